Context: an optimization exercise on an open-source flow, tuned for small area. The choices shown serve that exercise and are no tape-out recipe.
Where RTL was checked, it was by simulation tests only, not by an equivalence proof against the original.
Order is by start time. A run may have started before the one above it ended, and the first run may already hold edits.
Some runs may be left out. An edit can pass the tests and still lose a function that they never use.
Only the layout flow was run in runs 3 to 6; the RTL was not checked for function there.
The flow treats the clock pin as an ideal source, which a real chip does not have.
Power is estimated from default activity; no workload was simulated.

[design/flow/run.sh]
#!/bin/bash
# synth_recipe.tcl (not shown) runs the flow's synth.tcl, then flattens the netlist and writes it again
# the make line also repeats each setting of config.mk as NAME=value (left out here)
make -C /OpenROAD-flow-scripts/flow DESIGN_CONFIG=/design/flow/config.mk WORK_HOME=/design/flow/orfs CLKGATE_MAP_FILE= SYNTH_SCRIPT=/design/flow/synth_recipe.tcl finish
[design/flow/config.mk]
export PLATFORM = sky130hd
export DESIGN_NAME = ooktx
export DESIGN_NICKNAME = ooktx
export VERILOG_FILES = /design/flow/design.v
export SDC_FILE = /design/flow/constraint.sdc
export NUM_CORES = 4
export LEC_CHECK = 0
export CAP_MARGIN = 20
export CORE_MARGIN = 2
export CORE_UTILIZATION = 40
export SLEW_MARGIN = 20
[design/flow/design.v]
module ooktx #(
    parameter SEQ_MAX = 310             
) (
    input  wire        clk,
    input  wire        rst,
    input  wire        us_tick,
    input  wire        bus_sel,
    input  wire        bus_wr,
    input  wire [4:0]  bus_addr,
    input  wire [31:0] bus_wdata,
    output reg  [31:0] bus_rdata,
    output reg         bus_err,
    output wire        ook_out
);
    localparam [1:0] PH_IDLE = 2'd0, PH_BIT = 2'd1, PH_GAP = 2'd2;
    localparam [31:0] GAP_US = 32'd35000;
    localparam [2:0]  N_REPLAY = 3'd5;
    localparam [1:0] D_0 = 2'd0, D_1 = 2'd1, D_X = 2'd2;
    reg [1:0]  cmd_var;
    reg        cmd_act;
    reg [3:0]  cmd_unit;
    reg [7:0]  cmd_reps;
    reg [31:0] ident;
    reg        st_done, st_errbusy, st_errvar, st_oor;
    reg [31:0] now;
    reg [15:0] len;
    reg [1:0]  phase;
    reg [7:0]  rep;
    reg [2:0]  replay;
    reg [15:0] bitidx;
    reg [31:0] deadline;
    reg        pin;
    reg [SEQ_MAX-1:0] seq;              
    reg [1:0]  cap_var;                 
    reg [7:0]  cap_reps;
    assign ook_out = pin;
    function [31:0] pulse_width(input [1:0] v);
        case (v)
            2'd0:    pulse_width = 32'd250;
            2'd1:    pulse_width = 32'd350;
            default: pulse_width = 32'd420;
        endcase
    endfunction
    function [7:0] lrn_exp(input [1:0] d);
        lrn_exp = (d == D_1) ? 8'b11000000 : 8'b10000001;
    endfunction
    function [7:0] tri_exp(input [1:0] d);
        case (d)
            D_0:     tri_exp = 8'b10001000;
            D_1:     tri_exp = 8'b01110111;
            default: tri_exp = 8'b10001110;
        endcase
    endfunction
    function [7:0] smp_house(input [3:0] h);
        case (h)
            4'hA: smp_house = {D_0, D_0, D_0, D_0};
            4'hB: smp_house = {D_0, D_0, D_0, D_X};
            4'hC: smp_house = {D_0, D_0, D_X, D_0};
            4'hD: smp_house = {D_0, D_0, D_X, D_X};
            4'hE: smp_house = {D_0, D_X, D_0, D_0};
            default: smp_house = {D_0, D_X, D_0, D_X};
        endcase
    endfunction
    function [7:0] smp_unit(input [3:0] u);
        case (u)
            4'd1: smp_unit = {D_0, D_0, D_0, D_0};
            4'd2: smp_unit = {D_0, D_0, D_0, D_X};
            4'd3: smp_unit = {D_0, D_0, D_X, D_0};
            4'd4: smp_unit = {D_0, D_0, D_X, D_X};
            4'd5: smp_unit = {D_0, D_X, D_0, D_0};
            4'd6: smp_unit = {D_0, D_X, D_0, D_X};
            4'd7: smp_unit = {D_0, D_X, D_X, D_0};
            default: smp_unit = {D_0, D_X, D_X, D_X};
        endcase
    endfunction
    function [11:0] hle_house(input [3:0] h);
        case (h)
            4'hA: hle_house = {D_0, D_0, D_0, D_0, D_0, D_0};
            4'hB: hle_house = {D_0, D_0, D_0, D_0, D_0, D_X};
            4'hC: hle_house = {D_0, D_0, D_0, D_0, D_X, D_0};
            4'hD: hle_house = {D_0, D_0, D_0, D_0, D_X, D_X};
            4'hE: hle_house = {D_0, D_0, D_0, D_X, D_0, D_0};
            default: hle_house = {D_0, D_0, D_0, D_X, D_0, D_X};
        endcase
    endfunction
    function [7:0] hle_unit(input [3:0] u);
        case (u)
            4'd1: hle_unit = {D_0, D_0, D_0, D_0};
            4'd2: hle_unit = {D_0, D_0, D_0, D_X};
            4'd3: hle_unit = {D_0, D_0, D_X, D_0};
            default: hle_unit = {D_0, D_0, D_X, D_X};
        endcase
    endfunction
    reg [63:0] dv;
    reg [5:0]  nd;
    reg        enc_lrn;
    reg        enc_oor;
    reg [SEQ_MAX-1:0] enc_seq, lrn_seq, tri_seq;
    reg [15:0] enc_len;
    reg [7:0]  ex;
    reg [3:0]  house, unit;
    reg        house_ok, unit_ok;
    reg [1:0]  act_t;
    reg [51:0] lrn_id;
    integer    i, k;
    always @* begin
        enc_lrn  = (cmd_var == 2'd0);
        house    = ident[7:4];
        unit     = ident[3:0];
        act_t    = cmd_act ? D_X : D_0;
        dv       = 64'd0;
        nd       = 6'd0;
        house_ok = 1'b0;
        unit_ok  = 1'b0;
        for (i = 0; i < 26; i = i + 1)
            lrn_id[51 - 2 * i -: 2] = ident[25 - i] ? D_1 : D_0;
        case (cmd_var)
            2'd0: begin
                unit_ok = (cmd_unit >= 4'd1) && (cmd_unit <= 4'd4);
                case (cmd_unit)
                    4'd1: dv = {lrn_id, D_0, (cmd_act ? D_0 : D_1), D_1, D_1, D_1, D_1};
                    4'd2: dv = {lrn_id, D_0, (cmd_act ? D_0 : D_1), D_1, D_1, D_1, D_0};
                    4'd3: dv = {lrn_id, D_0, (cmd_act ? D_0 : D_1), D_1, D_1, D_0, D_1};
                    4'd4: dv = {lrn_id, D_0, (cmd_act ? D_0 : D_1), D_1, D_1, D_0, D_0};
                    default: dv = {lrn_id, D_0, (cmd_act ? D_0 : D_1), D_1, D_1, 4'b0};
                endcase
                nd = unit_ok ? 6'd32 : 6'd30;
            end
            2'd1: begin
                house_ok = (house >= 4'hA);
                unit_ok  = (unit >= 4'd1) && (unit <= 4'd8);
                case ({house_ok, unit_ok})
                    2'b11: begin dv = {smp_house(house), smp_unit(unit), D_0, D_X, act_t, 42'd0}; nd = 6'd11; end
                    2'b10: begin dv = {smp_house(house), D_0, D_X, act_t, 50'd0};                 nd = 6'd7;  end
                    2'b01: begin dv = {smp_unit(unit), D_0, D_X, act_t, 50'd0};                   nd = 6'd7;  end
                    default: begin dv = {D_0, D_X, act_t, 58'd0};                                 nd = 6'd3;  end
                endcase
            end
            default: begin
                house_ok = (house >= 4'hA);
                unit_ok  = (unit >= 4'd1) && (unit <= 4'd4);
                case ({house_ok, unit_ok})
                    2'b11: begin dv = {hle_house(house), hle_unit(unit), D_X, D_0, act_t, 38'd0}; nd = 6'd13; end
                    2'b10: begin dv = {hle_house(house), D_X, D_0, act_t, 46'd0};                 nd = 6'd9;  end
                    2'b01: begin dv = {hle_unit(unit), D_X, D_0, act_t, 50'd0};                   nd = 6'd7;  end
                    default: begin dv = {D_X, D_0, act_t, 58'd0};                                 nd = 6'd3;  end
                endcase
            end
        endcase
        enc_oor = !(unit_ok && (enc_lrn || house_ok));
        lrn_seq    = {SEQ_MAX{1'b0}};
        tri_seq    = {SEQ_MAX{1'b0}};
        lrn_seq[0] = 1'b1;
        for (i = 0; i <= 32; i = i + 1) begin
            if (i < 32 && i < nd) begin
                ex = lrn_exp(dv[63 - 2 * (i % 32) -: 2]);
                for (k = 0; k < 8; k = k + 1)
                    lrn_seq[11 + 8 * i + k] = ex[7 - k];
                ex = tri_exp(dv[63 - 2 * (i % 32) -: 2]);
                for (k = 0; k < 8; k = k + 1)
                    tri_seq[8 * i + k] = ex[7 - k];
            end
            if (i == nd) begin                       
                lrn_seq[11 + 8 * i] = 1'b1;
                tri_seq[8 * i]      = 1'b1;
            end
        end
        enc_seq = enc_lrn ? lrn_seq : tri_seq;
        enc_len = (enc_lrn ? 16'd11 : 16'd0) + 16'd8 * nd + (enc_lrn ? 16'd43 : 16'd16);
    end
    reg [31:0] t_now, t_deadline, w_cap;
    reg [1:0]  t_phase;
    reg [7:0]  t_rep;
    reg [2:0]  t_replay;
    reg [15:0] t_bit;
    reg        t_pin, t_done;
    always @* begin
        t_now      = now;
        t_deadline = deadline;
        t_phase    = phase;
        t_rep      = rep;
        t_replay   = replay;
        t_bit      = bitidx;
        t_pin      = pin;
        t_done     = st_done;
        w_cap      = pulse_width(cap_var);
        if (us_tick) begin
            t_now = now + 32'd1;
            if (phase == PH_BIT && t_now == deadline) begin
                if (bitidx + 16'd1 < len) begin
                    t_bit      = bitidx + 16'd1;
                    t_deadline = deadline + w_cap;
                    t_pin      = seq[t_bit];
                end else if (replay + 3'd1 < N_REPLAY) begin
                    t_bit      = 16'd0;
                    t_replay   = replay + 3'd1;
                    t_deadline = deadline + w_cap;
                    t_pin      = seq[0];
                end else begin
                    t_bit      = 16'd0;
                    t_replay   = 3'd0;
                    t_phase    = PH_GAP;
                    t_deadline = deadline + GAP_US;
                end
            end else if (phase == PH_GAP && t_now == deadline) begin
                if (rep + 8'd1 < cap_reps) begin
                    t_rep      = rep + 8'd1;
                    t_phase    = PH_BIT;
                    t_deadline = deadline + w_cap;
                    t_pin      = seq[0];
                end else begin
                    t_rep    = 8'd0;
                    t_replay = 3'd0;
                    t_bit    = 16'd0;
                    t_phase  = PH_IDLE;
                    t_done   = 1'b1;
                end
            end
        end
    end
    wire        legal  = (bus_addr[1:0] == 2'b00) && (bus_addr[4:2] != 3'd7);
    wire        acc_rd = !rst && bus_sel && !bus_wr && legal;
    wire        acc_wr = !rst && bus_sel && bus_wr && legal;
    wire [2:0]  reg_ix = bus_addr[4:2];
    wire        start  = acc_wr && (reg_ix == 3'd2) && bus_wdata[0];
    always @* begin
        bus_err   = !rst && bus_sel && !legal;
        bus_rdata = 32'd0;
        if (acc_rd) begin
            case (reg_ix)
                3'd0: bus_rdata = {16'd0, cmd_reps, cmd_unit, 1'b0, cmd_act, cmd_var};
                3'd1: bus_rdata = ident;
                3'd3: bus_rdata = {24'd0, t_phase, t_pin, st_oor, st_errvar, st_errbusy,
                                   t_done, (t_phase != PH_IDLE)};
                3'd4: bus_rdata = t_now;
                3'd5: bus_rdata = {16'd0, len};
                3'd6: bus_rdata = {t_rep, 5'd0, t_replay, t_bit};
                default: bus_rdata = 32'd0;
            endcase
        end
    end
    always @(posedge clk) begin
        if (rst) begin
            cmd_var    <= 2'd0;
            cmd_act    <= 1'b0;
            cmd_unit   <= 4'd1;
            cmd_reps   <= 8'd4;
            ident      <= 32'd0;
            st_done    <= 1'b0;
            st_errbusy <= 1'b0;
            st_errvar  <= 1'b0;
            st_oor     <= 1'b0;
            now        <= 32'd0;
            len        <= 16'd0;
            phase      <= PH_IDLE;
            rep        <= 8'd0;
            replay     <= 3'd0;
            bitidx     <= 16'd0;
            deadline   <= 32'd0;
            pin        <= 1'b0;
        end else begin
            now      <= t_now;
            deadline <= t_deadline;
            phase    <= t_phase;
            rep      <= t_rep;
            replay   <= t_replay;
            bitidx   <= t_bit;
            pin      <= t_pin;
            st_done  <= t_done;
            if (acc_wr) begin
                case (reg_ix)
                    3'd0: begin
                        cmd_var  <= bus_wdata[1:0];
                        cmd_act  <= bus_wdata[2];
                        cmd_unit <= bus_wdata[7:4];
                        cmd_reps <= bus_wdata[15:8];
                    end
                    3'd1: ident <= bus_wdata;
                    3'd3: begin
                        if (bus_wdata[1]) st_done    <= 1'b0;
                        if (bus_wdata[2]) st_errbusy <= 1'b0;
                        if (bus_wdata[3]) st_errvar  <= 1'b0;
                    end
                    3'd4: if (t_phase == PH_IDLE) now <= bus_wdata;
                    default: ;
                endcase
            end
            if (start) begin
                if (t_phase != PH_IDLE) begin
                    st_errbusy <= 1'b1;
                end else if (cmd_var == 2'd3) begin
                    st_errvar <= 1'b1;
                end else begin
                    seq      <= enc_seq;
                    len      <= enc_len;
                    cap_var  <= cmd_var;
                    cap_reps <= cmd_reps;
                    st_oor   <= enc_oor;
                    if (cmd_reps == 8'd0) begin
                        st_done <= 1'b1;
                    end else begin
                        st_done  <= 1'b0;
                        rep      <= 8'd0;
                        replay   <= 3'd0;
                        bitidx   <= 16'd0;
                        phase    <= PH_BIT;
                        deadline <= t_now + pulse_width(cmd_var);
                        pin      <= enc_seq[0];
                    end
                end
            end
        end
    end
endmodule
[design/flow/constraint.sdc]
create_clock -name core_clock -period 20.0 [get_ports {clk}]
set_input_delay 4.0000 -clock core_clock [delete_from_list [all_inputs] [get_ports {clk}]]
set_output_delay 4.0000 -clock core_clock [all_outputs]
set_load 0.01 [all_outputs]
==> reports/metrics.csv, run 1 <==
metric;value;unit
ctsHoldBuffers;0;
gr-total-overflow;0;
slew_viol_final;0;
synth_edf_count;185;
vdd_drop_max;0.0505;mV
yosys_most_used_dff;edfxtp_1;
critical_path.slowest_cell;clkdlybuf4s50_1;
register_area;0.00862;mm^2
die_width;232;um
cp_common_cell;clkdlybuf4s50_1;
io_pins;76;
setup_viol;0;
syn_inst;2295;
synth_top_cell_by_area;edfxtp_1;
worst_pin_slew;1.10;ns
post-cts-setup-buffers;0;
multi_input_area;0.0114;mm^2
yosys_warnings;1;
coreArea;0.0514;mm^2
synth_cell_type_count;95;
ys_async_sr_fraction;0;%
antenna_found_initial;2;
place_ws;8.39;ns
drt-initial-drc-count;1798;
critPathKind;input port to output pin;
status;no timing/DRC/antenna violations;
clockBufferDepth;3;
firstDrtPassIters;6;
post_cts_resized;0;
dp_hpwl;54.2;mm
start_kind;input port;
max_stage_delay;0.92;ns
die_h;232;um
diodes;0;
first_global_vias;17900;
row_count;83;
end_kind;output pin;
dp.cells;2980;
initial_core_util;40.5;%
synth.avg_cell_area;9.08;um^2
vias_per_cell;6.04;
placed_cell_area;0.0223;mm^2
grt_pass1_wl;112;mm
worst_clock_skew;0.0250;ns
layout.cells.non_filler;3054;
critPathMaxFanout;24;
ant_nets;0;
layout_commonest_cell;nor2_1;
synth_top_area_share;26.7;%
drive_gt1_share;9.48;%
cts-root-buf;clkbuf_16;
finalWirelength;75.3;mm
netlist_area;0.0208;mm^2
final_area;0.0237;mm^2
min_path_type;register to register;
drc_errors;0;
nFillCells;4927;
grt.total_usage;27.7;%
fin_crit_sh;58.8;%
power_density;65.8;mW/mm^2
clock_sinks;338;
worst_slack;8.25;ns
cts_tree;built;
clk_latency;0.58;ns
grt_setup_unrepaired;no;
avgRoutedWirePerCell;24.6;um
p_leak;7.91;nW
p_total;1.56;mW
arrival;7.75;ns
worstPathRequired;16.00;ns
final_cell_mix;nor2_1 (248), nand2_1 (240), edfxtp_1 (185);
cap_viol_max_count;0;
io_buffers;75;
final_hold_viol_count;0;
cts_buffers;40;
crit_chain;clkdlybuf4s50_1, a311oi_1, nand3_1, a311o_1, nand2b_1, o22ai_1, clkdlybuf4s50_1;
synth-seq-cells;338;
vias;18400;
fin_nets;2431;
finalSetupTns;0;ns
max_slew_margin;26.5;%
dieArea;0.0540;mm^2
synthTopCellsByArea;edfxtp_1 (27%), dfxtp_1 (15%), mux4_2 (4.8%);
grt_max_degree;102;
gp_congestion;0.948;
period_minus_slack;11.75;ns
fmaxAchievable;85.1;MHz
seq_area_frac_synth;41.3;%
syn_to_final_growth;13.8;%
clkTransAtPathRegs;0.06;ns
htreeDepth;2;
## final cells by class
| cell class | instances | share of cell area, % |
|---|---|---|
| clock buffer | 61 | 4.97 |
| multi-input combinational | 1732 | 47.9 |
| tap | 680 | 3.59 |
| clock inverter | 12 | 0.833 |
| inverter | 108 | 1.73 |
| sequential | 338 | 36.3 |
| timing repair buffer | 123 | 4.67 |
## flip-flops by register name, summed over array words and instances, names as in the netlist, 16 cells and up
name / flops
seq: 175
bitidx: 16
deadline: 32
now: 32
ident: 32
## path summary, 6_finish.rpt
kind | end | slack [ns] | cells past startpoint | from
setup / recovery | bus_rdata[6] | 8.25 | 7 | bus_addr[2]
hold reg to reg | ident[31] | 0.46 | 2 | ident[31]
setup reg to reg | seq[78] | 13.09 | 11 | now[2]
hold / removal | ident[31] | 0.46 | 2 | ident[31]
## per-layer routing
layer / track usage, % / routed length (um) / up-vias
li1: - / - / 8396
met1: 35.8 / 30300 / 8926
met2: 44.1 / 34400 / 900
met3: 5.71 / 6680 / 209
met4: 13.0 / 3840 / 2
met5: 0 / 16 / -
## power by group
group / switching [mW] / internal [mW]
registers: 0.00203 / 0.728
clock network: 0.310 / 0.462
logic: 0.0404 / 0.0193
total: 0.352 / 1.21
## per-stage QoR
stage	hold slack, ns	utilization [%]
finish	0.457	46.1
detailed placement	0.450	43.4
CTS	0.459	46.1
global route	0.487	46.1
global placement	0.443	43.4
floorplan	0.421	-
## synthesized netlist by cell type, types with 7 or more instances
master     count
a2111oi_0     10
a211o_1        9
a211oi_1      32
a211oi_2      12
a21o_1        13
a21oi_1      140
a221oi_1       8
a22oi_1       18
a311oi_1       9
a31oi_1       30
and2_1        32
and3_1        23
buf_1         14
buf_2         23
clkbuf_1     119
dfxtp_1      153
edfxtp_1     185
ha_1          43
inv_1        106
mux2i_1       62
mux4_2        44
nand2_1      240
nand2b_1      35
nand3_1       77
nand4_1       34
nor2_1       248
nor2b_1       14
nor3_1        85
nor4_1        31
o211ai_1      17
o21a_1        11
o21ai_0       64
o22ai_1       31
or2_2         19
or3_1         22
or4_1          7
xnor2_1       76
xor2_1        50
## cell families (layout without fill, tap and decap cells)
group | count (synthesis) | in the layout | synth area share [%]
AND/OR/NAND/NOR | 911 | 911 | 21.3
AO/OA/AOI/OAI | 483 | 483 | 15.7
flip-flops | 338 | 338 | 41.3
buffers and inverters | 276 | 304 | 5.34
XOR/XNOR | 127 | 127 | 5.41
multiplexers | 112 | 112 | 8.06
adder cells (fa/ha/maj) | 46 | 46 | 2.87
other | 2 | 53 | 0.0360
## worst max-delay path, delay by kind of cell
| kind | cells | cell delay [ns] |
|---|---|---|
| AO/OA/AOI/OAI | 3 | 1.52 |
| AND/OR/NAND/NOR | 2 | 0.66 |
| buffers and inverters | 2 | 1.55 |
==> run 2: changes to the inputs <==
==> design/flow/design.v (replaced) <==
module ooktx (
    input  wire        clk,
    input  wire        rst,
    input  wire        us_tick,
    input  wire        bus_sel,
    input  wire        bus_wr,
    input  wire [4:0]  bus_addr,
    input  wire [31:0] bus_wdata,
    output reg  [31:0] bus_rdata,
    output reg         bus_err,
    output wire        ook_out
);
    localparam [1:0] PH_IDLE = 2'd0, PH_BIT = 2'd1, PH_GAP = 2'd2;
    localparam [8:0] GAP_W  = 9'd350;           
    localparam [8:0] GAP_N  = 9'd100;
    reg [1:0]  cmd_var;
    reg        cmd_act;
    reg [3:0]  cmd_unit;
    reg [7:0]  cmd_reps;
    reg [31:0] ident;
    reg        st_done, st_errbusy, st_errvar;
    reg [31:0] now;
    reg [1:0]  cv;                  
    reg        ca;                  
    reg [25:0] cid;                 
    reg        cuok;                
    reg [1:0]  cx;                  
    reg [7:0]  creps;
    reg [1:0]  ph;
    reg [7:0]  rep;
    reg [2:0]  rpl;
    reg [8:0]  k;                   
    reg [8:0]  wc;                  
    reg        pin;
    reg        dl;                  
    assign ook_out = pin;
    function [8:0] wm1(input [1:0] v);
        case (v)
            2'd0:    wm1 = 9'd249;
            2'd1:    wm1 = 9'd349;
            default: wm1 = 9'd419;
        endcase
    endfunction
    wire       lrn  = (cv == 2'd0);
    wire       hle  = cv[1];
    wire       hok  = cx[1];
    wire [2:0] hv   = cid[6:4] - 3'd2;          
    wire [2:0] uv   = cid[2:0] - 3'd1;          
    wire [3:0] hn   = hok ? (hle ? 4'd6 : 4'd4) : 4'd0;
    wire [3:0] un   = cuok ? 4'd4 : 4'd0;
    wire [5:0] nd   = lrn ? (cuok ? 6'd32 : 6'd30) : (6'd3 + hn + un);
    wire [8:0] lm1  = {nd, 3'b000} + (lrn ? 9'd53 : 9'd15);
    wire [15:0] len = (cv == 2'd3) ? 16'd0 : {7'd0, lm1 + 9'd1};
    wire       oor  = (cv != 2'd3) && !(cuok && (lrn || hok));
    function tri_digit(input [5:0] q);
        reg [5:0] j;
        begin
            j = q;
            tri_digit = 1'b0;
            if (j < hn) begin
                tri_digit = (hn - 1 - j < 3) ? hv[hn - 1 - j] : 1'b0;
            end else begin
                j = j - hn;
                if (j < un) begin
                    tri_digit = (3 - j < 3) ? uv[3 - j] : 1'b0;
                end else begin
                    j = j - un;
                    case (j)
                        6'd0: tri_digit = hle;
                        6'd1: tri_digit = !hle;
                        6'd2: tri_digit = ca;
                        default: tri_digit = 1'b0;
                    endcase
                end
            end
        end
    endfunction
    function lrn_v(input [5:0] q);
        begin
            if (q >= 6'd1 && q <= 6'd26) lrn_v = cid[26 - q];
            else case (q)
                6'd28: lrn_v = !ca;
                6'd29: lrn_v = 1'b1;
                6'd30: lrn_v = 1'b1;
                6'd31: lrn_v = cx[0];
                6'd32: lrn_v = cx[1];
                default: lrn_v = 1'b0;
            endcase
        end
    endfunction
    function fbit(input [8:0] kk);
        reg [5:0] q;
        reg [2:0] b;
        begin
            q = kk[8:3];
            b = kk[2:0];
            if (lrn) begin
                case (b)
                    3'd2: fbit = (q >= 6'd2) && (q <= nd + 6'd1) && !dl;
                    3'd3: fbit = (q >= 6'd1) && (q <= nd + 6'd1);
                    3'd4: fbit = lrn_v(q);
                    default: fbit = (kk == 9'd0);
                endcase
            end else begin
                if (q < nd)
                    fbit = (b == 3'd0) || (b == 3'd4) || ((b == 3'd5 || b == 3'd6) && tri_digit(q));
                else
                    fbit = (q == nd) && (b == 3'd0);
            end
        end
    endfunction
    wire        busy = (ph != PH_IDLE);
    reg  [31:0] t_now;
    reg  [1:0]  t_ph;
    reg  [7:0]  t_rep;
    reg  [2:0]  t_rpl;
    reg  [8:0]  t_k, t_wc;
    reg         t_pin, t_dl, t_done;
    always @* begin
        t_now  = now + {31'd0, us_tick};
        t_ph   = ph;
        t_rep  = rep;
        t_rpl  = rpl;
        t_k    = k;
        t_wc   = wc;
        t_pin  = pin;
        t_dl   = dl;
        t_done = st_done;
        if (us_tick && busy) begin
            if (wc != 9'd0) begin
                t_wc = wc - 9'd1;
            end else begin
                t_wc = wm1(cv);
                t_k  = k + 9'd1;
                if (ph == PH_BIT) begin
                    if (k == lm1) begin
                        t_k = 9'd0;
                        if (rpl == 3'd4) begin
                            t_rpl = 3'd0;
                            t_ph  = PH_GAP;
                            t_wc  = GAP_W - 9'd1;
                        end else begin
                            t_rpl = rpl + 3'd1;
                        end
                    end
                end else begin
                    if (k == GAP_N - 9'd1) begin
                        t_k = 9'd0;
                        if (rep + 8'd1 == creps) begin
                            t_ph   = PH_IDLE;
                            t_done = 1'b1;
                        end else begin
                            t_rep = rep + 8'd1;
                            t_ph  = PH_BIT;
                        end
                    end else begin
                        t_wc = GAP_W - 9'd1;
                    end
                end
                t_pin = (t_ph == PH_BIT) && fbit(t_k);
                if (t_k[2:0] == 3'd4) t_dl = lrn_v(t_k[8:3]);
            end
        end
    end
    wire t_busy = (t_ph != PH_IDLE);
    wire       legal  = (bus_addr[1:0] == 2'b00) && (bus_addr[4:2] != 3'd7);
    wire       acc_wr = !rst && bus_sel && bus_wr && legal;
    wire [2:0] reg_ix = bus_addr[4:2];
    wire       start  = acc_wr && (reg_ix == 3'd2) && bus_wdata[0];
    always @* begin
        bus_err   = !legal;
        bus_rdata = 32'd0;
        if (bus_addr[1:0] == 2'b00) begin
            case (reg_ix)
                3'd0: bus_rdata = {16'd0, cmd_reps, cmd_unit, 1'b0, cmd_act, cmd_var};
                3'd1: bus_rdata = ident;
                3'd3: bus_rdata = {24'd0, t_ph, t_pin, oor, st_errvar, st_errbusy, t_done, t_busy};
                3'd4: bus_rdata = t_now;
                3'd5: bus_rdata = len;
                3'd6: if (t_busy) bus_rdata = {t_rep, 5'd0, t_rpl, 7'd0, (t_ph == PH_BIT) ? t_k : 9'd0};
                default: bus_rdata = 32'd0;
            endcase
        end
    end
    always @(posedge clk) begin
        if (rst) begin
            cmd_var    <= 2'd0;
            cmd_act    <= 1'b0;
            cmd_unit   <= 4'd1;
            cmd_reps   <= 8'd4;
            ident      <= 32'd0;
            st_done    <= 1'b0;
            st_errbusy <= 1'b0;
            st_errvar  <= 1'b0;
            now        <= 32'd0;
            cv         <= 2'd3;
            ph         <= PH_IDLE;
            pin        <= 1'b0;
        end else begin
            now     <= t_now;
            ph      <= t_ph;
            rep     <= t_rep;
            rpl     <= t_rpl;
            k       <= t_k;
            wc      <= t_wc;
            pin     <= t_pin;
            dl      <= t_dl;
            st_done <= t_done;
            if (acc_wr) begin
                case (reg_ix)
                    3'd0: begin
                        cmd_var  <= bus_wdata[1:0];
                        cmd_act  <= bus_wdata[2];
                        cmd_unit <= bus_wdata[7:4];
                        cmd_reps <= bus_wdata[15:8];
                    end
                    3'd1: ident <= bus_wdata;
                    3'd3: begin
                        if (bus_wdata[1]) st_done    <= 1'b0;
                        if (bus_wdata[2]) st_errbusy <= 1'b0;
                        if (bus_wdata[3]) st_errvar  <= 1'b0;
                    end
                    3'd4: if (!t_busy) now <= bus_wdata;
                    default: ;
                endcase
            end
            if (start) begin
                if (t_busy) begin
                    st_errbusy <= 1'b1;
                end else if (cmd_var == 2'd3) begin
                    st_errvar <= 1'b1;
                end else begin
                    cv    <= cmd_var;
                    ca    <= cmd_act;
                    cid   <= ident[25:0];
                    creps <= cmd_reps;
                    if (cmd_var == 2'd0) begin
                        cuok <= (cmd_unit >= 4'd1) && (cmd_unit <= 4'd4);
                        cx   <= (cmd_unit >= 4'd1) && (cmd_unit <= 4'd4)
                                ? {cmd_unit[0], cmd_unit[1] ^ cmd_unit[0]} : 2'b00;
                    end else begin
                        cuok <= (ident[3:0] >= 4'd1) &&
                                (ident[3:0] <= (cmd_var == 2'd1 ? 4'd8 : 4'd4));
                        cx   <= {ident[7:4] >= 4'hA, 1'b0};
                    end
                    if (cmd_reps == 8'd0) begin
                        st_done <= 1'b1;
                    end else begin
                        st_done <= 1'b0;
                        ph      <= PH_BIT;
                        rep     <= 8'd0;
                        rpl     <= 3'd0;
                        k       <= 9'd0;
                        wc      <= wm1(cmd_var);
                        pin     <= 1'b1;
                    end
                end
            end
        end
    end
endmodule
==> reports/metrics.csv, run 2 <==
metric;value;unit
status;no timing/DRC/antenna violations;
coreArea;0.0245;mm^2
drc_errors;0;
cts_tree;built;
setup_viol;0;
fin_crit_sh;60.8;%
synth_edf_count;68;
gp_congestion;0.905;
final_cell_mix;nand2_1 (166), nor2_1 (141), a21oi_1 (95);
power_density;64.2;mW/mm^2
drt-initial-drc-count;788;
critPathKind;register to output pin;
register_area;0.00378;mm^2
fin_nets;1336;
post_cts_resized;0;
start_kind;register;
finish.utilization;47.6;%
die_h;162;um
synth.avg_cell_area;8.40;um^2
dieArea;0.0264;mm^2
grt_setup_unrepaired;no;
max_stage_delay;0.91;ns
ys_async_sr_fraction;0;%
finalSetupTns;0;ns
fmaxAchievable;82.3;MHz
end_kind;output pin;
yosysMostFrequentCell;nand2_1;
p_total;748;uW
worstPathRequired;16.00;ns
syn_to_final_growth;16.1;%
dp.cells;1544;
yosys_warnings;1;
ctsHoldBuffers;0;
multi_input_area;0.00585;mm^2
clk_latency;0.43;ns
arrival;8.15;ns
cts-root-buf;clkbuf_16;
seq_area_frac_synth;37.7;%
worst_clock_skew;0.0138;ns
period_minus_slack;12.15;ns
dp_hpwl;23.3;mm
synth_common_cells;nand2_1 (166), nor2_1 (141), a21oi_1 (96), dfxtp_1 (87), edfxtp_1 (68);
synth_top_cell_by_area;edfxtp_1;
clockBufferDepth;2;
clock_sinks;155;
firstDrtPassIters;9;
vias;9126;
critPathMaxFanout;25;
row_count;57;
grt_max_degree;57;
synthTopCellsByArea;edfxtp_1 (20%), dfxtp_1 (17%), ha_1 (6.6%);
die_width;162;um
max_slew_margin;33.6;%
vias_per_cell;5.79;
htreeDepth;4;
vdd_drop_max;0.0667;mV
layout.cells.non_filler;1577;
synth_top_area_share;20.4;%
gr-total-overflow;0;
slew_viol_final;0;
io_pins;76;
clkTransAtPathRegs;0.07;ns
antenna_found_initial;1;
post-cts-setup-buffers;0;
first_global_vias;8616;
drive_gt1_share;5.51;%
final_hold_viol_count;0;
grt_pass1_wl;49.7;mm
ant_nets;0;
p_leak;4.20;nW
critical_path.slowest_cell;edfxtp_1;
yosys_most_used_dff;dfxtp_1;
avgRoutedWirePerCell;20.1;um
worst_pin_slew;0.993;ns
syn_inst;1194;
cap_viol_max_count;0;
synth-seq-cells;155;
netlist_area;0.0100;mm^2
grt.total_usage;24.3;%
cts_buffers;17;
finalWirelength;31.7;mm
layout_commonest_cell;nand2_1;
nFillCells;2393;
io_buffers;75;
initial_core_util;41.0;%
largest_registers;ident: 32 flops, now: 32 flops, cid: 26 flops;
synth_cell_type_count;80;
min_path_type;register to register;
-- run 2: power by group --
group / internal (mW) / switching (mW)
clock network: 0.184 / 0.140
registers: 0.334 / 0.00657
logic: 0.0327 / 0.0510
total: 0.550 / 0.198
-- run 2: final cells by class --
cell class | count | share of cell area (%)
tap | 324 | 3.48
multi-input combinational | 929 | 50.2
sequential | 155 | 32.5
inverter | 47 | 1.51
timing repair buffer | 89 | 7.30
clock buffer | 23 | 4.39
clock inverter | 9 | 0.612
antenna | 1 | 0.0215
-- run 2: worst max-delay path: cells and delay by family, from the launching register on --
kind,cells,cell delay [ns]
muxes,1,0.24
DFF,1,0.91
and+or+nand+nor,8,1.96
xor gates and xnor gates,1,0.57
adders and majority gates,3,1.11
AOI/OAI and AO/OA,10,1.86
buffers and inverters,4,1.05
-- run 2: cell families (layout without fill, tap and decap cells) --
| family | count (synthesis) | after routing | share of synthesized area, % |
|---|---|---|---|
| xor gates and xnor gates | 65 | 65 | 5.68 |
| AOI/OAI and AO/OA | 288 | 288 | 19.3 |
| buffers and inverters | 110 | 168 | 4.18 |
| and+or+nand+nor | 493 | 493 | 23.0 |
| muxes | 28 | 28 | 3.08 |
| other | 0 | 1 | 0 |
| adders and majority gates | 55 | 55 | 7.01 |
| DFF | 155 | 155 | 37.7 |
-- run 2: routing by layer --
layer,vias up,global-route usage (%),part of all wire (%)
met4,2,6.48,2.0
met3,41,3.36,6.3
li1,4392,-,-
met5,-,0,0.035
met1,4360,34.0,45
met2,331,39.7,46
-- run 2: path summary, 6_finish.rpt --
| path | slack, ns | end | from | cells after the start |
|---|---|---|---|---|
| setup / recovery | 7.85 | bus_rdata[5] | cx[1] | 27 |
| hold / removal | 0.46 | ident[31] | ident[31] | 2 |
| setup reg to reg | 12.80 | pin | cx[1] | 26 |
| hold reg to reg | 0.46 | ident[31] | ident[31] | 2 |
-- run 2: stage by stage --
step | hold slack, ns | setup slack, ns | cell area [um^2]
4_1_cts | 0.460 | 7.89 | 11600
2_1_floorplan | 0.429 | 10.12 | 10000
6_report | 0.460 | 7.85 | 11600
3_5_place_dp | 0.450 | 8.20 | 11100
3_3_place_gp | 0.445 | 8.29 | 11100
5_1_grt | 0.481 | 7.38 | 11600
==> run 3: changes to the inputs <==
==> design/flow/design.v (replaced) <==
module ooktx (
    input  wire        clk,
    input  wire        rst,
    input  wire        us_tick,
    input  wire        bus_sel,
    input  wire        bus_wr,
    input  wire [4:0]  bus_addr,
    input  wire [31:0] bus_wdata,
    output reg  [31:0] bus_rdata,
    output wire        bus_err,
    output wire        ook_out
);
    localparam [1:0] PH_IDLE = 2'd0, PH_BIT = 2'd1, PH_GAP = 2'd2;
    reg [1:0]  cmd_var;
    reg        cmd_act;
    reg [3:0]  cmd_unit;
    reg [7:0]  cmd_reps;
    reg [31:0] ident;
    reg        st_done, st_errbusy, st_errvar;
    reg [31:0] now;
    reg [1:0]  cv;                  
    reg        ca;                  
    reg [25:0] cid;                 
    reg        cuok;                
    reg [1:0]  cx;                  
    reg [7:0]  creps;
    reg [1:0]  ph;
    reg [7:0]  rep;
    reg [2:0]  rpl;
    reg [8:0]  k;                   
    reg [8:0]  wc;                  
    reg        pin;
    reg        dl;                  
    assign ook_out = pin;
    wire       lrn   = ~cv[1] & ~cv[0];
    wire       hle   = cv[1];
    wire       hok   = cx[1];
    wire       valid = ~(cv[1] & cv[0]);
    wire [2:0] hv    = {cid[6] & cid[5], cid[6] & ~cid[5], cid[4]};
    wire [2:0] uv    = {cid[3] | (cid[2] & (cid[1] | cid[0])), ~(cid[1] ^ cid[0]), ~cid[0]};
    wire [5:0] q  = k[8:3];         
    wire [2:0] kb = k[2:0];         
    reg [3:0] tnd;
    always @* begin
        case ({hle, hok, cuok})
            3'b000, 3'b100:         tnd = 4'd3;
            3'b001, 3'b010, 3'b101: tnd = 4'd7;
            3'b011:                 tnd = 4'd11;
            3'b110:                 tnd = 4'd9;
            default:                tnd = 4'd13;
        endcase
    end
    wire q_hi = q[5] | q[4];
    wire tlt  = ~q_hi & (q[3:0] < tnd);
    wire tend = ~q_hi & (q[3:0] == tnd + 4'd1);
    wire [3:0] q4  = q[3:0];
    wire [3:0] hq  = hle ? q4 - 4'd2 : q4;          
    wire [3:0] us  = hok ? (hle ? 4'd6 : 4'd4) : 4'd0;
    wire [3:0] uq  = q4 - us;                         
    reg td;
    always @* begin
        td = 1'b0;
        if (hok && hq == 4'd1) td = hv[2];
        if (hok && hq == 4'd2) td = hv[1];
        if (hok && hq == 4'd3) td = hv[0];
        if (cuok && uq == 4'd1) td = uv[2];
        if (cuok && uq == 4'd2) td = uv[1];
        if (cuok && uq == 4'd3) td = uv[0];
        if (q4 == tnd - (hle ? 4'd3 : 4'd2)) td = 1'b1;
        if (q4 == tnd - 4'd1) td = ca;
        if (q_hi) td = 1'b0;
    end
    wire id_slot = (q != 6'd0) && (q <= 6'd26);
    reg  lv;
    always @* begin
        case (q)
            6'd28:   lv = ~ca;
            6'd29:   lv = 1'b1;
            6'd30:   lv = 1'b1;
            6'd31:   lv = cx[0];
            6'd32:   lv = cx[1];
            default: lv = id_slot & cid[25];
        endcase
    end
    wire inr  = ~q[5] | (cuok & (q[4:1] == 4'd0));
    wire lend = (k == {4'b1001, cuok, 4'b0101});    
    reg fnext;
    always @* begin
        fnext = 1'b0;
        if (lrn) begin
            case (kb)
                3'd1: fnext = (q[5:1] != 5'd0) & inr & ~dl;    
                3'd2: fnext = (q != 6'd0) & inr;                
                3'd3: fnext = lv;                               
                default: ;
            endcase
        end else begin
            case (kb)
                3'd3, 3'd7: fnext = tlt;                        
                3'd4, 3'd5: fnext = td;                         
                default: ;
            endcase
        end
    end
    function [31:0] inc(input [31:0] a, input ci);
        integer i;
        reg c;
        begin
            c = ci;
            for (i = 0; i < 32; i = i + 1) begin
                inc[i] = a[i] ^ c;
                c = c & a[i];
            end
        end
    endfunction
    function [8:0] dec9(input [8:0] a);
        integer i;
        reg b;
        begin
            b = 1'b1;
            for (i = 0; i < 9; i = i + 1) begin
                dec9[i] = a[i] ^ b;
                b = b & ~a[i];
            end
        end
    endfunction
    wire       busy    = ph[0] | ph[1];
    wire       tb      = us_tick & busy;
    wire       wz      = (wc == 9'd0);
    wire       se      = tb & wz;                   
    wire       kend    = ph[0] ? (lrn ? lend : (tend & (kb == 3'd7)))
                               : (k == 9'd99);
    wire       rpl4    = rpl[2];
    wire [7:0] rep_inc = inc({24'd0, rep}, 1'b1);
    wire       replast = (rep_inc == creps);
    wire       fend    = se & ph[0] & kend;         
    wire       gend    = se & ph[1] & kend;         
    wire [31:0] t_now  = inc(now, us_tick);
    wire [1:0]  t_ph   = (fend & rpl4) ? PH_GAP :
                         gend ? (replast ? PH_IDLE : PH_BIT) : ph;
    wire        t_busy = t_ph[0] | t_ph[1];
    wire        t_done = st_done | (gend & replast);
    wire [8:0]  t_k    = se ? (kend ? 9'd0 : inc({23'd0, k}, 1'b1)) : k;
    wire [2:0]  t_rpl  = fend ? (rpl4 ? 3'd0 : inc({29'd0, rpl}, 1'b1)) : rpl;
    wire [7:0]  t_rep  = (gend & ~replast) ? rep_inc : rep;
    wire        t_pin  = se ? ((ph[0] & ~kend) ? fnext : t_ph[0]) : pin;
    wire        rot    = se & ph[0] & lrn & (kb == 3'd3) & id_slot;
    function [8:0] wm1(input [1:0] v, input gap);
        wm1 = gap ? 9'd349 : (v == 2'd0) ? 9'd249 : v[1] ? 9'd419 : 9'd349;
    endfunction
    wire [8:0]  t_wc   = tb ? (wz ? wm1(cv, t_ph[1]) : dec9(wc)) : wc;
    wire       a_ok   = (bus_addr[1:0] == 2'b00);
    wire [2:0] reg_ix = bus_addr[4:2];
    assign bus_err    = ~a_ok | (reg_ix == 3'd7);
    wire       wr     = bus_sel & bus_wr & a_ok;
    wire       wr_cmd = wr & (reg_ix == 3'd0);
    wire       wr_id  = wr & (reg_ix == 3'd1);
    wire       start  = wr & (reg_ix == 3'd2) & bus_wdata[0];
    wire       wr_st  = wr & (reg_ix == 3'd3);
    wire       wr_now = wr & (reg_ix == 3'd4) & ~t_busy;
    wire       acc    = start & ~t_busy & ~(cmd_var[1] & cmd_var[0]);
    wire [15:0] len  = ~valid ? 16'd0 :
                       lrn    ? {7'd0, 4'b1001, cuok, 4'b0110} :
                                {9'd0, tnd + 4'd2, 3'b000};
    wire        oor  = valid & ~(cuok & (lrn | hok));
    wire s_cmd = a_ok & (reg_ix == 3'd0);
    wire s_id  = a_ok & (reg_ix == 3'd1);
    wire s_st  = a_ok & (reg_ix == 3'd3);
    wire s_now = a_ok & (reg_ix == 3'd4);
    wire s_len = a_ok & (reg_ix == 3'd5);
    wire s_pos = a_ok & (reg_ix == 3'd6);
    wire s_rep = s_pos & t_busy;
    wire s_bit = s_pos & t_ph[0];
    always @* begin
        bus_rdata = ({32{s_id}} & ident) | ({32{s_now}} & t_now)
                  | {16'd0, {16{s_cmd}} & {cmd_reps, cmd_unit, 1'b0, cmd_act, cmd_var}}
                  | {24'd0, {8{s_st}} & {t_ph, t_pin, oor, st_errvar, st_errbusy, t_done, t_busy}}
                  | ({32{s_len}} & len)
                  | {{8{s_rep}} & t_rep, 5'd0, {3{s_bit}} & t_rpl, 7'd0, {9{s_bit}} & t_k};
    end
    wire uok_l = ~cmd_unit[3] & (cmd_unit[2] ? (~cmd_unit[1] & ~cmd_unit[0])
                                             : (cmd_unit[1] | cmd_unit[0]));
    wire [3:0] iu = ident[3:0];
    wire uok_4 = ~iu[3] & (iu[2] ? (~iu[1] & ~iu[0]) : (iu[1] | iu[0]));
    wire uok_8 = (~iu[3] & (iu[2] | iu[1] | iu[0])) | (iu == 4'd8);
    wire hok_t = ident[7] & (ident[6] | ident[5]);
    always @(posedge clk) begin
        if (rst) begin
            cmd_var    <= 2'd0;
            cmd_act    <= 1'b0;
            cmd_unit   <= 4'd1;
            cmd_reps   <= 8'd4;
            ident      <= 32'd0;
            st_done    <= 1'b0;
            st_errbusy <= 1'b0;
            st_errvar  <= 1'b0;
            now        <= 32'd0;
            cv         <= 2'd3;
            ph         <= PH_IDLE;
            pin        <= 1'b0;
        end else begin
            now     <= wr_now ? bus_wdata : t_now;
            ph      <= t_ph;
            rep     <= t_rep;
            rpl     <= t_rpl;
            k       <= t_k;
            wc      <= t_wc;
            pin     <= t_pin;
            st_done <= t_done & ~(wr_st & bus_wdata[1]);
            if (se & ph[0] & (kb == 3'd3)) dl <= lv;
            if (rot) cid <= {cid[24:0], cid[25]};
            if (wr_cmd) begin
                cmd_var  <= bus_wdata[1:0];
                cmd_act  <= bus_wdata[2];
                cmd_unit <= bus_wdata[7:4];
                cmd_reps <= bus_wdata[15:8];
            end
            if (wr_id) ident <= bus_wdata;
            if (wr_st & bus_wdata[2]) st_errbusy <= 1'b0;
            if (wr_st & bus_wdata[3]) st_errvar  <= 1'b0;
            if (start & t_busy) st_errbusy <= 1'b1;
            if (start & ~t_busy & cmd_var[1] & cmd_var[0]) st_errvar <= 1'b1;
            if (acc) begin
                cv    <= cmd_var;
                ca    <= cmd_act;
                cid   <= ident[25:0];
                creps <= cmd_reps;
                cuok  <= (cmd_var == 2'd0) ? uok_l : cmd_var[1] ? uok_4 : uok_8;
                cx    <= {(cmd_var == 2'd0) ? (uok_l & cmd_unit[0]) : hok_t,
                          uok_l & (cmd_unit[1] ^ cmd_unit[0])};
                st_done <= (cmd_reps == 8'd0);
                if (cmd_reps != 8'd0) begin
                    ph  <= PH_BIT;
                    rep <= 8'd0;
                    rpl <= 3'd0;
                    k   <= 9'd0;
                    wc  <= wm1(cmd_var, 1'b0);
                    pin <= 1'b1;
                end
            end
        end
    end
endmodule
==> design/flow/flow/run.sh (new file) <==
#!/bin/bash
# Own layout flow: the standard ORFS flow with two changes.
#  1. The final technology mapping (Yosys abc) uses flow/area.abc, an
#     area-oriented ABC script, instead of ORFS's speed script. Everything
#     else in synthesis is the standard flow's synthesis (synth_recipe.tcl), so the
#     registers and their names are the standard synthesis's.
#  2. Port buffers are buf_1 cells (BUFFER_PORTS_ARGS).
# Each tool's output goes to a log file in this folder; ORFS's own logs are
# under orfs/logs.
set -euo pipefail
W=$(pwd)
cat > "$W/own_synth.tcl" <<EOF
proc abc {args} {
  set i [lsearch -exact \$args -script]
  if {\$i >= 0} { lset args [expr {\$i + 1}] {$W/flow/area.abc} }
  yosys abc {*}\$args
}
source {$W/synth_recipe.tcl}
EOF
sed "s#/synth_recipe\.tcl#/own_synth.tcl#" standard.sh > own_standard.sh
grep -q own_synth.tcl own_standard.sh
bash own_standard.sh "BUFFER_PORTS_ARGS=-buffer_cell sky130_fd_sc_hd__buf_1" finish > "$W/orfs_make.log" 2>&1
test -s out/final.def
==> design/flow/flow/area.abc (new file) <==
&get -n
&st
&dch
&nf -R 1000
&put
==> design/flow/standard.sh (new file) <==
#!/bin/bash
# synth_recipe.tcl (not shown) runs the flow's synth.tcl, then flattens the netlist and writes it again
# the make line also repeats each setting of config.mk as NAME=value (left out here)
make -C /OpenROAD-flow-scripts/flow DESIGN_CONFIG=/design/flow/config.mk WORK_HOME=/design/flow/orfs CLKGATE_MAP_FILE= SYNTH_SCRIPT=/design/flow/synth_recipe.tcl "${@:-finish}"
removed: design/flow/run.sh
==> reports/metrics.csv, run 3 <==
metric;value;unit
syn_inst;881;
min_path_type;register to register;
antenna_found_initial;0;
finalSetupTns;0;ns
drt-initial-drc-count;581;
synth_top_area_share;24.9;%
post_cts_resized;0;
row_count;52;
critPathMaxFanout;3;
htreeDepth;4;
yosys_most_used_dff;dfxtp_1;
synthTopCellsByArea;edfxtp_1 (25%), dfxtp_1 (21%), ha_1 (11%);
slew_viol_final;0;
vias_per_cell;5.47;
clockBufferDepth;2;
yosysMostFrequentCell;nor2_1;
critical_path.slowest_cell;ha_1;
fmaxAchievable;69.6;MHz
coreArea;0.0202;mm^2
final_hold_viol_count;0;
worst_slack;5.63;ns
fin_crit_sh;71.8;%
synth.avg_cell_area;9.33;um^2
max_stage_delay;0.22;ns
period_minus_slack;14.37;ns
layout_commonest_cell;nor2_1;
p_total;704;uW
largest_registers;ident: 32 flops, now: 32 flops, cid: 26 flops;
min_path_cells;2;
worst_pin_slew;1.11;ns
gr-total-overflow;0;
seq_area_frac_synth;46.1;%
drc_errors;0;
r2r_cells;34;
cts-root-buf;clkbuf_16;
use_met2;33.5;%
initial_core_util;40.7;%
netlist_area;0.00822;mm^2
synth_cell_type_count;52;
critPathKind;input port to output pin;
layout.cells.non_filler;1273;
gp_congestion;0.866;
io_pins;76;
met1_usage;30.1;%
status;no timing/DRC/antenna violations;
syn_to_final_growth;16.8;%
max_slew_margin;26.2;%
end_kind;output pin;
place_ws;5.64;ns
avgRoutedWirePerCell;17.7;um
vdd_drop_max;0.0615;mV
grt_max_degree;106;
p_leak;3.88;nW
worstPathRequired;16.00;ns
setup_viol;0;
vias;6958;
synth_edf_count;68;
start_kind;input port;
die_h;147;um
final_cell_mix;nor2_1 (207), o21ai_0 (112), dfxtp_1 (87);
clock_sinks;155;
dp_hpwl;15.8;mm
ctsHoldBuffers;0;
first_global_vias;6553;
synth_top_cell_by_area;edfxtp_1;
cts_buffers;17;
firstDrtPassIters;8;
grt_busiest_layer;met2;
die_width;147;um
grt_setup_unrepaired;no;
hold_slack;0.467;ns
grt.total_usage;21.3;%
met3_usage;4.72;%
finalWirelength;22.6;mm
yosys_warnings;1;
io_buffers;75;
ys_async_sr_fraction;0;%
grt_pass1_wl;36.1;mm
worst_clock_skew;0.00837;ns
cp_common_cell;ha_1;
cap_viol_max_count;0;
arrival;10.37;ns
synth_common_cells;nor2_1 (208), o21ai_0 (112), dfxtp_1 (87), ha_1 (73), edfxtp_1 (68);
post-cts-setup-buffers;0;
dieArea;0.0217;mm^2
diodes;0;
dp.cells;1240;
synth-seq-cells;155;
clk_latency;0.43;ns
power_density;73.4;mW/mm^2
fin_nets;1106;
cts_tree;built;
clkTransAtPathRegs;0.07;ns
drive_gt1_share;5.48;%
ant_nets;0;
[run 3: cell types whose count changed after synthesis, moves of 22 or more]
cell	delta
inv_1	-45
nand2_1	-105
o21ai_0	+67
a211oi_1	-24
clkbuf_1	-59
a21oi_1	-62
nor2_1	+67
xor2_1	-22
xnor2_1	-22
clkinv_1	+26
mux2_1	+24
[run 3: cell families (layout without fill, tap and decap cells)]
| kind of cell | count (synthesis) | after routing | synth area share, % |
|---|---|---|---|
| mux | 34 | 34 | 4.51 |
| buf+inv | 26 | 148 | 1.19 |
| flops | 155 | 155 | 46.1 |
| compound gates | 227 | 227 | 16.7 |
| xor+xnor | 21 | 21 | 2.24 |
| simple gates | 344 | 344 | 18.0 |
| fa+ha+maj | 74 | 74 | 11.4 |
[run 3: final cells by class]
| class | count | area (um^2) |
|---|---|---|
| fillers | 1982 | 10600 |
| multi-input cells | 700 | 4370 |
| flip-flops and latches | 155 | 3780 |
| clock buffers | 18 | 450 |
| repair buffers | 90 | 402 |
| well taps | 270 | 338 |
| clock inverters | 14 | 155 |
| inverters | 26 | 97.6 |
[run 3: per-stage QoR]
stage	util, %	area [um^2]
finish	47.6	9590
global route	47.6	9590
CTS	47.5	9580
detailed placement	44.5	8970
global placement	44.5	8970
floorplan	-	8220
[run 3: path summary, 6_finish.rpt]
kind	startpoint	end	slack, ns
min reg2reg	cmd_unit[1]	cmd_unit[1]	0.47
max	us_tick	bus_rdata[31]	5.63
min	cmd_unit[1]	cmd_unit[1]	0.47
max reg2reg	now[0]	now[31]	13.53
[run 3: worst max-delay path, delay by kind of cell]
family	cells	cell delay (ns)
buffers and inverters	2	0.26
XOR/XNOR	1	0.17
adder cells (fa/ha/maj)	31	5.70
AO/OA/AOI/OAI	2	0.26
[run 3: power by group]
part	internal (mW)	total, mW	switching (mW)
clock	0.184	0.328	0.144
sequential	0.335	0.340	0.00562
combinational	0.0131	0.0358	0.0227
[run 3: layer usage]
layer	part of all wire (%)	routed length, um
met2	47	10500
met3	6.0	1350
met4	1.1	257
met1	46	10400
met5	0	0
==> run 4: changes to the inputs <==
--- a/design/flow/config.mk
+++ b/design/flow/config.mk
@@ -8,4 +8,5 @@
 export CAP_MARGIN = 20
 export CORE_MARGIN = 2
 export CORE_UTILIZATION = 40
+export CTS_BUF_LIST = sky130_fd_sc_hd__clkbuf_8
 export SLEW_MARGIN = 20
==> reports/metrics.csv, run 4 <==
metric;value;unit
seq_area_frac_synth;46.1;%
setup_viol;0;
firstDrtPassIters;5;
first_global_vias;6530;
ant_nets;0;
fin_crit_sh;71.9;%
fmaxAchievable;69.6;MHz
start_kind;input port;
io_pins;76;
synth-seq-cells;155;
clkTransAtPathRegs;0.09;ns
coreArea;0.0202;mm^2
r2r_cells;34;
worst_clock_skew;0.0134;ns
grt_setup_unrepaired;no;
htreeDepth;4;
power_density;66.7;mW/mm^2
die_width;147;um
place_ws;5.64;ns
largest_registers;ident: 32 flops, now: 32 flops, cid: 26 flops;
clockBufferDepth;2;
synthTopCellsByArea;edfxtp_1 (25%), dfxtp_1 (21%), ha_1 (11%);
p_total;626;uW
syn_inst;881;
slew_viol_final;0;
vias;6986;
drive_gt1_share;5.49;%
dp_hpwl;15.8;mm
synth.avg_cell_area;9.33;um^2
grt_pass1_wl;36.0;mm
worstPathRequired;16.00;ns
drc_errors;0;
clk_latency;0.48;ns
gp_congestion;0.866;
dieArea;0.0217;mm^2
finalSetupTns;0;ns
die_h;147;um
yosys_warnings;1;
worst_pin_slew;1.11;ns
synth_cell_type_count;52;
grt.total_usage;21.3;%
yosysMostFrequentCell;nor2_1;
vias_per_cell;5.49;
post-cts-setup-buffers;0;
status;no timing/DRC/antenna violations;
post_cts_resized;0;
synth_common_cells;nor2_1 (208), o21ai_0 (112), dfxtp_1 (87), ha_1 (73), edfxtp_1 (68);
min_path_cells;2;
max_stage_delay;0.22;ns
synth_top_cell_by_area;edfxtp_1;
arrival;10.37;ns
avgRoutedWirePerCell;17.7;um
final_cell_mix;nor2_1 (207), o21ai_0 (112), dfxtp_1 (87);
diodes;0;
max_slew_margin;25.7;%
critPathMaxFanout;3;
hold_slack;0.468;ns
antenna_found_initial;0;
fin_nets;1105;
finalWirelength;22.5;mm
critical_path.slowest_cell;ha_1;
period_minus_slack;14.37;ns
synth_edf_count;68;
drt-initial-drc-count;591;
end_kind;output pin;
critPathKind;input port to output pin;
initial_core_util;40.7;%
cap_viol_max_count;0;
gr-total-overflow;0;
row_count;52;
cts_buffers;17;
min_path_type;register to register;
nFillCells;2005;
yosys_most_used_dff;dfxtp_1;
layout_commonest_cell;nor2_1;
final_hold_viol_count;0;
clock_sinks;155;
cp_common_cell;ha_1;
io_buffers;75;
register_area;0.00378;mm^2
syn_to_final_growth;14.3;%
ys_async_sr_fraction;0;%
synth_top_area_share;24.9;%
vdd_drop_max;0.0447;mV
cts-root-buf;clkbuf_8;
worst_slack;5.63;ns
ctsHoldBuffers;0;
grt_max_degree;106;
multi_input_area;0.00437;mm^2
p_leak;3.79;nW
netlist_area;0.00822;mm^2
cts_tree;built;
[run 4: changes by cell type in the layout (fill, tap and decap cells not counted), sizes merged]
| cell | delta |
|---|---|
| bufinv | +1 |
| clkbuf | -1 |
| buf | -1 |
[run 4: per-layer routing]
| layer | vias to the layer above | global-route usage (%) | part of all wire (%) |
|---|---|---|---|
| met1 | 3317 | 30.1 | 46 |
| met4 | 0 | 4.86 | 1.1 |
| met2 | 210 | 33.4 | 46 |
| met5 | - | 0 | 0 |
| li1 | 3438 | - | - |
| met3 | 21 | 4.63 | 6.6 |
[run 4: critical path, delay by kind of cell]
kind / cells / cell delay, ns
xor+xnor: 1 / 0.17
compound gates: 2 / 0.25
fa+ha+maj: 31 / 5.67
buf+inv: 2 / 0.27
[run 4: logic make-up after synthesis]
kind of cell	after synthesis	synth area share, %
buffers and inverters	26	1.19
adders and majority gates	74	11.4
DFF	155	46.1
and+or+nand+nor	344	18.0
muxes	34	4.51
AOI/OAI and AO/OA	227	16.7
xor gates and xnor gates	21	2.24
[run 4: stage by stage]
| stage | utilization, % | instances | instance area [um^2] |
|---|---|---|---|
| final | 46.6 | 1272 | 9390 |
| after global routing | 46.6 | 1272 | 9390 |
| after CTS | 46.6 | 1272 | 9390 |
| after detailed placement | 44.5 | 1240 | 8970 |
| after global placement | 44.5 | 1240 | 8970 |
| after floorplan | - | 881 | 8220 |
[run 4: cell type report]
type                       count  area share, %
inverter                      26           1.04
sequential                   155           40.3
tap                          270           3.60
clock inverter                15           1.97
timing repair buffer          89           4.12
multi-input combinational    700           46.5
clock buffer                  17           2.49
[run 4: where the power goes]
group	switching, mW	internal [mW]
clock	0.135	0.116
combinational	0.0227	0.0130
sequential	0.00566	0.334
[run 4: final timing paths]
| kind | endpoint | slack, ns | start |
|---|---|---|---|
| worst max-delay path | bus_rdata[31] | 5.63 | us_tick |
| worst min-delay path | st_errvar | 0.47 | st_errvar |
| worst max register to register | now[31] | 13.51 | now[0] |
| worst min register to register | st_errvar | 0.47 | st_errvar |
==> run 5: changes to the inputs <==
--- a/design/flow/design.v
+++ b/design/flow/design.v
@@ -184,22 +184,30 @@
     wire uok_4 = ~iu[3] & (iu[2] ? (~iu[1] & ~iu[0]) : (iu[1] | iu[0]));
     wire uok_8 = (~iu[3] & (iu[2] | iu[1] | iu[0])) | (iu == 4'd8);
     wire hok_t = ident[7] & (ident[6] | ident[5]);
+    wire        c_ld  = wr_cmd & ~rst, c_kp  = ~wr_cmd & ~rst;
+    wire        i_ld  = wr_id & ~rst,  i_kp  = ~wr_id & ~rst;
+    wire        n_ld  = wr_now & ~rst, n_stp = ~wr_now & ~rst;
+    wire [14:0] cmd_q = {cmd_reps, cmd_unit, cmd_act, cmd_var};
+    wire [14:0] cmd_w = {bus_wdata[15:4], bus_wdata[2:0]};
+    wire [14:0] cmd_d = ({15{c_ld}} & cmd_w) | ({15{c_kp}} & cmd_q)
+                      | {5'd0, rst, 5'd0, rst, 3'd0};
+    wire id_ld = acc & ~rst, id_rot = rot & ~acc & ~rst, id_kp = ~id_ld & ~id_rot;
+    always @(posedge clk) begin
+        cid <= ({26{id_ld}} & ident[25:0]) | ({26{id_rot}} & {cid[24:0], cid[25]})
+             | ({26{id_kp}} & cid);
+        {cmd_reps, cmd_unit, cmd_act, cmd_var} <= cmd_d;
+        ident <= ({32{i_ld}} & bus_wdata) | ({32{i_kp}} & ident);
+        now   <= ({32{n_ld}} & bus_wdata) | ({32{n_stp}} & t_now);
+    end
     always @(posedge clk) begin
         if (rst) begin
-            cmd_var    <= 2'd0;
-            cmd_act    <= 1'b0;
-            cmd_unit   <= 4'd1;
-            cmd_reps   <= 8'd4;
-            ident      <= 32'd0;
             st_done    <= 1'b0;
             st_errbusy <= 1'b0;
             st_errvar  <= 1'b0;
-            now        <= 32'd0;
             cv         <= 2'd3;
             ph         <= PH_IDLE;
             pin        <= 1'b0;
         end else begin
-            now     <= wr_now ? bus_wdata : t_now;
             ph      <= t_ph;
             rep     <= t_rep;
             rpl     <= t_rpl;
@@ -208,14 +216,6 @@
             pin     <= t_pin;
             st_done <= t_done & ~(wr_st & bus_wdata[1]);
             if (se & ph[0] & (kb == 3'd3)) dl <= lv;
-            if (rot) cid <= {cid[24:0], cid[25]};
-            if (wr_cmd) begin
-                cmd_var  <= bus_wdata[1:0];
-                cmd_act  <= bus_wdata[2];
-                cmd_unit <= bus_wdata[7:4];
-                cmd_reps <= bus_wdata[15:8];
-            end
-            if (wr_id) ident <= bus_wdata;
             if (wr_st & bus_wdata[2]) st_errbusy <= 1'b0;
             if (wr_st & bus_wdata[3]) st_errvar  <= 1'b0;
             if (start & t_busy) st_errbusy <= 1'b1;
@@ -223,7 +223,6 @@
             if (acc) begin
                 cv    <= cmd_var;
                 ca    <= cmd_act;
-                cid   <= ident[25:0];
                 creps <= cmd_reps;
                 cuok  <= (cmd_var == 2'd0) ? uok_l : cmd_var[1] ? uok_4 : uok_8;
                 cx    <= {(cmd_var == 2'd0) ? (uok_l & cmd_unit[0]) : hok_t,
--- a/design/flow/config.mk
+++ b/design/flow/config.mk
@@ -5,8 +5,8 @@
 export SDC_FILE = /design/flow/constraint.sdc
 export NUM_CORES = 4
 export LEC_CHECK = 0
-export CAP_MARGIN = 20
+export CAP_MARGIN = 0
 export CORE_MARGIN = 2
 export CORE_UTILIZATION = 40
 export CTS_BUF_LIST = sky130_fd_sc_hd__clkbuf_8
-export SLEW_MARGIN = 20
+export SLEW_MARGIN = 0
==> reports/metrics.csv, run 5 <==
metric;value;unit
clkTransAtPathRegs;0.09;ns
final_area;0.00887;mm^2
layout_commonest_cell;dfxtp_1;
gp_congestion;0.846;
grt_max_degree;40;
fin_crit_sh;72.5;%
largest_registers;ident: 32 flops, now: 32 flops, cid: 26 flops;
die_width;143;um
status;no timing/DRC/antenna violations;
cap_viol_max_count;0;
gr-total-overflow;0;
drt-initial-drc-count;697;
antenna_found_initial;1;
row_count;50;
dieArea;0.0205;mm^2
synth_edf_count;42;
arrival;10.51;ns
dp_hpwl;15.5;mm
die_h;143;um
final_cell_mix;dfxtp_1 (113), nand2_1 (91), a22o_1 (85);
io_buffers;75;
placed_cell_area;0.00850;mm^2
r2r_start;now[0];
post-cts-setup-buffers;0;
grt_setup_unrepaired;no;
clk_latency;0.47;ns
post_cts_resized;0;
worst_pin_slew;1.21;ns
max_slew_margin;18.6;%
syn_to_final_growth;14.6;%
min_path_type;register to register;
clockBufferDepth;2;
slew_viol_final;0;
yosys_most_used_dff;dfxtp_1;
synth_top_area_share;29.2;%
avgRoutedWirePerCell;19.1;um
worst_slack;5.49;ns
end_kind;output pin;
synth_top_cell_by_area;dfxtp_1;
htreeDepth;4;
place_ws;5.48;ns
synth.avg_cell_area;10.0;um^2
cp_common_cell;ha_1;
synthTopCellsByArea;dfxtp_1 (29%), edfxtp_1 (16%), ha_1 (12%);
final_hold_viol_count;0;
cts-root-buf;clkbuf_8;
critPathMaxFanout;3;
critPathTopFamily;adder cells;
critPathKind;input port to output pin;
yosysMostFrequentCell;dfxtp_1;
drc_errors;0;
vias;6633;
start_kind;input port;
coreArea;0.0188;mm^2
ys_async_sr_fraction;0;%
power_density;66.9;mW/mm^2
p_leak;3.48;nW
seq_area_frac_synth;45.5;%
fmaxAchievable;68.9;MHz
vias_per_cell;5.74;
synth_cell_type_count;47;
layout.cells.non_filler;1155;
p_total;593;uW
netlist_area;0.00774;mm^2
setup_viol;0;
cts_tree;built;
cts_buffers;17;
ctsHoldBuffers;0;
initial_core_util;41.1;%
ant_nets;0;
max_stage_delay;0.22;ns
first_global_vias;6316;
worstPathRequired;16.00;ns
dp.cells;1122;
yosys_warnings;1;
finalSetupTns;0;ns
synth_common_cells;dfxtp_1 (113), nand2_1 (91), a22o_1 (85), ha_1 (72), nor2_1 (56);
fin_nets;996;
io_pins;76;
critical_path.slowest_cell;ha_1;
worstHoldStart;cid[21];
syn_inst;774;
critPathLaunch;us_tick;
vdd_drop_max;0.0536;mV
firstDrtPassIters;6;
period_minus_slack;14.51;ns
grt.total_usage;22.2;%
synth-seq-cells;155;
drive_gt1_share;5.82;%
finalWirelength;22.1;mm
worst_clock_skew;0.0227;ns
grt_pass1_wl;34.8;mm
crit_buf_inv;2;
clock_sinks;155;
run 5: cell count changes after synthesis, sizes merged, moves of 26 or more:
cell and delta:
edfxtp -26, nand2 +30, a22o +79, nor2 -152, o21ai -69, dfxtp +26
run 5: worst min-delay path, stage by stage (launching register included):
cell     delay (ns)
dfxtp_1        0.32
nand2_1        0.05
nand2_1        0.04
run 5: area by class of cell:
cell class | instances | area, um^2
repair buffers | 88 | 379
fillers | 1831 | 9960
diodes | 1 | 2.50
clock inverters | 14 | 119
inverters | 36 | 135
flip-flops and latches | 155 | 3520
multi-input cells | 583 | 4140
clock buffers | 18 | 248
well taps | 260 | 325
run 5: cells by family after synthesis:
| logic type | after synthesis | share of synthesized area, % |
|---|---|---|
| AOI/OAI and AO/OA | 254 | 24.0 |
| xor gates and xnor gates | 22 | 2.49 |
| adders and majority gates | 73 | 11.9 |
| buffers and inverters | 36 | 1.75 |
| DFF | 155 | 45.5 |
| muxes | 8 | 1.05 |
| and+or+nand+nor | 226 | 13.3 |
run 5: final timing paths:
path,endpoint,depth (start not counted),slack (ns)
worst max-delay path,bus_rdata[31],36,5.49
worst max register to register,now[31],33,13.51
worst min register to register,cid[21],2,0.44
worst min-delay path,cid[21],2,0.44
run 5: per-stage QoR:
step | hold WS, ns | util [%]
global route | 0.458 | 47.1
floorplan | 0.416 | -
CTS | 0.443 | 47.1
finish | 0.440 | 47.1
global placement | 0.427 | 45.1
detailed placement | 0.429 | 45.1
run 5: where the power goes:
part	switching, mW	internal [mW]
Clock	0.123	0.102
Combinational	0.0235	0.0126
Sequential	0.00534	0.327
Total	0.152	0.441
run 5: per-layer routing:
metal	up-vias	GRT usage, %	routed length [um]
met5	-	0	0
met4	0	6.15	269
met3	17	4.63	1300
met2	200	34.3	9940
met1	3188	31.4	10600
li1	3228	-	-
==> run 6: changes to the inputs <==
--- a/design/flow/config.mk
+++ b/design/flow/config.mk
@@ -9,4 +9,6 @@
 export CORE_MARGIN = 2
 export CORE_UTILIZATION = 40
 export CTS_BUF_LIST = sky130_fd_sc_hd__clkbuf_8
+export CTS_CLUSTER_DIAMETER = 100
+export CTS_CLUSTER_SIZE = 30
 export SLEW_MARGIN = 0
==> reports/metrics.csv, run 6 <==
metric;value;unit
status;no timing/DRC/antenna violations;
synth_cell_type_count;47;
worstPathRequired;16.00;ns
dp_hpwl;15.5;mm
synth-seq-cells;155;
io_buffers;75;
ant_nets;0;
switchingPower;152;uW
clk_latency;0.47;ns
syn_to_final_growth;14.6;%
initial_core_util;41.1;%
gr-total-overflow;0;
grt_pass1_wl;34.8;mm
row_count;50;
critPathMaxFanout;3;
critPathKind;input port to output pin;
synthTopCellsByArea;dfxtp_1 (29%), edfxtp_1 (16%), ha_1 (12%);
clkTransAtPathRegs;0.09;ns
cp_common_cell;ha_1;
synthAdderAreaFrac;11.9;%
grt.total_usage;22.2;%
fin_nets;996;
dieArea;0.0205;mm^2
final_cell_mix;dfxtp_1 (113), nand2_1 (91), a22o_1 (85);
p_comb_share;6.1;%
drt-initial-drc-count;697;
max_slew_margin;18.6;%
fmaxAchievable;68.9;MHz
clock_sinks;155;
layout.cells.non_filler;1155;
antenna_found_initial;1;
synth_common_cells;dfxtp_1 (113), nand2_1 (91), a22o_1 (85), ha_1 (72), nor2_1 (56);
post_cts_resized;0;
post-cts-setup-buffers;0;
p_seq_share;56.0;%
yosys_warnings;1;
r2r-end;now[31];
finalWirelength;22.1;mm
htreeDepth;4;
r2r_cells;33;
layout_commonest_cell;dfxtp_1;
max_stage_delay;0.22;ns
met2WireLength;9.94;mm
yosys_most_used_dff;dfxtp_1;
ys_async_sr_fraction;0;%
drc_errors;0;
synth.avg_cell_area;10.0;um^2
ctsHoldBuffers;0;
arrival;10.51;ns
grt_max_degree;40;
cts_tree;built;
drive_gt1_share;5.82;%
setup_viol;0;
yosysMostFrequentCell;dfxtp_1;
grt_setup_unrepaired;no;
io_pins;76;
p_leak;3.48;nW
rrSetupSlack;13.51;ns
end_kind;output pin;
seq_area_frac_synth;45.5;%
worstHoldStart;cid[21];
power_switching_share;25.7;%
first_global_vias;6316;
syn_inst;774;
synth_top_area_share;29.2;%
final_hold_viol_count;0;
synth_comb_area_leader;compound AO/OA/AOI/OAI gates;
min_to;cid[21];
cts-root-buf;clkbuf_8;
fin_crit_sh;72.5;%
synth-compound-area-share;24.0;%
die_h;143;um
worst_clock_skew;0.0227;ns
period_minus_slack;14.51;ns
worst_pin_slew;1.21;ns
routedLengthMet1;10.6;mm
topRoutingLayerUsed;met4;
dp.cells;1122;
finalSetupTns;0;ns
cap_viol_max_count;0;
wl_met3;1.30;mm
min_path_cells;2;
vdd_drop_max;0.0536;mV
muxShareOfSynthArea;1.05;%
largest_registers;ident: 32 flops, now: 32 flops, cid: 26 flops;
power_density;66.9;mW/mm^2
critical_path.slowest_cell;ha_1;
die_width;143;um
worst_slack;5.49;ns
internal_power;441;uW
synthSimpleGateAreaFrac;13.3;%
slew_viol_final;0;
vias_per_cell;5.74;
clockBufferDepth;2;
synth_top_cell_by_area;dfxtp_1;
synth_edf_count;42;
r2r_start;now[0];
place_ws;5.48;ns
cts_buffers;17;
coreArea;0.0188;mm^2
pwr-share-clk;38.0;%
firstDrtPassIters;6;
min_path_type;register to register;
netlist_area;0.00774;mm^2
avgRoutedWirePerCell;19.1;um
vias;6633;
synthXorXnorAreaFrac;2.49;%
start_kind;input port;
gp_congestion;0.846;
==> run 6: area by class of cell <==
| cell class | count | area (um^2) |
|---|---|---|
| clock buffers | 18 | 248 |
| well taps | 260 | 325 |
| fillers | 1831 | 9960 |
| inverters | 36 | 135 |
| multi-input cells | 583 | 4140 |
| clock inverters | 14 | 119 |
| flip-flops and latches | 155 | 3520 |
| diodes | 1 | 2.50 |
| repair buffers | 88 | 379 |
==> run 6: critical path, delay by kind of cell <==
| kind | cells | cell delay (ns) |
|---|---|---|
| AOI/OAI and AO/OA | 2 | 0.19 |
| adders and majority gates | 31 | 5.79 |
| xor gates and xnor gates | 1 | 0.21 |
| buffers and inverters | 2 | 0.34 |
==> run 6: worst max-delay path by stage <==
stage	from	endpoint	slack (ns)	depth (start not counted)
CTS	us_tick	bus_rdata[31]	5.43	36
finish	us_tick	bus_rdata[31]	5.49	36
global route	us_tick	bus_rdata[31]	5.12	36
floorplan	us_tick	bus_rdata[31]	6.16	34
detailed placement	us_tick	bus_rdata[31]	5.48	36
global placement	us_tick	bus_rdata[31]	5.54	36
==> run 6: power groups by stage <==
stage                     Clock (mW)  Sequential (mW)  Combinational (mW)
after floorplan                    0            0.337              0.0205
after global placement             0            0.339              0.0355
after detailed placement           0            0.339              0.0359
after CTS                      0.230            0.332              0.0361
after global routing           0.243            0.333              0.0404
final                          0.225            0.332              0.0361
==> run 6: metal layers <==
layer  global-route usage, %  up-vias
met5                       0        -
met4                    6.15        0
met3                    4.63       17
li1                        -     3228
met2                    34.3      200
met1                    31.4     3188
==> run 6: kinds of logic after synthesis <==
| logic type | count (synthesis) |
|---|---|
| XOR/XNOR | 22 |
| adder cells (fa/ha/maj) | 73 |
| AO/OA/AOI/OAI | 254 |
| AND/OR/NAND/NOR | 226 |
| multiplexers | 8 |
| buffers and inverters | 36 |
| flip-flops | 155 |
==> run 6: stage by stage <==
step | hold slack, ns | power, mW | instance area [um^2] | util [%]
after global placement | 0.427 | 0.375 | 8500 | 45.1
after floorplan | 0.416 | 0.358 | 7740 | -
after detailed placement | 0.429 | 0.375 | 8500 | 45.1
final | 0.440 | 0.593 | 8870 | 47.1
after CTS | 0.443 | 0.598 | 8870 | 47.1
after global routing | 0.458 | 0.616 | 8870 | 47.1
==> run 7: changes to the inputs <==
--- a/design/flow/design.v
+++ b/design/flow/design.v
@@ -148,7 +148,6 @@
     function [8:0] wm1(input [1:0] v, input gap);
         wm1 = gap ? 9'd349 : (v == 2'd0) ? 9'd249 : v[1] ? 9'd419 : 9'd349;
     endfunction
-    wire [8:0]  t_wc   = tb ? (wz ? wm1(cv, t_ph[1]) : dec9(wc)) : wc;
     wire       a_ok   = (bus_addr[1:0] == 2'b00);
     wire [2:0] reg_ix = bus_addr[4:2];
     assign bus_err    = ~a_ok | (reg_ix == 3'd7);
@@ -192,7 +191,22 @@
     wire [14:0] cmd_d = ({15{c_ld}} & cmd_w) | ({15{c_kp}} & cmd_q)
                       | {5'd0, rst, 5'd0, rst, 3'd0};
     wire id_ld = acc & ~rst, id_rot = rot & ~acc & ~rst, id_kp = ~id_ld & ~id_rot;
+    wire       go    = acc & (cmd_reps != 8'd0) & ~rst;
+    wire       wc_ld = se | go;
+    wire       wc_dn = tb & ~wz & ~rst;
+    wire       wc_kp = ~tb & ~go;
+    wire [8:0] wc_r  = wm1(go ? cmd_var : cv, t_ph[1] & ~go);
+    wire       k_inc = se & ~kend & ~rst;
+    wire       k_kp  = ~se & ~go;
+    wire       r_inc = gend & ~replast & ~rst;
+    wire       r_kp  = ~(gend & ~replast) & ~go;
+    wire       p_inc = fend & ~rpl4 & ~rst;
+    wire       p_kp  = ~fend & ~go;
     always @(posedge clk) begin
+        wc  <= ({9{wc_ld}} & wc_r) | ({9{wc_dn}} & dec9(wc)) | ({9{wc_kp}} & wc);
+        k   <= ({9{k_inc}} & inc({23'd0, k}, 1'b1)) | ({9{k_kp}} & k);
+        rep <= ({8{r_inc}} & rep_inc) | ({8{r_kp}} & rep);
+        rpl <= ({3{p_inc}} & inc({29'd0, rpl}, 1'b1)) | ({3{p_kp}} & rpl);
         cid <= ({26{id_ld}} & ident[25:0]) | ({26{id_rot}} & {cid[24:0], cid[25]})
              | ({26{id_kp}} & cid);
         {cmd_reps, cmd_unit, cmd_act, cmd_var} <= cmd_d;
@@ -209,10 +223,6 @@
             pin        <= 1'b0;
         end else begin
             ph      <= t_ph;
-            rep     <= t_rep;
-            rpl     <= t_rpl;
-            k       <= t_k;
-            wc      <= t_wc;
             pin     <= t_pin;
             st_done <= t_done & ~(wr_st & bus_wdata[1]);
             if (se & ph[0] & (kb == 3'd3)) dl <= lv;
@@ -230,10 +240,6 @@
                 st_done <= (cmd_reps == 8'd0);
                 if (cmd_reps != 8'd0) begin
                     ph  <= PH_BIT;
-                    rep <= 8'd0;
-                    rpl <= 3'd0;
-                    k   <= 9'd0;
-                    wc  <= wm1(cmd_var, 1'b0);
                     pin <= 1'b1;
                 end
             end
--- a/design/flow/config.mk
+++ b/design/flow/config.mk
@@ -9,6 +9,4 @@
 export CORE_MARGIN = 2
 export CORE_UTILIZATION = 40
 export CTS_BUF_LIST = sky130_fd_sc_hd__clkbuf_8
-export CTS_CLUSTER_DIAMETER = 100
-export CTS_CLUSTER_SIZE = 30
 export SLEW_MARGIN = 0
==> reports/metrics.csv, run 7 <==
metric;value;unit
status;no timing/DRC/antenna violations;
vias_per_cell;5.78;
post_cts_resized;0;
vdd_drop_max;0.0386;mV
max_slew_margin;27.0;%
clockBufferDepth;2;
critPathTopFamily;adder cells;
io_buffers;75;
worst_pin_slew;1.09;ns
synth_cell_type_count;48;
dp_hpwl;15.2;mm
die_h;141;um
finalWirelength;21.2;mm
rrSetupSlack;13.52;ns
end_kind;output pin;
max_stage_delay;0.22;ns
worst_clock_skew;0.0100;ns
diodes;0;
avgRoutedWirePerCell;18.7;um
cp_common_cell;ha_1;
layout.cells.non_filler;1133;
cap_viol_max_count;0;
antenna_found_initial;0;
clk_latency;0.45;ns
fin_crit_sh;72.1;%
ctsHoldBuffers;0;
row_count;50;
crit_buf_inv;2;
post-cts-setup-buffers;0;
final_cell_mix;dfxtp_1 (142), nand2_1 (109), a22o_1 (90);
synth-seq-cells;155;
final_hold_viol_count;0;
yosysMostFrequentCell;dfxtp_1;
drive_gt1_share;5.34;%
grt_pass1_wl;33.7;mm
synth_common_cells;dfxtp_1 (142), nand2_1 (109), a22o_1 (90), ha_1 (71), a22oi_1 (48);
yosys_warnings;1;
layout_commonest_cell;dfxtp_1;
syn_to_final_growth;15.0;%
first_global_vias;6311;
period_minus_slack;14.42;ns
synthTopCellsByArea;dfxtp_1 (38%), ha_1 (12%), a22o_1 (10%);
drc_errors;0;
die_width;141;um
netlist_area;0.00753;mm^2
worstPathRequired;16.00;ns
min_path_type;register to register;
grt.total_usage;21.6;%
synth_top_cell_by_area;dfxtp_1;
synth_top_area_share;37.8;%
io_pins;76;
seq_area_frac_synth;42.9;%
finalSetupTns;0;ns
firstDrtPassIters;6;
critical_path.slowest_cell;ha_1;
drt-initial-drc-count;474;
synth.avg_cell_area;9.65;um^2
ys_async_sr_fraction;0;%
largest_registers;ident: 32 flops, now: 32 flops, cid: 26 flops;
initial_core_util;40.5;%
grt_setup_unrepaired;no;
arrival;10.42;ns
gr-total-overflow;0;
power_density;71.4;mW/mm^2
p_leak;3.54;nW
critPathKind;input port to output pin;
yosys_most_used_dff;dfxtp_1;
slew_viol_final;0;
grt_max_degree;40;
vias;6547;
fin_nets;1000;
critPathMaxFanout;2;
clkTransAtPathRegs;0.08;ns
dp.cells;1101;
synth_edf_count;13;
gp_congestion;0.851;
cts_tree;built;
cts-root-buf;clkbuf_8;
clock_sinks;155;
ant_nets;0;
coreArea;0.0186;mm^2
start_kind;input port;
dieArea;0.0199;mm^2
htreeDepth;4;
setup_viol;0;
syn_inst;780;
cts_buffers;17;
fmaxAchievable;69.4;MHz
-- run 7: layout make-up --
cell class	count	area, um^2
Timing Repair Buffer	87	372
Multi-Input combinational cell	587	4200
Fill cell	1805	9930
Clock buffer	18	248
Clock inverter	14	169
Tap cell	234	293
Sequential cell	155	3230
Inverter	38	143
-- run 7: worst reg2reg max path: cells and delay by family, from the launching register on --
kind                     cells  cell delay [ns]
adder cells (fa/ha/maj)     31             5.72
AO/OA/AOI/OAI                1             0.18
flip-flops                   1             0.31
XOR/XNOR                     1             0.17
-- run 7: per-stage QoR --
stage	setup slack (ns)	instance area, um^2	hold WS, ns	power, mW	util [%]
2_1_floorplan	6.18	7530	0.416	0.357	-
3_3_place_gp	5.66	8240	0.424	0.375	44.3
3_5_place_dp	5.55	8240	0.429	0.376	44.3
4_1_cts	5.53	8650	0.442	0.622	46.6
5_1_grt	5.24	8650	0.455	0.643	46.6
6_report	5.58	8650	0.439	0.618	46.6
-- run 7: cells by family after synthesis --
family                   Yosys count  share of synthesized area (%)
XOR/XNOR                          23                           2.68
AO/OA/AOI/OAI                    269                           26.4
adder cells (fa/ha/maj)           72                           12.1
flip-flops                       155                           42.9
AND/OR/NAND/NOR                  213                           12.7
multiplexers                      10                           1.33
buffers and inverters             38                           1.89
-- run 7: metal layers --
layer,GRT usage (%),vias up,routed length (um)
li1,-,3221,-
met1,30.1,3141,10000
met2,34.2,161,9800
met3,3.94,24,1010
met4,6.42,0,366
met5,0,-,0
-- run 7: final timing paths --
path                               from       endpoint  cells past startpoint
worst max-delay path            us_tick  bus_rdata[31]                     36
worst min-delay path            cid[24]        cid[24]                      2
worst max register to register   now[0]        now[31]                     33
worst min register to register  cid[24]        cid[24]                      2
-- run 7: power by group --
part           internal (mW)  switching, mW  total, mW  leakage, nW
sequential             0.317        0.00686      0.323         1.28
combinational         0.0174         0.0278     0.0452         2.05
clock                  0.127          0.122      0.249        0.214
total                  0.461          0.157      0.618         3.54
==> run 8: changes to the inputs <==
--- a/design/flow/design.v
+++ b/design/flow/design.v
@@ -53,23 +53,23 @@
     wire q_hi = q[5] | q[4];
     wire tlt  = ~q_hi & (q[3:0] < tnd);
     wire tend = ~q_hi & (q[3:0] == tnd + 4'd1);
-    wire [3:0] q4  = q[3:0];
-    wire [3:0] hq  = hle ? q4 - 4'd2 : q4;          
-    wire [3:0] us  = hok ? (hle ? 4'd6 : 4'd4) : 4'd0;
-    wire [3:0] uq  = q4 - us;                         
-    reg td;
-    always @* begin
-        td = 1'b0;
-        if (hok && hq == 4'd1) td = hv[2];
-        if (hok && hq == 4'd2) td = hv[1];
-        if (hok && hq == 4'd3) td = hv[0];
-        if (cuok && uq == 4'd1) td = uv[2];
-        if (cuok && uq == 4'd2) td = uv[1];
-        if (cuok && uq == 4'd3) td = uv[0];
-        if (q4 == tnd - (hle ? 4'd3 : 4'd2)) td = 1'b1;
-        if (q4 == tnd - 4'd1) td = ca;
-        if (q_hi) td = 1'b0;
-    end
+    wire [3:0] p    = q[3:0] - {2'b00, hle & hok, 1'b0};
+    wire [2:0] f1   = hok ? hv : uv;
+    wire [2:0] g    = p[2] ? uv : f1;
+    wire       gsel = p[2] ? (hok & cuok) : (hok | cuok);
+    reg        gb;
+    always @* begin
+        case (p[1:0])
+            2'd1:    gb = g[2];
+            2'd2:    gb = g[1];
+            2'd3:    gb = g[0];
+            default: gb = 1'b0;
+        endcase
+    end
+    wire [1:0] ps   = {hok & cuok, hok ^ cuok};      
+    wire       td   = ~q_hi & ((~p[3] & gsel & gb)
+                             | (p == {ps, 1'b0, ~hle})
+                             | ((p == {ps, 2'b10}) & ca));
     wire id_slot = (q != 6'd0) && (q <= 6'd26);
     reg  lv;
     always @* begin
@@ -113,41 +113,33 @@
             end
         end
     endfunction
-    function [8:0] dec9(input [8:0] a);
-        integer i;
-        reg b;
-        begin
-            b = 1'b1;
-            for (i = 0; i < 9; i = i + 1) begin
-                dec9[i] = a[i] ^ b;
-                b = b & ~a[i];
-            end
-        end
-    endfunction
     wire       busy    = ph[0] | ph[1];
     wire       tb      = us_tick & busy;
-    wire       wz      = (wc == 9'd0);
-    wire       se      = tb & wz;                   
+    function [8:0] wm1(input [1:0] v, input gap);
+        wm1 = gap ? 9'd349 : (v == 2'd0) ? 9'd249 : v[1] ? 9'd419 : 9'd349;
+    endfunction
+    wire       wend    = (wc == wm1(cv, ph[1]));    
+    wire       se      = tb & wend;                 
     wire       kend    = ph[0] ? (lrn ? lend : (tend & (kb == 3'd7)))
                                : (k == 9'd99);
     wire       rpl4    = rpl[2];
-    wire [7:0] rep_inc = inc({24'd0, rep}, 1'b1);
-    wire       replast = (rep_inc == creps);
+    wire       gtop    = se & ph[1] & kend;         
+    wire [7:0] rep_inc = inc({24'd0, rep}, gtop);   
+    wire       replast = (rep_inc == creps);        
     wire       fend    = se & ph[0] & kend;         
-    wire       gend    = se & ph[1] & kend;         
+    wire       gend    = gtop;
     wire [31:0] t_now  = inc(now, us_tick);
     wire [1:0]  t_ph   = (fend & rpl4) ? PH_GAP :
                          gend ? (replast ? PH_IDLE : PH_BIT) : ph;
     wire        t_busy = t_ph[0] | t_ph[1];
     wire        t_done = st_done | (gend & replast);
-    wire [8:0]  t_k    = se ? (kend ? 9'd0 : inc({23'd0, k}, 1'b1)) : k;
-    wire [2:0]  t_rpl  = fend ? (rpl4 ? 3'd0 : inc({29'd0, rpl}, 1'b1)) : rpl;
-    wire [7:0]  t_rep  = (gend & ~replast) ? rep_inc : rep;
+    wire        k_clr  = se & kend;
+    wire        p_clr  = fend & rpl4;
+    wire [8:0]  t_k    = {9{~k_clr}} & inc({23'd0, k}, se);
+    wire [2:0]  t_rpl  = {3{~p_clr}} & inc({29'd0, rpl}, fend);
+    wire [7:0]  t_rep  = rep_inc;                   
     wire        t_pin  = se ? ((ph[0] & ~kend) ? fnext : t_ph[0]) : pin;
     wire        rot    = se & ph[0] & lrn & (kb == 3'd3) & id_slot;
-    function [8:0] wm1(input [1:0] v, input gap);
-        wm1 = gap ? 9'd349 : (v == 2'd0) ? 9'd249 : v[1] ? 9'd419 : 9'd349;
-    endfunction
     wire       a_ok   = (bus_addr[1:0] == 2'b00);
     wire [2:0] reg_ix = bus_addr[4:2];
     assign bus_err    = ~a_ok | (reg_ix == 3'd7);
@@ -192,21 +184,11 @@
                       | {5'd0, rst, 5'd0, rst, 3'd0};
     wire id_ld = acc & ~rst, id_rot = rot & ~acc & ~rst, id_kp = ~id_ld & ~id_rot;
     wire       go    = acc & (cmd_reps != 8'd0) & ~rst;
-    wire       wc_ld = se | go;
-    wire       wc_dn = tb & ~wz & ~rst;
-    wire       wc_kp = ~tb & ~go;
-    wire [8:0] wc_r  = wm1(go ? cmd_var : cv, t_ph[1] & ~go);
-    wire       k_inc = se & ~kend & ~rst;
-    wire       k_kp  = ~se & ~go;
-    wire       r_inc = gend & ~replast & ~rst;
-    wire       r_kp  = ~(gend & ~replast) & ~go;
-    wire       p_inc = fend & ~rpl4 & ~rst;
-    wire       p_kp  = ~fend & ~go;
     always @(posedge clk) begin
-        wc  <= ({9{wc_ld}} & wc_r) | ({9{wc_dn}} & dec9(wc)) | ({9{wc_kp}} & wc);
-        k   <= ({9{k_inc}} & inc({23'd0, k}, 1'b1)) | ({9{k_kp}} & k);
-        rep <= ({8{r_inc}} & rep_inc) | ({8{r_kp}} & rep);
-        rpl <= ({3{p_inc}} & inc({29'd0, rpl}, 1'b1)) | ({3{p_kp}} & rpl);
+        wc  <= {9{~(se | go)}} & inc({23'd0, wc}, tb);
+        k   <= {9{~go}} & t_k;
+        rep <= {8{~go}} & t_rep;
+        rpl <= {3{~go}} & t_rpl;
         cid <= ({26{id_ld}} & ident[25:0]) | ({26{id_rot}} & {cid[24:0], cid[25]})
              | ({26{id_kp}} & cid);
         {cmd_reps, cmd_unit, cmd_act, cmd_var} <= cmd_d;
==> design/flow/flow/run.sh (replaced) <==
#!/bin/bash
set -euo pipefail
W=$(pwd)
cat > "$W/own_synth.tcl" <<EOF
proc abc {args} {
  set i [lsearch -exact \$args -script]
  if {\$i >= 0} { lset args [expr {\$i + 1}] {$W/flow/area.abc} }
  yosys abc {*}\$args
}
source {$W/synth_recipe.tcl}
EOF
sed "s#/synth_recipe\.tcl#/own_synth.tcl#" standard.sh > own_standard.sh
grep -q own_synth.tcl own_standard.sh
bash own_standard.sh "BUFFER_PORTS_ARGS=-buffer_cell sky130_fd_sc_hd__buf_1" \
    "CTS_ARGS=-sink_clustering_enable -repair_clock_nets -buf_list sky130_fd_sc_hd__clkbuf_8 -dont_use_dummy_load" \
    finish > "$W/orfs_make.log" 2>&1
test -s out/final.def
==> design/flow/flow/area.abc (replaced) <==
strash
dc2
&get -n
&st
&dch
&nf -R 1000 -p
&st
&synch2
&nf -R 1000 -p
&put
--- a/design/flow/config.mk
+++ b/design/flow/config.mk
@@ -7,6 +7,6 @@
 export LEC_CHECK = 0
 export CAP_MARGIN = 0
 export CORE_MARGIN = 2
-export CORE_UTILIZATION = 40
+export CORE_UTILIZATION = 60
 export CTS_BUF_LIST = sky130_fd_sc_hd__clkbuf_8
 export SLEW_MARGIN = 0
==> reports/metrics.csv, run 8 <==
metric;value;unit
cts-root-buf;clkbuf_8;
antenna_found_initial;0;
p_total;503;uW
htreeDepth;4;
drt-initial-drc-count;625;
worst_pin_slew;1.14;ns
firstDrtPassIters;17;
vias_per_cell;6.51;
ctsHoldBuffers;0;
synth_top_area_share;39.9;%
dieArea;0.0128;mm^2
synth_edf_count;13;
grt_max_degree;41;
drive_gt1_share;4.68;%
p_leak;3.43;nW
critPathKind;input port to output pin;
io_buffers;75;
min_path_cells;2;
synthSimpleGateAreaFrac;14.4;%
seq_area_frac_synth;45.4;%
synth_top_cell_by_area;dfxtp_1;
synth_cell_type_count;44;
r2r_cells;30;
synth_common_cells;dfxtp_1 (142), nand2_1 (90), a22o_1 (82), ha_1 (72), nor2_1 (40);
worstPathRequired;16.00;ns
worst_slack;5.48;ns
largest_registers;ident: 32 flops, now: 32 flops, cid: 26 flops;
post_cts_resized;0;
post-cts-setup-buffers;0;
min_path_type;register to register;
grt.total_usage;30.2;%
critPathMaxFanout;2;
synthTopCellsByArea;dfxtp_1 (40%), ha_1 (13%), a22o_1 (10%);
synthXorXnorAreaFrac;2.58;%
finish.utilization;68.9;%
diodes;0;
io_pins;76;
synth-compound-area-share;22.9;%
syn_to_final_growth;11.5;%
placed_cell_area;0.00770;mm^2
end_kind;output pin;
status;no timing/DRC/antenna violations;
finalSetupTns;0;ns
arrival;10.52;ns
clk_latency;0.45;ns
yosys_most_used_dff;dfxtp_1;
yosysMostFrequentCell;dfxtp_1;
row_count;39;
final_hold_viol_count;0;
die_width;113;um
place_ws;5.50;ns
clock_sinks;155;
dp_hpwl;13.3;mm
max_slew_margin;23.7;%
finalWirelength;18.7;mm
setup_viol;0;
vias;6220;
grt_setup_unrepaired;no;
die_h;113;um
period_minus_slack;14.52;ns
critical_path.slowest_cell;a222oi_1;
synth.avg_cell_area;10.0;um^2
slew_viol_final;0;
muxShareOfSynthArea;0.158;%
avgRoutedWirePerCell;19.5;um
clockBufferDepth;2;
initial_core_util;61.8;%
gp_congestion;0.894;
critPathTopFamily;adder cells;
power_density;63.4;mW/mm^2
synth_comb_area_leader;compound AO/OA/AOI/OAI gates;
worst_clock_skew;0.0246;ns
yosys_warnings;1;
cp_common_cell;ha_1;
first_global_vias;5965;
vdd_drop_max;0.0570;mV
ys_async_sr_fraction;0;%
netlist_area;0.00712;mm^2
syn_inst;710;
fmaxAchievable;68.9;MHz
fin_nets;928;
cts_buffers;17;
clkTransAtPathRegs;0.07;ns
cp.depth;35;
synth-seq-cells;155;
grt_pass1_wl;30.4;mm
crit_buf_inv;3;
final_cell_mix;dfxtp_1 (142), nand2_1 (90), a22o_1 (82);
start_kind;input port;
layout_commonest_cell;dfxtp_1;
cap_viol_max_count;0;
cts_tree;built;
max_stage_delay;0.33;ns
gr-total-overflow;0;
ant_nets;0;
fin_crit_sh;72.6;%
final_area;0.00794;mm^2
coreArea;0.0115;mm^2
nFillCells;951;
drc_errors;0;
synthAdderAreaFrac;12.7;%
==> run 8: worst min-delay path, cell delays in order (launching register included) <==
cell     delay (ns)
dfxtp_1        0.31
nand2_1        0.05
nand2_1        0.04
==> run 8: path summary, 6_finish.rpt <==
path | start | end | slack, ns
max reg2reg | cuok | cid[25] | 12.11
min reg2reg | cid[22] | cid[22] | 0.44
max | us_tick | bus_rdata[30] | 5.48
min | cid[22] | cid[22] | 0.44
==> run 8: final cells by class <==
cell class,count,area [um^2],area share (%)
Timing Repair Buffer,85,357,4.49
Multi-Input combinational cell,520,3800,47.9
Tap cell,143,179,2.25
Clock buffer,17,234,2.95
Sequential cell,155,3230,40.7
Inverter,35,131,1.66
==> run 8: logic make-up (layout without fill, tap and decap cells) <==
family,after synthesis,in the layout
XOR/XNOR,21,21
AO/OA/AOI/OAI,209,209
multiplexers,1,1
flip-flops,155,155
adder cells (fa/ha/maj),72,72
AND/OR/NAND/NOR,217,217
buffers and inverters,35,137
==> run 8: layer usage <==
| layer | routed length (um) | vias up | global-route usage [%] |
|---|---|---|---|
| li1 | - | 2923 | - |
| met2 | 8200 | 296 | 46.5 |
| met1 | 8460 | 2961 | 43.0 |
| met4 | 422 | 0 | 10.6 |
| met3 | 1580 | 40 | 5.73 |
| met5 | 0 | - | 0 |
==> run 8: metrics by stage <==
| step | hold slack [ns] | std cells |
|---|---|---|
| after global routing | 0.455 | 955 |
| after floorplan | 0.416 | 710 |
| final | 0.438 | 955 |
| after global placement | 0.425 | 938 |
| after CTS | 0.439 | 955 |
| after detailed placement | 0.429 | 938 |
==> run 8: power by group <==
part | internal [mW] | total (mW) | leakage, nW | switching [mW]
combinational | 0.00498 | 0.0167 | 2.03 | 0.0117
clock | 0.0749 | 0.172 | 0.122 | 0.0970
sequential | 0.314 | 0.314 | 1.27 | 0.000804
total | 0.393 | 0.503 | 3.43 | 0.110
==> run 9: changes to the inputs <==
--- a/design/flow/config.mk
+++ b/design/flow/config.mk
@@ -9,4 +9,5 @@
 export CORE_MARGIN = 2
 export CORE_UTILIZATION = 60
 export CTS_BUF_LIST = sky130_fd_sc_hd__clkbuf_8
+export PLACE_DENSITY = 0.85
 export SLEW_MARGIN = 0
==> reports/metrics.csv, run 9 <==
metric;value;unit
worst_slack;5.35;ns
cts_tree;built;
period_minus_slack;14.65;ns
crit_buf_inv;3;
synth.avg_cell_area;10.0;um^2
fin_nets;928;
min_path_cells;2;
vdd_drop_max;0.0616;mV
finalWirelength;19.6;mm
ys_async_sr_fraction;0;%
layout.cells.non_filler;955;
final_hold_viol_count;0;
clkTransAtPathRegs;0.07;ns
slew_viol_final;0;
io_buffers;75;
io_pins;76;
gp_congestion;0.973;
yosys_warnings;1;
fmaxAchievable;68.2;MHz
synth_common_cells;dfxtp_1 (142), nand2_1 (90), a22o_1 (82), ha_1 (72), nor2_1 (40);
largest_registers;ident: 32 flops, now: 32 flops, cid: 26 flops;
synth-seq-cells;155;
hold_slack;0.444;ns
cap_viol_max_count;0;
critPathKind;input port to output pin;
worst_clock_skew;0.0244;ns
power_density;63.6;mW/mm^2
row_count;39;
status;no timing/DRC/antenna violations;
grt.total_usage;31.2;%
ctsHoldBuffers;0;
yosysMostFrequentCell;dfxtp_1;
die_width;113;um
firstDrtPassIters;17;
dieArea;0.0128;mm^2
gr-total-overflow;0;
synth_top_area_share;39.9;%
clockBufferDepth;2;
grt_pass1_wl;31.4;mm
layout_commonest_cell;dfxtp_1;
vias;6367;
diodes;0;
place_ws;5.39;ns
vias_per_cell;6.67;
critPathMaxFanout;2;
worstPathRequired;16.00;ns
arrival;10.65;ns
fin_crit_sh;73.3;%
htreeDepth;4;
clock_sinks;155;
drt-initial-drc-count;757;
final_cell_mix;dfxtp_1 (142), nand2_1 (90), a22o_1 (82);
syn_to_final_growth;11.5;%
synthTopCellsByArea;dfxtp_1 (40%), ha_1 (13%), a22o_1 (10%);
cp.depth;35;
grt_max_degree;42;
initial_core_util;61.8;%
ant_nets;0;
cts_buffers;17;
drive_gt1_share;4.68;%
p_leak;3.43;nW
yosys_most_used_dff;dfxtp_1;
setup_viol;0;
antenna_found_initial;0;
worst_pin_slew;1.26;ns
critical_path.slowest_cell;a222oi_1;
cp_common_cell;ha_1;
start_kind;input port;
first_global_vias;6238;
die_h;113;um
cts-root-buf;clkbuf_8;
end_kind;output pin;
avgRoutedWirePerCell;20.5;um
syn_inst;710;
netlist_area;0.00712;mm^2
max_slew_margin;15.8;%
clk_latency;0.46;ns
synth_top_cell_by_area;dfxtp_1;
max_stage_delay;0.38;ns
grt_setup_unrepaired;no;
critPathTopFamily;adder cells;
dp_hpwl;13.6;mm
synth_edf_count;13;
post_cts_resized;0;
synth_cell_type_count;44;
coreArea;0.0115;mm^2
seq_area_frac_synth;45.4;%
r2r_cells;29;
min_path_type;register to register;
drc_errors;0;
finalSetupTns;0;ns
dp.cells;938;
post-cts-setup-buffers;0;
[run 9: path summary, 6_finish.rpt]
kind / slack, ns / endpoint / startpoint
setup / recovery: 5.35 / bus_rdata[30] / us_tick
hold / removal: 0.44 / cid[22] / cid[22]
setup reg to reg: 11.75 / k[0] / cuok
hold reg to reg: 0.44 / cid[22] / cid[22]
[run 9: report_power, final]
part           internal (mW)  total, mW  leakage, nW  switching (mW)
Combinational        0.00498     0.0174         2.03          0.0124
Clock                 0.0748      0.173        0.122          0.0977
Sequential             0.314      0.314         1.27        0.000853
Total                  0.393      0.504         3.43           0.111
[run 9: final cells by class]
type / count / area, um^2
clock buffer: 17 / 234
timing repair buffer: 85 / 357
inverter: 35 / 131
tap: 143 / 179
multi-input combinational: 520 / 3800
fill: 892 / 3580
sequential: 155 / 3230
[run 9: metrics by stage]
stage	power (mW)	area (um^2)	utilization (%)
after CTS	0.505	7940	68.9
final	0.504	7940	68.9
after global placement	0.337	7700	66.9
after floorplan	0.328	7120	-
after global routing	0.518	7940	68.9
after detailed placement	0.338	7700	66.9
[run 9: cell families (layout without fill, tap and decap cells)]
family | after synthesis | in the layout | share of synthesized area [%]
simple gates | 217 | 217 | 14.4
compound gates | 209 | 209 | 22.9
flops | 155 | 155 | 45.4
fa+ha+maj | 72 | 72 | 12.7
buf+inv | 35 | 137 | 1.85
xor+xnor | 21 | 21 | 2.58
mux | 1 | 1 | 0.158
[run 9: routing by layer]
layer | global-route usage, % | share of wire, % | vias to the layer above
li1 | - | - | 2924
met1 | 41.4 | 41 | 3028
met2 | 50.1 | 47 | 358
met3 | 5.78 | 8.9 | 57
met4 | 13.7 | 2.7 | 0
met5 | 0 | 0 | -
[run 9: worst reg2reg max path, delay by kind of cell (launching register included)]
kind | cells | cell delay, ns
xor gates and xnor gates | 3 | 0.49
AOI/OAI and AO/OA | 4 | 1.40
DFF | 1 | 0.53
buffers and inverters | 2 | 0.60
and+or+nand+nor | 10 | 2.90
muxes | 1 | 0.32
adders and majority gates | 9 | 1.91
==> run 10: changes to the inputs <==
==> design/flow/flow/area.abc (replaced) <==
strash
ifraig
dc2
&get -n
&st
&dch
&nf -R 1000 -p
&st
&synch2
&nf -R 1000 -p
&put
--- a/design/flow/config.mk
+++ b/design/flow/config.mk
@@ -9,5 +9,4 @@
 export CORE_MARGIN = 2
 export CORE_UTILIZATION = 60
 export CTS_BUF_LIST = sky130_fd_sc_hd__clkbuf_8
-export PLACE_DENSITY = 0.85
 export SLEW_MARGIN = 0
==> reports/metrics.csv, run 10 <==
metric;value;unit
vdd_drop_max;0.0584;mV
syn_inst;707;
max_slew_margin;15.4;%
fin_nets;927;
row_count;39;
yosys_most_used_dff;dfxtp_1;
ant_nets;0;
ys_async_sr_fraction;0;%
critPathMaxFanout;2;
crit_buf_inv;3;
seq_area_frac_synth;45.4;%
yosysMostFrequentCell;dfxtp_1;
synth-seq-cells;155;
diodes;0;
clockBufferDepth;2;
die_width;113;um
coreArea;0.0115;mm^2
vias;6058;
hold_slack;0.445;ns
cp_common_cell;ha_1;
firstDrtPassIters;17;
synth_edf_count;13;
worstHoldStart;cid[15];
critPathTopFamily;adder cells;
antenna_found_initial;0;
first_global_vias;6051;
vias_per_cell;6.35;
cts_buffers;17;
start_kind;input port;
layout_commonest_cell;dfxtp_1;
dieArea;0.0127;mm^2
clk_latency;0.45;ns
grt_setup_unrepaired;no;
fmaxAchievable;68.8;MHz
synth_top_cell_by_area;dfxtp_1;
clkTransAtPathRegs;0.08;ns
netlist_area;0.00712;mm^2
power_density;62.9;mW/mm^2
critical_path.slowest_cell;a222oi_1;
yosys_warnings;1;
slew_viol_final;0;
initial_core_util;61.8;%
die_h;113;um
synthTopCellsByArea;dfxtp_1 (40%), ha_1 (13%), a22o_1 (10%);
synth.avg_cell_area;10.1;um^2
grt.total_usage;30.1;%
end_kind;output pin;
final_hold_viol_count;0;
grt_max_degree;40;
largest_registers;ident: 32 flops, now: 32 flops, cid: 26 flops;
min_path_type;register to register;
cts-root-buf;clkbuf_8;
clock_sinks;155;
worst_pin_slew;1.26;ns
worst_clock_skew;0.0333;ns
htreeDepth;4;
drive_gt1_share;4.56;%
post-cts-setup-buffers;0;
final_cell_mix;dfxtp_1 (142), nand2_1 (96), a22o_1 (84);
synth_cell_type_count;45;
synth_top_area_share;39.9;%
drt-initial-drc-count;509;
r2r_start;cuok;
cts_tree;built;
synth_common_cells;dfxtp_1 (142), nand2_1 (96), a22o_1 (84), ha_1 (72), nor2_1 (43);
fin_crit_sh;72.6;%
finalWirelength;18.5;mm
gp_congestion;0.882;
arrival;10.53;ns
grt_pass1_wl;30.2;mm
setup_viol;0;
period_minus_slack;14.53;ns
critPathKind;input port to output pin;
post_cts_resized;0;
gr-total-overflow;0;
max_stage_delay;0.34;ns
critPathLaunch;us_tick;
finalSetupTns;0;ns
dp_hpwl;13.5;mm
status;no timing/DRC/antenna violations;
p_leak;3.42;nW
io_pins;76;
syn_to_final_growth;11.5;%
worstPathRequired;16.00;ns
io_buffers;75;
cap_viol_max_count;0;
avgRoutedWirePerCell;19.4;um
ctsHoldBuffers;0;
drc_errors;0;
==> run 10: cell types whose count changed after synthesis, sizes merged, moves of 6 or more <==
| cell | change |
|---|---|
| nor3 | -6 |
| nand2 | +6 |
| nor2b | +16 |
| and3 | -12 |
| and2 | -7 |
==> run 10: tightest hold or removal path: cells and delay by family (launching register included) <==
kind	cells	cell delay (ns)
simple gates	2	0.09
flops	1	0.31
==> run 10: final timing paths <==
| path | end | cells past startpoint | slack (ns) |
|---|---|---|---|
| setup / recovery | bus_rdata[30] | 35 | 5.47 |
| hold / removal | cid[15] | 2 | 0.44 |
| setup reg to reg | wc[3] | 25 | 13.14 |
| hold reg to reg | cid[15] | 2 | 0.44 |
==> run 10: final cells by class <==
| type | count | area (um^2) |
|---|---|---|
| repair buffers | 87 | 372 |
| well taps | 143 | 179 |
| flip-flops and latches | 155 | 3230 |
| multi-input cells | 520 | 3800 |
| clock buffers | 17 | 234 |
| inverters | 32 | 120 |
| fillers | 942 | 3580 |
==> run 10: power breakdown <==
group          internal, mW  total [mW]  switching, mW
combinational       0.00521      0.0169         0.0117
clock                0.0748       0.168         0.0933
sequential            0.314       0.314       0.000846
==> run 10: routing by layer <==
metal	vias up	part of all wire, %	global-route usage [%]
li1	2894	-	-
met1	2885	45	40.8
met4	0	2.0	10.0
met2	253	46	48.0
met5	-	0	0
met3	26	7.1	6.86
==> run 10: per-stage QoR <==
step | cell area, um^2 | setup slack [ns] | instances | total power, mW | utilization (%)
after global routing | 7940 | 5.20 | 954 | 0.518 | 68.9
after global placement | 7700 | 5.58 | 937 | 0.338 | 66.9
after detailed placement | 7700 | 5.49 | 937 | 0.338 | 66.9
after CTS | 7940 | 5.48 | 954 | 0.503 | 68.9
after floorplan | 7120 | 6.09 | 707 | 0.328 | -
final | 7940 | 5.47 | 954 | 0.499 | 68.9
==> run 10: logic make-up (layout without fill, tap and decap cells) <==
| family | Yosys count | count (layout) | share of synthesized area, % |
|---|---|---|---|
| muxes | 2 | 2 | 0.299 |
| and+or+nand+nor | 212 | 212 | 14.0 |
| AOI/OAI and AO/OA | 213 | 213 | 23.4 |
| buffers and inverters | 32 | 136 | 1.69 |
| DFF | 155 | 155 | 45.4 |
| adders and majority gates | 72 | 72 | 12.7 |
| xor gates and xnor gates | 21 | 21 | 2.58 |
==> run 11: changes to the inputs <==
==> design/flow/flow/area.abc (replaced) <==
strash
dc2
&get -n
&st
&dch
&nf -R 1000 -p -F 8 -A 4
&st
&synch2
&nf -R 1000 -p -F 8
&put
==> reports/metrics.csv, run 11 <==
metric;value;unit
status;no timing/DRC/antenna violations;
diodes;0;
placed_cell_area;0.00772;mm^2
final_area;0.00795;mm^2
initial_core_util;61.8;%
synth_edf_count;13;
r2r_cells;29;
max_slew_margin;25.4;%
synth_cell_type_count;46;
fin_nets;928;
cts-root-buf;clkbuf_8;
syn_to_final_growth;11.7;%
synth-seq-cells;155;
grt.total_usage;30.9;%
antenna_found_initial;0;
power_density;63.3;mW/mm^2
min_path_type;register to register;
die_h;113;um
vias_per_cell;6.52;
start_kind;input port;
grt_setup_unrepaired;no;
end_kind;output pin;
critPathTopFamily;adder cells;
layout_commonest_cell;dfxtp_1;
synth_top_area_share;39.9;%
io_buffers;75;
dp_hpwl;13.7;mm
grt_max_degree;35;
final_hold_viol_count;0;
cp.depth;35;
dieArea;0.0128;mm^2
finish.utilization;69.1;%
hold_slack;0.438;ns
drt-initial-drc-count;790;
r2r-end;k[3];
htreeDepth;4;
gr-total-overflow;0;
netlist_area;0.00712;mm^2
setup_viol;0;
crit_buf_inv;3;
critPathMaxFanout;2;
first_global_vias;5911;
grt_pass1_wl;30.5;mm
slew_viol_final;0;
avgRoutedWirePerCell;20.1;um
largest_registers;ident: 32 flops, now: 32 flops, cid: 26 flops;
finalWirelength;19.1;mm
p_leak;3.42;nW
synthTopCellsByArea;dfxtp_1 (40%), ha_1 (13%), a22o_1 (10%);
clk_latency;0.47;ns
coreArea;0.0115;mm^2
post-cts-setup-buffers;0;
cts_buffers;17;
cap_viol_max_count;0;
clock_sinks;155;
vdd_drop_max;0.0509;mV
fin_crit_sh;72.8;%
firstDrtPassIters;20;
critPathKind;input port to output pin;
worst_slack;5.44;ns
seq_area_frac_synth;45.4;%
p_total;503;uW
row_count;39;
ctsHoldBuffers;0;
cp_common_cell;ha_1;
gp_congestion;0.906;
critical_path.slowest_cell;a222oi_1;
min_to;cid[24];
period_minus_slack;14.56;ns
die_width;113;um
worst_pin_slew;1.11;ns
ant_nets;0;
worstHoldStart;cid[24];
io_pins;76;
synth_top_cell_by_area;dfxtp_1;
post_cts_resized;0;
dp.cells;938;
worstPathRequired;16.00;ns
nFillCells;968;
synth_common_cells;dfxtp_1 (142), nand2_1 (88), a22o_1 (82), ha_1 (72), nor2_1 (39);
layout.cells.non_filler;955;
clockBufferDepth;2;
fmaxAchievable;68.7;MHz
rrSetupSlack;11.39;ns
final_cell_mix;dfxtp_1 (142), nand2_1 (88), a22o_1 (82);
synth.avg_cell_area;10.1;um^2
cts_tree;built;
finalSetupTns;0;ns
yosysMostFrequentCell;dfxtp_1;
drc_errors;0;
yosys_warnings;1;
place_ws;5.48;ns
arrival;10.56;ns
ys_async_sr_fraction;0;%
max_stage_delay;0.34;ns
r2r_start;cuok;
vias;6225;
drive_gt1_share;4.93;%
syn_inst;708;
clkTransAtPathRegs;0.07;ns
min_path_cells;2;
worst_clock_skew;0.0311;ns
yosys_most_used_dff;dfxtp_1;
[run 11: logic make-up (layout without fill, tap and decap cells)]
family,Yosys count,in the layout,share of synthesized area (%)
AOI/OAI and AO/OA,208,208,22.9
adders and majority gates,72,72,12.7
muxes,1,1,0.158
DFF,155,155,45.4
xor gates and xnor gates,22,22,2.71
and+or+nand+nor,215,215,14.4
buffers and inverters,35,139,1.85
[run 11: layer usage]
metal	share of wire (%)	track usage, %
met5	0	0
met4	1.7	10.2
met1	45	42.5
met3	7.7	6.43
met2	46	49.1
[run 11: worst max-delay path by stage]
stage,start,end,slack (ns)
final,us_tick,bus_rdata[30],5.44
after global routing,us_tick,bus_rdata[30],5.10
after CTS,us_tick,bus_rdata[30],5.41
after detailed placement,us_tick,bus_rdata[30],5.48
after global placement,us_tick,bus_rdata[30],5.57
after floorplan,us_tick,bus_rdata[30],6.09
[run 11: cell type report]
class	count	area, um^2	share of cell area, %
timing repair buffer	87	372	4.67
inverter	35	131	1.65
multi-input combinational	518	3800	47.8
sequential	155	3230	40.6
tap	143	179	2.25
clock buffer	17	234	2.94
[run 11: report_power, final]
part	leakage (nW)	internal [mW]	switching, mW	total [mW]
clock network	0.122	0.0748	0.0969	0.172
logic	2.02	0.00511	0.0121	0.0172
registers	1.27	0.314	0.000855	0.314
[run 11: worst reg2reg max path: cells and delay by family (launching register included)]
family	cells	cell delay, ns
buffers and inverters	2	0.60
AND/OR/NAND/NOR	11	3.29
flip-flops	1	0.54
XOR/XNOR	2	0.37
adder cells (fa/ha/maj)	9	2.01
AO/OA/AOI/OAI	4	1.37
multiplexers	1	0.32
==> run 12: changes to the inputs <==
--- a/design/flow/flow/run.sh
+++ b/design/flow/flow/run.sh
@@ -12,6 +12,6 @@
 sed "s#/synth_recipe\.tcl#/own_synth.tcl#" standard.sh > own_standard.sh
 grep -q own_synth.tcl own_standard.sh
 bash own_standard.sh "BUFFER_PORTS_ARGS=-buffer_cell sky130_fd_sc_hd__buf_1" \
-    "CTS_ARGS=-sink_clustering_enable -repair_clock_nets -buf_list sky130_fd_sc_hd__clkbuf_8 -dont_use_dummy_load" \
+    "CTS_ARGS=-sink_clustering_enable -repair_clock_nets -buf_list sky130_fd_sc_hd__clkbuf_8 -root_buf sky130_fd_sc_hd__clkbuf_2 -dont_use_dummy_load" \
     finish > "$W/orfs_make.log" 2>&1
 test -s out/final.def
==> design/flow/flow/area.abc (replaced) <==
strash
dc2
&get -n
&st
&dch
&nf -R 1000 -p
&st
&synch2
&nf -R 1000 -p
&put
==> reports/metrics.csv, run 12 <==
metric;value;unit
status;no timing/DRC/antenna violations;
critPathKind;input port to output pin;
vias;6147;
worst_clock_skew;0.0297;ns
p_leak;3.43;nW
r2r-end;cid[25];
end_kind;output pin;
io_pins;76;
final_cell_mix;dfxtp_1 (142), nand2_1 (90), a22o_1 (82);
max_stage_delay;0.32;ns
diodes;0;
cts-root-buf;clkbuf_2;
gp_congestion;0.894;
syn_inst;710;
vdd_drop_max;0.0572;mV
grt_setup_unrepaired;no;
max_slew_margin;22.0;%
period_minus_slack;14.52;ns
antenna_found_initial;0;
min_path_type;register to register;
cp_common_cell;ha_1;
fmaxAchievable;68.9;MHz
synth-seq-cells;155;
final_hold_viol_count;0;
yosys_warnings;1;
power_density;63.0;mW/mm^2
initial_core_util;61.8;%
synthTopCellsByArea;dfxtp_1 (40%), ha_1 (13%), a22o_1 (10%);
row_count;39;
drt-initial-drc-count;745;
finalWirelength;18.6;mm
critPathMaxFanout;2;
seq_area_frac_synth;45.4;%
vias_per_cell;6.44;
synth_common_cells;dfxtp_1 (142), nand2_1 (90), a22o_1 (82), ha_1 (72), nor2_1 (40);
yosysMostFrequentCell;dfxtp_1;
drive_gt1_share;4.68;%
finalSetupTns;0;ns
synth-compound-area-share;22.9;%
nFillCells;952;
die_width;113;um
io_buffers;75;
cap_viol_max_count;0;
multi_input_area;0.00380;mm^2
synth_top_cell_by_area;dfxtp_1;
min_to;cid[22];
cts_buffers;17;
critPathLaunch;us_tick;
worst_pin_slew;1.16;ns
synthAdderAreaFrac;12.7;%
register_area;0.00323;mm^2
htreeDepth;4;
synth_comb_area_leader;compound AO/OA/AOI/OAI gates;
clkTransAtPathRegs;0.08;ns
fin_crit_sh;72.6;%
start_kind;input port;
yosys_most_used_dff;dfxtp_1;
placed_cell_area;0.00770;mm^2
layout.cells.non_filler;955;
firstDrtPassIters;19;
syn_to_final_growth;11.4;%
ys_async_sr_fraction;0;%
gr-total-overflow;0;
hold_slack;0.439;ns
netlist_area;0.00712;mm^2
avgRoutedWirePerCell;19.5;um
fin_nets;928;
coreArea;0.0115;mm^2
drc_errors;0;
grt_max_degree;41;
layout_commonest_cell;dfxtp_1;
critical_path.slowest_cell;a222oi_1;
worstHoldStart;cid[22];
slew_viol_final;0;
dp_hpwl;13.3;mm
grt.total_usage;30.3;%
post-cts-setup-buffers;0;
ctsHoldBuffers;0;
clockBufferDepth;2;
synth_top_area_share;39.9;%
clock_sinks;155;
muxShareOfSynthArea;0.158;%
post_cts_resized;0;
dp.cells;938;
synth_edf_count;13;
synth.avg_cell_area;10.0;um^2
largest_registers;ident: 32 flops, now: 32 flops, cid: 26 flops;
rrSetupSlack;12.13;ns
arrival;10.52;ns
grt_pass1_wl;30.4;mm
setup_viol;0;
synthXorXnorAreaFrac;2.58;%
die_h;113;um
r2r_cells;30;
final_area;0.00793;mm^2
cts_tree;built;
worstPathRequired;16.00;ns
first_global_vias;5959;
r2r_start;cuok;
min_path_cells;2;
clk_latency;0.81;ns
dieArea;0.0128;mm^2
synth_cell_type_count;44;
ant_nets;0;
synthSimpleGateAreaFrac;14.4;%
[run 12: kinds of logic after synthesis]
kind of cell               count (synthesis)
and+or+nand+nor                          217
AOI/OAI and AO/OA                        209
DFF                                      155
adders and majority gates                 72
buffers and inverters                     35
xor gates and xnor gates                  21
muxes                                      1
[run 12: final cells by class]
| cell class | count | area share (%) |
|---|---|---|
| Multi-Input combinational cell | 520 | 48.0 |
| Clock buffer | 17 | 2.84 |
| Sequential cell | 155 | 40.8 |
| Timing Repair Buffer | 85 | 4.50 |
| Inverter | 35 | 1.66 |
| Tap cell | 143 | 2.26 |
[run 12: where the power goes]
group,switching (mW),internal [mW]
logic,0.0117,0.00499
registers,0.000812,0.313
clock network,0.0971,0.0715
[run 12: worst max path at each step]
stage / end / slack [ns] / cells after the start
after global routing: bus_rdata[30] / 5.13 / 35
after global placement: bus_rdata[30] / 5.57 / 35
after CTS: bus_rdata[30] / 5.47 / 35
final: bus_rdata[30] / 5.48 / 35
after floorplan: bus_rdata[30] / 6.09 / 33
after detailed placement: bus_rdata[30] / 5.50 / 35
[run 12: routing by layer]
metal | vias to the layer above | share of wire (%) | track usage, %
met5 | - | 0 | 0
met4 | 0 | 1.7 | 10.9
met3 | 29 | 7.6 | 5.41
met2 | 277 | 45 | 46.7
met1 | 2920 | 46 | 43.0
li1 | 2921 | - | -
[run 12: through the flow]
stage | total power [mW] | util (%) | setup slack (ns)
after floorplan | 0.328 | - | 6.09
after global placement | 0.337 | 66.9 | 5.57
after detailed placement | 0.338 | 66.9 | 5.50
after CTS | 0.502 | 68.8 | 5.47
after global routing | 0.515 | 68.8 | 5.13
final | 0.500 | 68.8 | 5.48
[run 12: critical path: cells and delay by family]
family | cells | cell delay [ns]
compound gates | 1 | 0.32
fa+ha+maj | 31 | 5.79
buf+inv | 3 | 0.38
==> run 13: changes to the inputs <==
--- a/design/flow/config.mk
+++ b/design/flow/config.mk
@@ -9,4 +9,6 @@
 export CORE_MARGIN = 2
 export CORE_UTILIZATION = 60
 export CTS_BUF_LIST = sky130_fd_sc_hd__clkbuf_8
+export GPL_ROUTABILITY_DRIVEN = 0
+export GPL_TIMING_DRIVEN = 0
 export SLEW_MARGIN = 0
==> reports/metrics.csv, run 13 <==
metric;value;unit
clkTransAtPathRegs;0.08;ns
die_h;113;um
critPathKind;input port to output pin;
synth_edf_count;13;
synth_cell_type_count;44;
end_kind;output pin;
io_buffers;75;
p_total;501;uW
avgRoutedWirePerCell;19.4;um
drt-initial-drc-count;663;
cap_viol_max_count;0;
finalSetupTns;0;ns
gr-total-overflow;0;
fin_crit_sh;73.4;%
crit_buf_inv;3;
row_count;39;
setup_viol;0;
first_global_vias;5897;
grt_setup_unrepaired;no;
critical_path.slowest_cell;a222oi_1;
synth_top_area_share;39.9;%
min_path_type;register to register;
dp_hpwl;13.6;mm
grt_pass1_wl;29.8;mm
worstPathRequired;16.00;ns
yosysMostFrequentCell;dfxtp_1;
grt.total_usage;30.0;%
r2r_start;cuok;
drc_errors;0;
htreeDepth;4;
critPathMaxFanout;2;
fmaxAchievable;68.1;MHz
rrSetupSlack;12.00;ns
layout_commonest_cell;dfxtp_1;
finalWirelength;18.6;mm
max_stage_delay;0.33;ns
seq_area_frac_synth;45.4;%
synth-seq-cells;155;
power_density;62.3;mW/mm^2
arrival;10.68;ns
syn_inst;710;
yosys_most_used_dff;dfxtp_1;
fin_nets;930;
start_kind;input port;
slew_viol_final;0;
period_minus_slack;14.68;ns
grt_max_degree;35;
synth_top_cell_by_area;dfxtp_1;
synth_common_cells;dfxtp_1 (142), nand2_1 (90), a22o_1 (82), ha_1 (72), nor2_1 (40);
drive_gt1_share;5.04;%
cts-root-buf;clkbuf_2;
clock_sinks;155;
initial_core_util;61.8;%
ant_nets;0;
critPathTopFamily;adder cells;
worst_pin_slew;1.31;ns
firstDrtPassIters;19;
synthTopCellsByArea;dfxtp_1 (40%), ha_1 (13%), a22o_1 (10%);
hold_slack;0.438;ns
vdd_drop_max;0.0599;mV
cts_buffers;17;
coreArea;0.0115;mm^2
status;no timing/DRC/antenna violations;
cts_tree;built;
io_pins;76;
clockBufferDepth;2;
post-cts-setup-buffers;0;
post_cts_resized;0;
yosys_warnings;1;
syn_to_final_growth;13.0;%
worst_clock_skew;0.0230;ns
p_leak;3.46;nW
die_width;113;um
antenna_found_initial;1;
netlist_area;0.00712;mm^2
clk_latency;0.82;ns
vias_per_cell;6.46;
dieArea;0.0128;mm^2
synth.avg_cell_area;10.0;um^2
ctsHoldBuffers;0;
final_cell_mix;dfxtp_1 (142), nand2_1 (90), a22o_1 (82);
min_path_cells;2;
ys_async_sr_fraction;0;%
worstHoldStart;cid[18];
cp_common_cell;ha_1;
final_hold_viol_count;0;
largest_registers;ident: 32 flops, now: 32 flops, cid: 26 flops;
r2r_cells;29;
max_slew_margin;12.6;%
vias;6186;
min_to;cid[18];
r2r-end;wc[6];
-- run 13: final cells by class --
class | instances | area (um^2)
well taps | 143 | 179
repair buffers | 87 | 442
fillers | 928 | 3470
multi-input cells | 520 | 3830
inverters | 35 | 131
clock buffers | 17 | 225
flip-flops and latches | 155 | 3230
diodes | 1 | 2.50
-- run 13: worst max path at each step --
stage                          endpoint    start  cells after the start  slack, ns
after floorplan           bus_rdata[30]  us_tick                     33       6.09
final                     bus_rdata[30]  us_tick                     35       5.32
after global routing      bus_rdata[30]  us_tick                     35       5.07
after detailed placement  bus_rdata[30]  us_tick                     35       5.35
after CTS                 bus_rdata[30]  us_tick                     35       5.33
after global placement    bus_rdata[30]  us_tick                     35       5.43
-- run 13: metrics by stage --
| step | util [%] | std cells | setup slack [ns] | area [um^2] |
|---|---|---|---|---|
| after global routing | 69.9 | 958 | 5.07 | 8050 |
| after detailed placement | 67.9 | 940 | 5.35 | 7820 |
| final | 69.9 | 958 | 5.32 | 8050 |
| after global placement | 65.8 | 928 | 5.43 | 7580 |
| after floorplan | - | 710 | 6.09 | 7120 |
| after CTS | 69.9 | 957 | 5.33 | 8040 |
-- run 13: layer usage --
metal	GRT usage, %	vias to the layer above	share of wire [%]
met5	0	-	0
li1	-	2932	-
met4	9.27	0	1.3
met1	40.7	2973	45
met3	8.14	32	7.6
met2	47.2	249	46
-- run 13: power by group --
group / internal (mW) / switching (mW) / leakage, nW
clock network: 0.0716 / 0.0976 / 0.119
registers: 0.313 / 0.000773 / 1.27
logic: 0.00561 / 0.0123 / 2.07
-- run 13: cell families after synthesis --
kind of cell               count (synthesis)  share of synthesized area [%]
buffers and inverters                     35                           1.85
xor gates and xnor gates                  21                           2.58
muxes                                      1                          0.158
and+or+nand+nor                          217                           14.4
AOI/OAI and AO/OA                        209                           22.9
adders and majority gates                 72                           12.7
DFF                                      155                           45.4
-- run 13: worst reg2reg max path, delay by kind of cell (launching register included) --
kind | cells | cell delay [ns]
simple gates | 10 | 2.90
fa+ha+maj | 9 | 1.92
flops | 1 | 0.54
buf+inv | 2 | 0.41
compound gates | 4 | 1.33
xor+xnor | 3 | 0.48
mux | 1 | 0.31
==> run 14: changes to the inputs <==
--- a/design/flow/design.v
+++ b/design/flow/design.v
@@ -40,20 +40,38 @@
     wire [2:0] uv    = {cid[3] | (cid[2] & (cid[1] | cid[0])), ~(cid[1] ^ cid[0]), ~cid[0]};
     wire [5:0] q  = k[8:3];         
     wire [2:0] kb = k[2:0];         
-    reg [3:0] tnd;
+    wire q_hi = q[5] | q[4];
+    wire [3:0] q4 = q[3:0];
+    reg       tlt0, tend0;
+    reg [3:0] tl8;
     always @* begin
         case ({hle, hok, cuok})
-            3'b000, 3'b100:         tnd = 4'd3;
-            3'b001, 3'b010, 3'b101: tnd = 4'd7;
-            3'b011:                 tnd = 4'd11;
-            3'b110:                 tnd = 4'd9;
-            default:                tnd = 4'd13;
+            3'b000, 3'b100: begin
+                tlt0 = (q4[3:2] == 2'b00) & ~(q4[1] & q4[0]);            
+                tend0 = (q4 == 4'd4);  tl8 = 4'd5;
+            end
+            3'b001, 3'b010, 3'b101: begin
+                tlt0 = ~q4[3] & ~(q4[2] & q4[1] & q4[0]);               
+                tend0 = (q4 == 4'd8);  tl8 = 4'd9;
+            end
+            3'b011: begin
+                tlt0 = ~q4[3] | (~q4[2] & ~(q4[1] & q4[0]));            
+                tend0 = (q4 == 4'd12); tl8 = 4'd13;
+            end
+            3'b110: begin
+                tlt0 = ~q4[3] | (q4[2:0] == 3'd0);                       
+                tend0 = (q4 == 4'd10); tl8 = 4'd11;
+            end
+            default: begin
+                tlt0 = ~(q4[3] & q4[2]) | (q4[1:0] == 2'd0);             
+                tend0 = (q4 == 4'd14); tl8 = 4'd15;
+            end
         endcase
     end
-    wire q_hi = q[5] | q[4];
-    wire tlt  = ~q_hi & (q[3:0] < tnd);
-    wire tend = ~q_hi & (q[3:0] == tnd + 4'd1);
-    wire [3:0] p    = q[3:0] - {2'b00, hle & hok, 1'b0};
+    wire tlt  = ~q_hi & tlt0;
+    wire tend = ~q_hi & tend0;
+    wire       ho   = hle & hok;
+    wire [3:0] p    = ho ? {q4[3] ^ (~q4[2] & ~q4[1]), q4[2] ^ ~q4[1], ~q4[1], q4[0]} : q4;
     wire [2:0] f1   = hok ? hv : uv;
     wire [2:0] g    = p[2] ? uv : f1;
     wire       gsel = p[2] ? (hok & cuok) : (hok | cuok);
@@ -70,7 +88,7 @@
     wire       td   = ~q_hi & ((~p[3] & gsel & gb)
                              | (p == {ps, 1'b0, ~hle})
                              | ((p == {ps, 2'b10}) & ca));
-    wire id_slot = (q != 6'd0) && (q <= 6'd26);
+    wire id_slot = ~q[5] & (q[4:0] != 5'd0) & ~(q[4] & q[3] & (q[2] | (q[1] & q[0])));
     reg  lv;
     always @* begin
         case (q)
@@ -152,7 +170,7 @@
     wire       acc    = start & ~t_busy & ~(cmd_var[1] & cmd_var[0]);
     wire [15:0] len  = ~valid ? 16'd0 :
                        lrn    ? {7'd0, 4'b1001, cuok, 4'b0110} :
-                                {9'd0, tnd + 4'd2, 3'b000};
+                                {9'd0, tl8, 3'b000};
     wire        oor  = valid & ~(cuok & (lrn | hok));
     wire s_cmd = a_ok & (reg_ix == 3'd0);
     wire s_id  = a_ok & (reg_ix == 3'd1);
--- a/design/flow/flow/run.sh
+++ b/design/flow/flow/run.sh
@@ -11,7 +11,8 @@
 EOF
 sed "s#/synth_recipe\.tcl#/own_synth.tcl#" standard.sh > own_standard.sh
 grep -q own_synth.tcl own_standard.sh
-bash own_standard.sh "BUFFER_PORTS_ARGS=-buffer_cell sky130_fd_sc_hd__buf_1" \
+bash own_standard.sh "ADDER_MAP_FILE=" \
+    "BUFFER_PORTS_ARGS=-buffer_cell sky130_fd_sc_hd__buf_1" \
     "CTS_ARGS=-sink_clustering_enable -repair_clock_nets -buf_list sky130_fd_sc_hd__clkbuf_8 -root_buf sky130_fd_sc_hd__clkbuf_2 -dont_use_dummy_load" \
     finish > "$W/orfs_make.log" 2>&1
 test -s out/final.def
==> design/flow/flow/area.abc (replaced) <==
strash
ifraig
dc2
&get -n
&st
&dch
&nf -R 1000 -p
&st
&synch2
&nf -R 1000 -p
&put
--- a/design/flow/config.mk
+++ b/design/flow/config.mk
@@ -9,6 +9,4 @@
 export CORE_MARGIN = 2
 export CORE_UTILIZATION = 60
 export CTS_BUF_LIST = sky130_fd_sc_hd__clkbuf_8
-export GPL_ROUTABILITY_DRIVEN = 0
-export GPL_TIMING_DRIVEN = 0
 export SLEW_MARGIN = 0
==> reports/metrics.csv, run 14 <==
metric;value;unit
status;no timing/DRC/antenna violations;
finalWirelength;19.8;mm
end_kind;output pin;
vias_per_cell;6.42;
antenna_found_initial;0;
synth_common_cells;nand2_1 (149), dfxtp_1 (142), o21ai_0 (69), nor2_1 (64), a22o_1 (45);
coreArea;0.0113;mm^2
yosysMostFrequentCell;nand2_1;
cts-root-buf;clkbuf_2;
cts_tree;built;
layout_commonest_cell;nand2_1;
synth_top_area_share;41.2;%
vias;6610;
pwr-share-clk;33.6;%
yosys_warnings;1;
rrSetupSlack;13.96;ns
arrival;8.63;ns
fin_nets;930;
min_path_type;register to register;
setup_viol;0;
p_comb_share;3.9;%
die_h;111;um
synthTopCellsByArea;dfxtp_1 (41%), nand2_1 (8.1%), a22o_1 (5.7%);
multi_input_area;0.00366;mm^2
start_kind;input port;
ant_nets;0;
nFillCells;926;
io_buffers;75;
fmaxAchievable;79.2;MHz
critPathMaxFanout;5;
period_minus_slack;12.63;ns
gr-total-overflow;0;
post_cts_resized;0;
drc_errors;0;
grt_pass1_wl;33.1;mm
power_density;65.2;mW/mm^2
grt_setup_unrepaired;no;
cts_buffers;17;
critPathKind;input port to output pin;
final_area;0.00775;mm^2
finalSetupTns;0;ns
io_pins;76;
dieArea;0.0124;mm^2
p_leak;2.75;nW
die_width;111;um
largest_registers;ident: 32 flops, now: 32 flops, cid: 26 flops;
internal_power;391;uW
vdd_drop_max;0.0529;mV
clkTransAtPathRegs;0.08;ns
gp_congestion;0.863;
syn_to_final_growth;12.2;%
avgRoutedWirePerCell;19.3;um
worst_pin_slew;1.16;ns
fin_crit_sh;63.2;%
post-cts-setup-buffers;0;
max_slew_margin;22.8;%
register_area;0.00323;mm^2
synth.avg_cell_area;8.86;um^2
row_count;39;
ys_async_sr_fraction;0;%
synth_top_cell_by_area;dfxtp_1;
diodes;0;
syn_inst;779;
clockBufferDepth;2;
synth_cell_type_count;53;
clock_sinks;155;
final_hold_viol_count;0;
switchingPower;114;uW
power_switching_share;22.5;%
seq_area_frac_synth;46.8;%
placed_cell_area;0.00752;mm^2
cap_viol_max_count;0;
worstPathRequired;16.00;ns
slew_viol_final;0;
drive_gt1_share;4.29;%
p_seq_share;62.5;%
ctsHoldBuffers;0;
dp_hpwl;14.1;mm
final_cell_mix;nand2_1 (149), dfxtp_1 (142), buf_1 (75);
initial_core_util;61.0;%
grt.total_usage;33.4;%
p_total;505;uW
netlist_area;0.00691;mm^2
synth_edf_count;13;
yosys_most_used_dff;dfxtp_1;
htreeDepth;4;
grt_max_degree;35;
hold_slack;0.439;ns
worst_clock_skew;0.0290;ns
drt-initial-drc-count;694;
clk_latency;0.78;ns
synth-seq-cells;155;
firstDrtPassIters;7;
first_global_vias;6395;
-- run 14: cell count changes after synthesis, moves of 21 or more --
cell	previous run	this run
ha_1	72	0
nor2_1	40	64
nand2_1	90	149
xor2_1	8	35
clkinv_1	35	14
o21ai_0	22	69
a22o_1	82	45
-- run 14: cell type report --
type / count / share of cell area (%)
Tap cell: 143 / 2.31
Sequential cell: 155 / 41.7
Multi-Input combinational cell: 610 / 47.3
Inverter: 14 / 0.678
Clock buffer: 17 / 2.91
Timing Repair Buffer: 90 / 5.09
-- run 14: through the flow --
step | setup slack [ns] | std cells | utilization (%)
CTS | 7.45 | 1029 | 68.4
global route | 6.91 | 1029 | 68.4
global placement | 7.63 | 1012 | 66.4
detailed placement | 7.50 | 1012 | 66.4
floorplan | 7.97 | 779 | -
finish | 7.37 | 1029 | 68.4
-- run 14: final timing paths --
kind,from,endpoint,depth (start not counted)
worst min register to register,cid[24],cid[24],2
worst max-delay path,us_tick,bus_rdata[31],21
worst max register to register,cv[1],wc[2],21
worst min-delay path,cid[24],cid[24],2
-- run 14: layer usage --
metal | GRT usage (%) | wire (um) | vias up
li1 | - | - | 3103
met1 | 46.0 | 8570 | 3140
met2 | 52.8 | 9320 | 332
met3 | 6.78 | 1590 | 35
met4 | 11.1 | 369 | 0
met5 | 0 | 0 | -
-- run 14: power by group through the flow --
stage | clock [mW] | combinational (mW) | sequential [mW]
CTS | 0.173 | 0.0190 | 0.316
detailed placement | 0 | 0.0189 | 0.323
global placement | 0 | 0.0184 | 0.323
finish | 0.170 | 0.0195 | 0.316
floorplan | 0 | 0.00830 | 0.322
global route | 0.184 | 0.0211 | 0.316
-- run 14: critical path: stages --
cell and delay, ns:
buf_1 0.16, and3_1 0.37, nand4_1 0.21, nand2b_1 0.21, nand2b_1 0.18, nand2b_1 0.18
nand2b_1 0.18, nand2b_1 0.20, and4b_1 0.34, and3_1 0.24, nand3_1 0.15, nor2b_1 0.29
nand3_1 0.16, nor2_1 0.34, nand4_1 0.27, nor2_1 0.26, and3_1 0.25, nand3_1 0.11
xor2_1 0.17, o221ai_1 0.19, buf_1 0.17
-- run 14: kinds of logic (layout without fill, tap and decap cells) --
| kind of cell | count (synthesis) | after routing | share of synthesized area [%] |
|---|---|---|---|
| and+or+nand+nor | 311 | 311 | 20.5 |
| xor gates and xnor gates | 60 | 60 | 7.61 |
| muxes | 1 | 1 | 0.145 |
| DFF | 155 | 155 | 46.8 |
| buffers and inverters | 14 | 121 | 0.761 |
| AOI/OAI and AO/OA | 238 | 238 | 24.2 |
==> run 15: changes to the inputs <==
==> design/flow/flow/area.abc (replaced) <==
&get -n
&st
&dch
&nf -R 1000
&put
strash
&get -n
&st
&dch
&nf -R 1000
&put
==> reports/metrics.csv, run 15 <==
metric;value;unit
status;no timing/DRC/antenna violations;
syn_to_final_growth;12.2;%
clock_sinks;155;
final_area;0.00774;mm^2
worst_slack;7.28;ns
place_ws;7.38;ns
routedLengthMet1;8.48;mm
drc_errors;0;
final_hold_viol_count;0;
critPathLaunch;us_tick;
synth_cell_type_count;47;
r2r_start;cv[1];
die_h;111;um
htreeDepth;4;
topRoutingLayerUsed;met4;
cap_viol_max_count;0;
synth_top_area_share;41.2;%
worstPathRequired;16.00;ns
end_kind;output pin;
p_leak;2.84;nW
gr-total-overflow;0;
grt_setup_unrepaired;no;
post_cts_resized;0;
hold_slack;0.440;ns
firstDrtPassIters;6;
seq_area_frac_synth;46.9;%
clkTransAtPathRegs;0.09;ns
critPathKind;input port to output pin;
netlist_area;0.00690;mm^2
synth_edf_count;13;
ctsHoldBuffers;0;
post-cts-setup-buffers;0;
max_slew_margin;18.3;%
final_cell_mix;dfxtp_1 (142), nand2_1 (138), nor2_1 (81);
fin_nets;942;
finalSetupTns;0;ns
drt-initial-drc-count;906;
drive_gt1_share;4.45;%
fmaxAchievable;78.6;MHz
yosys_warnings;1;
vias_per_cell;6.39;
row_count;39;
largest_registers;ident: 32 flops, now: 32 flops, cid: 26 flops;
grt_pass1_wl;33.3;mm
dieArea;0.0124;mm^2
grt_max_degree;40;
cts_buffers;17;
syn_inst;791;
vias;6663;
wl_met3;1.47;mm
worst_clock_skew;0.0305;ns
vdd_drop_max;0.0656;mV
start_kind;input port;
slew_viol_final;0;
initial_core_util;61.0;%
synth_common_cells;dfxtp_1 (142), nand2_1 (138), nor2_1 (83), o21ai_0 (64), a22o_1 (54);
synth.avg_cell_area;8.72;um^2
synth_top_cell_by_area;dfxtp_1;
coreArea;0.0113;mm^2
placed_cell_area;0.00751;mm^2
synthTopCellsByArea;dfxtp_1 (41%), nand2_1 (7.5%), a22o_1 (6.9%);
dp.cells;1024;
clockBufferDepth;2;
layout_commonest_cell;dfxtp_1;
nFillCells;1009;
critPathMaxFanout;5;
finalWirelength;20.2;mm
ys_async_sr_fraction;0;%
yosysMostFrequentCell;dfxtp_1;
io_pins;76;
clk_latency;0.81;ns
io_buffers;75;
setup_viol;0;
gp_congestion;0.952;
avgRoutedWirePerCell;19.4;um
dp_hpwl;14.2;mm
yosys_most_used_dff;dfxtp_1;
finish.utilization;68.4;%
cts_tree;built;
p_total;503;uW
period_minus_slack;12.72;ns
ant_nets;0;
arrival;8.72;ns
first_global_vias;6593;
grt.total_usage;33.7;%
met2WireLength;9.63;mm
worstHoldStart;cid[15];
cts-root-buf;clkbuf_2;
layout.cells.non_filler;1042;
antenna_found_initial;1;
worst_pin_slew;1.22;ns
synth-seq-cells;155;
die_width;111;um
fin_crit_sh;63.6;%
min_path_type;register to register;
power_density;65.0;mW/mm^2
==> run 15: cell count changes after synthesis, sizes merged, moves of 8 or more <==
| cell | previous run | this run |
|---|---|---|
| a21oi | 19 | 32 |
| a22o | 45 | 54 |
| nand2 | 149 | 138 |
| nor2 | 64 | 83 |
| nor3 | 17 | 28 |
| o221ai | 15 | 7 |
| xor2 | 35 | 18 |
==> run 15: layout make-up <==
type | instances | area (um^2) | area share (%)
Sequential cell | 155 | 3230 | 41.8
Multi-Input combinational cell | 627 | 3670 | 47.5
Timing Repair Buffer | 90 | 394 | 5.09
Clock buffer | 17 | 225 | 2.91
Tap cell | 143 | 179 | 2.31
Antenna cell | 1 | 2.50 | 0.0323
Inverter | 9 | 33.8 | 0.436
==> run 15: final timing paths <==
path	end	slack, ns	depth (start not counted)
worst max-delay path	bus_rdata[30]	7.28	23
worst min-delay path	cid[15]	0.44	2
worst max register to register	now[31]	14.54	20
worst min register to register	cid[15]	0.44	2
==> run 15: cell families (layout without fill, tap and decap cells) <==
logic type | after synthesis | count (layout) | synth area share (%)
other | 0 | 1 | 0
buffers and inverters | 9 | 116 | 0.490
DFF | 155 | 155 | 46.9
and+or+nand+nor | 327 | 327 | 21.2
xor gates and xnor gates | 50 | 50 | 6.35
AOI/OAI and AO/OA | 250 | 250 | 25.1
==> run 15: metal layers <==
layer	vias to the layer above	track usage [%]
li1	3145	-
met1	3167	42.3
met2	302	56.0
met3	49	7.76
met4	0	13.7
met5	-	0
==> run 15: critical path, cell delays in order <==
cell,delay (ns)
buf_1,0.17
and3_1,0.26
and3_1,0.23
and3_1,0.24
nand2_1,0.10
nor2_1,0.23
nand2_1,0.12
nor2_1,0.29
nand2_1,0.15
nor2_1,0.28
nand2_1,0.13
nor2_1,0.25
nand2_1,0.14
nor2_1,0.28
nand2_1,0.16
nor2_1,0.25
nand2_1,0.14
nor2_1,0.28
and3_1,0.28
and3_1,0.21
nor2_1,0.07
a221o_1,0.34
buf_1,0.13
==> run 15: power breakdown <==
part	total, mW	switching [mW]	internal (mW)
sequential	0.315	0.00151	0.314
clock	0.169	0.0979	0.0715
combinational	0.0183	0.0129	0.00544
total	0.503	0.112	0.391
==> run 16: changes to the inputs <==
==> design/flow/flow/area.abc (replaced) <==
&get -n
&st
&dch
&nf -R 1000
&put
strash
&get -n
&st
&dch
&nf -R 1000
&put
strash
&get -n
&st
&dch
&nf -R 1000
&put
==> reports/metrics.csv, run 16 <==
metric;value;unit
status;no timing/DRC/antenna violations;
power_switching_share;22.7;%
final_cell_mix;dfxtp_1 (142), nand2_1 (137), nor2_1 (80);
die_width;111;um
io_pins;76;
synth-seq-cells;155;
ant_nets;0;
pwr-share-clk;34.1;%
yosys_warnings;1;
gp_congestion;1.03;
clockBufferDepth;2;
htreeDepth;4;
initial_core_util;61.0;%
slew_viol_final;0;
synth_common_cells;dfxtp_1 (142), nand2_1 (137), nor2_1 (82), o21ai_0 (58), a22o_1 (54);
finalWirelength;20.8;mm
dp_hpwl;14.5;mm
synthTopCellsByArea;dfxtp_1 (41%), nand2_1 (7.5%), a22o_1 (6.9%);
vias_per_cell;6.42;
critPathMaxFanout;11;
gr-total-overflow;0;
worst_clock_skew;0.0272;ns
synth_top_area_share;41.4;%
hold_slack;0.439;ns
clock_sinks;155;
cap_viol_max_count;0;
drc_errors;0;
fmaxAchievable;77.5;MHz
worstPathRequired;16.00;ns
rrSetupSlack;13.79;ns
netlist_area;0.00687;mm^2
coreArea;0.0113;mm^2
row_count;39;
ys_async_sr_fraction;0;%
r2r-end;cid[7];
crit_end;bus_rdata[1];
avgRoutedWirePerCell;20.0;um
r2r_cells;22;
p_leak;2.82;nW
clkTransAtPathRegs;0.09;ns
largest_registers;ident: 32 flops, now: 32 flops, cid: 26 flops;
cts_buffers;17;
period_minus_slack;12.90;ns
r2r_start;cv[1];
internal_power;390;uW
synth_cell_type_count;43;
start_kind;input port;
firstDrtPassIters;5;
final_hold_viol_count;0;
grt.total_usage;34.3;%
p_total;505;uW
synth_top_cell_by_area;dfxtp_1;
switchingPower;114;uW
synth_edf_count;13;
dieArea;0.0123;mm^2
layout_commonest_cell;dfxtp_1;
finish.utilization;68.5;%
place_ws;7.14;ns
grt_pass1_wl;33.7;mm
seq_area_frac_synth;47.1;%
worst_slack;7.10;ns
yosys_most_used_dff;dfxtp_1;
fin_nets;942;
cts-root-buf;clkbuf_2;
post_cts_resized;0;
post-cts-setup-buffers;0;
layout.cells.non_filler;1041;
yosysMostFrequentCell;dfxtp_1;
arrival;8.90;ns
critPathKind;input port to output pin;
diodes;0;
clk_latency;0.83;ns
setup_viol;0;
drive_gt1_share;4.68;%
syn_inst;789;
drt-initial-drc-count;660;
grt_setup_unrepaired;no;
critPathLaunch;us_tick;
finalSetupTns;0;ns
power_density;65.3;mW/mm^2
synth.avg_cell_area;8.71;um^2
first_global_vias;6512;
fin_crit_sh;64.5;%
placed_cell_area;0.00750;mm^2
vias;6680;
final_area;0.00772;mm^2
ctsHoldBuffers;0;
dp.cells;1024;
die_h;111;um
cts_tree;built;
worst_pin_slew;1.26;ns
antenna_found_initial;0;
p_comb_share;3.5;%
end_kind;output pin;
io_buffers;75;
grt_max_degree;40;
vdd_drop_max;0.0620;mV
min_path_type;register to register;
max_slew_margin;15.8;%
syn_to_final_growth;12.4;%
p_seq_share;62.4;%
==> run 16: cell count changes in the layout (fill, tap and decap cells not counted), moves of 3 or more <==
| cell | before | now |
|---|---|---|
| a21oi_1 | 32 | 39 |
| o21ai_0 | 64 | 58 |
| o22ai_1 | 1 | 6 |
| and2_0 | 5 | 9 |
| nand3_1 | 14 | 10 |
| nor4_1 | 5 | 9 |
| a221o_1 | 5 | 2 |
| a31oi_1 | 12 | 9 |
| o221ai_1 | 7 | 10 |
| xor2_1 | 18 | 15 |
==> run 16: power by group through the flow <==
stage / Combinational, mW / Sequential [mW] / Clock (mW)
finish: 0.0176 / 0.315 / 0.172
global route: 0.0189 / 0.315 / 0.185
CTS: 0.0171 / 0.315 / 0.174
detailed placement: 0.0170 / 0.322 / 0
global placement: 0.0166 / 0.322 / 0
floorplan: 0.00654 / 0.322 / 0
==> run 16: worst min-delay path by stage <==
stage / from / to / slack (ns) / depth (start not counted)
2_1_floorplan: cid[10] / cid[10] / 0.42 / 2
3_3_place_gp: cid[9] / cid[9] / 0.42 / 2
3_5_place_dp: cid[22] / cid[22] / 0.43 / 2
4_1_cts: cid[14] / cid[14] / 0.44 / 2
5_1_grt: cid[23] / cid[23] / 0.46 / 2
6_report: cid[9] / cid[9] / 0.44 / 2
==> run 16: layout make-up <==
| type | count | area [um^2] |
|---|---|---|
| inverters | 9 | 33.8 |
| clock buffers | 17 | 225 |
| well taps | 143 | 179 |
| fillers | 981 | 3550 |
| multi-input cells | 625 | 3640 |
| flip-flops and latches | 155 | 3230 |
| repair buffers | 92 | 409 |
==> run 16: critical path: stages <==
cell and delay, ns:
buf_1 0.23, o21a_1 0.18, and2_0 0.25, o21ai_0 0.12, nor4_1 0.18, buf_4 0.20
nor3b_1 0.18, buf_4 0.20, and2_0 0.29, and3_1 0.32, and3_1 0.22, and2_0 0.28
xnor2_1 0.23, xnor2_1 0.11, nor4_1 0.36, nand3_1 0.12, nand2_1 0.23, or2_0 0.56
o22ai_1 0.14, or3_1 0.34, buf_1 0.14
==> run 16: layer usage <==
metal	vias to the layer above	share of wire (%)	GRT usage (%)	wire length, um
li1	3141	-	-	-
met1	3159	42	45.1	8750
met2	326	48	55.9	9890
met3	54	7.4	7.38	1550
met4	0	2.9	12.8	599
met5	-	0	0	0
==> run 16: kinds of logic (layout without fill, tap and decap cells) <==
logic type	count (synthesis)	in the layout	synth area share [%]
flip-flops	155	155	47.1
AND/OR/NAND/NOR	324	324	21.0
multiplexers	2	2	0.291
XOR/XNOR	48	48	6.12
AO/OA/AOI/OAI	251	251	25.1
buffers and inverters	9	118	0.492
==> run 17: changes to the inputs <==
--- a/design/flow/config.mk
+++ b/design/flow/config.mk
@@ -7,6 +7,6 @@
 export LEC_CHECK = 0
 export CAP_MARGIN = 0
 export CORE_MARGIN = 2
-export CORE_UTILIZATION = 60
+export CORE_UTILIZATION = 80
 export CTS_BUF_LIST = sky130_fd_sc_hd__clkbuf_8
 export SLEW_MARGIN = 0
==> reports/metrics.csv, run 17 <==
metric;value;unit
yosysMostFrequentCell;dfxtp_1;
max_stage_delay;0.88;ns
grt.total_usage;52.4;%
final_cell_mix;dfxtp_1 (142), nand2_1 (137), nor2_1 (80);
setup_viol;0;
clockBufferDepth;2;
synthTopCellsByArea;dfxtp_1 (41%), nand2_1 (7.5%), a22o_1 (6.9%);
firstDrtPassIters;13;
clock_sinks;155;
vdd_drop_max;0.0788;mV
critPathTopFamily;simple AND/OR/NAND/NOR gates;
arrival;9.94;ns
finalSetupTns;0;ns
drc_errors;0;
fin_crit_sh;69.7;%
gr-total-overflow;0;
status;no timing/DRC/antenna violations;
cts_tree;built;
worstPathRequired;16.00;ns
critPathKind;input port to output pin;
critical_path.slowest_cell;nor4_1;
min_path_cells;2;
synth.avg_cell_area;8.71;um^2
io_pins;76;
ctsHoldBuffers;0;
cp_common_cell;and2_0;
synth_common_cells;dfxtp_1 (142), nand2_1 (137), nor2_1 (82), o21ai_0 (58), a22o_1 (54);
layout_commonest_cell;dfxtp_1;
worstHoldStart;cid[20];
row_count;33;
avgRoutedWirePerCell;24.7;um
synth_cell_type_count;43;
yosys_most_used_dff;dfxtp_1;
nFillCells;289;
syn_inst;789;
post-cts-setup-buffers;0;
drive_gt1_share;4.14;%
drt-initial-drc-count;1699;
dp.cells;982;
fin_nets;938;
final_hold_viol_count;0;
first_global_vias;7508;
power_density;66.5;mW/mm^2
period_minus_slack;13.94;ns
syn_to_final_growth;11.3;%
rrSetupSlack;12.75;ns
r2r-end;wc[2];
crit_chain;buf_1, o21a_1, and2_0, o21ai_0, nor4_1, nor3b_1, and2_0, and3_1, and3_1, and2_0, xnor2_1, xnor2_1, nor4_1, nand3_1, nand2_1, or2_0, o22ai_1, or3_1, buf_1;
htreeDepth;4;
grt_setup_unrepaired;no;
post_cts_resized;0;
r2r_cells;21;
max_slew_margin;9.97;%
end_kind;output pin;
ant_nets;0;
grt_max_degree;41;
synth-seq-cells;155;
worst_clock_skew;0.0422;ns
cts_buffers;17;
netlist_area;0.00687;mm^2
synth_top_area_share;41.4;%
die_width;96.7;um
die_h;96.7;um
slew_viol_final;0;
vias_per_cell;7.91;
cts-root-buf;clkbuf_2;
p_leak;2.80;nW
cap_viol_max_count;0;
layout.cells.non_filler;1000;
min_to;cid[20];
vias;7911;
coreArea;0.00826;mm^2
worst_pin_slew;1.35;ns
initial_core_util;83.2;%
yosys_warnings;1;
start_kind;input port;
r2r_start;cv[1];
largest_registers;ident: 32 flops, now: 32 flops, cid: 26 flops;
cp.depth;19;
finalWirelength;24.7;mm
io_buffers;75;
synth_edf_count;13;
crit_buf_inv;2;
grt_pass1_wl;39.1;mm
critPathMaxFanout;10;
antenna_found_initial;1;
clkTransAtPathRegs;0.09;ns
synth_top_cell_by_area;dfxtp_1;
ys_async_sr_fraction;0;%
gp_congestion;0.982;
fmaxAchievable;71.7;MHz
clk_latency;0.81;ns
min_path_type;register to register;
seq_area_frac_synth;47.1;%
dieArea;0.00935;mm^2
dp_hpwl;14.7;mm
[run 17: cell counts after synthesis]
No cell type changed its count.
[run 17: area by class of cell]
| type | count | area [um^2] | share of cell area [%] |
|---|---|---|---|
| Timing Repair Buffer | 88 | 379 | 4.96 |
| Clock buffer | 17 | 225 | 2.95 |
| Sequential cell | 155 | 3230 | 42.3 |
| Inverter | 9 | 33.8 | 0.442 |
| Multi-Input combinational cell | 625 | 3640 | 47.6 |
| Antenna cell | 1 | 2.50 | 0.0327 |
| Tap cell | 105 | 131 | 1.72 |
[run 17: kinds of logic (layout without fill, tap and decap cells)]
family | Yosys count | after routing | synth area share [%]
AND/OR/NAND/NOR | 324 | 324 | 21.0
multiplexers | 2 | 2 | 0.291
AO/OA/AOI/OAI | 251 | 251 | 25.1
other | 0 | 1 | 0
buffers and inverters | 9 | 114 | 0.492
flip-flops | 155 | 155 | 47.1
XOR/XNOR | 48 | 48 | 6.12
[run 17: layer usage]
layer	GRT usage, %	vias up	share of wire (%)
li1	-	3144	-
met2	79.4	992	42
met3	17.1	355	16
met5	4.40	-	0.19
met4	34.8	2	11
met1	63.5	3418	31
[run 17: tightest hold or removal path, stage by stage (launching register included)]
cell	delay, ns
dfxtp_1	0.32
nand2_1	0.06
nand2_1	0.04
[run 17: metrics by stage]
stage / hold WS, ns / util [%] / area (um^2) / worst slack, ns / power, mW
2_1_floorplan: 0.416 / - / 6870 / 7.52 / 0.328
3_3_place_gp: 0.424 / 89.8 / 7420 / 7.09 / 0.338
3_5_place_dp: 0.432 / 89.8 / 7420 / 6.78 / 0.339
4_1_cts: 0.449 / 92.6 / 7640 / 6.52 / 0.501
5_1_grt: 0.461 / 92.6 / 7640 / 5.81 / 0.516
6_report: 0.449 / 92.6 / 7650 / 6.06 / 0.508
[run 17: report_power, final]
group          switching [mW]  internal (mW)
Combinational          0.0139        0.00491
Clock                   0.103         0.0716
Sequential            0.00159          0.313
[run 17: worst max-delay path by stage]
stage	from	endpoint
floorplan	us_tick	bus_rdata[1]
global placement	us_tick	bus_rdata[1]
detailed placement	us_tick	bus_rdata[1]
CTS	us_tick	bus_rdata[1]
global route	us_tick	bus_rdata[3]
finish	us_tick	bus_rdata[1]
==> run 18: changes to the inputs <==
--- a/design/flow/config.mk
+++ b/design/flow/config.mk
@@ -7,6 +7,6 @@
 export LEC_CHECK = 0
 export CAP_MARGIN = 0
 export CORE_MARGIN = 2
-export CORE_UTILIZATION = 80
+export CORE_UTILIZATION = 70
 export CTS_BUF_LIST = sky130_fd_sc_hd__clkbuf_8
 export SLEW_MARGIN = 0
==> reports/metrics.csv, run 18 <==
metric;value;unit
firstDrtPassIters;6;
yosys_warnings;1;
vias_per_cell;6.74;
dp.cells;1010;
status;no timing/DRC/antenna violations;
cts-root-buf;clkbuf_2;
gp_congestion;0.966;
synth_top_cell_by_area;dfxtp_1;
nFillCells;678;
die_h;103;um
clkTransAtPathRegs;0.09;ns
ant_nets;0;
synth-seq-cells;155;
slew_viol_final;0;
yosysMostFrequentCell;dfxtp_1;
grt_setup_unrepaired;no;
vdd_drop_max;0.0598;mV
ctsHoldBuffers;0;
cp_common_cell;and2_0;
max_slew_margin;13.8;%
dieArea;0.0106;mm^2
layout.cells.non_filler;1027;
drt-initial-drc-count;602;
die_width;103;um
row_count;36;
first_global_vias;6362;
drive_gt1_share;4.14;%
p_leak;2.79;nW
layout_commonest_cell;dfxtp_1;
finalWirelength;20.1;mm
grt_pass1_wl;31.5;mm
syn_to_final_growth;11.7;%
yosys_most_used_dff;dfxtp_1;
finalSetupTns;0;ns
htreeDepth;4;
synth.avg_cell_area;8.71;um^2
critical_path.slowest_cell;nor4_1;
post-cts-setup-buffers;0;
clk_latency;0.78;ns
critPathMaxFanout;11;
synth_common_cells;dfxtp_1 (142), nand2_1 (137), nor2_1 (82), o21ai_0 (58), a22o_1 (54);
grt_max_degree;34;
start_kind;input port;
crit_buf_inv;3;
critPathTopFamily;simple AND/OR/NAND/NOR gates;
diodes;0;
crit_chain;buf_1, o21a_1, and2_0, o21ai_0, nor4_1, nor3b_1, buf_4, and2_0, and3_1, and3_1, and2_0, xnor2_1, xnor2_1, nor4_1, nand3_1, nand2_1, or2_0, o22ai_1, or3_1, buf_1;
antenna_found_initial;0;
max_stage_delay;0.87;ns
period_minus_slack;13.61;ns
initial_core_util;71.3;%
seq_area_frac_synth;47.1;%
syn_inst;789;
fin_crit_sh;68.0;%
coreArea;0.00964;mm^2
clock_sinks;155;
end_kind;output pin;
min_path_type;register to register;
ys_async_sr_fraction;0;%
dp_hpwl;14.1;mm
arrival;9.61;ns
vias;6927;
cap_viol_max_count;0;
drc_errors;0;
clockBufferDepth;2;
synth_top_area_share;41.4;%
final_hold_viol_count;0;
avgRoutedWirePerCell;19.6;um
gr-total-overflow;0;
worst_clock_skew;0.0281;ns
largest_registers;ident: 32 flops, now: 32 flops, cid: 26 flops;
synth_edf_count;13;
power_density;65.1;mW/mm^2
critPathKind;input port to output pin;
fmaxAchievable;73.5;MHz
netlist_area;0.00687;mm^2
final_cell_mix;dfxtp_1 (142), nand2_1 (137), nor2_1 (80);
cts_tree;built;
fin_nets;938;
setup_viol;0;
io_buffers;75;
grt.total_usage;38.8;%
cts_buffers;17;
p_total;500;uW
post_cts_resized;0;
io_pins;76;
synthTopCellsByArea;dfxtp_1 (41%), nand2_1 (7.5%), a22o_1 (6.9%);
synth_cell_type_count;43;
worst_pin_slew;1.29;ns
worstPathRequired;16.00;ns
run 18: cell count changes in the layout (fill, tap and decap cells not counted), sizes merged:
cell | before | now
diode | 1 | 0
run 18: cell families (layout without fill, tap and decap cells):
| group | Yosys count | count (layout) | synth area share (%) |
|---|---|---|---|
| AND/OR/NAND/NOR | 324 | 324 | 21.0 |
| AO/OA/AOI/OAI | 251 | 251 | 25.1 |
| flip-flops | 155 | 155 | 47.1 |
| XOR/XNOR | 48 | 48 | 6.12 |
| buffers and inverters | 9 | 114 | 0.492 |
| multiplexers | 2 | 2 | 0.291 |
run 18: metal layers:
metal	track usage [%]	routed length, um	up-vias
met5	0	0	-
met4	23.2	1120	0
met3	7.46	2020	101
met2	61.5	9490	434
met1	49.4	7490	3250
li1	-	-	3142
run 18: per-stage QoR:
| stage | utilization [%] | worst slack (ns) | instance area (um^2) | hold slack [ns] |
|---|---|---|---|---|
| 4_1_cts | 79.7 | 6.55 | 7680 | 0.444 |
| 3_5_place_dp | 77.3 | 6.60 | 7450 | 0.432 |
| 6_report | 79.7 | 6.39 | 7680 | 0.442 |
| 2_1_floorplan | - | 7.52 | 6870 | 0.416 |
| 5_1_grt | 79.7 | 5.91 | 7680 | 0.461 |
| 3_3_place_gp | 77.3 | 6.98 | 7450 | 0.425 |
run 18: worst paths after layout:
path | startpoint | endpoint | slack (ns) | depth (start not counted)
min reg2reg | cid[22] | cid[22] | 0.44 | 2
max | us_tick | bus_rdata[1] | 6.39 | 20
min | cid[22] | cid[22] | 0.44 | 2
max reg2reg | cv[1] | wc[4] | 12.48 | 23
run 18: layout make-up:
cell class / count / area, um^2 / area share [%]
clock buffer: 17 / 225 / 2.93
inverter: 9 / 33.8 / 0.440
multi-input combinational: 625 / 3640 / 47.4
sequential: 155 / 3230 / 42.1
tap: 133 / 166 / 2.17
timing repair buffer: 88 / 379 / 4.94
run 18: worst min-delay path: cells and delay by family, from the launching register on:
family / cells / cell delay, ns
flops: 1 / 0.32
simple gates: 2 / 0.09
run 18: power breakdown:
part / leakage (nW) / switching [mW] / total (mW) / internal [mW]
registers: 1.28 / 0.00135 / 0.315 / 0.313
clock network: 0.119 / 0.0958 / 0.167 / 0.0715
logic: 1.40 / 0.0126 / 0.0176 / 0.00503
total: 2.79 / 0.110 / 0.500 / 0.390
==> run 19: changes to the inputs <==
==> design/flow/flow/run.sh (replaced) <==
#!/bin/bash
# Own layout flow: the standard ORFS flow with three changes.
#  1. The final technology mapping (Yosys abc) uses flow/area.abc, an
#     area-oriented ABC script, instead of ORFS's speed script, and adders
#     are left to ABC instead of being extracted into half/full-adder cells
#     first (ADDER_MAP_FILE empty). Everything else in synthesis is the standard flow's
#     synthesis (synth_recipe.tcl), so the registers and their names are the
#     standard synthesis's.
#  2. Port buffers are buf_1 cells (BUFFER_PORTS_ARGS).
#  3. Clock tree synthesis (CTS_ARGS) as ORFS runs it with the
#     clkbuf_4 buffers, without dummy loads
#     (the FF clock-pin slew stays under the limit).
# Each tool's output goes to a log file in this folder; ORFS's own logs are
# under orfs/logs.
set -euo pipefail
W=$(pwd)
cat > "$W/own_synth.tcl" <<EOF
proc abc {args} {
  set i [lsearch -exact \$args -script]
  if {\$i >= 0} { lset args [expr {\$i + 1}] {$W/flow/area.abc} }
  yosys abc {*}\$args
}
source {$W/synth_recipe.tcl}
EOF
sed "s#/synth_recipe\.tcl#/own_synth.tcl#" standard.sh > own_standard.sh
grep -q own_synth.tcl own_standard.sh
bash own_standard.sh "ADDER_MAP_FILE=" \
    "BUFFER_PORTS_ARGS=-buffer_cell sky130_fd_sc_hd__buf_1" \
    "CTS_ARGS=-sink_clustering_enable -repair_clock_nets -buf_list sky130_fd_sc_hd__clkbuf_4 -root_buf sky130_fd_sc_hd__clkbuf_4 -dont_use_dummy_load" \
    finish > "$W/orfs_make.log" 2>&1
test -s out/final.def
--- a/design/flow/config.mk
+++ b/design/flow/config.mk
@@ -8,5 +8,5 @@
 export CAP_MARGIN = 0
 export CORE_MARGIN = 2
 export CORE_UTILIZATION = 70
-export CTS_BUF_LIST = sky130_fd_sc_hd__clkbuf_8
+export CTS_BUF_LIST = sky130_fd_sc_hd__clkbuf_4
 export SLEW_MARGIN = 0
==> reports/metrics.csv, run 19 <==
metric;value;unit
status;no timing/DRC/antenna violations;
synth_top_area_share;41.4;%
dp_hpwl;14.1;mm
yosys_most_used_dff;dfxtp_1;
critPathMaxFanout;11;
io_buffers;75;
synth_edf_count;13;
row_count;36;
avgRoutedWirePerCell;19.5;um
setup_viol;0;
min_path_type;register to register;
die_h;103;um
gp_congestion;0.966;
gr-total-overflow;0;
grt.total_usage;38.7;%
synth_common_cells;dfxtp_1 (142), nand2_1 (137), nor2_1 (82), o21ai_0 (58), a22o_1 (54);
start_kind;input port;
htreeDepth;4;
worstHoldStart;cid[22];
clock_sinks;155;
end_kind;output pin;
p_total;462;uW
layout_commonest_cell;dfxtp_1;
post-cts-setup-buffers;0;
synthTopCellsByArea;dfxtp_1 (41%), nand2_1 (7.5%), a22o_1 (6.9%);
register_area;0.00323;mm^2
clk_latency;0.53;ns
syn_inst;789;
clockBufferDepth;2;
finalSetupTns;0;ns
multi_input_area;0.00364;mm^2
drive_gt1_share;4.14;%
finalWirelength;20.1;mm
syn_to_final_growth;10.3;%
rrSetupSlack;12.51;ns
slew_viol_final;0;
layout.cells.non_filler;1027;
grt_max_degree;34;
fin_nets;938;
dieArea;0.0106;mm^2
dp.cells;1010;
yosysMostFrequentCell;dfxtp_1;
place_ws;6.60;ns
first_global_vias;6412;
ant_nets;0;
power_density;60.9;mW/mm^2
antenna_found_initial;0;
worst_slack;6.41;ns
ys_async_sr_fraction;0;%
worstPathRequired;16.00;ns
max_slew_margin;17.7;%
min_path_cells;2;
r2r_cells;23;
min_to;cid[22];
r2r_start;cv[1];
final_hold_viol_count;0;
drc_errors;0;
clkTransAtPathRegs;0.12;ns
coreArea;0.00964;mm^2
final_cell_mix;dfxtp_1 (142), nand2_1 (137), nor2_1 (80);
placed_cell_area;0.00745;mm^2
vias_per_cell;6.81;
yosys_warnings;1;
ctsHoldBuffers;0;
synth_cell_type_count;43;
netlist_area;0.00687;mm^2
cap_viol_max_count;0;
die_width;103;um
fmaxAchievable;73.6;MHz
p_leak;2.75;nW
post_cts_resized;0;
worst_pin_slew;1.23;ns
nFillCells;697;
cts_buffers;17;
cts_tree;built;
firstDrtPassIters;5;
final_area;0.00758;mm^2
vdd_drop_max;0.0622;mV
io_pins;76;
drt-initial-drc-count;632;
grt_pass1_wl;31.4;mm
synth.avg_cell_area;8.71;um^2
synth-seq-cells;155;
synth_top_cell_by_area;dfxtp_1;
largest_registers;ident: 32 flops, now: 32 flops, cid: 26 flops;
worst_clock_skew;0.0396;ns
critPathKind;input port to output pin;
seq_area_frac_synth;47.1;%
r2r-end;wc[0];
cts-root-buf;clkbuf_4;
initial_core_util;71.3;%
vias;6991;
arrival;9.59;ns
period_minus_slack;13.59;ns
fin_crit_sh;68.0;%
diodes;0;
grt_setup_unrepaired;no;
[run 19: metrics by stage]
step                util [%]  hold slack (ns)
floorplan                  -            0.416
global placement        77.3            0.425
detailed placement      77.3            0.432
CTS                     78.6            0.449
global route            78.6            0.466
finish                  78.6            0.447
[run 19: layer usage]
layer | global-route usage [%] | part of all wire, % | vias up
met4 | 24.2 | 5.4 | 0
met2 | 61.3 | 47 | 460
met5 | 0 | 0 | -
met1 | 48.4 | 37 | 3292
li1 | - | - | 3139
met3 | 7.93 | 10 | 100
[run 19: cell type report]
class                           count  area share [%]
Sequential cell                   155            42.6
Multi-Input combinational cell    625            48.0
Clock buffer                       17            1.68
Inverter                            9           0.446
Tap cell                          133            2.20
Timing Repair Buffer               88            5.00
[run 19: cell families after synthesis]
group	after synthesis	share of synthesized area, %
mux	2	0.291
compound gates	251	25.1
simple gates	324	21.0
flops	155	47.1
xor+xnor	48	6.12
buf+inv	9	0.492
[run 19: where the power goes]
group          switching, mW  internal, mW
Sequential           0.00135         0.314
Combinational         0.0124       0.00503
Clock                 0.0907        0.0389
Total                  0.104         0.358
[run 19: worst max path at each step]
stage,from,endpoint,depth (start not counted)
after floorplan,us_tick,bus_rdata[1],17
after CTS,us_tick,bus_rdata[1],20
after global routing,us_tick,bus_rdata[1],20
after detailed placement,us_tick,bus_rdata[1],20
after global placement,us_tick,bus_rdata[1],20
final,us_tick,bus_rdata[1],20
[run 19: worst max-delay path, cell delays in order]
cell and delay [ns]:
buf_1 0.17, o21a_1 0.17, and2_0 0.25, o21ai_0 0.13, nor4_1 0.87, nor3b_1 0.30, buf_4 0.22, and2_0 0.30
and3_1 0.34, and3_1 0.23, and2_0 0.32, xnor2_1 0.24, xnor2_1 0.10, nor4_1 0.37, nand3_1 0.12, nand2_1 0.25
or2_0 0.58, o22ai_1 0.14, or3_1 0.34, buf_1 0.14
==> run 20: changes to the inputs <==
==> design/flow/flow/run.sh (replaced) <==
#!/bin/bash
# Own layout flow: the standard ORFS flow with four changes.
#  1. The final technology mapping (Yosys abc) uses flow/area.abc, an
#     area-oriented ABC script, instead of ORFS's speed script, and adders
#     are left to ABC instead of being extracted into half/full-adder cells
#     first (ADDER_MAP_FILE empty). Everything else in synthesis is the standard flow's
#     synthesis (synth_recipe.tcl), so the registers and their names are the
#     standard synthesis's.
#  2. Port buffers are buf_1 cells (BUFFER_PORTS_ARGS).
#  3. Clock tree synthesis (CTS_ARGS) as ORFS runs it, with clkbuf_4
#     buffers and without dummy loads.
#  4. After CTS (POST_CTS_TCL = flow/post_cts.tcl), each clock buffer whose
#     sinks see more than 100 ps of slew is upsized to clkbuf_8, keeping the
#     flip-flop clock-pin slew well under the standard flow's limit.
# Each tool's output goes to a log file in this folder; ORFS's own logs are
# under orfs/logs.
set -euo pipefail
W=$(pwd)
cat > "$W/own_synth.tcl" <<EOF
proc abc {args} {
  set i [lsearch -exact \$args -script]
  if {\$i >= 0} { lset args [expr {\$i + 1}] {$W/flow/area.abc} }
  yosys abc {*}\$args
}
source {$W/synth_recipe.tcl}
EOF
sed "s#/synth_recipe\.tcl#/own_synth.tcl#" standard.sh > own_standard.sh
grep -q own_synth.tcl own_standard.sh
export POST_CTS_TCL="$W/flow/post_cts.tcl"
bash own_standard.sh "ADDER_MAP_FILE=" "POST_CTS_TCL=$W/flow/post_cts.tcl" \
    "BUFFER_PORTS_ARGS=-buffer_cell sky130_fd_sc_hd__buf_1" \
    "CTS_ARGS=-sink_clustering_enable -repair_clock_nets -buf_list sky130_fd_sc_hd__clkbuf_4 -root_buf sky130_fd_sc_hd__clkbuf_4 -dont_use_dummy_load" \
    finish > "$W/orfs_make.log" 2>&1
test -s out/final.def
==> design/flow/flow/post_cts.tcl (new file) <==
# POST_CTS hook: upsize the clock tree's clkbuf_4 buffers whose sinks see a
# clock slew over 100 ps (placement parasitics) to clkbuf_8, then legalize.
estimate_parasitics -placement
set n 0
foreach inst [get_cells -hierarchical *] {
  if {[get_property $inst ref_name] ne "sky130_fd_sc_hd__clkbuf_4"} { continue }
  set opin [get_pins -of_objects $inst -filter "direction == output"]
  set mx 0
  foreach p [get_pins -of_objects [get_nets -of_objects $opin] -filter "direction == input"] {
    set s [get_property $p slew_max]
    if {$s > $mx} { set mx $s }
  }
  if {$mx > 0.100} {
    replace_cell $inst sky130_fd_sc_hd__clkbuf_8
    incr n
  }
}
puts "post_cts: upsized $n clock buffers to clkbuf_8"
detailed_placement
check_placement -verbose
estimate_parasitics -placement
==> reports/metrics.csv, run 20 <==
metric;value;unit
layout.cells.non_filler;1027;
worstPathRequired;16.00;ns
period_minus_slack;13.62;ns
avgRoutedWirePerCell;19.6;um
row_count;36;
vdd_drop_max;0.0593;mV
dieArea;0.0106;mm^2
synth_top_cell_by_area;dfxtp_1;
fmaxAchievable;73.4;MHz
worst_slack;6.38;ns
cap_viol_max_count;0;
seq_area_frac_synth;47.1;%
drc_errors;0;
largest_registers;ident: 32 flops, now: 32 flops, cid: 26 flops;
finalSetupTns;0;ns
firstDrtPassIters;9;
syn_to_final_growth;11.1;%
yosysMostFrequentCell;dfxtp_1;
grt.total_usage;38.8;%
syn_inst;789;
synth_cell_type_count;43;
diodes;0;
die_width;103;um
start_kind;input port;
grt_pass1_wl;31.6;mm
hold_slack;0.446;ns
clkTransAtPathRegs;0.08;ns
drt-initial-drc-count;664;
setup_viol;0;
io_pins;76;
min_path_type;register to register;
yosys_warnings;1;
status;no timing/DRC/antenna violations;
final_hold_viol_count;0;
fin_crit_sh;68.1;%
vias_per_cell;6.80;
critPathTopFamily;simple AND/OR/NAND/NOR gates;
gr-total-overflow;0;
io_buffers;75;
crit_buf_inv;3;
synth-seq-cells;155;
antenna_found_initial;0;
synth.avg_cell_area;8.71;um^2
power_density;63.2;mW/mm^2
synth_top_area_share;41.4;%
dp.cells;1010;
vias;6984;
worst_clock_skew;0.0376;ns
grt_max_degree;34;
critical_path.slowest_cell;nor4_1;
coreArea;0.00964;mm^2
max_stage_delay;0.84;ns
slew_viol_final;0;
drive_gt1_share;4.14;%
end_kind;output pin;
grt_setup_unrepaired;no;
layout_commonest_cell;dfxtp_1;
place_ws;6.60;ns
cp_common_cell;and2_0;
final_cell_mix;dfxtp_1 (142), nand2_1 (137), nor2_1 (80);
synth_edf_count;13;
critPathKind;input port to output pin;
initial_core_util;71.3;%
arrival;9.62;ns
yosys_most_used_dff;dfxtp_1;
clock_sinks;155;
synth_common_cells;dfxtp_1 (142), nand2_1 (137), nor2_1 (82), o21ai_0 (58), a22o_1 (54);
critPathMaxFanout;11;
fin_nets;938;
clk_latency;0.44;ns
dp_hpwl;14.1;mm
first_global_vias;6430;
worst_pin_slew;1.25;ns
ys_async_sr_fraction;0;%
register_area;0.00323;mm^2
ant_nets;0;
max_slew_margin;16.1;%
p_leak;2.77;nW
cts_tree;built;
finalWirelength;20.1;mm
nFillCells;686;
die_h;103;um
multi_input_area;0.00364;mm^2
p_total;482;uW
synthTopCellsByArea;dfxtp_1 (41%), nand2_1 (7.5%), a22o_1 (6.9%);
netlist_area;0.00687;mm^2
gp_congestion;0.966;
crit_chain;buf_1, o21a_1, and2_0, o21ai_0, nor4_1, nor3b_1, buf_4, and2_0, and3_1, and3_1, and2_0, xnor2_1, xnor2_1, nor4_1, nand3_1, nand2_1, or2_0, o22ai_1, or3_1, buf_1;
[run 20: cell counts after synthesis]
No cell type changed its count.
[run 20: power by group]
part           internal, mW  switching (mW)  total, mW
clock                0.0564          0.0938      0.150
combinational       0.00503          0.0124     0.0174
sequential            0.314         0.00135      0.315
[run 20: metal layers]
metal | GRT usage (%) | wire length, um
met5 | 0 | 0
met4 | 24.8 | 1140
met3 | 7.05 | 1930
met2 | 62.1 | 9650
met1 | 48.3 | 7410
[run 20: cell families after synthesis]
family                 synth area share [%]
AND/OR/NAND/NOR                        21.0
flip-flops                             47.1
multiplexers                          0.291
XOR/XNOR                               6.12
AO/OA/AOI/OAI                          25.1
buffers and inverters                 0.492
[run 20: cell type report]
cell class	count	share of cell area [%]
sequential	155	42.4
multi-input combinational	625	47.7
clock buffer	17	2.33
tap	133	2.18
inverter	9	0.443
timing repair buffer	88	4.97
[run 20: worst reg2reg max path: stages (launching register included)]
cell and delay (ns):
dfxtp_1 0.59, or2_0 0.33, nor2_1 0.09, xnor2_1 0.13, nor4_1 0.88, nor3b_1 0.30, buf_4 0.22, and2_0 0.31
and3_1 0.34, and3_1 0.24, and2_0 0.34, xnor2_1 0.24, xnor2_1 0.10, nor4_1 0.39, nand3_1 0.12, nand2_1 0.25
nand4_1 0.28, nor2_2 0.62, buf_4 0.45, clkinv_1 0.19, a21oi_1 0.15, buf_4 0.28, or2_0 0.43, nor3_1 0.12
[run 20: final timing paths]
check / start / to / slack [ns] / depth (start not counted)
setup / recovery: us_tick / bus_rdata[1] / 6.38 / 20
hold / removal: cid[11] / cid[11] / 0.45 / 2
setup reg to reg: cv[1] / wc[4] / 12.45 / 23
hold reg to reg: cid[11] / cid[11] / 0.45 / 2
[run 20: through the flow]
stage	cell area, um^2	utilization [%]
final	7630	79.2
after global routing	7630	79.2
after detailed placement	7450	77.3
after global placement	7450	77.3
after floorplan	6870	-
==> run 21: changes to the inputs <==
--- a/design/flow/flow/run.sh
+++ b/design/flow/flow/run.sh
@@ -10,7 +10,7 @@
 #  3. Clock tree synthesis (CTS_ARGS) as ORFS runs it, with clkbuf_4
 #     buffers and without dummy loads.
 #  4. After CTS (POST_CTS_TCL = flow/post_cts.tcl), each clock buffer whose
-#     sinks see more than 100 ps of slew is upsized to clkbuf_8, keeping the
+#     sinks see more than 110 ps of slew is upsized to clkbuf_8, keeping the
 #     flip-flop clock-pin slew well under the standard flow's limit.
 # Each tool's output goes to a log file in this folder; ORFS's own logs are
 # under orfs/logs.
--- a/design/flow/flow/post_cts.tcl
+++ b/design/flow/flow/post_cts.tcl
@@ -1,5 +1,5 @@
 # POST_CTS hook: upsize the clock tree's clkbuf_4 buffers whose sinks see a
-# clock slew over 100 ps (placement parasitics) to clkbuf_8, then legalize.
+# clock slew over 110 ps (placement parasitics) to clkbuf_8, then legalize.
 estimate_parasitics -placement
 set n 0
 foreach inst [get_cells -hierarchical *] {
@@ -10,7 +10,7 @@
     set s [get_property $p slew_max]
     if {$s > $mx} { set mx $s }
   }
-  if {$mx > 0.100} {
+  if {$mx > 0.110} {
     replace_cell $inst sky130_fd_sc_hd__clkbuf_8
     incr n
   }
==> reports/metrics.csv, run 21 <==
metric;value;unit
die_h;103;um
hold_slack;0.442;ns
fin_nets;938;
drt-initial-drc-count;683;
status;no timing/DRC/antenna violations;
cap_viol_max_count;0;
largest_registers;ident: 32 flops, now: 32 flops, cid: 26 flops;
finalSetupTns;0;ns
vias_per_cell;6.76;
start_kind;input port;
final_hold_viol_count;0;
netlist_area;0.00687;mm^2
gr-total-overflow;0;
worst_clock_skew;0.0279;ns
initial_core_util;71.3;%
ant_nets;0;
arrival;9.55;ns
p_seq_share;66.4;%
p_leak;2.77;nW
first_global_vias;6415;
min_path_type;register to register;
vdd_drop_max;0.0618;mV
grt.total_usage;38.7;%
end_kind;output pin;
grt_pass1_wl;31.5;mm
synth_edf_count;13;
die_width;103;um
finalWirelength;20.0;mm
cts_tree;built;
synthTopCellsByArea;dfxtp_1 (41%), nand2_1 (7.5%), a22o_1 (6.9%);
io_pins;76;
worstPathRequired;16.00;ns
antenna_found_initial;0;
seq_area_frac_synth;47.1;%
switchingPower;105;uW
dp.cells;1010;
p_total;474;uW
fin_crit_sh;67.8;%
max_slew_margin;19.0;%
worst_pin_slew;1.21;ns
yosysMostFrequentCell;dfxtp_1;
power_switching_share;22.2;%
finish.utilization;79.0;%
row_count;36;
grt_max_degree;34;
setup_viol;0;
dieArea;0.0106;mm^2
p_comb_share;3.7;%
critPathKind;input port to output pin;
avgRoutedWirePerCell;19.5;um
synth_top_cell_by_area;dfxtp_1;
drive_gt1_share;4.14;%
synth.avg_cell_area;8.71;um^2
layout.cells.non_filler;1027;
firstDrtPassIters;6;
syn_to_final_growth;10.8;%
pwr-share-clk;29.9;%
dp_hpwl;14.1;mm
yosys_most_used_dff;dfxtp_1;
synth_cell_type_count;43;
power_density;62.2;mW/mm^2
syn_inst;789;
drc_errors;0;
clk_latency;0.42;ns
gp_congestion;0.966;
vias;6941;
fmaxAchievable;73.8;MHz
layout_commonest_cell;dfxtp_1;
ys_async_sr_fraction;0;%
clock_sinks;155;
synth_common_cells;dfxtp_1 (142), nand2_1 (137), nor2_1 (82), o21ai_0 (58), a22o_1 (54);
period_minus_slack;13.55;ns
synth_top_area_share;41.4;%
clkTransAtPathRegs;0.08;ns
critPathMaxFanout;11;
diodes;0;
coreArea;0.00964;mm^2
grt_setup_unrepaired;no;
slew_viol_final;0;
io_buffers;75;
final_cell_mix;dfxtp_1 (142), nand2_1 (137), nor2_1 (80);
internal_power;369;uW
synth-seq-cells;155;
yosys_warnings;1;
run 21: layer usage:
layer | global-route usage, % | wire, um
met4 | 23.7 | 1040
met2 | 61.8 | 9510
met5 | 0 | 0
met3 | 7.66 | 2010
met1 | 48.4 | 7470
run 21: stage by stage:
step,cell area [um^2],setup slack (ns)
after global routing,7610,5.91
final,7610,6.45
after floorplan,6870,7.52
after global placement,7450,6.98
after detailed placement,7450,6.60
run 21: kinds of logic after synthesis:
group                  after synthesis  synth area share [%]
AO/OA/AOI/OAI                      251                  25.1
XOR/XNOR                            48                  6.12
buffers and inverters                9                 0.492
flip-flops                         155                  47.1
multiplexers                         2                 0.291
AND/OR/NAND/NOR                    324                  21.0
run 21: worst max-delay path: stages:
cell	delay, ns
buf_1	0.17
o21a_1	0.17
and2_0	0.24
o21ai_0	0.13
nor4_1	0.86
nor3b_1	0.30
buf_4	0.22
and2_0	0.30
and3_1	0.34
and3_1	0.24
and2_0	0.32
xnor2_1	0.23
xnor2_1	0.10
nor4_1	0.37
nand3_1	0.12
nand2_1	0.24
or2_0	0.57
o22ai_1	0.14
or3_1	0.34
buf_1	0.14
run 21: worst paths after layout:
path                            cells past startpoint           end  slack, ns    start
worst min register to register                      2       cid[22]       0.44  cid[22]
worst max register to register                     23         wc[4]      12.52    cv[1]
worst min-delay path                                2       cid[22]       0.44  cid[22]
worst max-delay path                               20  bus_rdata[1]       6.45  us_tick
run 21: area by class of cell:
| cell class | count | area, um^2 |
|---|---|---|
| fill | 693 | 2030 |
| sequential | 155 | 3230 |
| timing repair buffer | 88 | 379 |
| clock buffer | 17 | 159 |
| multi-input combinational | 625 | 3640 |
| tap | 133 | 166 |
| inverter | 9 | 33.8 |
run 21: power by group through the flow:
stage,Clock (mW),Sequential (mW),Combinational [mW]
floorplan,0,0.322,0.00654
global placement,0,0.322,0.0160
detailed placement,0,0.322,0.0167
global route,0.154,0.315,0.0187
finish,0.142,0.315,0.0174

## what the ideal ports hide
No port has a modelled driver above. Below, the same layouts with a new extraction and two added sets of constraints.
Step 1 assumes that a clkbuf_16 drives the clock port and a buf_2 every other input.
Step 2 also shifts input and output timing later by t, the mid clock arrival at the registers, as if the neighbouring blocks saw the same clock.
Three values: ideal, step 1, step 2; two values: the first two.
| run | t, ns | slack for setup (ns) | hold WS [ns] |
|---|---|---|---|
| run 1 | 0.627 | 8.249 / 8.209 / 8.209 | 0.457 / 0.457 / 0.457 |
| run 2 | 0.472 | 7.850 / 7.803 / 8.110 | 0.460 / 0.460 / 0.460 |
| run 3 | 0.471 | 5.632 / 5.607 / 5.607 | 0.467 / 0.467 / 0.467 |
| run 4 | 0.508 | 5.625 / 5.601 / 5.601 | 0.468 / 0.468 / 0.468 |
| run 5 | 0.490 | 5.491 / 5.466 / 5.466 | 0.440 / 0.440 / 0.440 |
| run 6 | 0.490 | 5.491 / 5.466 / 5.466 | 0.440 / 0.440 / 0.440 |
| run 7 | 0.491 | 5.584 / 5.560 / 5.560 | 0.439 / 0.439 / 0.439 |
| run 8 | 0.475 | 5.485 / 5.464 / 5.464 | 0.438 / 0.438 / 0.438 |
| run 9 | 0.481 | 5.345 / 5.318 / 5.318 | 0.444 / 0.444 / 0.444 |
| run 10 | 0.472 | 5.473 / 5.449 / 5.449 | 0.445 / 0.445 / 0.445 |
| run 11 | 0.491 | 5.436 / 5.409 / 5.409 | 0.438 / 0.438 / 0.438 |
| run 12 | 0.827 | 5.480 / 5.460 / 5.460 | 0.439 / 0.439 / 0.439 |
| run 13 | 0.847 | 5.324 / 5.303 / 5.303 | 0.438 / 0.438 / 0.438 |
| run 14 | 0.802 | 7.368 / 7.342 / 7.342 | 0.439 / 0.439 / 0.439 |
| run 15 | 0.829 | 7.278 / 7.252 / 7.252 | 0.440 / 0.440 / 0.440 |
| run 16 | 0.853 | 7.098 / 7.075 / 7.075 | 0.439 / 0.439 / 0.439 |
| run 17 | 0.828 | 6.057 / 6.033 / 6.033 | 0.449 / 0.449 / 0.449 |
| run 18 | 0.793 | 6.392 / 6.358 / 6.358 | 0.442 / 0.442 / 0.442 |
| run 19 | 0.542 | 6.407 / 6.364 / 6.364 | 0.447 / 0.447 / 0.447 |
| run 20 | 0.457 | 6.378 / 6.343 / 6.343 | 0.446 / 0.446 / 0.446 |
| run 21 | 0.441 | 6.449 / 6.415 / 6.415 | 0.442 / 0.442 / 0.442 |
After both steps setup and hold are still met in every run listed. The setup slack of run 19, which loses most, moves by -0.043 ns with the drivers and by -0.043 ns with both steps.
